What follows belongs to an exercise in optimizing a design on an open flow for small area; a production flow would make more cautious choices.
Where RTL was checked, it was by simulation tests only, not by an equivalence proof against the original.
The runs stand in the order in which they began. Some may have run side by side, so a run need not build on the results above it, and the first need not be the original design.
Some runs may be left out. An edit can pass the tests and still lose a function that they never use.
No functional check of the RTL was part of runs 3 and 4.

## run.sh

```bash
#!/bin/bash
# synth_recipe.tcl (not shown) runs the flow's synth.tcl, then flattens the netlist and writes it again
# the make line also repeats each setting of config.mk as NAME=value (left out here)
make -C /OpenROAD-flow-scripts/flow DESIGN_CONFIG=/design/flow/config.mk WORK_HOME=/design/flow/orfs CLKGATE_MAP_FILE= SYNTH_SCRIPT=/design/flow/synth_recipe.tcl finish
```

## design.v

```verilog
module pde_cmp (
    input  wire [6:0]  mag,
    output wire [11:0] cmp
);
    wire [18:0] prod = mag * 19'd3199;
    wire [18:0] quot = prod / 19'd100;
    assign cmp = 12'd3199 - quot[11:0];
endmodule
module echo_dist (
    input  wire [15:0] dur,
    output wire [19:0] bcd,
    output wire [1:0]  tier
);
    wire [27:0] scaled = dur * 28'd1716 + 28'd5000;
    wire [13:0] tenths = scaled / 28'd10000;
    wire [13:0] d0 = tenths % 14'd10;
    wire [13:0] d1 = (tenths / 14'd10) % 14'd10;
    wire [13:0] d2 = (tenths / 14'd100) % 14'd10;
    wire [13:0] d3 = (tenths / 14'd1000) % 14'd10;
    wire [13:0] d4 = tenths / 14'd10000;
    assign bcd  = {d4[3:0], d3[3:0], d2[3:0], d1[3:0], d0[3:0]};
    assign tier = (dur <= 16'd1165) ? 2'd0 :
                  (dur <= 16'd1748) ? 2'd1 : 2'd2;
endmodule
module yunqi_io (
    input  wire        clk,
    input  wire        rst,
    input  wire        op_valid,
    input  wire [3:0]  op,
    input  wire [7:0]  op_arg,
    input  wire        echo,
    output reg  [11:0] cmp_l,
    output reg  [11:0] cmp_r,
    output reg  [1:0]  dir_l,       
    output reg  [1:0]  dir_r,
    output reg  signed [7:0] duty_l,
    output reg  signed [7:0] duty_r,
    output reg         motor_en,
    output reg         refused,
    output reg         msg_valid,
    output reg  [2:0]  msg_id,
    output wire        trig,
    output reg         echo_rdy,
    output reg         dist_valid,
    output reg  [19:0] dist_bcd,
    output reg  [1:0]  dist_tier
);
    localparam OP_SETL = 4'd0;
    localparam OP_SETR = 4'd1;
    localparam OP_CMD  = 4'd2;
    localparam OP_ON   = 4'd3;
    localparam OP_OFF  = 4'd4;
    localparam OP_TRIG = 4'd5;
    localparam MSG_FWD  = 3'd0;
    localparam MSG_BWD  = 3'd1;
    localparam MSG_TL   = 3'd2;
    localparam MSG_TR   = 3'd3;
    localparam MSG_CCW  = 3'd4;
    localparam MSG_CW   = 3'd5;
    localparam MSG_STOP = 3'd6;
    localparam MSG_UNK  = 3'd7;
    reg              wr_l, wr_r;
    reg signed [7:0] nd_l, nd_r;
    reg              is_cmd;
    reg [2:0]        cmd_msg;
    reg              bad_duty;
    wire signed [7:0] arg_s = op_arg;
    wire arg_ok = (arg_s >= -8'sd100) && (arg_s <= 8'sd100);
    always @(*) begin
        wr_l     = 1'b0;
        wr_r     = 1'b0;
        nd_l     = 8'sd0;
        nd_r     = 8'sd0;
        is_cmd   = 1'b0;
        cmd_msg  = MSG_UNK;
        bad_duty = 1'b0;
        if (op_valid) begin
            case (op)
                OP_SETL: begin
                    if (arg_ok) begin
                        wr_l = 1'b1;
                        nd_l = arg_s;
                    end else begin
                        bad_duty = 1'b1;
                    end
                end
                OP_SETR: begin
                    if (arg_ok) begin
                        wr_r = 1'b1;
                        nd_r = arg_s;
                    end else begin
                        bad_duty = 1'b1;
                    end
                end
                OP_CMD: begin
                    is_cmd = 1'b1;
                    case (op_arg)
                        8'h46: begin wr_l = 1'b1; wr_r = 1'b1; nd_l =  8'sd50; nd_r =  8'sd50; cmd_msg = MSG_FWD;  end  
                        8'h42: begin wr_l = 1'b1; wr_r = 1'b1; nd_l = -8'sd50; nd_r = -8'sd50; cmd_msg = MSG_BWD;  end  
                        8'h4C: begin wr_l = 1'b1; wr_r = 1'b1; nd_l =  8'sd10; nd_r =  8'sd50; cmd_msg = MSG_TL;   end  
                        8'h52: begin wr_l = 1'b1; wr_r = 1'b1; nd_l =  8'sd50; nd_r =  8'sd10; cmd_msg = MSG_TR;   end  
                        8'h41: begin wr_l = 1'b1; wr_r = 1'b1; nd_l = -8'sd50; nd_r =  8'sd50; cmd_msg = MSG_CCW;  end  
                        8'h43: begin wr_l = 1'b1; wr_r = 1'b1; nd_l =  8'sd50; nd_r = -8'sd50; cmd_msg = MSG_CW;   end  
                        8'h53: begin wr_l = 1'b1; wr_r = 1'b1; nd_l =  8'sd0;  nd_r =  8'sd0;  cmd_msg = MSG_STOP; end  
                        default: cmd_msg = MSG_UNK;
                    endcase
                end
                default: ;
            endcase
        end
    end
    wire [7:0] mag_l = nd_l[7] ? -nd_l : nd_l;
    wire [7:0] mag_r = nd_r[7] ? -nd_r : nd_r;
    wire [11:0] ncmp_l, ncmp_r;
    pde_cmp u_cmp_l (.mag(mag_l[6:0]), .cmp(ncmp_l));
    pde_cmp u_cmp_r (.mag(mag_r[6:0]), .cmp(ncmp_r));
    always @(posedge clk) begin
        if (rst) begin
            cmp_l     <= 12'd3199;
            cmp_r     <= 12'd3199;
            dir_l     <= 2'b00;
            dir_r     <= 2'b00;
            duty_l    <= 8'sd0;
            duty_r    <= 8'sd0;
            motor_en  <= 1'b0;
            refused   <= 1'b0;
            msg_valid <= 1'b0;
            msg_id    <= 3'd0;
        end else begin
            msg_valid <= is_cmd;
            if (is_cmd)
                msg_id <= cmd_msg;
            if (bad_duty)
                refused <= 1'b1;
            if (wr_l) begin
                duty_l <= nd_l;
                if (nd_l != 8'sd0)
                    cmp_l <= ncmp_l;
                dir_l <= (nd_l > 8'sd0) ? 2'b10 : (nd_l < 8'sd0) ? 2'b01 : 2'b00;
            end
            if (wr_r) begin
                duty_r <= nd_r;
                if (nd_r != 8'sd0)
                    cmp_r <= ncmp_r;
                dir_r <= (nd_r > 8'sd0) ? 2'b10 : (nd_r < 8'sd0) ? 2'b01 : 2'b00;
            end
            if (op_valid && op == OP_ON)
                motor_en <= 1'b1;
            if (op_valid && op == OP_OFF) begin
                motor_en <= 1'b0;
                dir_l    <= 2'b00;
                dir_r    <= 2'b00;
            end
        end
    end
    reg [3:0] trig_cnt;
    wire      trig_op = op_valid && (op == OP_TRIG);
    always @(posedge clk) begin
        if (rst)
            trig_cnt <= 4'd0;
        else if (trig_op)
            trig_cnt <= 4'd1;
        else if (trig_cnt == 4'd12)
            trig_cnt <= 4'd0;
        else if (trig_cnt != 4'd0)
            trig_cnt <= trig_cnt + 4'd1;
    end
    assign trig = (trig_cnt >= 4'd3);
    reg [15:0] tick;
    reg        echo_q;
    reg [15:0] ts_start;
    reg [15:0] ts_end;
    reg        calc;
    wire rise = echo && !echo_q;
    wire fall = !echo && echo_q;
    wire [15:0] dur = ts_end - ts_start;
    wire [19:0] bcd;
    wire [1:0]  tier;
    echo_dist u_dist (.dur(dur), .bcd(bcd), .tier(tier));
    always @(posedge clk) begin
        if (rst) begin
            tick       <= 16'd0;
            echo_q     <= 1'b0;
            ts_start   <= 16'd0;
            ts_end     <= 16'd0;
            calc       <= 1'b0;
            echo_rdy   <= 1'b0;
            dist_valid <= 1'b0;
            dist_bcd   <= 20'd0;
            dist_tier  <= 2'd0;
        end else begin
            tick   <= tick + 16'd1;
            echo_q <= echo;
            if (rise)
                ts_start <= tick;
            if (fall)
                ts_end <= tick;
            calc <= fall;
            if (fall)
                echo_rdy <= 1'b1;
            else if (trig_op)
                echo_rdy <= 1'b0;
            dist_valid <= calc;
            if (calc) begin
                dist_bcd  <= bcd;
                dist_tier <= tier;
            end
        end
    end
endmodule
```

## config.mk

```make
export PLATFORM = sky130hd
export DESIGN_NAME = yunqi_io
export DESIGN_NICKNAME = yunqi_io
export VERILOG_FILES = /design/flow/design.v
export SDC_FILE = /design/flow/constraint.sdc
export NUM_CORES = 4
export LEC_CHECK = 0
export CAP_MARGIN = 20
export CORE_MARGIN = 2
export CORE_UTILIZATION = 40
export SLEW_MARGIN = 20
```

## constraint.sdc

```tcl
create_clock -name core_clock -period 40.0 [get_ports {clk}]
set_input_delay 8.0000 -clock core_clock [delete_from_list [all_inputs] [get_ports {clk}]]
set_output_delay 8.0000 -clock core_clock [all_outputs]
set_load 0.01 [all_outputs]
```

==> results_dict.tcl, run 1 <==
set metrics [dict create \
    grt_setup_unrepaired "false" \
    antenna_found_initial 1 \
    netlist_instances 3959 \
    drt_wl_total_um 88200 \
    crit_arrival_ns 34.26 \
    finalSetupViolations 0 \
    grt-ovfl-total 0 \
    fmax_mhz 29.5 \
    die_width_um 270 \
    drtIter0Drc 2318 \
    slew_headroom 0.311 \
    synth-seq-area-share 0.0886 \
    yosys_warnings 1 \
    final_cell_area_sq_um 30500 \
    cp.required_ns 40.33 \
    hold_class "flip-flop to flip-flop" \
    grt_pass1_vias 26374 \
    tns_ns 0 \
    ys_ff_latch 125 \
    n_fill_cell 7232 \
    crit_path_top_delay_cell "or3_2" \
    hold_viol 0 \
    gp_congestion 0.968 \
    min_path_cells 2 \
    die_h_um 270 \
    synthArstFlopShare 0 \
    drc_errors 0 \
    viasPerCell 5.88 \
    cp_max_fo 42 \
    drive_gt1_frac 0.0596 \
    first_pass_iters 6 \
    grt_pass1_wl_um 141000 \
    h-tree-depth 4 \
    hold_ws_ns 0.454 \
    clock_path_buffers 2 \
    port_buffers 87 \
    holdBufCountCts 0 \
    fin_crit_ns 33.93 \
    syn_avg_cell_area_sq_um 7.14 \
    post_drt_wl_per_cell_um 18.0 \
    ant_nets 0 \
    dieArea_sq_um 72800 \
    grt_max_degree 76 \
    max_stage_delay_ns 0.87 \
    finalNetCount 4262 \
    rows 97 \
    worst-setup-path-type "flip-flop to flip-flop" \
    min_from "ts_start[1]" \
    tritoncts "done" \
    critPathLaunchType "flip-flop" \
    timing.final.crit_share 0.848 \
    tightest_slew_ns 1.03 \
    drv_slew 0 \
    synth.distinct_cells 132 \
    synth_ff_type "dfxtp_1" \
    maxCapViolations 0 \
    dp_slack_ns 6.49 \
    regArea_sq_um 2500 \
    final.setup_skew_ns 0.0234 \
    critPathCaptureType "flip-flop" \
    ff2ff_path_depth 108 \
    synth-edff-count 0 \
    multiInputGateArea_sq_um 23800 \
    cts_resized 0 \
    clockRootBuffer "clkbuf_16" \
    cpMostUsedCell "a21oi_1" \
    ios 91 \
    timing.rr.start "ts_end[0]" \
    clk_latency_ns 0.47 \
    core_sq_um 70000 \
    regToRegSetupSlack_ns 6.07 \
    via_count 28807 \
    fin_ws_ns 6.07 \
    cts_setup_buffers 0 \
    clock-sinks 125 \
    hold_end "ts_start[1]" \
    start_util 0.403 \
    dpl_cell_area_sq_um 29900 \
    status "finished clean" \
    area_delta_synth_final_pct 8.01 \
    hpwl_um 70700 \
    synth_area_sq_um 28300 \
    timing.rr.end "dist_bcd[15]" \
    clk_pin_slew_ns 0.07 \
    grt_use_total 0.233 \
    numCtsBuffers 17 \
]
## synthesized netlist by cell type, types with 18 or more instances
cell	n	area [sq um]
a211o_1	28	245
a211oi_1	38	285
a21o_1	56	420
a21oi_1	296	1480
a31oi_1	54	338
and2_1	45	282
and3_1	47	294
and4_1	19	166
buf_2	22	110
clkbuf_1	120	450
dfxtp_1	125	2500
fa_1	91	1820
ha_1	211	2640
inv_1	328	1230
maj3_1	24	240
mux2_2	18	203
mux2i_1	62	621
nand2_1	384	1440
nand2b_1	42	263
nand3_1	135	676
nand4_1	32	200
nor2_1	383	1440
nor2b_1	38	238
nor3_1	103	515
nor4_1	24	150
o211ai_1	48	360
o21a_1	35	263
o21ai_0	177	886
o21ai_1	39	195
o21bai_1	30	225
o22ai_1	28	175
o31ai_1	20	150
or2_2	26	163
or3_1	37	231
xnor2_1	233	2040
xor2_1	119	1040
## worst max-delay path by stage
stage,from,end,slack (ns)
after global placement,ts_end[0],dist_bcd[15],6.93
final,ts_end[0],dist_bcd[15],6.07
after global routing,ts_start[0],dist_bcd[15],3.44
after floorplan,op_arg[4],cmp_r[0],11.74
after CTS,ts_end[0],dist_bcd[15],6.35
after detailed placement,ts_end[0],dist_bcd[15],6.49
## critical path, delay by kind of cell (launching register included)
family	cells	cell delay (ns)
XOR/XNOR	7	2.82
buffers and inverters	11	1.71
AND/OR/NAND/NOR	26	8.80
AO/OA/AOI/OAI	53	16.56
adder cells (fa/ha/maj)	9	3.12
flip-flops	1	0.31
multiplexers	2	0.41
## cells by family after synthesis
family                   count (synthesis)  share of synthesized area
AO/OA/AOI/OAI                         1151                      0.285
AND/OR/NAND/NOR                       1411                      0.244
multiplexers                            88                     0.0330
flip-flops                             125                     0.0886
XOR/XNOR                               359                      0.114
other                                    1                   0.000133
buffers and inverters                  497                     0.0687
adder cells (fa/ha/maj)                327                      0.167
## metal layers
metal / wire length, um / vias to the layer above / track usage / share of wire
li1: - / 14211 / - / -
met1: 40700 / 13516 / 0.322 / 0.46
met2: 39200 / 938 / 0.372 / 0.44
met3: 6180 / 142 / 0.0431 / 0.070
met4: 2140 / 0 / 0.0642 / 0.024
met5: 0 / - / 0 / 0
## final cells by class
type	instances	share of cell area
sequential	125	0.0820
antenna	1	0.0000820
timing repair buffer	127	0.0383
clock inverter	13	0.00431
tap	940	0.0385
inverter	334	0.0411
multi-input combinational	3339	0.781
clock buffer	19	0.0145
## flip-flops by register name, indices dropped and copies added (netlist names), 2 cells and up
register,count
dist_bcd,17
tick,16
ts_end,16
ts_start,16
cmp_l,12
cmp_r,12
duty_l,8
duty_r,8
trig_cnt,4
msg_id,3
dir_l,2
dir_r,2
dist_tier,2
## through the flow
stage,utilization,cells
after global routing,0.436,4897
after global placement,0.427,4864
after floorplan,-,3961
after detailed placement,0.427,4865
after CTS,0.436,4897
final,0.436,4898
## layout by cell type, fill, tap and decap left out, types with 62 or more instances in the layout
| cell | Yosys | routed |
|---|---|---|
| dfxtp_1 | 125 | 125 |
| ha_1 | 211 | 211 |
| xor2_1 | 119 | 118 |
| mux2i_1 | 62 | 62 |
| clkdlybuf4s50_1 | 0 | 86 |
| fa_1 | 91 | 91 |
| a21oi_1 | 296 | 296 |
| nand2_1 | 384 | 384 |
| nor3_1 | 103 | 102 |
| inv_1 | 328 | 328 |
| nand3_1 | 135 | 135 |
| o21ai_0 | 177 | 174 |
| nor2_1 | 383 | 382 |
| xnor2_1 | 233 | 233 |
Power of run 1 is not shown: default switching activity piles up to over one toggle a cycle in this logic, so the estimate is an artifact.
==> run 2, diff against run 1 <==
==> design.v (replaced) <==
module drv_side (
    input  wire       clk,
    input  wire       rst,
    input  wire       wr,         
    input  wire [7:0] nd,         
    input  wire       off,        
    output wire [11:0] cmp,
    output wire [1:0]  dir,
    output wire [7:0]  duty
);
    reg [7:0] m;      
    reg       nzd;    
    reg       act;    
    reg       init;   
    wire nz = |nd;
    always @(posedge clk) begin
        if (wr && nz)
            m <= nd;
    end
    always @(posedge clk) begin
        if (rst) begin
            nzd  <= 1'b0;
            act  <= 1'b0;
            init <= 1'b1;
        end else if (wr) begin
            nzd <= nz;
            act <= nz;
            if (nz)
                init <= 1'b0;
        end else if (off) begin
            act <= 1'b0;
        end
    end
    wire       s = m[7];
    wire [6:0] w = m[6:0] ^ {7{~s}};
    wire [6:0] v = w + 7'd100 + {6'd0, ~s};    
    assign duty = nzd ? m : 8'd0;
    assign dir  = act ? {~s, s} : 2'b00;
    assign cmp  = init ? 12'd3199 : {v, 5'd0};
endmodule
module yunqi_io (
    input  wire        clk,
    input  wire        rst,
    input  wire        op_valid,
    input  wire [3:0]  op,
    input  wire [7:0]  op_arg,
    input  wire        echo,
    output wire [11:0] cmp_l,
    output wire [11:0] cmp_r,
    output wire [1:0]  dir_l,
    output wire [1:0]  dir_r,
    output wire signed [7:0] duty_l,
    output wire signed [7:0] duty_r,
    output reg         motor_en,
    output reg         refused,
    output reg         msg_valid,
    output reg  [2:0]  msg_id,
    output wire        trig,
    output reg         echo_rdy,
    output reg         dist_valid,
    output wire [19:0] dist_bcd,
    output wire [1:0]  dist_tier
);
    localparam OP_SETL = 4'd0;
    localparam OP_SETR = 4'd1;
    localparam OP_CMD  = 4'd2;
    localparam OP_ON   = 4'd3;
    localparam OP_OFF  = 4'd4;
    localparam OP_TRIG = 4'd5;
    wire op_setl = op_valid && op == OP_SETL;
    wire op_setr = op_valid && op == OP_SETR;
    wire op_cmd  = op_valid && op == OP_CMD;
    wire op_on   = op_valid && op == OP_ON;
    wire op_off  = op_valid && op == OP_OFF;
    wire op_trig = op_valid && op == OP_TRIG;
    wire signed [7:0] arg_s = op_arg;
    wire arg_ok = (arg_s >= -8'sd100) && (arg_s <= 8'sd100);
    reg        c_wr;
    reg [7:0]  c_l, c_r;
    reg [2:0]  c_msg;
    always @(*) begin
        c_wr = 1'b1;
        c_l  = 8'd0;
        c_r  = 8'd0;
        case (op_arg)
            8'h46: begin c_l =  8'd50; c_r =  8'd50; c_msg = 3'd0; end
            8'h42: begin c_l = -8'd50; c_r = -8'd50; c_msg = 3'd1; end
            8'h4C: begin c_l =  8'd10; c_r =  8'd50; c_msg = 3'd2; end
            8'h52: begin c_l =  8'd50; c_r =  8'd10; c_msg = 3'd3; end
            8'h41: begin c_l = -8'd50; c_r =  8'd50; c_msg = 3'd4; end
            8'h43: begin c_l =  8'd50; c_r = -8'd50; c_msg = 3'd5; end
            8'h53: begin c_l =  8'd0;  c_r =  8'd0;  c_msg = 3'd6; end
            default: begin c_wr = 1'b0; c_msg = 3'd7; end
        endcase
    end
    wire       wr_l = (op_setl && arg_ok) || (op_cmd && c_wr);
    wire       wr_r = (op_setr && arg_ok) || (op_cmd && c_wr);
    wire [7:0] nd_l = op_cmd ? c_l : op_arg;
    wire [7:0] nd_r = op_cmd ? c_r : op_arg;
    drv_side u_l (.clk(clk), .rst(rst), .wr(wr_l), .nd(nd_l), .off(op_off),
                  .cmp(cmp_l), .dir(dir_l), .duty(duty_l));
    drv_side u_r (.clk(clk), .rst(rst), .wr(wr_r), .nd(nd_r), .off(op_off),
                  .cmp(cmp_r), .dir(dir_r), .duty(duty_r));
    always @(posedge clk) begin
        msg_id <= c_msg;
        if (rst) begin
            motor_en  <= 1'b0;
            refused   <= 1'b0;
            msg_valid <= 1'b0;
        end else begin
            msg_valid <= op_cmd;
            if ((op_setl || op_setr) && !arg_ok)
                refused <= 1'b1;
            if (op_on)
                motor_en <= 1'b1;
            if (op_off)
                motor_en <= 1'b0;
        end
    end
    reg [3:0] trig_cnt;
    always @(posedge clk) begin
        if (rst)
            trig_cnt <= 4'd0;
        else if (op_trig)
            trig_cnt <= 4'd1;
        else if (trig_cnt == 4'd12)
            trig_cnt <= 4'd0;
        else if (trig_cnt != 4'd0)
            trig_cnt <= trig_cnt + 4'd1;
    end
    assign trig = (trig_cnt >= 4'd3);
    reg        echo_q;
    reg [3:0]  d0, d1, d2, d3;
    reg        d4;
    reg        h;
    reg [10:0] u;
    reg        f1, f2;
    wire [11:0] us  = {1'b0, u} + 12'd429;
    wire        ov  = us[11];
    wire [10:0] un  = ov ? us[10:0] + 11'd798 : us[10:0];
    wire        cy  = h & ov;
    wire c0 = cy && d0 == 4'd9;
    wire c1 = c0 && d1 == 4'd9;
    wire c2 = c1 && d2 == 4'd9;
    wire c3 = c2 && d3 == 4'd9;
    wire wrap = d4 && d3[0] && d2[1] && d1[2] && d0[2] && d0[1] && u[0] == 1'b1;
    wire det1 = d2[1] && h;             
    wire det2 = d2[1] && d2[0] && h;    
    wire t1 = f1 || det1;
    wire t2 = f2 || det2;
    always @(posedge clk) begin
        if (echo) begin
            if (!echo_q || wrap) begin
                d0 <= 4'd0; d1 <= 4'd0; d2 <= 4'd0; d3 <= 4'd0; d4 <= 1'b0;
                h  <= 1'b1;
                u  <= !echo_q ? 11'd1227 : 11'd798;
                f1 <= 1'b0;
                f2 <= 1'b0;
            end else begin
                h  <= h ^ ov;
                u  <= un;
                d0 <= cy ? (d0 == 4'd9 ? 4'd0 : d0 + 4'd1) : d0;
                d1 <= c0 ? (d1 == 4'd9 ? 4'd0 : d1 + 4'd1) : d1;
                d2 <= c1 ? (d2 == 4'd9 ? 4'd0 : d2 + 4'd1) : d2;
                d3 <= c2 ? (d3 == 4'd9 ? 4'd0 : d3 + 4'd1) : d3;
                d4 <= d4 ^ c3;
                f1 <= t1;
                f2 <= t2;
            end
        end
    end
    wire fall = !echo && echo_q;
    always @(posedge clk) begin
        if (rst) begin
            echo_q     <= 1'b0;
            echo_rdy   <= 1'b0;
            dist_valid <= 1'b0;
        end else begin
            echo_q     <= echo;
            dist_valid <= fall;
            if (fall)
                echo_rdy <= 1'b1;
            else if (op_trig)
                echo_rdy <= 1'b0;
        end
    end
    assign dist_bcd  = {3'd0, d4, d3, d2, d1, d0};
    assign dist_tier = {t2, t1 && !t2};
endmodule
==> run 2 against run 1 <==
- still clean on timing, DRC and antenna
- utilization grew 7.1 points
- setup slack gained 23 ns
- clock skew shrank 0.016 ns
- maximum frequency grew to 3.1 times the previous value
- global-route usage shrank 5.5 points
- first-iteration DRC count shrank 91%
- via count shrank 86%
==> results_dict.tcl, run 2 <==
set metrics [dict create \
    timing.final.crit_share 0.273 \
    crit_path_top_delay_cell "edfxtp_1" \
    clock_path_buffers 2 \
    die_width_um 112 \
    synth.distinct_cells 73 \
    grt_max_degree 25 \
    timing.rr.end "u[8]" \
    cts_resized 0 \
    max_stage_delay_ns 0.66 \
    critPathLaunchType "flip-flop" \
    worst-setup-path-type "flip-flop to primary output" \
    critPathLaunch "u_l.m[7]" \
    fin_crit_ns 10.93 \
    port_buffers 87 \
    reg_top3 "u (11), u_l.m (8), u_r.m (8)" \
    hpwl_um 8390 \
    final_cell_mix "clkdlybuf4s50_1, nor2_1, edfxtp_1" \
    hold_end "refused" \
    largest_reg_flops 11 \
    slew_headroom 0.468 \
    cts_setup_buffers 0 \
    synth_top_area_cell "edfxtp_1" \
    drtIter0Drc 217 \
    first_pass_iters 5 \
    netlist.area_leader.share 0.302 \
    clk_latency_ns 0.33 \
    ios 91 \
    dieArea_sq_um 12600 \
    n_fill_cell 1079 \
    grt_pass1_vias 3732 \
    largest-register "u" \
    grt-ovfl-total 0 \
    hold_viol 0 \
    ff2ff_path_depth 6 \
    ant_nets 0 \
    regToRegSetupSlack_ns 37.49 \
    timing.rr.start "u[0]" \
    crit_arrival_ns 2.93 \
    core_sq_um 11400 \
    final.setup_skew_ns 0.00701 \
    grt_setup_unrepaired "false" \
    crit_chain "inv_1, ha_1, ha_1, o21ai_0, o21ai_0, o22ai_1, xnor2_1, nand2b_1, clkdlybuf4s50_1" \
    synth-seq-area-share 0.383 \
    holdBufCountCts 0 \
    ys_ff_latch 66 \
    layout_commonest_cell "clkdlybuf4s50_1" \
    finalSetupViolations 0 \
    tightest_slew_ns 0.799 \
    clock-sinks 66 \
    numCtsBuffers 9 \
    critical_path.top_delay_family "buffers and inverters" \
    synthTopCellsByCount "edfxtp_1, nor2_1, nand2_1, inv_1, a21oi_1" \
    drt_wl_total_um 11300 \
    clockRootBuffer "clkbuf_16" \
    cp_num_buf_inv 2 \
    h-tree-depth 3 \
    hold_class "flip-flop to flip-flop" \
    area_delta_synth_final_pct 23.8 \
    num_antenna_cells 0 \
    status "finished clean" \
    post_drt_wl_per_cell_um 15.6 \
    netlist_instances 509 \
    die_h_um 112 \
    final_util 0.507 \
    ys_top_cells_by_area "edfxtp_1, dfxtp_1, xnor2_1, ha_1, nor2_1" \
    tns_ns 0 \
    maxCapViolations 0 \
    finalNetCount 610 \
    fmax_mhz 91.5 \
    critPathCaptureType "primary output" \
    start_util 0.410 \
    clk_pin_slew_ns 0.05 \
    min_path_cells 2 \
    cp_max_fo 13 \
    via_count 3968 \
    grt_pass1_wl_um 18300 \
    synth-edff-count 47 \
    gp_congestion 0.862 \
    syn_avg_cell_area_sq_um 9.19 \
    drc_errors 0 \
    min_from "refused" \
    drive_gt1_frac 0.0636 \
    tritoncts "done" \
    synth_ff_type "edfxtp_1" \
    synthArstFlopShare 0 \
    antenna_found_initial 0 \
    rows 39 \
    cp.required_ns 32.00 \
    viasPerCell 5.47 \
    drv_slew 0 \
    grt_use_total 0.179 \
    synth_area_sq_um 4680 \
    yosys_warnings 2 \
]
-- run 2: cell types whose count changed after synthesis, moves of 106 or more --
cell      previous run  this run
a21oi_1            296        29
clkbuf_1           120         6
dfxtp_1            125        19
ha_1               211        17
inv_1              328        31
nand2_1            384        42
nand3_1            135         6
nor2_1             383        47
o21ai_0            177        21
xnor2_1            233        26
xor2_1             119        12
-- run 2: kinds of logic after synthesis --
logic type,Yosys count,share of synthesized area
flip-flops,66,0.383
adder cells (fa/ha/maj),17,0.0455
XOR/XNOR,39,0.0746
other,1,0.000802
AND/OR/NAND/NOR,194,0.224
AO/OA/AOI/OAI,116,0.175
buffers and inverters,66,0.0752
multiplexers,10,0.0222
-- run 2: tightest hold or removal path, delay by kind of cell, from the launching register on --
family,cells,cell delay (ns)
flops,1,0.31
buf+inv,1,0.05
compound gates,1,0.05
-- run 2: final cells by class --
cell class / count / area, sq um / area share
Inverter: 31 / 116 / 0.0201
Sequential cell: 66 / 1790 / 0.309
Clock buffer: 12 / 246 / 0.0426
Multi-Input combinational cell: 379 / 2550 / 0.440
Clock inverter: 4 / 18.8 / 0.00324
Timing Repair Buffer: 90 / 893 / 0.154
Tap cell: 143 / 179 / 0.0309
-- run 2: per-stage QoR --
stage | std cells | setup slack, ns | area [sq um] | hold slack, ns
2_1_floorplan | 511 | 29.85 | 4680 | 0.439
3_3_place_gp | 709 | 28.97 | 5520 | 0.446
3_5_place_dp | 709 | 28.89 | 5520 | 0.451
4_1_cts | 725 | 29.05 | 5790 | 0.463
5_1_grt | 725 | 28.83 | 5790 | 0.488
6_report | 725 | 29.07 | 5790 | 0.466
-- run 2: layer usage --
| layer | vias up | GRT usage | part of all wire |
|---|---|---|---|
| met5 | - | 0 | 0 |
| met4 | 0 | 0.0789 | 0.024 |
| met3 | 17 | 0.0405 | 0.057 |
| met2 | 124 | 0.296 | 0.49 |
| met1 | 1878 | 0.224 | 0.43 |
| li1 | 1949 | - | - |
-- run 2: worst max-delay path by stage --
stage	slack [ns]	to	depth (start not counted)
2_1_floorplan	29.85	u_l.m[0]	6
3_3_place_gp	28.97	u_l.m[2]	6
3_5_place_dp	28.89	u_l.m[2]	6
4_1_cts	29.05	cmp_l[11]	9
5_1_grt	28.83	cmp_l[11]	9
6_report	29.07	cmp_l[11]	9
Power of run 2 is not shown: the default activity estimate is doubtful for this run.
==> run 3, diff against run 2 <==
--- a/design.v
+++ b/design.v
@@ -149,23 +149,22 @@
     wire t1 = f1 || det1;
     wire t2 = f2 || det2;
+    wire load = (echo && !echo_q) || wrap;
     always @(posedge clk) begin
-        if (echo) begin
-            if (!echo_q || wrap) begin
-                d0 <= 4'd0; d1 <= 4'd0; d2 <= 4'd0; d3 <= 4'd0; d4 <= 1'b0;
-                h  <= 1'b1;
-                u  <= !echo_q ? 11'd1227 : 11'd798;
-                f1 <= 1'b0;
-                f2 <= 1'b0;
-            end else begin
-                h  <= h ^ ov;
-                u  <= un;
-                d0 <= cy ? (d0 == 4'd9 ? 4'd0 : d0 + 4'd1) : d0;
-                d1 <= c0 ? (d1 == 4'd9 ? 4'd0 : d1 + 4'd1) : d1;
-                d2 <= c1 ? (d2 == 4'd9 ? 4'd0 : d2 + 4'd1) : d2;
-                d3 <= c2 ? (d3 == 4'd9 ? 4'd0 : d3 + 4'd1) : d3;
-                d4 <= d4 ^ c3;
-                f1 <= t1;
-                f2 <= t2;
-            end
+        if (load) begin
+            d0 <= 4'd0; d1 <= 4'd0; d2 <= 4'd0; d3 <= 4'd0; d4 <= 1'b0;
+            h  <= 1'b1;
+            u  <= 11'd798;
+            f1 <= 1'b0;
+            f2 <= 1'b0;
+        end else begin
+            h  <= h ^ ov;
+            u  <= un;
+            d0 <= cy ? (d0 == 4'd9 ? 4'd0 : d0 + 4'd1) : d0;
+            d1 <= c0 ? (d1 == 4'd9 ? 4'd0 : d1 + 4'd1) : d1;
+            d2 <= c1 ? (d2 == 4'd9 ? 4'd0 : d2 + 4'd1) : d2;
+            d3 <= c2 ? (d3 == 4'd9 ? 4'd0 : d3 + 4'd1) : d3;
+            d4 <= d4 ^ c3;
+            f1 <= t1;
+            f2 <= t2;
         end
     end
==> flow/run.sh (new file) <==
#!/bin/bash
set -euo pipefail
bash standard.sh "BUFFER_PORTS_ARGS=-buffer_cell sky130_fd_sc_hd__buf_1" finish > standard_flow.log 2>&1
==> standard.sh (new file) <==
#!/bin/bash
# synth_recipe.tcl (not shown) runs the flow's synth.tcl, then flattens the netlist and writes it again
# the make line also repeats each setting of config.mk as NAME=value (left out here)
make -C /OpenROAD-flow-scripts/flow DESIGN_CONFIG=/design/flow/config.mk WORK_HOME=/design/flow/orfs CLKGATE_MAP_FILE= SYNTH_SCRIPT=/design/flow/synth_recipe.tcl "${@:-finish}"
--- a/config.mk
+++ b/config.mk
@@ -9,3 +9,4 @@
 export CORE_MARGIN = 2
 export CORE_UTILIZATION = 40
+export CTS_BUF_LIST = sky130_fd_sc_hd__clkbuf_2 sky130_fd_sc_hd__clkbuf_4
 export SLEW_MARGIN = 20
removed: run.sh
==> run 3 against run 2 <==
- clock skew is 0.0084 ns higher
- final area is 22% lower
- sequential cell count is the same
- non-clock buffer count fell by 3
- sequential share of layout area increased by 1.7 points
- critical path depth up 1
- synthesized cell count unchanged
- global-route usage fell by 0.81 points
- setup slack better by 0.42 ns
- worst hold slack gained 0.00060 ns
- count of clock-buffer cells in the layout decreased by 3
- die area down 12%
==> results_dict.tcl, run 3 <==
set metrics [dict create \
    largest_reg_flops 11 \
    cp_max_fo 11 \
    netlist_instances 509 \
    grt_setup_unrepaired "false" \
    gp_congestion 0.883 \
    placedCellCount 698 \
    drive_gt1_frac 0.0484 \
    netlist.area_leader.share 0.243 \
    critPathLaunchType "flip-flop" \
    maxCapViolations 0 \
    synth_area_sq_um 4120 \
    tns_ns 0 \
    ios 91 \
    grt_use_total 0.171 \
    ant_nets 0 \
    fmax_mhz 95.1 \
    drtIter0Drc 333 \
    num_antenna_cells 0 \
    dp_slack_ns 29.61 \
    die_width_um 105 \
    synth_most_common_cell "nor2_1" \
    fin_crit_ns 10.51 \
    antenna_found_initial 0 \
    clk_pin_slew_ns 0.12 \
    hold_viol 0 \
    holdBufCountCts 0 \
    numCtsBuffers 9 \
    drv_slew 0 \
    regToRegSetupSlack_ns 36.84 \
    synthArstFlopShare 0 \
    tritoncts "done" \
    syn_avg_cell_area_sq_um 8.09 \
    clockRootBuffer "clkbuf_4" \
    synth_ff_type "dfxtp_1" \
    rows 37 \
    cts_resized 0 \
    cts_setup_buffers 0 \
    tightest_slew_ns 0.729 \
    dieArea_sq_um 11100 \
    ff2ff_path_depth 11 \
    ys_ff_latch 66 \
    fin_ws_ns 29.49 \
    final.setup_skew_ns 0.0154 \
    grt-ovfl-total 0 \
    grt_max_degree 23 \
    critPathCaptureType "primary output" \
    hold_ws_ns 0.467 \
    ys_top_cells_by_area "dfxtp_1, edfxtp_1, xnor2_1, nor2_1, o21ai_0" \
    first_pass_iters 4 \
    synth.distinct_cells 62 \
    port_buffers 87 \
    timing.rr.start "u[0]" \
    min_from "echo_rdy" \
    h-tree-depth 3 \
    drt_wl_total_um 9240 \
    worst-setup-path-type "flip-flop to primary output" \
    finalSetupViolations 0 \
    die_h_um 105 \
    largest-register "u" \
    hpwl_um 6930 \
    yosys_warnings 2 \
    grt_pass1_vias 3280 \
    crit_arrival_ns 2.51 \
    timing.rr.end "d4" \
    reg_top3 "u (11), u_l.m (8), u_r.m (8)" \
    via_count 3616 \
    clock-sinks 66 \
    finalNetCount 598 \
    area_delta_synth_final_pct 10.1 \
    drc_errors 0 \
    status "finished clean" \
    synth-seq-area-share 0.360 \
    layout_commonest_cell "buf_1" \
    synth_top_area_cell "dfxtp_1" \
    hold_end "echo_rdy" \
    start_util 0.406 \
    min_path_cells 2 \
    synthTopCellsByCount "nor2_1, dfxtp_1, nand2_1, o21ai_0, a21oi_1" \
    cp.required_ns 32.00 \
    post_drt_wl_per_cell_um 12.9 \
    synth-edff-count 16 \
    core_sq_um 10100 \
    hold_class "flip-flop to flip-flop" \
    timing.final.crit_share 0.263 \
    stdcell_count 714 \
    slew_headroom 0.513 \
    grt_pass1_wl_um 15500 \
    clock_path_buffers 2 \
    final_cell_mix "buf_1, nor2_1, dfxtp_1" \
    clk_latency_ns 0.42 \
    viasPerCell 5.06 \
]
-- run 3: worst max-delay path by stage --
stage / start / end / slack [ns]
floorplan: op[2] / u_r.m[0] / 30.13
global placement: op[2] / u_r.m[6] / 29.69
detailed placement: op_valid / u_r.m[0] / 29.61
CTS: u_l.m[7] / cmp_l[11] / 29.42
global route: u_l.m[7] / cmp_l[11] / 29.25
finish: u_r.m[7] / cmp_r[11] / 29.49
-- run 3: cell type report --
cell class	count	area, sq um
well taps	136	170
repair buffers	87	327
multi-input cells	384	2350
inverters	25	93.8
clock buffers	9	67.6
clock inverters	7	45.0
fillers	1028	5600
flip-flops and latches	66	1480
-- run 3: kinds of logic (layout without fill, tap and decap cells) --
group                    count (synthesis)  in the layout  synth area share
AO/OA/AOI/OAI                          114            114             0.169
XOR/XNOR                                41             41            0.0872
adder cells (fa/ha/maj)                  9              9            0.0273
buffers and inverters                   61            128            0.0717
flip-flops                              66             66             0.360
multiplexers                             4              4           0.00972
other                                    1              3          0.000910
AND/OR/NAND/NOR                        213            213             0.274
-- run 3: per-stage QoR --
stage                      util  instance area (sq um)
after floorplan               -                   4130
after global placement    0.436                   4420
after detailed placement  0.436                   4420
after CTS                 0.447                   4530
after global routing      0.447                   4530
final                     0.447                   4530
-- run 3: per-layer routing --
metal | vias up | global-route usage | wire length [um]
met5 | - | 0 | 0
met4 | 0 | 0.0657 | 125
met3 | 10 | 0.0365 | 549
met2 | 108 | 0.277 | 4290
met1 | 1630 | 0.222 | 4270
li1 | 1868 | - | -
-- run 3: worst max-delay path: stages, from the launching register on --
cell and delay [ns]:
edfxtp_1 0.58, inv_1 0.19, ha_1 0.27, ha_1 0.24
nor2_1 0.06, a21oi_1 0.11, nor2_1 0.05, nor3_1 0.24
xor2_1 0.17, nand2_1 0.07, buf_1 0.13
Power of run 3 is not shown: the default activity estimate is doubtful for this run.
==> run 4, diff against run 3 <==
==> flow/run.sh (replaced) <==
#!/bin/bash
# The standard layout, with two changes:
#  - synthesis maps the logic with an area-oriented ABC script (flow/synth.tcl);
#  - port buffers use the smallest buffer cell.
set -euo pipefail
here=$(pwd)
bash standard.sh "SYNTH_SCRIPT=$here/flow/synth.tcl" \
  "BUFFER_PORTS_ARGS=-buffer_cell sky130_fd_sc_hd__buf_1" finish > flow_make.log 2>&1
==> flow/area.abc (new file) <==
strash
&get -n
&deepsyn -T 5
&put
dch -f
amap
==> flow/synth.tcl (new file) <==
# The standard synthesis (synth_recipe.tcl), with ORFS's full-adder
# extraction turned off and ABC run with an area-oriented script.
set ::area_abc [file join [file dirname [file normalize [info script]]] area.abc]
proc synth {args} { yosys synth -nofsm -noshare {*}$args }
proc abc {args} {
  set i [lsearch -exact $args -script]
  if { $i >= 0 } { lset args [expr {$i + 1}] $::area_abc }
  yosys abc {*}$args
}
set ::env(ADDER_MAP_FILE) ""
source $::env(SCRIPTS_DIR)/synth.tcl
# left out here: clear keep_hierarchy, flatten, clean up, hide names made inside functions, write 1_2_yosys.v
--- a/config.mk
+++ b/config.mk
@@ -9,4 +9,4 @@
 export CORE_MARGIN = 2
 export CORE_UTILIZATION = 40
-export CTS_BUF_LIST = sky130_fd_sc_hd__clkbuf_2 sky130_fd_sc_hd__clkbuf_4
+export CTS_BUF_LIST = sky130_fd_sc_hd__clkbuf_2 sky130_fd_sc_hd__clkbuf_4 sky130_fd_sc_hd__clkbuf_8
 export SLEW_MARGIN = 20
==> run 4 against run 3 <==
- worst hold slack gained 0.0021 ns
- first-iteration DRC count shrank 56%
- cell count shrank 17%
- via count shrank 19%
- utilization grew 3.3 points
- critical path type is now input port to flip-flop
- area after synthesis shrank 24%
- register-to-register slack lost 0.76 ns
- sequential cell count is the same
- die area shrank 23%
- non-clock buffer count grew 1
- critical endpoint is now u_l.m[2]
- critical path depth grew 6
==> results_dict.tcl, run 4 <==
set metrics [dict create \
    clk_latency_ns 0.34 \
    synth-edff-count 16 \
    synth_comb_area_leader "simple AND/OR/NAND/NOR gates" \
    met2_length_um 3170 \
    dieArea_sq_um 8540 \
    viasPerCell 4.90 \
    gp_congestion 0.885 \
    die_width_um 92.4 \
    antenna_found_initial 0 \
    start_util 0.409 \
    grt_use_total 0.177 \
    hold_viol 0 \
    final.setup_skew_ns 0.00547 \
    routed-wl-met3_um 433 \
    cp.required_ns 39.97 \
    syn_avg_cell_area_sq_um 7.74 \
    first_pass_iters 4 \
    final_util 0.481 \
    final_cell_mix "nor2_1, buf_1, clkinv_1" \
    grt_pass1_vias 2583 \
    regToRegSetupSlack_ns 36.08 \
    tns_ns 0 \
    finalNetCount 505 \
    critPathCaptureType "flip-flop" \
    synthSimpleGateAreaFrac 0.236 \
    timing.rr.end "d3[3]" \
    clock-sinks 66 \
    tightest_slew_ns 0.808 \
    grt_max_degree 20 \
    cp_max_fo 11 \
    ff2ff_path_depth 27 \
    synth_xor_area_frac 0 \
    timing.final.crit_share 0.277 \
    synthAdderAreaFrac 0 \
    tritoncts "done" \
    critPathLaunchType "input port" \
    synthMuxAreaShare 0 \
    synth_area_sq_um 3130 \
    slew_headroom 0.460 \
    clk_pin_slew_ns 0.07 \
    via_count 2919 \
    hold_class "flip-flop to flip-flop" \
    drc_errors 0 \
    routedLengthMet1_um 3470 \
    cts_setup_buffers 0 \
    synth_most_common_cell "nor2_1" \
    reg_top3 "u (11), u_l.m (8), u_r.m (8)" \
    drive_gt1_frac 0.0344 \
    top_layer_used "met4" \
    ant_nets 0 \
    synth_top_area_cell "dfxtp_1" \
    crit_arrival_ns 11.05 \
    cpMostUsedCell "o21ai_0" \
    synth_ff_type "dfxtp_1" \
    synthTopCellsByCount "nor2_1, clkinv_1, dfxtp_1, o21ai_0, nand2_1" \
    clockRootBuffer "clkbuf_8" \
    num_antenna_cells 0 \
    largest-register "u" \
    synthArstFlopShare 0 \
    synth-seq-area-share 0.474 \
    synth.distinct_cells 37 \
    crit_path_top_delay_cell "nor2b_1" \
    core_sq_um 7650 \
    finalSetupViolations 0 \
    area_delta_synth_final_pct 17.5 \
    layout_commonest_cell "nor2_1" \
    numCtsBuffers 9 \
    min_path_cells 2 \
    placedCellCount 580 \
    ys_ff_latch 66 \
    drtIter0Drc 148 \
    cts_resized 0 \
    max_stage_delay_ns 0.64 \
    min_from "u[10]" \
    hpwl_um 5470 \
    rows 32 \
    drt_wl_total_um 7190 \
    fmax_mhz 90.3 \
    clock_path_buffers 2 \
    drv_slew 0 \
    fin_crit_ns 11.08 \
    timing.rr.start "u[0]" \
    largest_reg_flops 11 \
    ys_top_cells_by_area "dfxtp_1, edfxtp_1, nor2_1, clkinv_1, o21ai_0" \
    die_h_um 92.4 \
    grt_setup_unrepaired "false" \
    holdBufCountCts 0 \
    worst-setup-path-type "input port to flip-flop" \
    port_buffers 87 \
    crit_chain "buf_1, clkinv_1, nand2_1, nor2_1, nand3_1, o41ai_1, a31oi_1, nor2_1, o21ai_0, o21ai_0, nor4_1, o21bai_1, or2_0, o21ai_0, nor4b_1, nor2b_1" \
    netlist_instances 404 \
    maxCapViolations 0 \
    hold_end "u[10]" \
    ios 91 \
    stdcell_count 596 \
    synth_compound_area_frac 0.182 \
    netlist.area_leader.share 0.320 \
    h-tree-depth 3 \
    grt_pass1_wl_um 12000 \
    yosys_warnings 2 \
    status "finished clean" \
    grt-ovfl-total 0 \
    post_drt_wl_per_cell_um 12.1 \
]
[run 4: logic make-up (layout without fill, tap and decap cells)]
family / count (synthesis) / after routing
buf+inv: 74 / 162
compound gates: 94 / 94
flops: 66 / 66
other cells: 1 / 3
simple gates: 169 / 169
[run 4: layout make-up]
cell class / instances / area (sq um)
fill: 780 / 3970
sequential: 66 / 1480
multi-input combinational: 266 / 1320
timing repair buffer: 88 / 334
inverter: 58 / 218
clock buffer: 11 / 139
tap: 102 / 128
clock inverter: 5 / 55.1
[run 4: metal layers]
layer | GRT usage | vias up
met3 | 0.0423 | 10
met5 | 0 | -
li1 | - | 1526
met1 | 0.236 | 1296
met4 | 0.0734 | 0
met2 | 0.276 | 87
[run 4: worst max path at each step]
stage               depth (start not counted)  slack, ns  endpoint  startpoint
floorplan                                  12      29.35  u_l.m[0]       op[3]
global placement                           16      28.84  u_l.m[2]   op_arg[5]
detailed placement                         16      28.60  u_l.m[1]   op_arg[5]
CTS                                        16      28.98  u_l.m[2]   op_arg[5]
global route                               16      28.53  u_l.m[3]   op_arg[5]
finish                                     16      28.92  u_l.m[2]   op_arg[5]
[run 4: through the flow]
stage	hold slack, ns	setup slack (ns)	cell area [sq um]
6_report	0.469	28.92	3670
5_1_grt	0.495	28.53	3670
3_5_place_dp	0.455	28.60	3480
3_3_place_gp	0.453	28.84	3480
4_1_cts	0.474	28.98	3670
2_1_floorplan	0.434	29.35	3140
[run 4: critical path, delay by kind of cell]
kind                   cells  cell delay (ns)
AND/OR/NAND/NOR            8             1.74
AO/OA/AOI/OAI              6             0.99
buffers and inverters      2             0.31
Power of run 4 is not shown: the default activity estimate is doubtful for this run.
==> run 5, diff against run 4 <==
--- a/design.v
+++ b/design.v
@@ -10,7 +10,5 @@
 );
     reg [7:0] m;      
-    reg       nzd;    
-    reg       act;    
-    reg       init;   
+    reg [1:0] q;
     wire nz = |nd;
     always @(posedge clk) begin
@@ -19,23 +17,17 @@
     end
     always @(posedge clk) begin
-        if (rst) begin
-            nzd  <= 1'b0;
-            act  <= 1'b0;
-            init <= 1'b1;
-        end else if (wr) begin
-            nzd <= nz;
-            act <= nz;
-            if (nz)
-                init <= 1'b0;
-        end else if (off) begin
-            act <= 1'b0;
-        end
+        if (rst)
+            q <= 2'b00;
+        else if (wr)
+            q <= nz ? 2'b11 : {1'b0, |q};
+        else if (off)
+            q[0] <= q[0] & ~q[1];
     end
     wire       s = m[7];
     wire [6:0] w = m[6:0] ^ {7{~s}};
     wire [6:0] v = w + 7'd100 + {6'd0, ~s};    
-    assign duty = nzd ? m : 8'd0;
-    assign dir  = act ? {~s, s} : 2'b00;
-    assign cmp  = init ? 12'd3199 : {v, 5'd0};
+    assign duty = q[1] ? m : 8'd0;
+    assign dir  = (q == 2'b11) ? {~s, s} : 2'b00;
+    assign cmp  = (q == 2'b00) ? 12'd3199 : {v, 5'd0};
 endmodule
 module yunqi_io (
@@ -133,31 +125,31 @@
     reg [3:0]  d0, d1, d2, d3;
     reg        d4;
-    reg        h;
-    reg [10:0] u;
+    reg [1:0]  a;
+    reg [9:0]  b;
     reg        f1, f2;
-    wire [11:0] us  = {1'b0, u} + 12'd429;
-    wire        ov  = us[11];
-    wire [10:0] un  = ov ? us[10:0] + 11'd798 : us[10:0];
-    wire        cy  = h & ov;
+    wire       ov  = b >= 10'd196;           
+    wire [9:0] bn  = ov ? b - 10'd196 : b + 10'd429;
+    wire       cy  = ov && a == 2'd3;
+    wire       h   = a[1];
     wire c0 = cy && d0 == 4'd9;
     wire c1 = c0 && d1 == 4'd9;
     wire c2 = c1 && d2 == 4'd9;
     wire c3 = c2 && d3 == 4'd9;
-    wire wrap = d4 && d3[0] && d2[1] && d1[2] && d0[2] && d0[1] && u[0] == 1'b1;
+    wire wrap = d4 && d3[0] && d2[1] && d1[2] && d0[2] && d0[1] && a[0];
     wire det1 = d2[1] && h;             
     wire det2 = d2[1] && d2[0] && h;    
     wire t1 = f1 || det1;
     wire t2 = f2 || det2;
-    wire load = (echo && !echo_q) || wrap;
+    wire load = !echo_q || wrap;
     always @(posedge clk) begin
         if (load) begin
             d0 <= 4'd0; d1 <= 4'd0; d2 <= 4'd0; d3 <= 4'd0; d4 <= 1'b0;
-            h  <= 1'b1;
-            u  <= 11'd798;
+            a  <= 2'd2;
+            b  <= 10'd0;
             f1 <= 1'b0;
             f2 <= 1'b0;
         end else begin
-            h  <= h ^ ov;
-            u  <= un;
+            a  <= a + {1'b0, ov};
+            b  <= bn;
             d0 <= cy ? (d0 == 4'd9 ? 4'd0 : d0 + 4'd1) : d0;
             d1 <= c0 ? (d1 == 4'd9 ? 4'd0 : d1 + 4'd1) : d1;
==> flow/run.sh (replaced) <==
#!/bin/bash
# The standard layout, with three changes:
#  - synthesis maps the logic with an area-oriented ABC script (flow/synth.tcl,
#    flow/area.abc); registers are mapped exactly as in the standard synthesis;
#  - port buffers use the smallest buffer cell;
#  - clock tree synthesis inserts no dummy loads.
set -euo pipefail
here=$(pwd)
bash standard.sh "SYNTH_SCRIPT=$here/flow/synth.tcl" \
  "BUFFER_PORTS_ARGS=-buffer_cell sky130_fd_sc_hd__buf_1" \
  "CTS_ARGS=-sink_clustering_enable -repair_clock_nets -dont_use_dummy_load -buf_list {sky130_fd_sc_hd__clkbuf_4 sky130_fd_sc_hd__clkbuf_8}" \
  finish > flow_make.log 2>&1
--- a/config.mk
+++ b/config.mk
@@ -9,4 +9,3 @@
 export CORE_MARGIN = 2
 export CORE_UTILIZATION = 40
-export CTS_BUF_LIST = sky130_fd_sc_hd__clkbuf_2 sky130_fd_sc_hd__clkbuf_4 sky130_fd_sc_hd__clkbuf_8
 export SLEW_MARGIN = 20
==> run 5 against run 4 <==
- setup slack better by 0.28 ns
- count of clock-buffer cells in the layout is 2 lower
- sequential cell count decreased by 2
- via count down 2.7%
- sequential share of layout area is 0.61 points higher
- non-clock buffer count unchanged
- die area decreased by 2.9%
- critical path depth is 1 lower
- register-to-register slack worse by 0.32 ns
- final area shrank 4.2%
- area after synthesis is 3.0% lower
==> results_dict.tcl, run 5 <==
set metrics [dict create \
    port_buffers 87 \
    ios 91 \
    finalSetupViolations 0 \
    synth_comb_area_leader "simple AND/OR/NAND/NOR gates" \
    maxCapViolations 0 \
    netlist.area_leader.share 0.317 \
    grt_pass1_vias 2536 \
    synthMuxAreaShare 0 \
    synth_xor_area_frac 0 \
    tritoncts "done" \
    synth_area_sq_um 3030 \
    gp_congestion 0.852 \
    timing.rr.end "d3[1]" \
    hold_ws_ns 0.458 \
    num_antenna_cells 0 \
    hpwl_um 5150 \
    synth_top_area_cell "dfxtp_1" \
    antenna_found_initial 0 \
    drc_errors 0 \
    first_pass_iters 4 \
    dp_slack_ns 28.85 \
    synth-edff-count 16 \
    area_delta_synth_final_pct 16.1 \
    clock-sinks 64 \
    cp.required_ns 40.19 \
    worst-setup-path-type "input port to flip-flop" \
    largest_reg_flops 10 \
    synthArstFlopShare 0 \
    ys_top_cells_by_area "dfxtp_1, edfxtp_1, nor2_1, clkinv_1, o21ai_0" \
    tightest_slew_ns 0.776 \
    die_h_um 91.1 \
    fin_ws_ns 29.20 \
    drtIter0Drc 113 \
    fmax_mhz 92.6 \
    cpMostUsedCell "nor2_1" \
    synth_ff_type "dfxtp_1" \
    post_drt_wl_per_cell_um 11.3 \
    grt_setup_unrepaired "false" \
    timing.final.crit_share 0.270 \
    cp_max_fo 15 \
    grt_max_degree 25 \
    critPathLaunchType "input port" \
    timing.rr.start "b[3]" \
    layout_commonest_cell "nor2_1" \
    h-tree-depth 3 \
    start_util 0.416 \
    die_width_um 91.1 \
    placedCellCount 571 \
    clock_path_buffers 2 \
    drive_gt1_frac 0.0208 \
    crit_chain "buf_1, nand2b_1, nor2_1, nand2_1, nor2_1, nand2_1, o22ai_1, nor2_1, o21ai_0, or3_1, o21ai_0, nor4b_1, nor2b_1, nor2_1, nor3_1" \
    max_stage_delay_ns 0.53 \
    rows 31 \
    clockRootBuffer "clkbuf_8" \
    n_fill_cell 765 \
    synth.distinct_cells 33 \
    core_sq_um 7290 \
    stdcell_count 580 \
    hold_class "flip-flop to flip-flop" \
    synth_most_common_cell "nor2_1" \
    status "finished clean" \
    crit_arrival_ns 10.99 \
    dieArea_sq_um 8300 \
    synthAdderAreaFrac 0 \
    slew_headroom 0.482 \
    crit_path_top_delay_cell "nor2_1" \
    critPathLaunch "op[3]" \
    syn_avg_cell_area_sq_um 7.66 \
    fin_crit_ns 10.80 \
    crit_end "u_r.q[0]" \
    clk_latency_ns 0.34 \
    largest-register "b" \
    synth_compound_area_frac 0.156 \
    synthTopCellsByCount "nor2_1, clkinv_1, dfxtp_1, nand2_1, o21ai_0" \
    drt_wl_total_um 6570 \
    via_count 2840 \
    holdBufCountCts 0 \
    ys_ff_latch 64 \
    synth-seq-area-share 0.475 \
    synthSimpleGateAreaFrac 0.274 \
    netlist_instances 396 \
    ant_nets 0 \
    drv_slew 0 \
    yosys_warnings 2 \
    viasPerCell 4.90 \
    critPathCaptureType "flip-flop" \
    cts_setup_buffers 0 \
    grt_use_total 0.169 \
    ff2ff_path_depth 23 \
    numCtsBuffers 9 \
    hold_viol 0 \
    critical_path.top_delay_family "simple AND/OR/NAND/NOR gates" \
    cp_num_buf_inv 1 \
    cp.depth 15 \
    cts_resized 0 \
    final_cell_mix "nor2_1, buf_1, clkinv_1" \
    tns_ns 0 \
    grt_pass1_wl_um 11100 \
    regToRegSetupSlack_ns 35.76 \
    clk_pin_slew_ns 0.07 \
    reg_top3 "b (10), u_l.m (8), u_r.m (8)" \
    grt-ovfl-total 0 \
    final.setup_skew_ns 0.00942 \
    finalNetCount 499 \
]
-- run 5: changes by cell type after synthesis, moves of 3 or more --
cell and change:
a31oi_1 -3, and3_1 +3, nor2_1 +5, clkinv_1 -9, o21ai_0 -4, a21oi_1 -7
nand2_1 +5, or2_0 -9, nor3_1 +12
-- run 5: cell type report --
| cell class | count | area (sq um) | area share |
|---|---|---|---|
| inverter | 49 | 184 | 0.0522 |
| sequential | 64 | 1440 | 0.409 |
| multi-input combinational | 271 | 1320 | 0.373 |
| timing repair buffer | 88 | 334 | 0.0948 |
| tap | 99 | 124 | 0.0352 |
| clock buffer | 9 | 124 | 0.0352 |
-- run 5: cells by family (layout without fill, tap and decap cells) --
group                  count (synthesis)  count (layout)
buffers and inverters                 63             146
and+or+nand+nor                      190             190
DFF                                   64              64
other                                  1               3
AOI/OAI and AO/OA                     78              78
-- run 5: tightest hold or removal path: cells and delay by family, from the launching register on --
kind	cells	cell delay (ns)
compound gates	1	0.05
flops	1	0.31
simple gates	1	0.05
-- run 5: through the flow --
stage | area [sq um] | util
floorplan | 3040 | -
global placement | 3400 | 0.466
detailed placement | 3400 | 0.466
CTS | 3520 | 0.483
global route | 3520 | 0.483
finish | 3520 | 0.483
-- run 5: worst min-delay path by stage --
stage / from / end / depth (start not counted)
5_1_grt: echo_rdy / echo_rdy / 1
3_3_place_gp: b[9] / b[9] / 2
2_1_floorplan: b[9] / b[9] / 2
6_report: b[9] / b[9] / 2
4_1_cts: b[9] / b[9] / 2
3_5_place_dp: b[9] / b[9] / 2
-- run 5: metal layers --
metal,routed length (um),GRT usage
met3,486,0.0598
met2,3030,0.274
met4,190,0.0859
met1,2870,0.196
met5,0,0
Power of run 5 is not shown: the default activity estimate is doubtful for this run.
==> run 6, diff against run 5 <==
==> flow/run.sh (replaced) <==
#!/bin/bash
# The standard layout, with these changes:
#  - synthesis maps the logic with an area-oriented ABC script (flow/synth.tcl,
#    flow/area.abc); registers are mapped exactly as in the standard synthesis;
#  - port buffers use the smallest buffer cell;
#  - clock tree synthesis uses clkbuf_4 and inserts no dummy loads;
#  - one tie cell per constant value instead of one per load.
set -euo pipefail
here=$(pwd)
bash standard.sh "SYNTH_SCRIPT=$here/flow/synth.tcl" \
  "BUFFER_PORTS_ARGS=-buffer_cell sky130_fd_sc_hd__buf_1" \
  "CTS_ARGS=-sink_clustering_enable -repair_clock_nets -dont_use_dummy_load -buf_list sky130_fd_sc_hd__clkbuf_4" \
  SKIP_REPAIR_TIE_FANOUT=1 \
  finish > flow_make.log 2>&1
--- a/config.mk
+++ b/config.mk
@@ -9,3 +9,4 @@
 export CORE_MARGIN = 2
 export CORE_UTILIZATION = 40
+export GPL_TIMING_DRIVEN = 0
 export SLEW_MARGIN = 20
==> run 6 against run 5 <==
- global-route usage shrank 0.68 points
- critical path depth unchanged
- critical path type unchanged
- count of clock-buffer cells in the layout stayed put
- sequential share of layout area fell by 0.56 points
- highest routed layer unchanged
- routed wire length fell by 0.11%
- final area increased by 1.4%
- maximum frequency fell by 1.8%
- first-iteration DRC count is 42% lower
- still clean on timing, DRC and antenna
==> results_dict.tcl, run 6 <==
set metrics [dict create \
    core_sq_um 7290 \
    drc_errors 0 \
    synth_xor_area_frac 0 \
    synth-edff-count 16 \
    first_pass_iters 4 \
    clk_latency_ns 0.39 \
    final_cell_mix "nor2_1, buf_1, clkinv_1" \
    synth-seq-area-share 0.475 \
    start_util 0.416 \
    crit_path_top_delay_cell "nor2_1" \
    grt_max_degree 16 \
    synth_ff_type "dfxtp_1" \
    largest-register "b" \
    synthSimpleGateAreaFrac 0.274 \
    cp_num_buf_inv 1 \
    drv_slew 0 \
    final_util 0.490 \
    die_h_um 91.1 \
    drt_wl_total_um 6570 \
    crit_arrival_ns 11.24 \
    crit_chain "buf_1, nand2b_1, nor2_1, nand2_1, nor2_1, nand2_1, o22ai_1, nor2_1, o21ai_0, or3_1, o21ai_0, nor4b_1, nor2b_1, nor2_1, nor2_1" \
    dieArea_sq_um 8300 \
    cpMostUsedCell "nor2_1" \
    die_width_um 91.1 \
    slew_headroom 0.473 \
    ant_nets 0 \
    area_delta_synth_final_pct 17.7 \
    tightest_slew_ns 0.788 \
    status "finished clean" \
    finalNetCount 511 \
    largest_reg_flops 10 \
    antenna_found_initial 0 \
    finalSetupViolations 0 \
    numCtsBuffers 9 \
    grt.busiest_layer "met2" \
    max_stage_delay_ns 0.56 \
    port_buffers 87 \
    clock_path_buffers 2 \
    layout_commonest_cell "nor2_1" \
    rows 31 \
    synthMuxAreaShare 0 \
    grt_pass1_vias 2524 \
    cts_setup_buffers 0 \
    maxCapViolations 0 \
    synthAdderAreaFrac 0 \
    clk_pin_slew_ns 0.08 \
    grt_use_total 0.162 \
    synth_area_sq_um 3030 \
    cts_resized 0 \
    netlist.area_leader.share 0.317 \
    fin_ws_ns 29.01 \
    synth_compound_area_frac 0.156 \
    grt-ovfl-total 0 \
    gr-usage-met1 0.183 \
    gp_congestion 0.840 \
    num_antenna_cells 0 \
    synthTopCellsByCount "nor2_1, clkinv_1, dfxtp_1, nand2_1, o21ai_0" \
    timing.final.crit_share 0.275 \
    final.setup_skew_ns 0.0264 \
    hold_class "flip-flop to flip-flop" \
    synth_top_area_cell "dfxtp_1" \
    cp.required_ns 40.25 \
    drive_gt1_frac 0.0487 \
    clock-sinks 64 \
    viasPerCell 4.79 \
    critical_path.top_delay_family "simple AND/OR/NAND/NOR gates" \
    tritoncts "done" \
    dp_slack_ns 28.59 \
    n_fill_cell 779 \
    cp_max_fo 15 \
    tns_ns 0 \
    grt_setup_unrepaired "false" \
    reg_top3 "b (10), u_l.m (8), u_r.m (8)" \
    critPathCaptureType "flip-flop" \
    synth_most_common_cell "nor2_1" \
    netlist_instances 396 \
    ys_ff_latch 64 \
    grt_pass1_wl_um 10900 \
    drtIter0Drc 65 \
    synthArstFlopShare 0 \
    holdBufCountCts 0 \
    via_count 2834 \
    yosys_warnings 2 \
    h-tree-depth 3 \
    synth.distinct_cells 33 \
    fmax_mhz 91.0 \
    hold_viol 0 \
    hpwl_um 5160 \
    ios 91 \
    fin_crit_ns 10.99 \
    worst-setup-path-type "input port to flip-flop" \
    use_met2 0.291 \
    post_drt_wl_per_cell_um 11.1 \
    clockRootBuffer "clkbuf_4" \
    grt.met3_usage 0.0382 \
    critPathLaunchType "input port" \
    ys_top_cells_by_area "dfxtp_1, edfxtp_1, nor2_1, clkinv_1, o21ai_0" \
    syn_avg_cell_area_sq_um 7.66 \
    synth_comb_area_leader "simple AND/OR/NAND/NOR gates" \
]
[run 6: cell counts after synthesis]
Identical to the previous run, type by type.
[run 6: layout make-up]
class                   instances  area [sq um]  area share
flip-flops and latches         64          1440       0.404
multi-input cells             269          1310       0.367
plain buffers                  14           101      0.0284
repair buffers                 88           342      0.0957
well taps                      99           124      0.0347
inverters                      49           184      0.0515
clock buffers                   9          67.6      0.0189
[run 6: cells by family (layout without fill, tap and decap cells)]
group	count (synthesis)	in the layout
other cells	1	1
buf+inv	63	160
flops	64	64
compound gates	78	78
simple gates	190	190
[run 6: path summary, 6_finish.rpt]
| path | from | end | slack, ns | depth (start not counted) |
|---|---|---|---|---|
| worst max-delay path | op[3] | u_r.q[1] | 29.01 | 15 |
| worst min-delay path | echo_rdy | echo_rdy | 0.47 | 1 |
| worst max register to register | b[3] | d3[1] | 35.77 | 23 |
| worst min register to register | echo_rdy | echo_rdy | 0.47 | 1 |
[run 6: stage by stage]
step | std cells | instance area (sq um) | hold slack, ns
2_1_floorplan | 396 | 3030 | 0.437
3_3_place_gp | 582 | 3480 | 0.443
3_5_place_dp | 583 | 3500 | 0.454
4_1_cts | 592 | 3570 | 0.474
5_1_grt | 592 | 3570 | 0.491
6_report | 592 | 3570 | 0.467
[run 6: metal layers]
metal	routed length [um]	vias up
met3	337	10
li1	-	1533
met4	75	0
met2	3180	70
met1	2970	1221
met5	0	-
Power of run 6 is not shown: the default activity estimate is doubtful for this run.
==> run 7, diff against run 6 <==
--- a/config.mk
+++ b/config.mk
@@ -8,5 +8,5 @@
 export CAP_MARGIN = 20
 export CORE_MARGIN = 2
-export CORE_UTILIZATION = 40
+export CORE_UTILIZATION = 60
 export GPL_TIMING_DRIVEN = 0
 export SLEW_MARGIN = 20
==> run 7 against run 6 <==
- clock skew fell by 0.0029 ns
- via count increased by 1.8%
- maximum frequency is 0.36% lower
- first-iteration DRC count grew to 3.2 times the previous value
- global-route usage rose by 7.5 points
- worst hold slack got worse by 0.011 ns
- cell count shrank 5.4%
- synthesized cell count did not move
- routed wire length decreased by 5.2%
- setup slack worse by 0.040 ns
- count of clock-buffer cells in the layout is the same
- die area fell by 32%
- largest cell class unchanged
==> results_dict.tcl, run 7 <==
set metrics [dict create \
    status "finished clean" \
    synth.distinct_cells 33 \
    synth-seq-area-share 0.475 \
    yosys_warnings 2 \
    met2_length_um 3030 \
    tritoncts "done" \
    grt_pass1_wl_um 10100 \
    top_layer_used "met4" \
    routedLengthMet1_um 2530 \
    synth_ff_type "dfxtp_1" \
    h-tree-depth 3 \
    viasPerCell 5.15 \
    cts_resized 0 \
    ff2ff_path_depth 23 \
    largest-register "b" \
    layout_commonest_cell "nor2_1" \
    dpl_cell_area_sq_um 3460 \
    hold_ws_ns 0.456 \
    ant_nets 0 \
    grt_max_degree 19 \
    netlist_instances 396 \
    timing.rr.start "b[3]" \
    drt_wl_total_um 6230 \
    finalNetCount 511 \
    start_util 0.634 \
    first_pass_iters 9 \
    clockRootBuffer "clkbuf_4" \
    hold_end "echo_rdy" \
    post_drt_wl_per_cell_um 11.1 \
    drive_gt1_frac 0.0487 \
    ios 91 \
    tightest_slew_ns 0.755 \
    regToRegSetupSlack_ns 35.83 \
    drc_errors 0 \
    drtIter0Drc 205 \
    die_h_um 75.1 \
    synthTopCellsByCount "nor2_1, clkinv_1, dfxtp_1, nand2_1, o21ai_0" \
    syn_avg_cell_area_sq_um 7.66 \
    die_width_um 75.1 \
    netlist.area_leader.share 0.317 \
    final_cell_mix "nor2_1, buf_1, clkinv_1" \
    antenna_found_initial 0 \
    core_sq_um 4790 \
    fmax_mhz 90.6 \
    gp_congestion 0.867 \
    clock_path_buffers 2 \
    cp_max_fo 15 \
    clk_pin_slew_ns 0.10 \
    critPathLaunchType "input port" \
    clock-sinks 64 \
    synthArstFlopShare 0 \
    drv_slew 0 \
    cp.required_ns 40.26 \
    numCtsBuffers 9 \
    synth_most_common_cell "nor2_1" \
    slew_headroom 0.495 \
    fin_ws_ns 28.97 \
    port_buffers 87 \
    min_path_cells 1 \
    worst-setup-path-type "input port to flip-flop" \
    critPathCaptureType "flip-flop" \
    crit_arrival_ns 11.30 \
    synth-edff-count 16 \
    ys_ff_latch 64 \
    timing.final.crit_share 0.276 \
    timing.rr.end "d3[1]" \
    largest_reg_flops 10 \
    dp_slack_ns 28.71 \
    via_count 2886 \
    grt-ovfl-total 0 \
    fin_crit_ns 11.03 \
    maxCapViolations 0 \
    ys_top_cells_by_area "dfxtp_1, edfxtp_1, nor2_1, clkinv_1, o21ai_0" \
    num_antenna_cells 0 \
    cts_setup_buffers 0 \
    grt_use_total 0.237 \
    final_cell_area_sq_um 3530 \
    grt_setup_unrepaired "false" \
    finalSetupViolations 0 \
    routed-wl-met3_um 484 \
    synth_area_sq_um 3030 \
    synth_top_area_cell "dfxtp_1" \
    clk_latency_ns 0.40 \
    final.setup_skew_ns 0.0235 \
    hold_class "flip-flop to flip-flop" \
    hold_viol 0 \
    holdBufCountCts 0 \
    reg_top3 "b (10), u_l.m (8), u_r.m (8)" \
    area_delta_synth_final_pct 16.4 \
    min_from "echo_rdy" \
    rows 25 \
    tns_ns 0 \
    dieArea_sq_um 5640 \
    grt_pass1_vias 2453 \
    hpwl_um 4910 \
]
-- run 7: cell counts after synthesis --
No cell type changed its count.
-- run 7: logic make-up (layout without fill, tap and decap cells) --
family / count (synthesis) / in the layout / share of synthesized area
AND/OR/NAND/NOR: 190 / 190 / 0.274
AO/OA/AOI/OAI: 78 / 78 / 0.156
buffers and inverters: 63 / 160 / 0.0940
other: 1 / 1 / 0.00124
flip-flops: 64 / 64 / 0.475
-- run 7: worst max-delay path by stage --
stage	to	slack (ns)	cells past startpoint	startpoint
final	u_l.q[0]	28.97	15	op[3]
after global routing	u_l.q[0]	28.60	15	op[3]
after CTS	u_l.q[0]	29.12	15	op[3]
after detailed placement	u_l.q[0]	28.71	15	op[3]
after global placement	u_l.q[0]	28.73	15	op[3]
after floorplan	u_l.m[0]	29.43	11	op[3]
-- run 7: cell type report --
class | instances | area [sq um]
Sequential cell | 64 | 1440
Inverter | 49 | 184
Timing Repair Buffer | 88 | 342
Clock buffer | 9 | 67.6
Fill cell | 404 | 1250
Multi-Input combinational cell | 269 | 1310
Tap cell | 67 | 83.8
Buffer | 14 | 101
-- run 7: critical path, stage by stage --
cell      delay, ns
buf_1          0.06
nand2b_1       0.14
nor2_1         0.22
nand2_1        0.12
nor2_1         0.57
nand2_1        0.28
o22ai_1        0.36
nor2_1         0.14
o21ai_0        0.21
or3_1          0.15
o21ai_0        0.12
nor4b_1        0.42
nor2b_1        0.28
nor2_1         0.17
nor3_1         0.06
-- run 7: metrics by stage --
step	std cells	utilization
2_1_floorplan	396	-
3_3_place_gp	550	0.720
3_5_place_dp	551	0.724
4_1_cts	560	0.738
5_1_grt	560	0.738
6_report	560	0.738
-- run 7: routing by layer --
layer / vias to the layer above / global-route usage
li1: 1528 / -
met1: 1231 / 0.258
met2: 111 / 0.410
met3: 16 / 0.0602
met4: 0 / 0.151
met5: - / 0
Power of run 7 is not shown: the default activity estimate is doubtful for this run.
==> run 8, diff against run 7 <==
==> flow/area.abc (replaced) <==
strash
&get -n
&deepsyn -I 4 -J 50 -T 120
&put
dch -f
amap
--- a/config.mk
+++ b/config.mk
@@ -8,5 +8,4 @@
 export CAP_MARGIN = 20
 export CORE_MARGIN = 2
-export CORE_UTILIZATION = 60
-export GPL_TIMING_DRIVEN = 0
+export CORE_UTILIZATION = 50
 export SLEW_MARGIN = 20
==> run 8 against run 7 <==
- critical path type unchanged
- synthesized cell count unchanged
- largest cell class unchanged
- sequential share of layout area increased by 1.2 points
- still clean on timing, DRC and antenna
- register-to-register slack got worse by 0.06 ns
- count of clock-buffer cells in the layout stayed put
- routed wire length increased by 4.8%
- critical endpoint is now u_l.q[1]
- non-clock buffer count down 14
==> results_dict.tcl, run 8 <==
set metrics [dict create \
    grt-ovfl-total 0 \
    die_h_um 81.9 \
    yosys_warnings 2 \
    status "finished clean" \
    grt_pass1_vias 2358 \
    clk_pin_slew_ns 0.11 \
    hold_viol 0 \
    die_width_um 81.9 \
    synthTopCellsByCount "nor2_1, clkinv_1, dfxtp_1, nand2_1, o21ai_0" \
    cp.required_ns 40.24 \
    grt_use_total 0.199 \
    tightest_slew_ns 0.763 \
    cts_setup_buffers 0 \
    crit_path_top_delay_cell "nor2_1" \
    fmax_mhz 92.7 \
    largest-register "b" \
    synth-seq-area-share 0.475 \
    final_util 0.582 \
    grt_setup_unrepaired "false" \
    fin_crit_ns 10.79 \
    layout_commonest_cell "nor2_1" \
    numCtsBuffers 9 \
    timing.final.crit_share 0.270 \
    hpwl_um 5130 \
    area_delta_synth_final_pct 13.0 \
    netlist.area_leader.share 0.317 \
    cp_max_fo 15 \
    cp_num_buf_inv 1 \
    multiInputGateArea_sq_um 1310 \
    dieArea_sq_um 6710 \
    ys_top_cells_by_area "dfxtp_1, edfxtp_1, nor2_1, clkinv_1, o21ai_0" \
    gp_congestion 0.911 \
    clock-sinks 64 \
    ios 91 \
    finalNetCount 497 \
    crit_chain "buf_1, nand2b_1, nor2_1, nand2_1, nor2_1, nand2_1, o22ai_1, nor2_1, o21ai_0, or3_1, o21ai_0, nor4b_1, nor2b_1, nor2_1, nor2_1" \
    drive_gt1_frac 0.0209 \
    tritoncts "done" \
    num_antenna_cells 0 \
    reg_top3 "b (10), u_l.m (8), u_r.m (8)" \
    grt_pass1_wl_um 10100 \
    h-tree-depth 3 \
    max_stage_delay_ns 0.52 \
    synthArstFlopShare 0 \
    regArea_sq_um 1440 \
    port_buffers 87 \
    first_pass_iters 4 \
    maxCapViolations 0 \
    synth_ff_type "dfxtp_1" \
    viasPerCell 5.08 \
    synth_area_sq_um 3030 \
    n_fill_cell 564 \
    clockRootBuffer "clkbuf_4" \
    synth-edff-count 16 \
    drt_wl_total_um 6520 \
    drv_slew 0 \
    hold_class "flip-flop to flip-flop" \
    post_drt_wl_per_cell_um 11.8 \
    drtIter0Drc 143 \
    largest_reg_flops 10 \
    synth_most_common_cell "nor2_1" \
    finalSetupViolations 0 \
    syn_avg_cell_area_sq_um 7.66 \
    core_sq_um 5890 \
    grt_max_degree 25 \
    clock_path_buffers 2 \
    final.setup_skew_ns 0.0249 \
    netlist_instances 396 \
    slew_headroom 0.491 \
    crit_arrival_ns 11.02 \
    synth_top_area_cell "dfxtp_1" \
    critPathCaptureType "flip-flop" \
    rows 28 \
    drc_errors 0 \
    ys_ff_latch 64 \
    worst-setup-path-type "input port to flip-flop" \
    critical_path.top_delay_family "simple AND/OR/NAND/NOR gates" \
    clk_latency_ns 0.39 \
    final_cell_mix "nor2_1, buf_1, clkinv_1" \
    ant_nets 0 \
    tns_ns 0 \
    critPathLaunchType "input port" \
    cts_resized 0 \
    cpMostUsedCell "nor2_1" \
    synth.distinct_cells 33 \
    antenna_found_initial 0 \
    start_util 0.516 \
    via_count 2817 \
    holdBufCountCts 0 \
]
run 8: area by class of cell:
class,instances,area share
Multi-Input combinational cell,269,0.381
Clock buffer,9,0.0197
Timing Repair Buffer,88,0.0974
Tap cell,75,0.0274
Inverter,49,0.0536
Sequential cell,64,0.420
run 8: worst reg2reg max path: stages, from the launching register on:
cell	delay (ns)
dfxtp_1	0.35
o41a_1	0.43
nand2_1	0.14
nand2_1	0.09
nor2_1	0.33
clkinv_1	0.24
and3_1	0.25
nand2_1	0.11
nor2b_1	0.07
nor2_1	0.12
and3_1	0.23
nand2_1	0.10
o21ai_0	0.22
nor2_1	0.12
nand2_1	0.12
o21ai_0	0.12
nor2_1	0.19
nand2_1	0.13
nor2b_1	0.22
nand2_1	0.12
o21ai_0	0.23
nor2_1	0.07
nor2_1	0.09
nor3_1	0.05
run 8: logic make-up after synthesis:
group                  Yosys count  share of synthesized area
AOI/OAI and AO/OA               78                      0.156
and+or+nand+nor                190                      0.274
buffers and inverters           63                     0.0940
DFF                             64                      0.475
other                            1                    0.00124
run 8: metrics by stage:
step | setup slack (ns) | hold WS [ns] | cell area (sq um) | std cells
CTS | 29.23 | 0.465 | 3430 | 554
global placement | 28.93 | 0.435 | 3360 | 545
finish | 29.21 | 0.458 | 3430 | 554
detailed placement | 28.83 | 0.439 | 3360 | 545
global route | 28.87 | 0.487 | 3430 | 554
floorplan | 29.43 | 0.437 | 3030 | 396
run 8: routing by layer:
layer,vias to the layer above,part of all wire,global-route usage
li1,1504,-,-
met1,1208,0.43,0.228
met2,93,0.48,0.345
met3,12,0.069,0.0571
met4,0,0.014,0.0867
met5,-,0,0
run 8: final timing paths:
check                                 to     start  slack (ns)  cells after the start
worst max-delay path            u_l.q[1]     op[3]       29.21                     15
worst min-delay path            echo_rdy  echo_rdy        0.46                      1
worst max register to register     d3[1]      b[3]       35.77                     23
worst min register to register  echo_rdy  echo_rdy        0.46                      1
Power of run 8 is not shown: the default activity estimate is doubtful for this run.
==> run 9, diff against run 8 <==
--- a/design.v
+++ b/design.v
@@ -7,5 +7,8 @@
     output wire [11:0] cmp,
     output wire [1:0]  dir,
-    output wire [7:0]  duty
+    output wire [7:0]  duty,
+    output wire        nzd,       
+    output wire        neg,       
+    output wire        ten        
 );
     reg [7:0] m;      
@@ -27,4 +30,7 @@
     wire [6:0] w = m[6:0] ^ {7{~s}};
     wire [6:0] v = w + 7'd100 + {6'd0, ~s};    
+    assign nzd  = q[1];
+    assign neg  = s;
+    assign ten  = ~m[5];
     assign duty = q[1] ? m : 8'd0;
     assign dir  = (q == 2'b11) ? {~s, s} : 2'b00;
@@ -47,5 +53,5 @@
     output reg         refused,
     output reg         msg_valid,
-    output reg  [2:0]  msg_id,
+    output wire [2:0]  msg_id,
     output wire        trig,
     output reg         echo_rdy,
@@ -90,10 +96,19 @@
     wire [7:0] nd_l = op_cmd ? c_l : op_arg;
     wire [7:0] nd_r = op_cmd ? c_r : op_arg;
+    wire nzd_l, neg_l, ten_l, nzd_r, neg_r, ten_r;
     drv_side u_l (.clk(clk), .rst(rst), .wr(wr_l), .nd(nd_l), .off(op_off),
-                  .cmp(cmp_l), .dir(dir_l), .duty(duty_l));
+                  .cmp(cmp_l), .dir(dir_l), .duty(duty_l),
+                  .nzd(nzd_l), .neg(neg_l), .ten(ten_l));
     drv_side u_r (.clk(clk), .rst(rst), .wr(wr_r), .nd(nd_r), .off(op_off),
-                  .cmp(cmp_r), .dir(dir_r), .duty(duty_r));
+                  .cmp(cmp_r), .dir(dir_r), .duty(duty_r),
+                  .nzd(nzd_r), .neg(neg_r), .ten(ten_r));
+    reg  msg_unk;
+    wire tl = ~neg_l & ten_l;
+    wire tr = ~neg_r & ten_r;
+    assign msg_id[2] = msg_unk | ~nzd_l | (neg_l ^ neg_r);
+    assign msg_id[1] = msg_unk | ~nzd_l | tl | tr;
+    assign msg_id[0] = msg_unk | (nzd_l & (neg_r | tr));
     always @(posedge clk) begin
-        msg_id <= c_msg;
+        msg_unk <= !c_wr;
         if (rst) begin
             motor_en  <= 1'b0;
==> run 9 against run 8 <==
- still clean
- first-iteration DRC count down 4.2%
- critical endpoint is now cmp_r[11]
- count of clock-buffer cells in the layout unchanged
- setup slack worse by 0.053 ns
- area after synthesis is 1.2% lower
- largest cell class unchanged
- non-clock buffer count unchanged
- final area fell by 0.80%
- register-to-register slack improved by 0.50 ns
- via count increased by 0.99%
==> results_dict.tcl, run 9 <==
set metrics [dict create \
    status "finished clean" \
    fmax_mhz 92.2 \
    dpl_cell_area_sq_um 3330 \
    crit_arrival_ns 2.84 \
    synth-edff-count 16 \
    syn_avg_cell_area_sq_um 7.61 \
    grt_setup_unrepaired "false" \
    first_pass_iters 5 \
    die_width_um 81.5 \
    rows 28 \
    ios 91 \
    synthTopCellsByCount "nor2_1, clkinv_1, dfxtp_1, o21ai_0, nand2_1" \
    fin_ws_ns 29.16 \
    cts_resized 0 \
    gp_congestion 0.975 \
    finalSetupViolations 0 \
    grt_max_degree 27 \
    port_buffers 87 \
    max_stage_delay_ns 0.51 \
    tightest_slew_ns 0.773 \
    ant_nets 0 \
    start_util 0.513 \
    crit_path_top_delay_cell "edfxtp_1" \
    timing.final.crit_share 0.271 \
    ys_top_cells_by_area "dfxtp_1, edfxtp_1, nor2_1, clkinv_1, o21ai_0" \
    dp_slack_ns 28.87 \
    grt_pass1_vias 2286 \
    synth_most_common_cell "nor2_1" \
    synth_area_sq_um 3000 \
    core_sq_um 5850 \
    netlist.area_leader.share 0.307 \
    viasPerCell 5.15 \
    hold_viol 0 \
    holdBufCountCts 0 \
    via_count 2845 \
    maxCapViolations 0 \
    cp_max_fo 8 \
    drv_slew 0 \
    final.setup_skew_ns 0.0200 \
    cpMostUsedCell "o21ai_0" \
    ys_ff_latch 62 \
    grt_pass1_wl_um 9630 \
    area_delta_synth_final_pct 13.4 \
    fin_crit_ns 10.84 \
    cts_setup_buffers 0 \
    drive_gt1_frac 0.0231 \
    critPathLaunch "u_r.m[7]" \
    clock_path_buffers 2 \
    layout_commonest_cell "nor2_1" \
    synthArstFlopShare 0 \
    tritoncts "done" \
    drtIter0Drc 137 \
    synth_ff_type "dfxtp_1" \
    num_antenna_cells 0 \
    worst-setup-path-type "flip-flop to primary output" \
    reg_top3 "b (10), u_l.m (8), u_r.m (8)" \
    drt_wl_total_um 6440 \
    hold_ws_ns 0.462 \
    synth.distinct_cells 34 \
    hold_class "flip-flop to flip-flop" \
    cp.required_ns 32.00 \
    grt-ovfl-total 0 \
    finalNetCount 495 \
    crit_chain "clkinv_1, a31oi_1, nor2_1, o21ai_0, nor2_1, o21ai_0, nor2b_1, o22ai_1, a21oi_1, o21ai_0, buf_1" \
    final_cell_mix "nor2_1, buf_1, clkinv_1" \
    critPathCaptureType "primary output" \
    tns_ns 0 \
    clk_pin_slew_ns 0.09 \
    clockRootBuffer "clkbuf_4" \
    clock-sinks 62 \
    clk_latency_ns 0.39 \
    min_from "echo_rdy" \
    dieArea_sq_um 6630 \
    synth-seq-area-share 0.467 \
    grt_use_total 0.194 \
    largest_reg_flops 10 \
    numCtsBuffers 9 \
    timing.rr.start "b[2]" \
    critPathLaunchType "flip-flop" \
    slew_headroom 0.484 \
    drc_errors 0 \
    synth_top_area_cell "dfxtp_1" \
    yosys_warnings 2 \
    die_h_um 81.5 \
    hpwl_um 4900 \
    post_drt_wl_per_cell_um 11.7 \
    final_cell_area_sq_um 3400 \
    netlist_instances 394 \
    h-tree-depth 3 \
    antenna_found_initial 0 \
    largest-register "b" \
]
## run 9: cell count changes after synthesis, moves of 3 or more
cell,previous run,this run
o21ai_0,32,36
o21a_1,5,2
a21oi_1,13,20
nor2b_1,12,9
or3_1,4,8
nand3_1,5,0
nand2_1,32,25
## run 9: cells by family after synthesis
kind of cell    Yosys count  synth area share
buf+inv                  65            0.0976
other cells               1           0.00125
simple gates            174             0.251
flops                    62             0.467
compound gates           92             0.183
## run 9: worst paths after layout
| check | cells after the start | to | slack (ns) |
|---|---|---|---|
| hold / removal | 1 | echo_rdy | 0.46 |
| setup / recovery | 11 | cmp_r[11] | 29.16 |
| hold reg to reg | 1 | echo_rdy | 0.46 |
| setup reg to reg | 20 | d4 | 36.27 |
## run 9: layout make-up
type	instances	area (sq um)
Inverter	51	191
Clock buffer	9	67.6
Sequential cell	62	1400
Timing Repair Buffer	88	334
Tap cell	75	93.8
Multi-Input combinational cell	267	1310
Fill cell	589	2450
## run 9: critical path: cells and delay by family, from the launching register on
family,cells,cell delay [ns]
simple gates,3,0.39
compound gates,6,1.19
flops,1,0.51
buf+inv,2,0.37
## run 9: stage by stage
stage,util,cells
global route,0.581,552
detailed placement,0.570,543
floorplan,-,394
finish,0.581,552
CTS,0.581,552
global placement,0.570,543
## run 9: per-layer routing
metal  GRT usage  vias to the layer above  routed length, um
met5           0                        -                  0
met2       0.348                       75               3250
met3      0.0418                       13                286
li1            -                     1496                  -
met1       0.202                     1261               2760
met4       0.129                        0                143
Power of run 9 is not shown: the default activity estimate is doubtful for this run.
==> run 10, diff against run 9 <==
--- a/design.v
+++ b/design.v
@@ -125,16 +125,16 @@
         end
     end
-    reg [3:0] trig_cnt;
+    reg [3:0] trig_st;
     always @(posedge clk) begin
         if (rst)
-            trig_cnt <= 4'd0;
+            trig_st <= 4'd0;
         else if (op_trig)
-            trig_cnt <= 4'd1;
-        else if (trig_cnt == 4'd12)
-            trig_cnt <= 4'd0;
-        else if (trig_cnt != 4'd0)
-            trig_cnt <= trig_cnt + 4'd1;
+            trig_st <= 4'd1;
+        else if (trig_st == 4'd9)
+            trig_st <= 4'd0;
+        else
+            trig_st <= {trig_st[2:0], trig_st[3] ^ trig_st[0]};
     end
-    assign trig = (trig_cnt >= 4'd3);
+    assign trig = trig_st[3] | trig_st[2];
     reg        echo_q;
     reg [3:0]  d0, d1, d2, d3;
@@ -142,5 +142,4 @@
     reg [1:0]  a;
     reg [9:0]  b;
-    reg        f1, f2;
     wire       ov  = b >= 10'd196;           
     wire [9:0] bn  = ov ? b - 10'd196 : b + 10'd429;
@@ -152,8 +151,8 @@
     wire c3 = c2 && d3 == 4'd9;
     wire wrap = d4 && d3[0] && d2[1] && d1[2] && d0[2] && d0[1] && a[0];
-    wire det1 = d2[1] && h;             
-    wire det2 = d2[1] && d2[0] && h;    
-    wire t1 = f1 || det1;
-    wire t2 = f2 || det2;
+    wire hi3 = d4 || d3 != 4'd0;
+    wire lo0 = d1 == 4'd0 && d0 == 4'd0 && !h;
+    wire t1  = hi3 || d2 > 4'd2 || (d2 == 4'd2 && !lo0);
+    wire t2  = hi3 || d2 > 4'd3 || (d2 == 4'd3 && !lo0);
     wire load = !echo_q || wrap;
     always @(posedge clk) begin
@@ -162,6 +161,4 @@
             a  <= 2'd2;
             b  <= 10'd0;
-            f1 <= 1'b0;
-            f2 <= 1'b0;
         end else begin
             a  <= a + {1'b0, ov};
@@ -172,6 +169,4 @@
             d3 <= c2 ? (d3 == 4'd9 ? 4'd0 : d3 + 4'd1) : d3;
             d4 <= d4 ^ c3;
-            f1 <= t1;
-            f2 <= t2;
         end
     end
==> run 10 against run 9 <==
- still clean on timing, DRC and antenna
- synthesized cell count decreased by 1.3%
- worst hold slack got worse by 0.019 ns
- critical path depth rose by 6
- register-to-register slack better by 0.47 ns
- first-iteration DRC count is 29% lower
- highest routed layer unchanged
==> results_dict.tcl, run 10 <==
set metrics [dict create \
    status "finished clean" \
    finalSetupViolations 0 \
    drtIter0Drc 97 \
    yosys_warnings 2 \
    clockRootBuffer "clkbuf_4" \
    holdBufCountCts 0 \
    regToRegSetupSlack_ns 36.74 \
    largest_reg_flops 10 \
    synth_area_sq_um 2960 \
    die_width_um 80.9 \
    cp_num_buf_inv 2 \
    viasPerCell 5.15 \
    synthArstFlopShare 0 \
    core_sq_um 5820 \
    maxCapViolations 0 \
    cts_setup_buffers 0 \
    syn_avg_cell_area_sq_um 7.61 \
    drive_gt1_frac 0.0233 \
    clock-sinks 60 \
    netlist_instances 389 \
    fin_ws_ns 29.20 \
    critical_path.top_delay_family "simple AND/OR/NAND/NOR gates" \
    grt_pass1_vias 2411 \
    synth_top_area_cell "dfxtp_1" \
    netlist.area_leader.share 0.298 \
    final_cell_area_sq_um 3360 \
    final.setup_skew_ns 0.0195 \
    clock_path_buffers 2 \
    dp_slack_ns 28.84 \
    tightest_slew_ns 0.749 \
    grt_pass1_wl_um 10500 \
    clk_pin_slew_ns 0.08 \
    drv_slew 0 \
    num_antenna_cells 0 \
    fmax_mhz 92.6 \
    synthTopCellsByCount "nor2_1, clkinv_1, dfxtp_1, o21ai_0, nor3_1" \
    tritoncts "done" \
    grt_use_total 0.209 \
    tns_ns 0 \
    grt-ovfl-total 0 \
    rows 28 \
    crit_chain "buf_1, clkinv_1, nor2_1, o32ai_1, nor4_1, nand2_1, a21oi_1, o21ai_0, o21ai_0, or3_1, or2_0, o21ai_0, or3_1, nor3_1, nor2b_1, nor2_1, nor2_1" \
    grt_setup_unrepaired "false" \
    ios 91 \
    finalNetCount 490 \
    max_stage_delay_ns 0.40 \
    antenna_found_initial 0 \
    clk_latency_ns 0.39 \
    via_count 2819 \
    first_pass_iters 4 \
    ys_top_cells_by_area "dfxtp_1, edfxtp_1, nor2_1, clkinv_1, o21ai_0" \
    cp.required_ns 40.24 \
    synth.distinct_cells 34 \
    worst-setup-path-type "input port to flip-flop" \
    ys_ff_latch 60 \
    dpl_cell_area_sq_um 3290 \
    ant_nets 0 \
    critPathLaunch "op_arg[2]" \
    final_cell_mix "nor2_1, buf_1, clkinv_1" \
    multiInputGateArea_sq_um 1270 \
    start_util 0.509 \
    numCtsBuffers 9 \
    synth-seq-area-share 0.460 \
    dieArea_sq_um 6550 \
    n_fill_cell 585 \
    synth_ff_type "dfxtp_1" \
    area_delta_synth_final_pct 13.6 \
    hold_class "flip-flop to flip-flop" \
    regArea_sq_um 1360 \
    port_buffers 87 \
    cts_resized 0 \
    hpwl_um 5120 \
    fin_crit_ns 10.80 \
    critPathCaptureType "flip-flop" \
    timing.final.crit_share 0.270 \
    drt_wl_total_um 6560 \
    slew_headroom 0.500 \
    synth_most_common_cell "nor2_1" \
    grt_max_degree 24 \
    h-tree-depth 3 \
    die_h_um 80.9 \
    post_drt_wl_per_cell_um 12.0 \
    gp_congestion 0.895 \
    min_from "trig_st[2]" \
    crit_arrival_ns 11.05 \
    crit_path_top_delay_cell "nor4_1" \
    synth-edff-count 16 \
    drc_errors 0 \
    timing.rr.start "b[4]" \
    largest-register "b" \
    cp_max_fo 10 \
    hold_viol 0 \
    reg_top3 "b (10), u_l.m (8), u_r.m (8)" \
    critPathLaunchType "input port" \
]
[run 10: cell count changes after synthesis, moves of 4 or more]
cell,previous run,this run
clkinv_1,51,62
nor2_1,98,87
a21oi_1,20,16
nand2_1,25,21
nand3_1,0,4
[run 10: per-layer routing]
| metal | track usage | wire length [um] |
|---|---|---|
| met1 | 0.281 | 3180 |
| met2 | 0.324 | 2870 |
| met4 | 0.0610 | 70 |
| met5 | 0 | 0 |
| met3 | 0.0667 | 441 |
[run 10: kinds of logic (layout without fill, tap and decap cells)]
family | after synthesis | in the layout | share of synthesized area
simple gates | 168 | 168 | 0.253
other cells | 1 | 1 | 0.00127
compound gates | 84 | 84 | 0.173
buf+inv | 76 | 159 | 0.113
flops | 60 | 60 | 0.460
[run 10: stage by stage]
| stage | hold WS [ns] | util | cells |
|---|---|---|---|
| after floorplan | 0.417 | - | 389 |
| after global placement | 0.433 | 0.566 | 538 |
| after detailed placement | 0.434 | 0.566 | 538 |
| after CTS | 0.447 | 0.578 | 547 |
| after global routing | 0.464 | 0.578 | 547 |
| final | 0.442 | 0.578 | 547 |
[run 10: worst min-delay path: stages, from the launching register on]
cell      delay (ns)
dfxtp_1         0.32
clkinv_1        0.05
nor2_1          0.04
[run 10: worst paths after layout]
check,end,cells past startpoint
setup / recovery,u_r.q[1],17
hold / removal,trig_st[3],2
setup reg to reg,d3[3],16
hold reg to reg,trig_st[3],2
[run 10: final cells by class]
cell class | count | area share
multi-input cells | 253 | 0.378
well taps | 75 | 0.0279
flip-flops and latches | 60 | 0.405
repair buffers | 88 | 0.0994
clock buffers | 9 | 0.0201
inverters | 62 | 0.0692
Power of run 10 is not shown: the default activity estimate is doubtful for this run.
==> run 11, diff against run 10 <==
--- a/design.v
+++ b/design.v
@@ -3,4 +3,5 @@
     input  wire       rst,
     input  wire       wr,         
+    input  wire       nz,         
     input  wire [7:0] nd,         
     input  wire       off,        
@@ -14,5 +15,4 @@
     reg [7:0] m;      
     reg [1:0] q;
-    wire nz = |nd;
     always @(posedge clk) begin
         if (wr && nz)
@@ -21,13 +21,12 @@
     always @(posedge clk) begin
         if (rst)
-            q <= 2'b00;
-        else if (wr)
-            q <= nz ? 2'b11 : {1'b0, |q};
-        else if (off)
-            q[0] <= q[0] & ~q[1];
+            q <= 2'b01;
+        else if (wr && nz)
+            q <= 2'b11;
+        else if ((wr && !nz) || off)
+            q <= {1'b0, q[0] & ~q[1]} | {q[1] & ~wr, 1'b0};
     end
     wire       s = m[7];
-    wire [6:0] w = m[6:0] ^ {7{~s}};
-    wire [6:0] v = w + 7'd100 + {6'd0, ~s};    
+    wire [6:0] v = s ? m[6:0] + 7'd100 : 7'd100 - m[6:0];    
     assign nzd  = q[1];
     assign neg  = s;
@@ -35,5 +34,5 @@
     assign duty = q[1] ? m : 8'd0;
     assign dir  = (q == 2'b11) ? {~s, s} : 2'b00;
-    assign cmp  = (q == 2'b00) ? 12'd3199 : {v, 5'd0};
+    assign cmp  = (q == 2'b01) ? 12'd3199 : {v, 5'd0};
 endmodule
 module yunqi_io (
@@ -75,30 +74,36 @@
     wire arg_ok = (arg_s >= -8'sd100) && (arg_s <= 8'sd100);
     reg        c_wr;
-    reg [7:0]  c_l, c_r;
     reg [2:0]  c_msg;
     always @(*) begin
         c_wr = 1'b1;
-        c_l  = 8'd0;
-        c_r  = 8'd0;
         case (op_arg)
-            8'h46: begin c_l =  8'd50; c_r =  8'd50; c_msg = 3'd0; end
-            8'h42: begin c_l = -8'd50; c_r = -8'd50; c_msg = 3'd1; end
-            8'h4C: begin c_l =  8'd10; c_r =  8'd50; c_msg = 3'd2; end
-            8'h52: begin c_l =  8'd50; c_r =  8'd10; c_msg = 3'd3; end
-            8'h41: begin c_l = -8'd50; c_r =  8'd50; c_msg = 3'd4; end
-            8'h43: begin c_l =  8'd50; c_r = -8'd50; c_msg = 3'd5; end
-            8'h53: begin c_l =  8'd0;  c_r =  8'd0;  c_msg = 3'd6; end
+            8'h46: c_msg = 3'd0;    
+            8'h42: c_msg = 3'd1;    
+            8'h4C: c_msg = 3'd2;    
+            8'h52: c_msg = 3'd3;    
+            8'h41: c_msg = 3'd4;    
+            8'h43: c_msg = 3'd5;    
+            8'h53: c_msg = 3'd6;    
             default: begin c_wr = 1'b0; c_msg = 3'd7; end
         endcase
     end
+    wire c_s    = op_arg[4] & op_arg[0];                                
+    wire cl_neg = ~op_arg[4] & ~op_arg[2] & (op_arg[1] ^ op_arg[0]);    
+    wire cl_ten = op_arg[3];                                            
+    wire cr_neg = ~op_arg[4] & ~op_arg[2] & op_arg[1];                  
+    wire cr_ten = op_arg[4];                                            
+    wire [7:0] c_l = cl_neg ? -8'd50 : cl_ten ? 8'd10 : 8'd50;
+    wire [7:0] c_r = cr_neg ? -8'd50 : cr_ten ? 8'd10 : 8'd50;
+    wire       arg_nz = op_arg != 8'd0;
     wire       wr_l = (op_setl && arg_ok) || (op_cmd && c_wr);
     wire       wr_r = (op_setr && arg_ok) || (op_cmd && c_wr);
-    wire [7:0] nd_l = op_cmd ? c_l : op_arg;
-    wire [7:0] nd_r = op_cmd ? c_r : op_arg;
+    wire       nz   = op[1] ? ~c_s : arg_nz;
+    wire [7:0] nd_l = op[1] ? c_l : op_arg;
+    wire [7:0] nd_r = op[1] ? c_r : op_arg;
     wire nzd_l, neg_l, ten_l, nzd_r, neg_r, ten_r;
-    drv_side u_l (.clk(clk), .rst(rst), .wr(wr_l), .nd(nd_l), .off(op_off),
+    drv_side u_l (.clk(clk), .rst(rst), .wr(wr_l), .nz(nz), .nd(nd_l), .off(op_off),
                   .cmp(cmp_l), .dir(dir_l), .duty(duty_l),
                   .nzd(nzd_l), .neg(neg_l), .ten(ten_l));
-    drv_side u_r (.clk(clk), .rst(rst), .wr(wr_r), .nd(nd_r), .off(op_off),
+    drv_side u_r (.clk(clk), .rst(rst), .wr(wr_r), .nz(nz), .nd(nd_r), .off(op_off),
                   .cmp(cmp_r), .dir(dir_r), .duty(duty_r),
                   .nzd(nzd_r), .neg(neg_r), .ten(ten_r));
@@ -146,13 +151,24 @@
     wire       cy  = ov && a == 2'd3;
     wire       h   = a[1];
-    wire c0 = cy && d0 == 4'd9;
-    wire c1 = c0 && d1 == 4'd9;
-    wire c2 = c1 && d2 == 4'd9;
-    wire c3 = c2 && d3 == 4'd9;
+    function [3:0] bcd_inc(input [3:0] d, input c);
+        begin
+            bcd_inc[0] = d[0] ^ c;
+            bcd_inc[1] = d[1] ^ (c & d[0] & ~d[3]);
+            bcd_inc[2] = d[2] ^ (c & d[0] & d[1]);
+            bcd_inc[3] = d[3] ^ (c & d[0] & (d[3] | (d[1] & d[2])));
+        end
+    endfunction
+    wire c0 = cy && d0[3] && d0[0];
+    wire c1 = c0 && d1[3] && d1[0];
+    wire c2 = c1 && d2[3] && d2[0];
+    wire c3 = c2 && d3[3] && d3[0];
     wire wrap = d4 && d3[0] && d2[1] && d1[2] && d0[2] && d0[1] && a[0];
     wire hi3 = d4 || d3 != 4'd0;
     wire lo0 = d1 == 4'd0 && d0 == 4'd0 && !h;
-    wire t1  = hi3 || d2 > 4'd2 || (d2 == 4'd2 && !lo0);
-    wire t2  = hi3 || d2 > 4'd3 || (d2 == 4'd3 && !lo0);
+    wire ge4 = d2[3] || d2[2];
+    wire is2 = !d2[2] && d2[1] && !d2[0];
+    wire is3 = !d2[2] && d2[1] && d2[0];
+    wire t1  = hi3 || ge4 || is3 || (is2 && !lo0);
+    wire t2  = hi3 || ge4 || (is3 && !lo0);
     wire load = !echo_q || wrap;
     always @(posedge clk) begin
@@ -164,8 +180,8 @@
             a  <= a + {1'b0, ov};
             b  <= bn;
-            d0 <= cy ? (d0 == 4'd9 ? 4'd0 : d0 + 4'd1) : d0;
-            d1 <= c0 ? (d1 == 4'd9 ? 4'd0 : d1 + 4'd1) : d1;
-            d2 <= c1 ? (d2 == 4'd9 ? 4'd0 : d2 + 4'd1) : d2;
-            d3 <= c2 ? (d3 == 4'd9 ? 4'd0 : d3 + 4'd1) : d3;
+            d0 <= bcd_inc(d0, cy);
+            d1 <= bcd_inc(d1, c0);
+            d2 <= bcd_inc(d2, c1);
+            d3 <= bcd_inc(d3, c2);
             d4 <= d4 ^ c3;
         end
==> run 11 against run 10 <==
- setup slack better by 0.14 ns
- sequential cell count unchanged
- register-to-register slack better by 0.09 ns
- maximum frequency up 1.3%
- utilization up 1.8 points
- die area down 2.3%
- final area down 1.8%
- routed wire length down 4.2%
- synthesized cell count down 5.9%
- critical endpoint is now cmp_l[11]
==> results_dict.tcl, run 11 <==
set metrics [dict create \
    die_h_um 80.0 \
    dpl_cell_area_sq_um 3220 \
    ant_nets 0 \
    synthArstFlopShare 0 \
    drt_wl_total_um 6280 \
    grt-ovfl-total 0 \
    worst-setup-path-type "flip-flop to primary output" \
    clockRootBuffer "clkbuf_4" \
    rows 27 \
    largest-register "b" \
    die_width_um 80.0 \
    critical_path.top_delay_family "compound AO/OA/AOI/OAI gates" \
    n_fill_cell 534 \
    drc_errors 0 \
    viasPerCell 5.15 \
    grt_use_total 0.210 \
    via_count 2688 \
    crit_chain "clkinv_1, a31oi_1, nor2b_1, o22ai_1, nor2_1, o21ai_0, nor2b_1, o22ai_1, a21oi_1, o21ai_0, buf_1" \
    grt_max_degree 19 \
    yosys_warnings 2 \
    ys_top_cells_by_area "dfxtp_1, edfxtp_1, nor2_1, clkinv_1, nor3_1" \
    final.setup_skew_ns 0.0310 \
    timing.rr.start "b[4]" \
    crit_arrival_ns 2.66 \
    final_cell_mix "buf_1, nor2_1, clkinv_1" \
    cp_num_buf_inv 2 \
    hold_ws_ns 0.427 \
    max_stage_delay_ns 0.38 \
    slew_headroom 0.511 \
    fin_crit_ns 10.66 \
    crit_path_top_delay_cell "edfxtp_1" \
    hpwl_um 4830 \
    tns_ns 0 \
    finalNetCount 468 \
    gp_congestion 0.886 \
    h-tree-depth 3 \
    dieArea_sq_um 6400 \
    drv_slew 0 \
    critPathLaunchType "flip-flop" \
    timing.final.crit_share 0.267 \
    reg_top3 "b (10), u_l.m (8), u_r.m (8)" \
    timing.rr.end "d4" \
    area_delta_synth_final_pct 14.3 \
    maxCapViolations 0 \
    tritoncts "done" \
    clock_path_buffers 2 \
    status "finished clean" \
    netlist_instances 366 \
    synth-seq-area-share 0.471 \
    drtIter0Drc 146 \
    min_from "trig_st[1]" \
    ios 91 \
    critPathCaptureType "primary output" \
    fin_ws_ns 29.34 \
    ys_ff_latch 60 \
    largest_reg_flops 10 \
    synth.distinct_cells 34 \
    numCtsBuffers 9 \
    synth_area_sq_um 2890 \
    critPathLaunch "u_l.m[7]" \
    tightest_slew_ns 0.730 \
    cp.required_ns 32.00 \
    port_buffers 87 \
    hold_class "flip-flop to flip-flop" \
    layout_commonest_cell "buf_1" \
    cp_max_fo 10 \
    grt_pass1_vias 2326 \
    final_cell_area_sq_um 3300 \
    holdBufCountCts 0 \
    drive_gt1_frac 0.0244 \
    grt_pass1_wl_um 10400 \
    clk_pin_slew_ns 0.08 \
    hold_viol 0 \
    ff2ff_path_depth 18 \
    synth-edff-count 16 \
    clock-sinks 60 \
    dp_slack_ns 29.28 \
    core_sq_um 5540 \
    fmax_mhz 93.8 \
    grt_setup_unrepaired "false" \
    post_drt_wl_per_cell_um 12.0 \
    first_pass_iters 4 \
    start_util 0.521 \
    synth_ff_type "dfxtp_1" \
    synthTopCellsByCount "nor2_1, clkinv_1, dfxtp_1, nor3_1, o21ai_0" \
    cts_setup_buffers 0 \
    cts_resized 0 \
    syn_avg_cell_area_sq_um 7.89 \
    hold_end "trig_st[2]" \
    synth_top_area_cell "dfxtp_1" \
    antenna_found_initial 0 \
    synth_most_common_cell "nor2_1" \
    clk_latency_ns 0.41 \
    netlist.area_leader.share 0.305 \
    regToRegSetupSlack_ns 36.83 \
    num_antenna_cells 0 \
    min_path_cells 2 \
    finalSetupViolations 0 \
]
-- run 11: cell count changes in the layout (fill, tap and decap cells not counted), sizes merged, moves of 6 or more --
cell / delta
clkinv: -10
o21ai: -10
nand2: -8
nor3: +8
nor2: -6
-- run 11: per-stage QoR --
step,cells,util
finish,522,0.596
global route,522,0.596
CTS,522,0.594
detailed placement,513,0.582
global placement,513,0.582
floorplan,366,-
-- run 11: area by class of cell --
class / instances / area [sq um] / share of cell area
clock buffer: 9 / 67.6 / 0.0205
tap: 72 / 90.1 / 0.0273
sequential: 60 / 1360 / 0.412
multi-input combinational: 241 / 1250 / 0.380
timing repair buffer: 88 / 334 / 0.101
inverter: 52 / 195 / 0.0591
-- run 11: cell families after synthesis --
family | share of synthesized area
buffers and inverters | 0.101
AND/OR/NAND/NOR | 0.256
AO/OA/AOI/OAI | 0.171
flip-flops | 0.471
other | 0.00130
-- run 11: worst min-delay path: cells and delay by family (launching register included) --
kind / cells / cell delay (ns)
DFF: 1 / 0.31
buffers and inverters: 1 / 0.05
and+or+nand+nor: 1 / 0.03
-- run 11: routing by layer --
metal / track usage / wire length, um
met4: 0.0966 / 132
met1: 0.261 / 2920
met2: 0.348 / 2900
met3: 0.0452 / 330
met5: 0 / 0
-- run 11: worst max path at each step --
stage / slack [ns] / cells past startpoint / endpoint
global route: 28.97 / 11 / cmp_r[11]
finish: 29.34 / 11 / cmp_l[11]
CTS: 29.36 / 11 / cmp_r[11]
detailed placement: 29.28 / 7 / u_l.m[3]
floorplan: 29.99 / 9 / u_l.m[0]
global placement: 29.35 / 7 / u_l.m[3]
Power of run 11 is not shown: the default activity estimate is doubtful for this run.
==> run 12, diff against run 11 <==
--- a/config.mk
+++ b/config.mk
@@ -6,6 +6,6 @@
 export NUM_CORES = 4
 export LEC_CHECK = 0
-export CAP_MARGIN = 20
+export CAP_MARGIN = 5
 export CORE_MARGIN = 2
 export CORE_UTILIZATION = 50
-export SLEW_MARGIN = 20
+export SLEW_MARGIN = 5
==> run 12 against run 11 <==
- count of clock-buffer cells in the layout unchanged
- clock skew is essentially flat
- still clean
- critical path depth stayed put
- first-iteration DRC count fell by 0.68%
- critical endpoint is now cmp_r[11]
- maximum frequency hardly changed
==> results_dict.tcl, run 12 <==
set metrics [dict create \
    status "finished clean" \
    max_stage_delay_ns 0.45 \
    maxCapViolations 0 \
    largest_reg_flops 10 \
    synthSimpleGateAreaFrac 0.256 \
    timing.rr.start "b[4]" \
    final_cell_mix "buf_1, nor2_1, clkinv_1" \
    hold_class "flip-flop to flip-flop" \
    fin_crit_ns 10.66 \
    synth_xor_area_frac 0 \
    yosys_warnings 2 \
    slew_headroom 0.229 \
    clk_pin_slew_ns 0.10 \
    drive_gt1_frac 0.0244 \
    tritoncts "done" \
    gp_congestion 0.886 \
    synth-seq-area-share 0.471 \
    synthTopCellsByCount "nor2_1, clkinv_1, dfxtp_1, nor3_1, o21ai_0" \
    ant_nets 0 \
    synthMuxAreaShare 0 \
    core_sq_um 5540 \
    clk_latency_ns 0.41 \
    num_antenna_cells 0 \
    clock-sinks 60 \
    syn_avg_cell_area_sq_um 7.89 \
    viasPerCell 5.16 \
    cts_resized 0 \
    synthArstFlopShare 0 \
    largest-register "b" \
    reg_top3 "b (10), u_l.m (8), u_r.m (8)" \
    cpMostUsedCell "o21ai_0" \
    antenna_found_initial 0 \
    hold_end "trig_st[2]" \
    drc_errors 0 \
    dieArea_sq_um 6400 \
    synth.distinct_cells 34 \
    grt-ovfl-total 0 \
    ios 91 \
    multiInputGateArea_sq_um 1240 \
    n_fill_cell 536 \
    timing.final.crit_share 0.267 \
    critPathLaunchType "flip-flop" \
    hold_viol 0 \
    die_width_um 80.0 \
    netlist.area_leader.share 0.305 \
    min_path_cells 2 \
    synth_compound_area_frac 0.171 \
    ys_top_cells_by_area "dfxtp_1, edfxtp_1, nor2_1, clkinv_1, nor3_1" \
    synth_top_area_cell "dfxtp_1" \
    crit_chain "clkinv_1, a31oi_1, nor2b_1, o22ai_1, nor2_1, o21ai_0, nand2_1, o21ai_0, a21oi_1, o21ai_0, buf_1" \
    drtIter0Drc 145 \
    grt_setup_unrepaired "false" \
    fmax_mhz 93.8 \
    finalSetupViolations 0 \
    rows 27 \
    final.setup_skew_ns 0.0310 \
    grt_max_degree 19 \
    netlist_instances 366 \
    crit_path_top_delay_cell "edfxtp_1" \
    min_from "trig_st[1]" \
    worst-setup-path-type "flip-flop to primary output" \
    tightest_slew_ns 1.14 \
    grt_pass1_wl_um 10400 \
    synth_ff_type "dfxtp_1" \
    grt_pass1_vias 2326 \
    holdBufCountCts 0 \
    layout_commonest_cell "buf_1" \
    hpwl_um 4830 \
    h-tree-depth 3 \
    drv_slew 0 \
    drt_wl_total_um 6290 \
    synth_comb_area_leader "simple AND/OR/NAND/NOR gates" \
    area_delta_synth_final_pct 13.9 \
    grt_use_total 0.210 \
    clockRootBuffer "clkbuf_4" \
    die_h_um 80.0 \
    via_count 2691 \
    synth-edff-count 16 \
    port_buffers 87 \
    regArea_sq_um 1360 \
    ys_ff_latch 60 \
    synth_most_common_cell "nor2_1" \
    synthAdderAreaFrac 0 \
    finalNetCount 468 \
    cp_num_buf_inv 2 \
    clock_path_buffers 2 \
    regToRegSetupSlack_ns 36.82 \
    cp.required_ns 32.00 \
    start_util 0.521 \
    post_drt_wl_per_cell_um 12.0 \
    ff2ff_path_depth 18 \
    synth_area_sq_um 2890 \
    cts_setup_buffers 0 \
    crit_arrival_ns 2.66 \
    cp_max_fo 10 \
    first_pass_iters 4 \
    timing.rr.end "d4" \
    numCtsBuffers 9 \
    critPathCaptureType "primary output" \
    tns_ns 0 \
    critical_path.top_delay_family "compound AO/OA/AOI/OAI gates" \
]
==> run 12: cell counts after synthesis <==
No cell type changed its count.
==> run 12: worst reg2reg max path: cells and delay by family (launching register included) <==
| kind | cells | cell delay, ns |
|---|---|---|
| buf+inv | 3 | 0.29 |
| flops | 1 | 0.37 |
| simple gates | 13 | 2.00 |
| compound gates | 2 | 0.42 |
==> run 12: cell type report <==
cell class,instances,share of cell area
Inverter,52,0.0593
Sequential cell,60,0.414
Multi-Input combinational cell,241,0.378
Tap cell,72,0.0274
Clock buffer,9,0.0205
Timing Repair Buffer,88,0.102
==> run 12: per-stage QoR <==
step	cell area [sq um]	utilization	hold WS, ns	instances	worst slack [ns]
floorplan	2890	-	0.404	366	29.99
global placement	3220	0.582	0.413	513	29.35
detailed placement	3220	0.582	0.417	513	29.28
CTS	3290	0.594	0.430	522	29.36
global route	3290	0.594	0.467	522	28.97
finish	3290	0.594	0.427	522	29.34
==> run 12: cells by family after synthesis <==
kind of cell    count (synthesis)
simple gates                  162
other cells                     1
buf+inv                        65
compound gates                 78
flops                          60
==> run 12: how the worst max path moves through the flow <==
stage	startpoint	end	slack (ns)	cells past startpoint
after global placement	op[1]	u_l.m[3]	29.35	7
after floorplan	op_arg[4]	u_l.m[0]	29.99	9
after global routing	u_r.m[7]	cmp_r[11]	28.97	11
final	u_r.m[7]	cmp_r[11]	29.34	11
after detailed placement	op[1]	u_l.m[3]	29.28	7
after CTS	u_r.m[7]	cmp_r[11]	29.36	11
==> run 12: metal layers <==
metal | vias up | track usage | routed length [um] | share of wire
met4 | 0 | 0.0966 | 132 | 0.021
met5 | - | 0 | 0 | 0
met1 | 1176 | 0.261 | 2910 | 0.46
li1 | 1423 | - | - | -
met3 | 14 | 0.0452 | 325 | 0.052
met2 | 78 | 0.348 | 2920 | 0.46
Power of run 12 is not shown: the default activity estimate is doubtful for this run.
==> run 13, diff against run 12 <==
--- a/config.mk
+++ b/config.mk
@@ -6,6 +6,6 @@
 export NUM_CORES = 4
 export LEC_CHECK = 0
-export CAP_MARGIN = 5
+export CAP_MARGIN = 0
 export CORE_MARGIN = 2
 export CORE_UTILIZATION = 50
-export SLEW_MARGIN = 5
+export SLEW_MARGIN = 0
==> run 13 against run 12 <==
- count of clock-buffer cells in the layout did not move
- global-route usage stayed put
- register-to-register slack about the same
- setup slack unchanged
- final area did not move
- die area unchanged
- critical path depth did not move
- sequential share of layout area unchanged
- clock skew stayed put
- critical path type unchanged
- critical endpoint unchanged
- largest cell class unchanged
==> results_dict.tcl, run 13 <==
set metrics [dict create \
    status "finished clean" \
    slew_headroom 0.229 \
    final_cell_mix "buf_1, nor2_1, clkinv_1" \
    largest_reg_flops 10 \
    final.setup_skew_ns 0.0310 \
    cp_max_fo 10 \
    drt_wl_total_um 6290 \
    synth-seq-area-share 0.471 \
    finalSetupViolations 0 \
    min_from "trig_st[1]" \
    num_antenna_cells 0 \
    timing.rr.end "d4" \
    grt_pass1_vias 2326 \
    grt_max_degree 19 \
    crit_arrival_ns 2.66 \
    clock_path_buffers 2 \
    critPathLaunchType "flip-flop" \
    drtIter0Drc 145 \
    ff2ff_path_depth 18 \
    viasPerCell 5.16 \
    max_stage_delay_ns 0.45 \
    ios 91 \
    clockRootBuffer "clkbuf_4" \
    tightest_slew_ns 1.14 \
    antenna_found_initial 0 \
    ys_top_cells_by_area "dfxtp_1, edfxtp_1, nor2_1, clkinv_1, nor3_1" \
    finalNetCount 468 \
    post_drt_wl_per_cell_um 12.0 \
    drv_slew 0 \
    multiInputGateArea_sq_um 1240 \
    port_buffers 87 \
    via_count 2691 \
    yosys_warnings 2 \
    h-tree-depth 3 \
    syn_avg_cell_area_sq_um 7.89 \
    tns_ns 0 \
    maxCapViolations 0 \
    cp_num_buf_inv 2 \
    hold_end "trig_st[2]" \
    holdBufCountCts 0 \
    grt_setup_unrepaired "false" \
    clock-sinks 60 \
    cts_setup_buffers 0 \
    start_util 0.521 \
    regToRegSetupSlack_ns 36.82 \
    crit_path_top_delay_cell "edfxtp_1" \
    synthTopCellsByCount "nor2_1, clkinv_1, dfxtp_1, nor3_1, o21ai_0" \
    die_width_um 80.0 \
    grt-ovfl-total 0 \
    clk_latency_ns 0.41 \
    worst-setup-path-type "flip-flop to primary output" \
    drive_gt1_frac 0.0244 \
    clk_pin_slew_ns 0.10 \
    hpwl_um 4830 \
    synthArstFlopShare 0 \
    synth_ff_type "dfxtp_1" \
    hold_viol 0 \
    layout_commonest_cell "buf_1" \
    crit_chain "clkinv_1, a31oi_1, nor2b_1, o22ai_1, nor2_1, o21ai_0, nand2_1, o21ai_0, a21oi_1, o21ai_0, buf_1" \
    grt_pass1_wl_um 10400 \
    synth_area_sq_um 2890 \
    synth_most_common_cell "nor2_1" \
    critical_path.top_delay_family "compound AO/OA/AOI/OAI gates" \
    first_pass_iters 4 \
    netlist.area_leader.share 0.305 \
    ys_ff_latch 60 \
    hold_class "flip-flop to flip-flop" \
    synth_top_area_cell "dfxtp_1" \
    netlist_instances 366 \
    synth.distinct_cells 34 \
    min_path_cells 2 \
    rows 27 \
    largest-register "b" \
    timing.final.crit_share 0.267 \
    reg_top3 "b (10), u_l.m (8), u_r.m (8)" \
    fmax_mhz 93.8 \
    cts_resized 0 \
    regArea_sq_um 1360 \
    synth-edff-count 16 \
    gp_congestion 0.886 \
    area_delta_synth_final_pct 13.9 \
    dieArea_sq_um 6400 \
    tritoncts "done" \
    drc_errors 0 \
    numCtsBuffers 9 \
    cpMostUsedCell "o21ai_0" \
    n_fill_cell 536 \
    cp.required_ns 32.00 \
    grt_use_total 0.210 \
    fin_crit_ns 10.66 \
    critPathCaptureType "primary output" \
    die_h_um 80.0 \
    timing.rr.start "b[4]" \
    ant_nets 0 \
    core_sq_um 5540 \
]
-- run 13: per-stage QoR --
| step | cell area, sq um | worst slack (ns) | hold WS [ns] | util | cells |
|---|---|---|---|---|---|
| 4_1_cts | 3290 | 29.36 | 0.430 | 0.594 | 522 |
| 3_3_place_gp | 3220 | 29.35 | 0.413 | 0.582 | 513 |
| 6_report | 3290 | 29.34 | 0.427 | 0.594 | 522 |
| 2_1_floorplan | 2890 | 29.99 | 0.404 | - | 366 |
| 5_1_grt | 3290 | 28.97 | 0.467 | 0.594 | 522 |
| 3_5_place_dp | 3220 | 29.28 | 0.417 | 0.582 | 513 |
-- run 13: cell type report --
cell class,count,share of cell area
multi-input cells,241,0.378
inverters,52,0.0593
repair buffers,88,0.102
clock buffers,9,0.0205
flip-flops and latches,60,0.414
well taps,72,0.0274
-- run 13: worst min-delay path, stage by stage, from the launching register on --
cell	delay (ns)
dfxtp_1	0.31
clkinv_1	0.05
nor2_1	0.03
-- run 13: kinds of logic after synthesis --
family	after synthesis	synth area share
buffers and inverters	65	0.101
AOI/OAI and AO/OA	78	0.171
DFF	60	0.471
other	1	0.00130
and+or+nand+nor	162	0.256
-- run 13: how the worst max path moves through the flow --
stage	startpoint	end	slack [ns]	cells after the start
global placement	op[1]	u_l.m[3]	29.35	7
finish	u_r.m[7]	cmp_r[11]	29.34	11
CTS	u_r.m[7]	cmp_r[11]	29.36	11
floorplan	op_arg[4]	u_l.m[0]	29.99	9
detailed placement	op[1]	u_l.m[3]	29.28	7
global route	u_r.m[7]	cmp_r[11]	28.97	11
-- run 13: layer usage --
metal	up-vias	GRT usage	share of wire
met5	-	0	0
met4	0	0.0966	0.021
met3	14	0.0452	0.052
met2	78	0.348	0.46
met1	1176	0.261	0.46
li1	1423	-	-
Power of run 13 is not shown: the default activity estimate is doubtful for this run.
==> run 14, diff against run 13 <==
--- a/flow/synth.tcl
+++ b/flow/synth.tcl
@@ -9,4 +9,5 @@
 }
 set ::env(ADDER_MAP_FILE) ""
+set ::env(SYNTH_INSBUF) 0
 source $::env(SCRIPTS_DIR)/synth.tcl
 # left out here: clear keep_hierarchy, flatten, clean up, hide names made inside functions, write 1_2_yosys.v
--- a/config.mk
+++ b/config.mk
@@ -6,6 +6,7 @@
 export NUM_CORES = 4
 export LEC_CHECK = 0
-export CAP_MARGIN = 0
+export CAP_MARGIN = 5
 export CORE_MARGIN = 2
 export CORE_UTILIZATION = 50
-export SLEW_MARGIN = 0
+export GPL_TIMING_DRIVEN = 0
+export SLEW_MARGIN = 5
==> run 14 against run 13 <==
- still clean
- sequential cell count unchanged
- cell count up 0.38%
- utilization up 1.4 points
- sequential share of layout area down 0.19 points
- setup slack better by 0.053 ns
- largest cell class unchanged
==> results_dict.tcl, run 14 <==
set metrics [dict create \
    status "finished clean" \
    crit_path_top_delay_cell "edfxtp_1" \
    synthArstFlopShare 0 \
    n_fill_cell 539 \
    timing.rr.end "d4" \
    drv_slew 0 \
    layout_commonest_cell "buf_1" \
    reg_top3 "b (10), u_l.m (8), u_r.m (8)" \
    clock-sinks 60 \
    largest-register "b" \
    synth.distinct_cells 33 \
    synthTopCellsByCount "nor2_1, clkinv_1, dfxtp_1, nor3_1, o21ai_0" \
    num_antenna_cells 0 \
    ff2ff_path_depth 18 \
    antenna_found_initial 0 \
    crit_chain "clkinv_1, a31oi_1, nor2b_1, o22ai_1, nor2_1, o21ai_0, nand2_1, o21ai_0, a21oi_1, o21ai_0, buf_1" \
    drive_gt1_frac 0.0288 \
    max_stage_delay_ns 0.44 \
    tightest_slew_ns 0.723 \
    synth_most_common_cell "nor2_1" \
    grt_use_total 0.214 \
    clk_latency_ns 0.39 \
    clockRootBuffer "clkbuf_4" \
    timing.rr.start "b[4]" \
    final_cell_mix "buf_1, nor2_1, clkinv_1" \
    synth_top_area_cell "dfxtp_1" \
    h-tree-depth 3 \
    ant_nets 0 \
    timing.final.crit_share 0.265 \
    largest_reg_flops 10 \
    multiInputGateArea_sq_um 1240 \
    start_util 0.513 \
    gp_congestion 0.887 \
    cpMostUsedCell "o21ai_0" \
    grt_pass1_wl_um 10500 \
    drc_errors 0 \
    clk_pin_slew_ns 0.09 \
    netlist.area_leader.share 0.316 \
    synth-edff-count 16 \
    cp.required_ns 32.00 \
    viasPerCell 5.20 \
    area_delta_synth_final_pct 18.4 \
    drtIter0Drc 96 \
    hold_class "flip-flop to flip-flop" \
    critPathCaptureType "primary output" \
    fmax_mhz 94.3 \
    grt-ovfl-total 0 \
    grt_setup_unrepaired "false" \
    ios 91 \
    numCtsBuffers 9 \
    finalNetCount 470 \
    worst-setup-path-type "flip-flop to primary output" \
    cts_resized 0 \
    crit_end "cmp_r[11]" \
    die_h_um 78.7 \
    synth_area_sq_um 2790 \
    ys_top_cells_by_area "dfxtp_1, edfxtp_1, nor2_1, clkinv_1, nor3_1" \
    finalSetupViolations 0 \
    final.setup_skew_ns 0.0208 \
    yosys_warnings 2 \
    tritoncts "done" \
    core_sq_um 5440 \
    hpwl_um 4890 \
    dieArea_sq_um 6200 \
    die_width_um 78.7 \
    syn_avg_cell_area_sq_um 7.91 \
    cp_max_fo 10 \
    regArea_sq_um 1360 \
    post_drt_wl_per_cell_um 12.0 \
    crit_arrival_ns 2.61 \
    cts_setup_buffers 0 \
    synth_ff_type "dfxtp_1" \
    holdBufCountCts 0 \
    fin_crit_ns 10.61 \
    clock_path_buffers 2 \
    ys_ff_latch 60 \
    regToRegSetupSlack_ns 36.81 \
    slew_headroom 0.516 \
    first_pass_iters 4 \
    hold_viol 0 \
    synth-seq-area-share 0.488 \
    tns_ns 0 \
    grt_pass1_vias 2417 \
    rows 27 \
    critPathLaunch "u_r.m[7]" \
    grt_max_degree 19 \
    critPathLaunchType "flip-flop" \
    port_buffers 87 \
    via_count 2726 \
    netlist_instances 353 \
    maxCapViolations 0 \
    drt_wl_total_um 6300 \
]
run 14: changes by cell type after synthesis:
cell,previous run,this run
buf_4,13,0
run 14: cell type report:
| cell class | instances | area share |
|---|---|---|
| repair buffers | 90 | 0.106 |
| multi-input cells | 241 | 0.376 |
| flip-flops and latches | 60 | 0.412 |
| clock buffers | 9 | 0.0204 |
| well taps | 72 | 0.0273 |
| inverters | 52 | 0.0590 |
run 14: worst min-delay path by stage:
stage,from,endpoint,slack (ns),cells after the start
floorplan,trig_st[1],trig_st[2],0.40,2
global placement,trig_st[1],trig_st[2],0.42,2
detailed placement,trig_st[1],trig_st[2],0.43,2
CTS,trig_st[0],trig_st[1],0.45,2
global route,trig_st[1],trig_st[2],0.47,2
finish,trig_st[0],trig_st[1],0.45,2
run 14: metrics by stage:
step                 util  worst slack [ns]  instance area [sq um]  cells  hold WS (ns)
finish              0.608             29.39                   3310    524         0.449
global placement    0.590             29.23                   3210    512         0.420
global route        0.608             28.96                   3310    524         0.473
detailed placement  0.595             29.22                   3240    515         0.430
CTS                 0.608             29.36                   3310    524         0.447
floorplan               -             29.99                   2790    353         0.404
run 14: logic make-up after synthesis:
kind of cell           count (synthesis)  synth area share
flip-flops                            60             0.488
other                                  1           0.00134
AO/OA/AOI/OAI                         78             0.177
buffers and inverters                 52            0.0699
AND/OR/NAND/NOR                      162             0.264
run 14: critical path: cells and delay by family (launching register included):
family,cells,cell delay (ns)
buffers and inverters,2,0.39
AO/OA/AOI/OAI,6,0.93
flip-flops,1,0.44
AND/OR/NAND/NOR,3,0.47
run 14: per-layer routing:
layer  wire length [um]  global-route usage  up-vias
met4                132              0.0895        0
met5                  0                   0        -
li1                   -                   -     1429
met1               2810               0.251     1204
met2               3030               0.380       81
met3                321              0.0420       12
Power of run 14 is not shown: the default activity estimate is doubtful for this run.
==> run 15, diff against run 14 <==
--- a/design.v
+++ b/design.v
@@ -16,5 +16,7 @@
     reg [1:0] q;
     always @(posedge clk) begin
-        if (wr && nz)
+        if (rst)
+            m <= 8'd1;
+        else if (wr && nz)
             m <= nd;
     end
@@ -34,5 +36,5 @@
     assign duty = q[1] ? m : 8'd0;
     assign dir  = (q == 2'b11) ? {~s, s} : 2'b00;
-    assign cmp  = (q == 2'b01) ? 12'd3199 : {v, 5'd0};
+    assign cmp  = {v, {5{q == 2'b01}}};
 endmodule
 module yunqi_io (
--- a/flow/synth.tcl
+++ b/flow/synth.tcl
@@ -9,5 +9,4 @@
 }
 set ::env(ADDER_MAP_FILE) ""
-set ::env(SYNTH_INSBUF) 0
 source $::env(SCRIPTS_DIR)/synth.tcl
 # left out here: clear keep_hierarchy, flatten, clean up, hide names made inside functions, write 1_2_yosys.v
--- a/config.mk
+++ b/config.mk
@@ -9,4 +9,3 @@
 export CORE_MARGIN = 2
 export CORE_UTILIZATION = 50
-export GPL_TIMING_DRIVEN = 0
 export SLEW_MARGIN = 5
==> run 15 against run 14 <==
- utilization decreased by 2.4 points
- cell count increased by 4.0%
- non-clock buffer count decreased by 2
- routed wire length increased by 7.6%
- via count increased by 5.6%
- critical path depth decreased by 1
- critical path type unchanged
- setup slack got worse by 0.18 ns
- count of clock-buffer cells in the layout unchanged
==> results_dict.tcl, run 15 <==
set metrics [dict create \
    status "finished clean" \
    timing.final.crit_share 0.270 \
    maxCapViolations 0 \
    final.setup_skew_ns 0.0285 \
    clk_latency_ns 0.41 \
    viasPerCell 5.28 \
    cts_setup_buffers 0 \
    synthSimpleGateAreaFrac 0.257 \
    cts_resized 0 \
    grt_use_total 0.235 \
    synthArstFlopShare 0 \
    critPathCaptureType "primary output" \
    hold_viol 0 \
    synth-edff-count 0 \
    ys_top_cells_by_area "dfxtp_1, nor2_1, clkinv_1, o21ai_0, nor3_1" \
    drv_slew 0 \
    die_width_um 78.9 \
    finalSetupViolations 0 \
    critical_path.top_delay_family "compound AO/OA/AOI/OAI gates" \
    numCtsBuffers 9 \
    max_stage_delay_ns 0.51 \
    cp_num_buf_inv 2 \
    grt_max_degree 25 \
    ys_ff_latch 60 \
    synth_most_common_cell "nor2_1" \
    largest_reg_flops 10 \
    cp.required_ns 32.00 \
    crit_path_top_delay_cell "dfxtp_1" \
    yosys_warnings 2 \
    tritoncts "done" \
    clk_pin_slew_ns 0.09 \
    synth_top_area_cell "dfxtp_1" \
    cp_max_fo 9 \
    ios 91 \
    synth_xor_area_frac 0 \
    grt_setup_unrepaired "false" \
    drt_wl_total_um 6770 \
    hpwl_um 5280 \
    final_cell_mix "nor2_1, buf_1, dfxtp_1" \
    drtIter0Drc 82 \
    ant_nets 0 \
    core_sq_um 5470 \
    grt-ovfl-total 0 \
    synthAdderAreaFrac 0 \
    grt_pass1_vias 2542 \
    synth_comb_area_leader "simple AND/OR/NAND/NOR gates" \
    synth_ff_type "dfxtp_1" \
    area_delta_synth_final_pct 13.8 \
    gp_congestion 0.891 \
    synthMuxAreaShare 0 \
    clockRootBuffer "clkbuf_4" \
    synth.distinct_cells 31 \
    drc_errors 0 \
    crit_chain "clkinv_1, a31oi_1, nor2b_1, o22ai_1, nor2_1, o21ai_0, nand2_1, o21ai_0, a21oi_1, buf_1" \
    crit_arrival_ns 2.79 \
    fin_crit_ns 10.79 \
    critPathLaunchType "flip-flop" \
    num_antenna_cells 0 \
    largest-register "b" \
    antenna_found_initial 0 \
    grt_pass1_wl_um 11400 \
    worst-setup-path-type "flip-flop to primary output" \
    post_drt_wl_per_cell_um 12.4 \
    tns_ns 0 \
    netlist_instances 391 \
    port_buffers 87 \
    start_util 0.513 \
    first_pass_iters 5 \
    hold_class "flip-flop to flip-flop" \
    tightest_slew_ns 0.866 \
    clock_path_buffers 2 \
    syn_avg_cell_area_sq_um 7.18 \
    layout_commonest_cell "nor2_1" \
    h-tree-depth 3 \
    holdBufCountCts 0 \
    via_count 2880 \
    clock-sinks 60 \
    synth_compound_area_frac 0.197 \
    rows 27 \
    synth-seq-area-share 0.428 \
    drive_gt1_frac 0.0233 \
    reg_top3 "b (10), u_l.m (8), u_r.m (8)" \
    dieArea_sq_um 6230 \
    finalNetCount 491 \
    synth_area_sq_um 2810 \
    synthTopCellsByCount "nor2_1, dfxtp_1, clkinv_1, o21ai_0, nor3_1" \
    netlist.area_leader.share 0.428 \
    fmax_mhz 92.7 \
    slew_headroom 0.416 \
    cpMostUsedCell "o21ai_0" \
    die_h_um 78.9 \
]
==> run 15: changes by cell type in the layout (fill, tap and decap cells not counted), moves of 5 or more <==
cell / delta
dfxtp_1: +16
edfxtp_1: -16
nor2_1: +11
o22ai_1: +10
nand2_1: +9
o21ai_0: +7
a211oi_1: -5
clkinv_1: +5
==> run 15: area by class of cell <==
type | count | area (sq um)
fill | 568 | 2280
sequential | 60 | 1200
tap | 72 | 90.1
inverter | 57 | 214
timing repair buffer | 88 | 334
multi-input combinational | 259 | 1290
clock buffer | 9 | 67.6
==> run 15: worst reg2reg max path: cells and delay by family, from the launching register on <==
kind | cells | cell delay [ns]
buffers and inverters | 3 | 0.38
AND/OR/NAND/NOR | 9 | 1.58
flip-flops | 1 | 0.34
AO/OA/AOI/OAI | 5 | 0.86
==> run 15: final timing paths <==
check	startpoint	to	slack, ns	cells after the start
worst max-delay path	u_r.m[7]	cmp_r[11]	29.21	10
worst min-delay path	trig_st[0]	trig_st[1]	0.45	2
worst max register to register	b[3]	b[8]	36.73	17
worst min register to register	trig_st[0]	trig_st[1]	0.45	2
==> run 15: logic make-up after synthesis <==
kind of cell	count (synthesis)
and+or+nand+nor	167
other	1
buffers and inverters	72
DFF	60
AOI/OAI and AO/OA	91
==> run 15: through the flow <==
stage | util | hold slack, ns | instance area (sq um) | instances | worst slack (ns)
floorplan | - | 0.417 | 2810 | 391 | 29.81
global route | 0.584 | 0.484 | 3190 | 545 | 28.75
global placement | 0.571 | 0.434 | 3130 | 536 | 29.44
finish | 0.584 | 0.453 | 3190 | 545 | 29.21
detailed placement | 0.571 | 0.440 | 3130 | 536 | 29.40
CTS | 0.584 | 0.455 | 3190 | 545 | 29.23
==> run 15: routing by layer <==
layer	vias to the layer above	share of wire	GRT usage
met3	10	0.064	0.0682
met4	0	0.017	0.0966
li1	1481	-	-
met5	-	0	0
met1	1307	0.44	0.277
met2	82	0.48	0.400
Power of run 15 is not shown: the default activity estimate is doubtful for this run.
==> run 16, diff against run 15 <==
--- a/design.v
+++ b/design.v
@@ -148,7 +148,7 @@
     reg        d4;
     reg [1:0]  a;
-    reg [9:0]  b;
-    wire       ov  = b >= 10'd196;           
-    wire [9:0] bn  = ov ? b - 10'd196 : b + 10'd429;
+    reg [9:0]  e;      
+    wire       ov  = ~e[9];                  
+    wire [9:0] en  = e + (ov ? -10'd196 : 10'd429);
     wire       cy  = ov && a == 2'd3;
     wire       h   = a[1];
@@ -178,8 +178,8 @@
             d0 <= 4'd0; d1 <= 4'd0; d2 <= 4'd0; d3 <= 4'd0; d4 <= 1'b0;
             a  <= 2'd2;
-            b  <= 10'd0;
+            e  <= -10'd196;    
         end else begin
             a  <= a + {1'b0, ov};
-            b  <= bn;
+            e  <= en;
             d0 <= bcd_inc(d0, cy);
             d1 <= bcd_inc(d1, c0);
==> run 16 against run 15 <==
- sequential cell count stayed put
- global-route usage is 0.56 points lower
- maximum frequency rose by 0.77%
- critical endpoint unchanged
==> results_dict.tcl, run 16 <==
set metrics [dict create \
    status "finished clean" \
    grt_max_degree 20 \
    cts_resized 0 \
    grt-ovfl-total 0 \
    final_cell_area_sq_um 3180 \
    h-tree-depth 3 \
    drc_errors 0 \
    crit_end "cmp_r[11]" \
    drv_slew 0 \
    rows 27 \
    hold_class "flip-flop to flip-flop" \
    hold_ws_ns 0.441 \
    port_buffers 87 \
    critPathLaunch "u_r.m[7]" \
    via_count 2847 \
    ant_nets 0 \
    start_util 0.514 \
    timing.rr.end "d3[3]" \
    area_delta_synth_final_pct 13.8 \
    viasPerCell 5.23 \
    worst-setup-path-type "flip-flop to primary output" \
    reg_top3 "e (10), u_l.m (8), u_r.m (8)" \
    netlist.area_leader.share 0.430 \
    grt_pass1_wl_um 11200 \
    clock_path_buffers 2 \
    gp_congestion 0.883 \
    ys_ff_latch 60 \
    drtIter0Drc 87 \
    synth_most_common_cell "nor2_1" \
    synth_area_sq_um 2800 \
    cp_max_fo 9 \
    critPathLaunchType "flip-flop" \
    ff2ff_path_depth 14 \
    clockRootBuffer "clkbuf_4" \
    netlist_instances 390 \
    dpl_cell_area_sq_um 3110 \
    cpMostUsedCell "o21ai_0" \
    synth-seq-area-share 0.430 \
    syn_avg_cell_area_sq_um 7.17 \
    hpwl_um 5120 \
    hold_viol 0 \
    stdcell_count 544 \
    crit_path_top_delay_cell "dfxtp_1" \
    post_drt_wl_per_cell_um 12.3 \
    placedCellCount 535 \
    fmax_mhz 93.4 \
    layout_commonest_cell "buf_1" \
    grt_use_total 0.229 \
    clk_pin_slew_ns 0.10 \
    tns_ns 0 \
    clock-sinks 60 \
    die_width_um 78.8 \
    critPathCaptureType "primary output" \
    core_sq_um 5440 \
    largest_reg_flops 10 \
    max_stage_delay_ns 0.47 \
    synth_top_area_cell "dfxtp_1" \
    largest-register "e" \
    fin_crit_ns 10.71 \
    regToRegSetupSlack_ns 37.31 \
    crit_arrival_ns 2.71 \
    cp.required_ns 32.00 \
    numCtsBuffers 9 \
    synthTopCellsByCount "nor2_1, dfxtp_1, clkinv_1, o21ai_0" \
    timing.final.crit_share 0.268 \
    maxCapViolations 0 \
    synth_ff_type "dfxtp_1" \
    yosys_warnings 2 \
    num_antenna_cells 0 \
    tritoncts "done" \
    clk_latency_ns 0.41 \
    synthArstFlopShare 0 \
    drive_gt1_frac 0.0233 \
    die_h_um 78.8 \
    finalNetCount 490 \
    first_pass_iters 4 \
    dieArea_sq_um 6200 \
    final_cell_mix "buf_1, nor2_1, dfxtp_1" \
    cts_setup_buffers 0 \
    synth.distinct_cells 32 \
    crit_chain "clkinv_1, a31oi_1, nor2b_1, o22ai_1, nor2_1, o21ai_0, nand2_1, o21ai_0, a21oi_1, buf_1" \
    final.setup_skew_ns 0.0290 \
    synth-edff-count 0 \
    grt_setup_unrepaired "false" \
    finalSetupViolations 0 \
    drt_wl_total_um 6700 \
    ys_top_cells_by_area "dfxtp_1, nor2_1, clkinv_1, o21ai_0, nor3_1" \
    ios 91 \
    antenna_found_initial 0 \
    holdBufCountCts 0 \
    grt_pass1_vias 2571 \
    timing.rr.start "e[9]" \
]
## run 16: cell count changes after synthesis, moves of 3 or more
cell,previous run,this run
or3_1,3,6
o22ai_1,14,11
nand2_1,22,26
nor2b_1,9,5
nor2_1,92,81
nand2b_1,1,5
o21ai_0,30,36
a21oi_1,20,25
nand3_1,2,5
or2_0,4,1
## run 16: layer usage
layer	up-vias	track usage	wire [um]
met5	-	0	0
met4	0	0.0877	91
met3	9	0.0750	338
met2	64	0.393	3270
met1	1298	0.265	3010
li1	1476	-	-
## run 16: cell families (layout without fill, tap and decap cells)
| family | Yosys count | after routing | synth area share |
|---|---|---|---|
| AOI/OAI and AO/OA | 95 | 95 | 0.198 |
| other | 1 | 1 | 0.00134 |
| DFF | 60 | 60 | 0.430 |
| and+or+nand+nor | 163 | 163 | 0.256 |
| buffers and inverters | 71 | 153 | 0.115 |
## run 16: worst max-delay path, delay by kind of cell (launching register included)
| family | cells | cell delay, ns |
|---|---|---|
| compound gates | 5 | 0.91 |
| buf+inv | 2 | 0.48 |
| flops | 1 | 0.47 |
| simple gates | 3 | 0.45 |
## run 16: how the worst min path moves through the flow
stage | from | endpoint | slack, ns | cells after the start
CTS | trig_st[2] | trig_st[3] | 0.44 | 2
global placement | trig_st[2] | trig_st[3] | 0.42 | 2
finish | trig_st[2] | trig_st[3] | 0.44 | 2
detailed placement | trig_st[2] | trig_st[3] | 0.43 | 2
floorplan | trig_st[2] | trig_st[3] | 0.42 | 2
global route | trig_st[2] | trig_st[3] | 0.47 | 2
## run 16: layout make-up
type,instances,area [sq um]
Fill cell,587,2260
Multi-Input combinational cell,259,1280
Sequential cell,60,1200
Timing Repair Buffer,88,334
Inverter,56,210
Tap cell,72,90.1
Clock buffer,9,67.6
## run 16: stage by stage
stage | setup slack (ns) | util
after detailed placement | 29.54 | 0.573
after global placement | 29.63 | 0.573
after CTS | 29.24 | 0.585
final | 29.29 | 0.585
after floorplan | 29.99 | -
after global routing | 29.02 | 0.585
Power of run 16 is not shown: the default activity estimate is doubtful for this run.
==> run 17, diff against run 16 <==
--- a/config.mk
+++ b/config.mk
@@ -8,4 +8,4 @@
 export CAP_MARGIN = 5
 export CORE_MARGIN = 2
-export CORE_UTILIZATION = 50
+export CORE_UTILIZATION = 65
 export SLEW_MARGIN = 5
==> run 17 against run 16 <==
- critical endpoint unchanged
- setup slack improved by 0.11 ns
- register-to-register slack barely moved
- synthesized cell count did not move
- global-route usage rose by 4.9 points
- critical path depth did not move
- routed wire length fell by 5.0%
- first-iteration DRC count rose by 68%
- final area fell by 0.86%
- highest routed layer unchanged
==> results_dict.tcl, run 17 <==
set metrics [dict create \
    port_buffers 87 \
    start_util 0.689 \
    synth_top_area_cell "dfxtp_1" \
    critPathLaunchType "flip-flop" \
    worst-setup-path-type "flip-flop to primary output" \
    holdBufCountCts 0 \
    timing.rr.start "e[9]" \
    reg_top3 "e (10), u_l.m (8), u_r.m (8)" \
    max_stage_delay_ns 0.46 \
    crit_chain "clkinv_1, a31oi_1, nor2b_1, o22ai_1, nor2_1, o21ai_0, nand2_1, o21ai_0, a21oi_1, buf_1" \
    hold_viol 0 \
    status "finished clean" \
    die_width_um 69.6 \
    crit_arrival_ns 2.60 \
    cts_resized 0 \
    grt_use_total 0.278 \
    grt_max_degree 20 \
    ys_top_cells_by_area "dfxtp_1, nor2_1, clkinv_1, o21ai_0, nor3_1" \
    grt_pass1_vias 2507 \
    synth.distinct_cells 32 \
    synth_area_sq_um 2800 \
    cp.depth 10 \
    crit_path_top_delay_cell "dfxtp_1" \
    final.setup_skew_ns 0.0251 \
    clockRootBuffer "clkbuf_4" \
    crit_end "cmp_r[11]" \
    synth_most_common_cell "nor2_1" \
    ios 91 \
    regToRegSetupSlack_ns 37.32 \
    drc_errors 0 \
    clock_path_buffers 2 \
    ant_nets 0 \
    ff2ff_path_depth 14 \
    clk_latency_ns 0.41 \
    dieArea_sq_um 4840 \
    cp_num_buf_inv 2 \
    cp_max_fo 9 \
    finalNetCount 490 \
    clk_pin_slew_ns 0.07 \
    fmax_mhz 94.4 \
    largest_reg_flops 10 \
    largest-register "e" \
    hpwl_um 4870 \
    syn_avg_cell_area_sq_um 7.17 \
    synth_ff_type "dfxtp_1" \
    die_h_um 69.6 \
    layout_commonest_cell "buf_1" \
    netlist.area_leader.share 0.430 \
    yosys_warnings 2 \
    ys_ff_latch 60 \
    cp.required_ns 32.00 \
    synth-seq-area-share 0.430 \
    routed-wl-met3_um 454 \
    cpMostUsedCell "o21ai_0" \
    hold_class "flip-flop to flip-flop" \
    numCtsBuffers 9 \
    finalSetupViolations 0 \
    area_delta_synth_final_pct 12.8 \
    first_pass_iters 5 \
    top_layer_used "met4" \
    synthTopCellsByCount "nor2_1, dfxtp_1, clkinv_1, o21ai_0" \
    synthArstFlopShare 0 \
    num_antenna_cells 0 \
    drv_slew 0 \
    viasPerCell 5.53 \
    fin_crit_ns 10.60 \
    grt_pass1_wl_um 11000 \
    drt_wl_total_um 6370 \
    gp_congestion 0.908 \
    grt_setup_unrepaired "false" \
    netlist_instances 390 \
    timing.rr.end "d3[3]" \
    via_count 2886 \
    h-tree-depth 3 \
    critPathLaunch "u_r.m[7]" \
    tns_ns 0 \
    maxCapViolations 0 \
    drtIter0Drc 146 \
    critical_path.top_delay_family "compound AO/OA/AOI/OAI gates" \
    cts_setup_buffers 0 \
    post_drt_wl_per_cell_um 12.2 \
    antenna_found_initial 0 \
    n_fill_cell 320 \
    clock-sinks 60 \
    tritoncts "done" \
    grt-ovfl-total 0 \
    routedLengthMet1_um 3010 \
    rows 23 \
    critPathCaptureType "primary output" \
    core_sq_um 4060 \
    final_cell_mix "buf_1, nor2_1, dfxtp_1" \
    met2_length_um 2770 \
    drive_gt1_frac 0.0233 \
    synth-edff-count 0 \
    timing.final.crit_share 0.265 \
]
==> run 17: logic make-up (layout without fill, tap and decap cells) <==
| kind of cell | after synthesis | in the layout | synth area share |
|---|---|---|---|
| AO/OA/AOI/OAI | 95 | 95 | 0.198 |
| AND/OR/NAND/NOR | 163 | 163 | 0.256 |
| buffers and inverters | 71 | 153 | 0.115 |
| flip-flops | 60 | 60 | 0.430 |
| other | 1 | 1 | 0.00134 |
==> run 17: worst reg2reg max path, cell delays in order, from the launching register on <==
cell	delay [ns]
dfxtp_1	0.42
nor2_1	0.19
nand2_1	0.13
nor2_1	0.28
clkinv_1	0.15
nor2_1	0.24
nand2_1	0.11
nor2_1	0.20
nand2_1	0.13
nor2_1	0.18
nand2_1	0.12
clkinv_1	0.08
and3_1	0.17
nor2_1	0.04
nor3_1	0.15
==> run 17: area by class of cell <==
type	count	area (sq um)	share of cell area
well taps	50	62.6	0.0198
clock buffers	9	67.6	0.0214
repair buffers	88	334	0.106
multi-input cells	259	1280	0.405
flip-flops and latches	60	1200	0.381
inverters	56	210	0.0666
==> run 17: how the worst min path moves through the flow <==
stage	endpoint	depth (start not counted)	slack (ns)	startpoint
after CTS	trig_st[3]	2	0.46	trig_st[2]
final	trig_st[3]	2	0.45	trig_st[2]
after floorplan	trig_st[3]	2	0.42	trig_st[2]
after global placement	trig_st[3]	2	0.42	trig_st[2]
after global routing	trig_st[3]	2	0.49	trig_st[2]
after detailed placement	trig_st[3]	2	0.45	trig_st[2]
==> run 17: routing by layer <==
metal  vias up  track usage
met5         -            0
met1      1282        0.380
met2       115        0.427
met4         0        0.135
met3        12       0.0465
li1       1477            -
==> run 17: per-stage QoR <==
stage | area (sq um) | util | hold slack [ns] | cells | setup WS, ns
after detailed placement | 3090 | 0.761 | 0.446 | 513 | 29.57
after global routing | 3150 | 0.777 | 0.488 | 522 | 29.05
after CTS | 3150 | 0.777 | 0.458 | 522 | 29.41
after global placement | 3090 | 0.761 | 0.422 | 513 | 29.67
final | 3150 | 0.777 | 0.454 | 522 | 29.40
after floorplan | 2800 | - | 0.417 | 390 | 29.99
Power of run 17 is not shown: the default activity estimate is doubtful for this run.

==> what the ideal ports hide <==
No port has a modelled driver above. Below, the same layouts with a new extraction and two added sets of constraints.
Step 1 (the two cells are an assumption about what drives the block):
set clk [get_ports {clk}]
set_driving_cell -lib_cell sky130_fd_sc_hd__clkbuf_16 $clk
set_driving_cell -lib_cell sky130_fd_sc_hd__buf_2 [delete_from_list [all_inputs] $clk]
Step 2 times the ports against the registers' clock, not the clock port: input delays grow and output delays shrink by t, the midpoint of the rising clock arrivals with the driver on.
a / b / c = ideal ports / drivers / drivers and shift; a / b = the first two.
run	shift t [ns]	setup WS [ns]	hold slack, ns	slew at the worst register clock pin (ns)	pins driven straight from the clock port
run 1	0.511	6.069 / 6.069 / 6.069	0.454 / 0.454 / 0.454	0.08 / 0.08	1
run 2	0.365	29.069 / 29.033 / 29.216	0.466 / 0.466 / 0.466	0.05 / 0.05	1
run 3	0.441	29.490 / 29.461 / 29.582	0.467 / 0.467 / 0.467	0.12 / 0.12	1
run 4	0.368	28.921 / 28.921 / 28.553	0.469 / 0.469 / 0.469	0.07 / 0.07	1
run 5	0.360	29.199 / 29.206 / 28.846	0.458 / 0.458 / 0.458	0.07 / 0.07	1
run 6	0.404	29.007 / 29.011 / 28.607	0.467 / 0.467 / 0.467	0.10 / 0.10	1
run 7	0.410	28.966 / 28.971 / 28.561	0.456 / 0.456 / 0.456	0.10 / 0.10	1
run 8	0.402	29.211 / 29.214 / 28.811	0.458 / 0.458 / 0.458	0.11 / 0.11	1
run 9	0.404	29.158 / 29.133 / 28.841	0.462 / 0.462 / 0.462	0.09 / 0.09	1
run 10	0.403	29.196 / 29.195 / 28.792	0.442 / 0.442 / 0.442	0.10 / 0.10	1
run 11	0.419	29.340 / 29.313 / 29.264	0.427 / 0.427 / 0.427	0.10 / 0.10	1
run 12	0.420	29.338 / 29.312 / 29.263	0.427 / 0.427 / 0.427	0.10 / 0.10	1
run 13	0.420	29.338 / 29.312 / 29.263	0.427 / 0.427 / 0.427	0.10 / 0.10	1
run 14	0.405	29.391 / 29.365 / 29.222	0.449 / 0.449 / 0.449	0.10 / 0.10	1
run 15	0.424	29.212 / 29.185 / 29.286	0.453 / 0.453 / 0.453	0.11 / 0.11	1
run 16	0.419	29.294 / 29.267 / 29.482	0.441 / 0.441 / 0.441	0.11 / 0.11	1
run 17	0.415	29.402 / 29.375 / 29.511	0.454 / 0.454 / 0.454	0.10 / 0.10	1
After both steps every run listed still meets setup and hold. For run 7, which loses most, drivers alone change the setup slack by +0.005 ns; drivers and shift together by -0.405 ns.
